Background: an optimization exercise with open tools, aiming at a short achievable clock period and few clock cycles per item. Do not read the settings as production practice.
RTL that was checked went through simulation tests only; none was proved equivalent to the original.
Runs are listed by start time; runs that overlapped did not see each other's results, and the first one shown may already differ from the original design.
The series may have gaps, and a smaller design here may also do less where the tests do not look.
Only the layout flow was run in runs 1 to 16, 19, 20 and 24 to 27; the RTL was not checked for function there.
The clock cells of runs 9 and 11 to 30 come from the design's own scripts or RTL, not from TritonCTS.
No driver is modelled on the clock port, so clock power and skew are understated where the tree is cut down; a real chip needs a root buffer or a tree.
Power figures rest on the tool's default switching activity, not on a simulated workload.

### flow/design.v
module lcc_core (
    input  wire        clk,
    input  wire        rst,         
    input  wire        cmd_valid,
    output wire        cmd_ready,
    input  wire [7:0]  cmd,
    input  wire [15:0] din,
    output reg         rsp_valid,
    output reg  [15:0] dout,
    output reg  [1:0]  rsp
);
    localparam [1:0] RSP_OK        = 2'b00;
    localparam [1:0] RSP_MALFORMED = 2'b01;
    localparam [1:0] RSP_ILLEGAL   = 2'b10;
    localparam [3:0] OP_NOP      = 4'h0;
    localparam [3:0] OP_MAN_ENC  = 4'h1;
    localparam [3:0] OP_MAN_DEC  = 4'h2;
    localparam [3:0] OP_MAN_CHK  = 4'h3;
    localparam [3:0] OP_MAN_DECC = 4'h4;
    localparam [3:0] OP_DM_ENC   = 4'h5;
    localparam [3:0] OP_DM_DEC   = 4'h6;
    localparam [3:0] OP_BMC_ENC  = 4'h7;
    localparam [3:0] OP_BMC_DEC  = 4'h8;
    localparam [3:0] OP_BMC_CHK  = 4'h9;
    localparam [3:0] OP_TRANS    = 4'hA;
    localparam [3:0] OP_CSRR     = 4'hB;
    localparam [3:0] OP_CSRW     = 4'hC;
    reg        pol;
    reg        prev;
    reg        err;
    reg        ill;
    reg [15:0] cnt;
    assign cmd_ready = ~rst;
    wire accept = cmd_valid & cmd_ready;
    wire [3:0] op = cmd[7:4];
    wire [1:0] w  = cmd[3:2];
    wire [1:0] z  = cmd[1:0];
    wire [3:0] k  = cmd[3:0];
    reg legal;
    always @* begin
        case (op)
            OP_NOP:  legal = (k == 4'd0);
            OP_CSRR: legal = (k <= 4'd4);
            OP_CSRW: legal = (k <= 4'd3);
            OP_MAN_ENC, OP_MAN_DEC, OP_MAN_CHK, OP_DM_ENC, OP_DM_DEC,
            OP_BMC_ENC, OP_BMC_DEC, OP_BMC_CHK:
                     legal = (z == 2'b00) && (w != 2'b11);
            OP_MAN_DECC, OP_TRANS:
                     legal = (z == 2'b00) && (w == 2'b10);
            default: legal = 1'b0;
        endcase
    end
    reg [3:0] nbits;
    always @* begin
        case (w)
            2'b00:   nbits = 4'd1;
            2'b01:   nbits = 4'd4;
            default: nbits = 4'd8;
        endcase
    end
    integer j;
    reg [15:0] man_enc_out;
    always @* begin
        man_enc_out = 16'h0000;
        for (j = 0; j < 8; j = j + 1)
            if (j < nbits) begin
                man_enc_out[2*j+1] = ~(din[j] ^ pol);
                man_enc_out[2*j]   =   din[j] ^ pol;
            end
    end
    reg [15:0] man_dec_out;
    reg        man_bad;
    always @* begin
        man_dec_out = 16'h0000;
        man_bad     = 1'b0;
        for (j = 0; j < 8; j = j + 1)
            if (j < nbits) begin
                man_dec_out[j] = din[2*j] ^ pol;
                if (din[2*j+1] == din[2*j])
                    man_bad = 1'b1;
            end
    end
    reg [7:0] decc_data;
    reg       decc_valid;
    always @* begin
        decc_data  = 8'h00;
        decc_valid = 1'b1;
        for (j = 0; j < 8; j = j + 1) begin
            decc_data[j] = din[2*j] ^ pol;
            if (din[2*j+1] == din[2*j])
                decc_valid = 1'b0;
        end
    end
    reg [15:0] dm_enc_out;
    reg        dm_enc_prev;
    reg        dm_s0;
    always @* begin
        dm_enc_out  = 16'h0000;
        dm_enc_prev = prev;
        dm_s0       = 1'b0;
        for (j = 7; j >= 0; j = j - 1)
            if (j < nbits) begin
                dm_s0 = din[j] ? dm_enc_prev : ~dm_enc_prev;
                dm_enc_out[2*j+1] = dm_s0;
                dm_enc_out[2*j]   = ~dm_s0;
                dm_enc_prev       = ~dm_s0;
            end
    end
    reg [15:0] dm_dec_out;
    reg        dm_dec_prev;
    always @* begin
        dm_dec_out  = 16'h0000;
        dm_dec_prev = prev;
        for (j = 7; j >= 0; j = j - 1)
            if (j < nbits) begin
                dm_dec_out[j] = (dm_dec_prev == din[2*j+1]);
                dm_dec_prev   = din[2*j];
            end
    end
    reg [15:0] bmc_enc_out;
    reg        bmc_enc_prev;
    reg        bmc_s0;
    reg        bmc_s1;
    always @* begin
        bmc_enc_out  = 16'h0000;
        bmc_enc_prev = prev;
        bmc_s0       = 1'b0;
        bmc_s1       = 1'b0;
        for (j = 7; j >= 0; j = j - 1)
            if (j < nbits) begin
                bmc_s0 = ~bmc_enc_prev;
                bmc_s1 = din[j] ? ~bmc_s0 : bmc_s0;
                bmc_enc_out[2*j+1] = bmc_s0;
                bmc_enc_out[2*j]   = bmc_s1;
                bmc_enc_prev       = bmc_s1;
            end
    end
    reg [15:0] bmc_dec_out;
    always @* begin
        bmc_dec_out = 16'h0000;
        for (j = 0; j < 8; j = j + 1)
            if (j < nbits)
                bmc_dec_out[j] = din[2*j+1] ^ din[2*j];
    end
    reg bmc_chk_prev;
    reg bmc_bad;
    always @* begin
        bmc_chk_prev = prev;
        bmc_bad      = 1'b0;
        for (j = 7; j >= 0; j = j - 1)
            if (j < nbits) begin
                if (din[2*j+1] == bmc_chk_prev)
                    bmc_bad = 1'b1;
                bmc_chk_prev = din[2*j];
            end
    end
    wire [7:0] trans_mask = din[7:0] ^ {prev, din[7:1]};
    reg [15:0] csr_rdata;
    always @* begin
        case (k)
            4'd0:    csr_rdata = {15'd0, pol};
            4'd1:    csr_rdata = {15'd0, prev};
            4'd2:    csr_rdata = {14'd0, ill, err};
            4'd3:    csr_rdata = cnt;
            default: csr_rdata = err ? cnt : 16'h0000;
        endcase
    end
    wire [15:0] cnt_inc = (cnt == 16'hFFFF) ? cnt : cnt + 16'd1;
    reg        pol_n, prev_n, err_n, ill_n;
    reg [15:0] cnt_n;
    reg [15:0] dout_n;
    reg [1:0]  rsp_n;
    reg        chk_valid;
    reg        do_account;
    always @* begin
        pol_n      = pol;
        prev_n     = prev;
        err_n      = err;
        ill_n      = ill;
        cnt_n      = cnt;
        dout_n     = 16'h0000;
        rsp_n      = RSP_OK;
        chk_valid  = 1'b1;
        do_account = 1'b0;
        if (!legal) begin
            ill_n = 1'b1;
            rsp_n = RSP_ILLEGAL;
        end else begin
            case (op)
                OP_MAN_ENC: dout_n = man_enc_out;
                OP_MAN_DEC: begin
                    dout_n = man_dec_out;
                    rsp_n  = man_bad ? RSP_MALFORMED : RSP_OK;
                end
                OP_MAN_CHK: begin
                    chk_valid  = ~man_bad;
                    do_account = 1'b1;
                    rsp_n      = man_bad ? RSP_MALFORMED : RSP_OK;
                end
                OP_MAN_DECC: begin
                    chk_valid  = decc_valid;
                    do_account = 1'b1;
                    dout_n     = decc_valid ? {8'h00, decc_data} : 16'h0000;
                    rsp_n      = decc_valid ? RSP_OK : RSP_MALFORMED;
                end
                OP_DM_ENC: begin
                    dout_n = dm_enc_out;
                    prev_n = dm_enc_prev;
                end
                OP_DM_DEC: begin
                    dout_n = dm_dec_out;
                    prev_n = dm_dec_prev;
                end
                OP_BMC_ENC: begin
                    dout_n = bmc_enc_out;
                    prev_n = bmc_enc_prev;
                end
                OP_BMC_DEC: begin
                    dout_n = bmc_dec_out;
                    prev_n = din[0];
                end
                OP_BMC_CHK: begin
                    chk_valid  = ~bmc_bad;
                    do_account = 1'b1;
                    prev_n     = bmc_chk_prev;
                    rsp_n      = bmc_bad ? RSP_MALFORMED : RSP_OK;
                end
                OP_TRANS: dout_n = {8'h00, trans_mask};
                OP_CSRR:  dout_n = csr_rdata;
                OP_CSRW: begin
                    case (k)
                        4'd0: pol_n  = din[0];
                        4'd1: prev_n = din[0];
                        4'd2: begin
                            err_n = din[0];
                            ill_n = din[1];
                        end
                        default: cnt_n = din;
                    endcase
                end
                default: ;   
            endcase
            if (do_account) begin
                if (!chk_valid)
                    err_n = 1'b1;
                else if (!err)
                    cnt_n = cnt_inc;
            end
        end
    end
    always @(posedge clk) begin
        if (rst) begin
            pol       <= 1'b0;
            prev      <= 1'b0;
            err       <= 1'b0;
            ill       <= 1'b0;
            cnt       <= 16'h0000;
            rsp_valid <= 1'b0;
        end else begin
            rsp_valid <= accept;
            if (accept) begin
                pol  <= pol_n;
                prev <= prev_n;
                err  <= err_n;
                ill  <= ill_n;
                cnt  <= cnt_n;
                dout <= dout_n;
                rsp  <= rsp_n;
            end
        end
    end
endmodule
### flow/run.sh
#!/bin/bash
# synth_recipe.tcl (not shown) runs the flow's synth.tcl, then flattens the netlist and writes it again
# the make line also repeats each setting of config.mk as NAME=value (left out here)
make -C /OpenROAD-flow-scripts/flow DESIGN_CONFIG=/design/flow/config.mk WORK_HOME=/design/flow/orfs CLKGATE_MAP_FILE= SYNTH_SCRIPT=/design/flow/synth_recipe.tcl finish
### flow/config.mk
export PLATFORM = sky130hd
export DESIGN_NAME = lcc_core
export DESIGN_NICKNAME = lcc_core
export VERILOG_FILES = /design/flow/design.v
export SDC_FILE = /design/flow/constraint.sdc
export NUM_CORES = 4
export LEC_CHECK = 0
export CAP_MARGIN = 20
export CORE_MARGIN = 2
export CORE_UTILIZATION = 40
export SETUP_SLACK_MARGIN = 1.2
export SLEW_MARGIN = 20
### flow/constraint.sdc
create_clock -name core_clock -period 3.2 [get_ports {clk}]
set_input_delay 0.6400 -clock core_clock [delete_from_list [all_inputs] [get_ports {clk}]]
set_output_delay 0.6400 -clock core_clock [all_outputs]
set_load 0.01 [all_outputs]
==> results of run 1 <==
[placed cells by master (no fill, tap or decap), drive strengths merged, types with 20 or more instances in the layout]
master,n
nand2,42
dfxtp,21
xnor2,35
nor2,59
o21ai,32
buf,117
clkdlybuf4s50,21
xor2,20
a211oi,20
a21oi,29
[power by group through the flow]
stage	clock, W	sequential (W)	combinational (W)
global placement	0	0.000553	0.000553
CTS	0.000441	0.000542	0.000634
global route	0.000460	0.000543	0.000785
finish	0.000441	0.000542	0.000740
floorplan	0	0.000559	0.000321
detailed placement	0	0.000553	0.000556
[Yosys cell counts (8+ instances only)]
library cell	count	area, sq um
xor2_1	19	166
nand3_1	12	60.1
nor2_1	55	206
a21oi_1	29	145
nor3_1	13	65.1
o21ai_1	10	50.1
and3_1	13	81.3
clkbuf_1	15	56.3
nor2b_1	11	68.8
inv_1	8	30.0
xnor2_1	31	272
dfxtp_1	21	420
nand2_1	41	154
o21ai_0	22	110
buf_2	13	65.1
edfxtp_1	18	541
a211oi_1	15	113
o22a_1	10	87.6
nand2b_1	9	56.3
[registers in the layout (all words and copies together), names as in the netlist]
name,count
prev,1
rsp_valid,1
rsp,2
err,1
ill,1
cnt,16
dout,16
pol,1
[layout make-up]
type	instances	area [sq um]
Timing Repair Buffer	154	1380
Sequential cell	39	961
Inverter	10	41.3
Multi-Input combinational cell	405	3140
Clock inverter	3	43.8
Clock buffer	5	68.8
Fill cell	794	3530
Tap cell	129	161
[per-stage QoR]
step / cell area (sq um) / instances
5_1_grt: 5790 / 745
6_report: 5790 / 745
2_1_floorplan: 4000 / 486
3_5_place_dp: 5010 / 705
3_3_place_gp: 5010 / 705
4_1_cts: 5490 / 732
[worst min path at each step]
stage	from	to	slack, ns	depth (start not counted)
after floorplan	cnt[13]	cnt[13]	0.48	2
after global placement	cnt[13]	cnt[13]	0.53	2
after detailed placement	cnt[13]	cnt[13]	0.55	2
after CTS	cnt[13]	cnt[13]	0.57	2
after global routing	cnt[13]	cnt[13]	0.61	2
final	cnt[13]	cnt[13]	0.58	2
[critical path, stage by stage]
cell and delay [ns]:
buf_8 0.10, nor2_4 0.10, inv_2 0.06, ha_4 0.17, mux2i_4 0.22, xnor2_1 0.14, a21oi_1 0.09, nand3b_1 0.23
o31ai_4 0.42, a31oi_4 0.22, a21boi_2 0.25, o22a_1 0.22
[cell families after synthesis]
group,share of synthesized area
AOI/OAI and AO/OA,0.302
xor gates and xnor gates,0.145
adders and majority gates,0.00645
buffers and inverters,0.0535
DFF,0.248
muxes,0.0161
and+or+nand+nor,0.229
[timing repair]
item | CTS | global route
hold endpoints to repair | 0 | 0
gates resized for setup | 114 | 50
setup buffers | 15 | 13
gates cloned | 4 | 0
pin swaps | 40 | 34
setup endpoints to repair | 39 | 38
[layer usage]
metal | vias up | global-route usage | share of wire
met1 | 2142 | 0.406 | 0.42
met5 | - | 0 | 0
li1 | 2063 | - | -
met2 | 232 | 0.490 | 0.48
met3 | 34 | 0.0486 | 0.080
met4 | 0 | 0.0738 | 0.021
==> impl_metrics.yaml, run 1 <==
setup_path:
  crit_type: "in -> reg"
  crit_path_end_kind: "register"
  timing.rr.end: "cnt[1]"
  required_ns: 3.40
  startpoint: "cmd[3]"
  worst_ep_arrival_time_ns: 2.87
  r2r-start: "prev"
  cp_max_fo: 6
  ff2ff_path_depth: 8
  r2r_slack_ns: 0.72
  critPathCapture: "cnt[1]"
  crit_path_start_kind: "input pin"
detailed_routing:
  dr.pass1.iters: 7
  vias_per_cell: 6.00
  drtIter0Drc: 339
  wl_um: 15600
  wl_per_cell_um: 20.9
  ant_nets: 0
  vias: 4471
  drc: 0
sta:
  finalCriticalPeriod_ns: 2.68
  fmax_mhz: 374
  maxSlewHeadroom: 0.570
  rsz0062_at_grt: "true"
  worst_slack_ns: 0.524
  tightest_slew_ns: 0.644
  finalCritPeriodShare: 0.836
  setup_violations: 0
  hold_slack_ns: 0.578
  slew_viol_final: 0
  finClkSkew_ns: 0.0107
  hold_violations: 0
  tns_ns: 0
status:
  status: "no timing/DRC/antenna violations"
grt:
  grt_usage: 0.297
  grt_pass1_vias: 4198
  gr-total-overflow: 0
  grt_pass1_wl_um: 23500
  grt_max_degree: 20
  antenna_found_initial: 0
clock_network:
  clk_latency_ns: 0.30
  clkTransAtPathRegs_ns: 0.09
  htree_levels: 2
  clkSinkCount: 39
  cts_tree: "built"
  max-clock-path-buffers: 2
  ctsHoldBuffers: 0
  numCtsBuffers: 5
  cts_root_buf: "clkbuf_8"
cells_and_area:
  final_core_util: 0.621
  area.growth.synth_to_final_pct: 49.4
  layout-drive-gt1-share: 0.351
  diodes: 0
  nets: 644
min_path:
  worstHoldPathType: "reg -> reg"
pwr:
  p_seq_frac: 0.314
  comb_power_share: 0.430
  p_sw_frac: 0.340
  p_int_w: 0.00114
  switchingPower_w: 0.000586
  leakage_nw: 2.19
  irDropWorstVdd_v: 0.000194
  total_power_w: 0.00172
  power.density_nw_per_um2: 297
  power_frac_clock: 0.256
floorplanning:
  die_w_um: 102
  initial_utilization: 0.416
  die_area_sq_um: 10500
  design.core.area_sq_um: 9330
  rows: 35
  pin_count: 47
  dieHeight_um: 102
run:
  maxCapViolations: 0
logic_synthesis:
  synth_edf_count: 18
  syn-cell-area_sq_um: 3880
  synthArstFlopShare: 0
  synth-main-ff-cell: "dfxtp_1"
  synth-seq-cells: 39
  syn_nets: 515
  syn_avg_cell_area_sq_um: 7.98
  yosysWarningCount: 1
  yosysUniqueCellTypes: 75
  yosysSeqAreaShare: 0.248
  synthCells: 486
placed_design:
  port_buffers: 46
  post-place-ws_ns: -0.351
  place.gp.congestion: 0.982
  dp_hpwl_um: 11500
==> run 2, diff against run 1 <==
==> flow/design.v (replaced) <==
module lcc_core (
    input  wire        clk,
    input  wire        rst,         
    input  wire        cmd_valid,
    output wire        cmd_ready,
    input  wire [7:0]  cmd,
    input  wire [15:0] din,
    output reg         rsp_valid,
    output reg  [15:0] dout,
    output reg  [1:0]  rsp
);
    integer j;
    reg        pol;
    reg        prev;
    reg        err;
    reg        ill;
    reg [15:0] cnt;
    reg ready;
    assign cmd_ready = ready;
    reg        va;
    reg [7:0]  ca;
    reg [15:0] da;
    always @(posedge clk) begin
        ready <= ~rst;
        va    <= cmd_valid & ready & ~rst;
        ca    <= cmd;
        da    <= din;
    end
    wire [3:0] op_a = ca[7:4];
    wire [1:0] w_a  = ca[3:2];
    wire [1:0] z_a  = ca[1:0];
    wire [3:0] k_a  = ca[3:0];
    reg legal_a;
    always @* begin
        case (op_a)
            4'h0:    legal_a = (k_a == 4'd0);
            4'hB:    legal_a = (k_a <= 4'd4);
            4'hC:    legal_a = (k_a <= 4'd3);
            4'h1, 4'h2, 4'h3, 4'h5, 4'h6, 4'h7, 4'h8, 4'h9:
                     legal_a = (z_a == 2'b00) && (w_a != 2'b11);
            4'h4, 4'hA:
                     legal_a = (z_a == 2'b00) && (w_a == 2'b10);
            default: legal_a = 1'b0;
        endcase
    end
    wire [7:0] dmask_a = (w_a == 2'b00) ? 8'h01 : (w_a == 2'b01) ? 8'h0F : 8'hFF;
    wire [7:0] dm_a = da[7:0] & dmask_a;     
    wire [7:0] dn_a = ~da[7:0] & dmask_a;    
    reg [7:0] s_a, u_a;
    reg [7:0] xe_a, xo_a;                   
    reg [7:0] eq_a;                         
    reg [7:0] bl_a;                         
    always @* begin
        for (j = 0; j < 8; j = j + 1) begin
            s_a[j]  = ^(dm_a >> j);
            u_a[j]  = ^(dn_a >> j);
            xe_a[j] = da[2*j];
            xo_a[j] = da[2*j+1];
            eq_a[j] = ~(da[2*j+1] ^ da[2*j]);
        end
        for (j = 0; j < 7; j = j + 1)
            bl_a[j] = ~(da[2*j+1] ^ da[2*j+2]);
        bl_a[7] = 1'b0;
    end
    wire mal_a    = |(eq_a & dmask_a);
    wire [7:0] lmask_a = dmask_a >> 1;
    wire brest_a  = |(bl_a & lmask_a);
    wire xtop_a   = (w_a == 2'b00) ? da[1] : (w_a == 2'b01) ? da[7] : da[15];
    reg        vb;
    reg        lg_b;
    reg [7:0]  cb;
    reg [15:0] db;
    reg [7:0]  s_b, u_b, xo_b;
    reg        mal_b, brest_b, xtop_b;
    always @(posedge clk) begin
        vb      <= va & ~rst;
        lg_b    <= legal_a;
        cb      <= ca;
        db      <= da;
        s_b     <= s_a;
        u_b     <= u_a;
        xo_b    <= xo_a;
        mal_b   <= mal_a;
        brest_b <= brest_a;
        xtop_b  <= xtop_a;
    end
    wire [3:0] op_b = cb[7:4];
    wire [1:0] w_b  = cb[3:2];
    wire [3:0] k_b  = cb[3:0];
    wire [7:0]  dmask_b = (w_b == 2'b00) ? 8'h01 : (w_b == 2'b01) ? 8'h0F : 8'hFF;
    reg  [15:0] emask_b;
    reg  [15:0] topm_b;                     
    always @* begin
        for (j = 0; j < 8; j = j + 1) begin
            emask_b[2*j]   = dmask_b[j];
            emask_b[2*j+1] = dmask_b[j];
        end
        topm_b = (w_b == 2'b00) ? 16'h0001 : (w_b == 2'b01) ? 16'h0008 : 16'h0080;
    end
    reg [7:0] xe_b;
    always @* for (j = 0; j < 8; j = j + 1) xe_b[j] = db[2*j];
    reg [15:0] base_n, pm_n, qm_n;
    reg        sel_cnt_n, sel_cnte_n, sel_st_n;
    reg        r1_n, r0_n, ill_rsp_n;
    reg        pa_n, pb_n;                  
    reg        ekeep_n, es1_n, es0_n;       
    reg        i1_n, i0_n;                  
    reg        illset_n, illwr_n;
    reg        polwr_n, cntwr_n;
    always @* begin
        base_n     = 16'h0000;
        pm_n       = 16'h0000;
        qm_n       = 16'h0000;
        sel_cnt_n  = 1'b0;
        sel_cnte_n = 1'b0;
        sel_st_n   = 1'b0;
        r1_n       = 1'b0;
        r0_n       = 1'b0;
        ill_rsp_n  = 1'b0;
        pa_n       = 1'b1;
        pb_n       = 1'b0;
        ekeep_n    = 1'b1;
        es1_n      = 1'b0;
        es0_n      = 1'b0;
        i1_n       = 1'b0;
        i0_n       = 1'b0;
        illset_n   = 1'b0;
        illwr_n    = 1'b0;
        polwr_n    = 1'b0;
        cntwr_n    = 1'b0;
        if (!lg_b) begin
            illset_n  = 1'b1;
            ill_rsp_n = 1'b1;
        end else begin
            case (op_b)
                4'h1: begin  
                    for (j = 0; j < 8; j = j + 1) begin
                        base_n[2*j]   = db[j];
                        base_n[2*j+1] = ~db[j];
                    end
                    base_n = base_n & emask_b;
                    qm_n   = emask_b;
                end
                4'h2: begin  
                    base_n = {8'h00, xe_b & dmask_b};
                    qm_n   = {8'h00, dmask_b};
                    r1_n   = mal_b;
                    r0_n   = mal_b;
                end
                4'h3: begin  
                    r1_n  = mal_b;
                    r0_n  = mal_b;
                    es1_n = mal_b;
                    es0_n = mal_b;
                    i1_n  = ~mal_b;
                    i0_n  = ~mal_b;
                end
                4'h4: begin  
                    base_n = mal_b ? 16'h0000 : {8'h00, xe_b};
                    qm_n   = mal_b ? 16'h0000 : 16'h00FF;
                    r1_n   = mal_b;
                    r0_n   = mal_b;
                    es1_n  = mal_b;
                    es0_n  = mal_b;
                    i1_n   = ~mal_b;
                    i0_n   = ~mal_b;
                end
                4'h5: begin  
                    for (j = 0; j < 8; j = j + 1) begin
                        base_n[2*j+1] = ~s_b[j];
                        base_n[2*j]   = s_b[j];
                    end
                    base_n = base_n & emask_b;
                    pm_n   = emask_b;
                    pa_n   = ~s_b[0];
                    pb_n   = s_b[0];
                end
                4'h6: begin  
                    for (j = 0; j < 7; j = j + 1)
                        base_n[j] = ~(db[2*j+2] ^ db[2*j+1]);
                    base_n[7] = 1'b0;
                    base_n = (base_n & {8'h00, dmask_b >> 1})
                           | (topm_b & {16{~xtop_b}});
                    pm_n   = topm_b;
                    pa_n   = db[0];
                    pb_n   = db[0];
                end
                4'h7: begin  
                    for (j = 0; j < 8; j = j + 1) begin
                        base_n[2*j+1] = (j == 7) ? 1'b1 : ~u_b[(j+1) % 8];
                        base_n[2*j]   = u_b[j];
                    end
                    if (w_b == 2'b00) base_n[1] = 1'b1;
                    if (w_b == 2'b01) base_n[7] = 1'b1;
                    base_n = base_n & emask_b;
                    pm_n   = emask_b;
                    pa_n   = ~u_b[0];
                    pb_n   = u_b[0];
                end
                4'h8: begin  
                    base_n = {8'h00, (xo_b ^ xe_b) & dmask_b};
                    pa_n   = db[0];
                    pb_n   = db[0];
                end
                4'h9: begin  
                    r1_n  = xtop_b | brest_b;
                    r0_n  = ~xtop_b | brest_b;
                    es1_n = xtop_b | brest_b;
                    es0_n = ~xtop_b | brest_b;
                    i1_n  = ~(xtop_b | brest_b);
                    i0_n  = ~(~xtop_b | brest_b);
                    pa_n  = db[0];
                    pb_n  = db[0];
                end
                4'hA: begin  
                    base_n = {8'h00, db[7], db[6:0] ^ db[7:1]};
                    pm_n   = 16'h0080;
                end
                4'hB: begin  
                    case (k_b)
                        4'd0:    qm_n = 16'h0001;
                        4'd1:    pm_n = 16'h0001;
                        4'd2:    sel_st_n = 1'b1;
                        4'd3:    sel_cnt_n = 1'b1;
                        default: sel_cnte_n = 1'b1;
                    endcase
                end
                4'hC: begin  
                    case (k_b)
                        4'd0: polwr_n = 1'b1;
                        4'd1: begin
                            pa_n = db[0];
                            pb_n = db[0];
                        end
                        4'd2: begin
                            ekeep_n = 1'b0;
                            es1_n   = db[0];
                            es0_n   = db[0];
                            illwr_n = 1'b1;
                        end
                        default: cntwr_n = 1'b1;
                    endcase
                end
                default: ;  
            endcase
        end
        if (!vb) begin
            pa_n     = 1'b1;
            pb_n     = 1'b0;
            ekeep_n  = 1'b1;
            es1_n    = 1'b0;
            es0_n    = 1'b0;
            i1_n     = 1'b0;
            i0_n     = 1'b0;
            illset_n = 1'b0;
            illwr_n  = 1'b0;
            polwr_n  = 1'b0;
            cntwr_n  = 1'b0;
        end
    end
    reg        vc;
    reg [15:0] base_c, pm_c, qm_c, wd_c;
    reg        sel_cnt_c, sel_cnte_c, sel_st_c;
    reg        r1_c, r0_c, ill_rsp_c;
    reg        pa_c, pb_c, ekeep_c, es1_c, es0_c, i1_c, i0_c;
    reg        illset_c, illwr_c, polwr_c, cntwr_c;
    always @(posedge clk) begin
        vc         <= vb & ~rst;
        base_c     <= base_n;
        pm_c       <= pm_n;
        qm_c       <= qm_n;
        wd_c       <= db;
        sel_cnt_c  <= sel_cnt_n;
        sel_cnte_c <= sel_cnte_n;
        sel_st_c   <= sel_st_n;
        r1_c       <= r1_n;
        r0_c       <= r0_n;
        ill_rsp_c  <= ill_rsp_n;
        if (rst) begin
            pa_c     <= 1'b1;
            pb_c     <= 1'b0;
            ekeep_c  <= 1'b1;
            es1_c    <= 1'b0;
            es0_c    <= 1'b0;
            i1_c     <= 1'b0;
            i0_c     <= 1'b0;
            illset_c <= 1'b0;
            illwr_c  <= 1'b0;
            polwr_c  <= 1'b0;
            cntwr_c  <= 1'b0;
        end else begin
            pa_c     <= pa_n;
            pb_c     <= pb_n;
            ekeep_c  <= ekeep_n;
            es1_c    <= es1_n;
            es0_c    <= es0_n;
            i1_c     <= i1_n;
            i0_c     <= i0_n;
            illset_c <= illset_n;
            illwr_c  <= illwr_n;
            polwr_c  <= polwr_n;
            cntwr_c  <= cntwr_n;
        end
    end
    wire [15:0] cnt_inc = (cnt == 16'hFFFF) ? cnt : cnt + 16'd1;
    wire        do_inc  = ~err & (prev ? i1_c : i0_c);
    always @(posedge clk) begin
        if (rst) begin
            pol  <= 1'b0;
            prev <= 1'b0;
            err  <= 1'b0;
            ill  <= 1'b0;
            cnt  <= 16'h0000;
        end else begin
            if (polwr_c)
                pol <= wd_c[0];
            prev <= prev ? pa_c : pb_c;
            err  <= (err & ekeep_c) | (prev ? es1_c : es0_c);
            ill  <= illset_c | (illwr_c ? wd_c[1] : ill);
            if (cntwr_c)
                cnt <= wd_c;
            else if (do_inc)
                cnt <= cnt_inc;
        end
    end
    always @(posedge clk) begin
        rsp_valid <= vc & ~rst;
        dout <= base_c
              ^ (pm_c & {16{prev}})
              ^ (qm_c & {16{pol}})
              | (cnt & {16{sel_cnt_c | (sel_cnte_c & err)}})
              | {14'd0, sel_st_c & ill, sel_st_c & err};
        rsp  <= {ill_rsp_c, prev ? r1_c : r0_c};
    end
endmodule
==> run 2 against run 1 <==
  * Die area grew 67%
  * Largest cell class is now flip-flops and latches
  * Clock skew shrank 0.0014 ns
  * Global-route usage shrank 11 points
  * Flip-flop and latch count grew 132
  * Count of clock-buffer cells in the layout grew 15
  * Critical path type is now reg -> out
  * Setup slack gained 0.75 ns
  * Utilization shrank 13 points
==> impl_metrics.yaml, run 2 <==
setup_path:
  cp_max_fo: 2
  slowest_delay_ns: 0.53
  worst_ep_arrival_time_ns: 1.29
  worstPathCellList: "clkdlybuf4s50_1"
  crit_path_start_kind: "register"
  startpoint: "ready"
  required_ns: 2.56
  crit_type: "reg -> out"
  cpLargestDelayFamily: "buffers and inverters"
  r2r-start: "cnt[0]"
  path_buf_inv: 1
  crit_path_end_kind: "output port"
  r2r_slack_ns: 1.28
  slowest_stage: "clkdlybuf4s50_1"
cells_and_area:
  nFillCells: 1546
  final_area_sq_um: 7820
  area.growth.synth_to_final_pct: 18.9
  layout_commonest_cell: "dfxtp_1"
  layout-drive-gt1-share: 0.0895
  nets: 765
  diodes: 0
  mostFrequentLayoutCells: "164 x dfxtp_1, 77 x nand2_1, 64 x nor2_1, 54 x a21oi_1, 46 x clkdlybuf4s50_1"
sta:
  rsz0062_at_grt: "true"
  finalCriticalPeriod_ns: 1.93
  setup_violations: 0
  slew_viol_final: 0
  tightest_slew_ns: 0.606
  worst_slack_ns: 1.27
  finClkSkew_ns: 0.00931
  tns_ns: 0
  finalCritPeriodShare: 0.603
  fmax_mhz: 518
  hold_violations: 0
  maxSlewHeadroom: 0.593
clock_network:
  clk_latency_ns: 0.43
  htree_levels: 4
  max-clock-path-buffers: 2
  ctsHoldBuffers: 0
  cts_root_buf: "clkbuf_16"
  post_cts_buffers: 0
  cts_tree: "built"
  clkSinkCount: 171
  numCtsBuffers: 17
  clkTransAtPathRegs_ns: 0.06
logic_synthesis:
  yosysSeqAreaShare: 0.520
  synthCells: 700
  syn_nets: 728
  syn-cell-area_sq_um: 6580
  synth-main-ff-cell: "dfxtp_1"
  yosysUniqueCellTypes: 66
  synth_most_common_cell: "dfxtp_1"
  syn_avg_cell_area_sq_um: 9.40
  synth_edf_count: 0
  synth_top_cell_by_area: "dfxtp_1"
  synth_top_cells_by_count: "171 x dfxtp_1, 77 x nand2_1, 65 x nor2_1"
  synth-seq-cells: 171
  yosysTopAreaCellShare: 0.520
  ys_top_cells_by_area: "dfxtp_1 52%, nand2_1 4.4%, a21oi_1 4.1%"
  synthArstFlopShare: 0
  yosysWarningCount: 1
run:
  maxCapViolations: 0
floorplanning:
  die_w_um: 132
  rows: 46
  design.core.area_sq_um: 16000
  dieHeight_um: 132
  pin_count: 47
  die_area_sq_um: 17500
  initial_utilization: 0.411
grt:
  grt_pass1_wl_um: 26200
  grt_max_degree: 28
  grt_pass1_vias: 4872
  grt_usage: 0.192
  antenna_found_initial: 0
  gr-total-overflow: 0
detailed_routing:
  wl_um: 16600
  vias: 5104
  drtIter0Drc: 399
  drc: 0
  dr.pass1.iters: 6
  vias_per_cell: 5.29
  ant_nets: 0
  wl_per_cell_um: 17.2
min_path:
  min_from: "ill_rsp_c"
  worstHoldPathType: "reg -> reg"
placed_design:
  placed_area_sq_um: 7210
  dp_hpwl_um: 12100
  post-place-ws_ns: 0.956
  port_buffers: 46
  place.gp.congestion: 0.932
pwr:
  power.density_nw_per_um2: 588
  irDropWorstVdd_v: 0.000390
  leakage_nw: 2.88
status:
  status: "no timing/DRC/antenna violations"
## run 2: layout make-up
class | instances | area [sq um] | share of cell area
Sequential cell | 171 | 3440 | 0.440
Inverter | 15 | 56.3 | 0.00720
Clock inverter | 11 | 118 | 0.0150
Tap cell | 216 | 270 | 0.0345
Timing Repair Buffer | 52 | 505 | 0.0646
Clock buffer | 20 | 457 | 0.0584
Multi-Input combinational cell | 480 | 2980 | 0.381
## run 2: cell families (layout without fill, tap and decap cells)
logic type / after synthesis / after routing / share of synthesized area
compound gates: 147 / 147 / 0.138
xor+xnor: 62 / 62 / 0.0848
fa+ha+maj: 1 / 1 / 0.00190
buf+inv: 49 / 98 / 0.0308
flops: 171 / 171 / 0.520
mux: 17 / 17 / 0.0289
simple gates: 253 / 253 / 0.195
## run 2: through the flow
stage	utilization	hold WS, ns	total power (W)	std cells
floorplan	-	0.310	0.00251	700
global placement	0.450	0.311	0.00264	934
detailed placement	0.450	0.314	0.00264	934
CTS	0.487	0.328	0.00462	965
global route	0.489	0.338	0.00477	965
finish	0.489	0.327	0.00460	965
## run 2: per-layer routing
| metal | vias to the layer above | share of wire | GRT usage |
|---|---|---|---|
| met5 | - | 0 | 0 |
| met4 | 0 | 0.024 | 0.0848 |
| met3 | 32 | 0.049 | 0.0361 |
| met2 | 166 | 0.46 | 0.302 |
| met1 | 2408 | 0.47 | 0.257 |
| li1 | 2498 | - | - |
## run 2: repair_timing
item,CTS,global route
setup endpoints to repair,19,13
pin swaps,0,1
resized for setup,6,9
gates cloned,0,0
## run 2: path summary, 6_finish.rpt
path | to | cells past startpoint
setup reg to reg | cnt[9] | 6
setup / recovery | cmd_ready | 1
hold reg to reg | rsp[1] | 0
hold / removal | rsp[1] | 0
## run 2: power by group
part	total, W	switching, W	internal, W
sequential	0.00233	0.000106	0.00222
combinational	0.000273	0.000141	0.000131
clock	0.00200	0.000820	0.00118
total	0.00460	0.00107	0.00353
==> run 3, diff against run 2 <==
--- a/flow/config.mk
+++ b/flow/config.mk
@@ -8,5 +8,6 @@
 export CAP_MARGIN = 20
 export CORE_MARGIN = 2
 export CORE_UTILIZATION = 40
-export SETUP_SLACK_MARGIN = 1.2
+export SETUP_SLACK_MARGIN = 3.0
 export SLEW_MARGIN = 20
+export TNS_END_PERCENT = 100
==> run 3 against run 2 <==
  * Count of clock-buffer cells in the layout decreased by 2
  * Global-route usage increased by 3.3 points
  * Clock power decreased by 3%
  * Total power increased by 5.4%
  * Register-to-register slack improved by 0.22 ns
  * Die area unchanged
  * Final area increased by 38%
  * Combinational power increased by 120%
  * Sequential power about the same
==> impl_metrics.yaml, run 3 <==
logic_synthesis:
  synthSimpleGateAreaFrac: 0.195
  synth-seq-cells: 171
  muxShareOfSynthArea: 0.0289
  syn-cell-area_sq_um: 6580
  synth_comb_area_leader: "simple AND/OR/NAND/NOR gates"
  synth_top_cells_by_count: "171 x dfxtp_1, 77 x nand2_1, 65 x nor2_1"
  synth_compound_area_frac: 0.138
  synthArstFlopShare: 0
  synth-xor-area-share: 0.0848
  synthCells: 700
  synth_fa_ha_area_frac: 0.00190
  yosysUniqueCellTypes: 66
  yosysWarningCount: 1
  synth_most_common_cell: "dfxtp_1"
  syn_nets: 728
  synth_top_cell_by_area: "dfxtp_1"
  syn_avg_cell_area_sq_um: 9.40
  synth_edf_count: 0
  ys_top_cells_by_area: "dfxtp_1 52%, nand2_1 4.4%, a21oi_1 4.1%"
  yosysTopAreaCellShare: 0.520
  synth-main-ff-cell: "dfxtp_1"
  yosysSeqAreaShare: 0.520
pwr:
  power_frac_clock: 0.397
  power.density_nw_per_um2: 448
  switchingPower_w: 0.00124
  comb_power_share: 0.125
  p_int_w: 0.00361
  leakage_nw: 4.16
  p_seq_frac: 0.477
  p_sw_frac: 0.256
  irDropWorstVdd_v: 0.000413
setup_path:
  timing.rr.end: "cnt[9]"
  r2r-start: "cnt[0]"
  ff2ff_path_depth: 5
  worst_ep_arrival_time_ns: 2.01
  crit_path_end_kind: "register"
  crit_path_start_kind: "register"
  required_ns: 3.51
  cp_max_fo: 6
  r2r_slack_ns: 1.50
  crit_type: "reg -> reg"
  slowest_stage: "nor4_4"
  worstPathCellList: "nand4_1 -> nor4_4 -> o21ai_4 -> nor3b_1 -> nor4_2"
  path_buf_inv: 0
  cpLargestDelayFamily: "simple AND/OR/NAND/NOR gates"
  slowest_delay_ns: 0.41
cells_and_area:
  final_area_sq_um: 10800
  area.growth.synth_to_final_pct: 64.6
  seqCellArea_sq_um: 3630
  multi_input_area_sq_um: 4290
  nFillCells: 1189
  layout_commonest_cell: "buf_6"
  mostFrequentLayoutCells: "99 x buf_6, 88 x dfxtp_1, 66 x buf_4, 56 x nand2_1, 45 x nor2_1"
  layout-drive-gt1-share: 0.569
  instances_no_fill: 1100
  diodes: 0
  nets: 899
clock_network:
  clk_latency_ns: 0.44
  numCtsBuffers: 17
  cts_tree: "built"
  cts_root_buf: "clkbuf_16"
  max-clock-path-buffers: 2
  clkSinkCount: 171
  htree_levels: 4
  ctsHoldBuffers: 0
  clkTransAtPathRegs_ns: 0.07
sta:
  maxSlewHeadroom: 0.680
  hold_violations: 0
  finClkSkew_ns: 0.0117
  tns_ns: 0
  finalCritPeriodShare: 0.532
  slew_viol_final: 0
  finalCriticalPeriod_ns: 1.70
  worst_slack_ns: 1.50
  tightest_slew_ns: 0.479
  rsz0062_at_grt: "true"
  setup_violations: 0
  hold_slack_ns: 0.289
  fmax_mhz: 587
grt:
  gr-total-overflow: 0
  grt_pass1_vias: 5677
  grt_pass1_wl_um: 30600
  antenna_found_initial: 0
  grt_max_degree: 22
  grt_usage: 0.225
floorplanning:
  rows: 46
  die_area_sq_um: 17500
  pin_count: 47
  dieHeight_um: 132
  initial_utilization: 0.411
  design.core.area_sq_um: 16000
  die_w_um: 132
status:
  status: "no timing/DRC/antenna violations"
min_path:
  min_from: "din[4]"
  worstHoldPathType: "in -> reg"
  whs_endpoint: "da[4]"
  worstHoldPathCells: 1
detailed_routing:
  wl_um: 20200
  vias_per_cell: 5.22
  drc: 0
  ant_nets: 0
  wl_per_cell_um: 18.4
  drtIter0Drc: 263
  dr.pass1.iters: 5
  vias: 5741
placed_design:
  port_buffers: 46
  placed_cells: 934
  place.gp.congestion: 0.851
  post-place-ws_ns: 1.05
  placed_area_sq_um: 7700
  dp_hpwl_um: 12500
run:
  maxCapViolations: 0
run 3: metal layers:
metal	GRT usage	part of all wire	wire length, um	vias to the layer above
met1	0.282	0.42	8500	2771
met3	0.0500	0.043	868	41
li1	-	-	-	2768
met4	0.0812	0.024	484	0
met5	0	0	0	-
met2	0.382	0.51	10400	161
run 3: area by class of cell:
cell class / instances / share of cell area
well taps: 216 / 0.0250
clock inverters: 14 / 0.0111
flip-flops and latches: 171 / 0.335
repair buffers: 185 / 0.183
multi-input cells: 480 / 0.396
inverters: 15 / 0.00809
repair inverters: 1 / 0.00150
clock buffers: 18 / 0.0396
run 3: worst max-delay path by stage:
| stage | from | endpoint | slack (ns) | cells past startpoint |
|---|---|---|---|---|
| finish | cnt[0] | cnt[9] | 1.50 | 5 |
| global route | cnt[0] | cnt[9] | 1.44 | 5 |
| CTS | cntwr_c | cnt[14] | 1.59 | 4 |
| detailed placement | cb[7] | base_c[7] | 1.05 | 5 |
| global placement | cb[7] | base_c[12] | 1.12 | 5 |
| floorplan | cb[7] | base_c[3] | 1.65 | 7 |
run 3: stage by stage:
stage          utilization  power (W)
2_1_floorplan            -    0.00257
3_3_place_gp         0.481    0.00268
3_5_place_dp         0.481    0.00268
4_1_cts              0.624    0.00477
5_1_grt              0.677    0.00504
6_report             0.677    0.00485
run 3: power groups by stage:
stage	Sequential [W]	Combinational (W)	Clock [W]
6_report	0.00232	0.000608	0.00193
5_1_grt	0.00232	0.000645	0.00207
4_1_cts	0.00231	0.000493	0.00196
3_5_place_dp	0.00238	0.000295	0
3_3_place_gp	0.00238	0.000294	0
2_1_floorplan	0.00232	0.000243	0
run 3: timing repair:
item                       4_1_cts  5_1_grt
pin swaps                       88       68
setup endpoints to repair      191      191
gates cloned                     1        1
setup buffers                   93       39
gates resized for setup        429      106
run 3: worst register-to-register path: stages (launching register included):
cell,delay (ns)
dfxtp_4,0.37
nand4_1,0.19
nor4_4,0.41
o21ai_4,0.15
nor3b_1,0.38
nor4_2,0.08
run 3: logic make-up after synthesis:
| group | after synthesis |
|---|---|
| mux | 17 |
| fa+ha+maj | 1 |
| simple gates | 253 |
| xor+xnor | 62 |
| buf+inv | 49 |
| compound gates | 147 |
| flops | 171 |
==> run 4, diff against run 3 <==
--- a/flow/config.mk
+++ b/flow/config.mk
@@ -8,6 +8,6 @@
 export CAP_MARGIN = 20
 export CORE_MARGIN = 2
 export CORE_UTILIZATION = 40
-export SETUP_SLACK_MARGIN = 3.0
+export SETUP_SLACK_MARGIN = 2.0
 export SLEW_MARGIN = 20
 export TNS_END_PERCENT = 100
==> run 4 against run 3 <==
  * Flip-flop and latch count is the same
  * Largest power group unchanged
  * Largest cell class unchanged
  * Maximum frequency up 0.90%
  * Synthesized cell count did not move
  * Routed wire length down 3.0%
  * Hold slack improved by 0.048 ns
  * Sequential share of layout area grew 1.7 points
  * Still clean
  * Register-to-register slack improved by 0.02 ns
==> impl_metrics.yaml, run 4 <==
pwr:
  total_power_w: 0.00504
  p_sw_frac: 0.240
  power.density_nw_per_um2: 503
  p_int_w: 0.00383
  switchingPower_w: 0.00121
  p_seq_frac: 0.461
  comb_power_share: 0.102
  leakage_nw: 3.83
  power_frac_clock: 0.437
  irDropWorstVdd_v: 0.000378
grt:
  use_met3: 0.0396
  gr-total-overflow: 0
  grt_pass1_vias: 5530
  grt_pass1_wl_um: 29600
  grt_max_degree: 22
  grt_use_met1: 0.280
  antenna_found_initial: 0
  grt_usage: 0.215
  met2_usage: 0.350
  top_usage_layer: "met2"
sta:
  slew_viol_final: 0
  setup_violations: 0
  rsz0062_at_grt: "true"
  hold_violations: 0
  tns_ns: 0
  worst_slack_ns: 1.51
  hold_slack_ns: 0.337
  fmax_mhz: 592
  finalCritPeriodShare: 0.528
  maxSlewHeadroom: 0.601
  tightest_slew_ns: 0.597
  finClkSkew_ns: 0.00686
  finalCriticalPeriod_ns: 1.69
placed_design:
  post-place-ws_ns: 1.00
  place.gp.congestion: 0.888
  dp_hpwl_um: 11900
  port_buffers: 46
  placed_area_sq_um: 7430
detailed_routing:
  vias: 5736
  drc: 0
  wl_um: 19600
  ant_nets: 0
  vias_per_cell: 5.34
  wl_per_cell_um: 18.2
  drtIter0Drc: 472
  dr.pass1.iters: 7
logic_synthesis:
  synth-main-ff-cell: "dfxtp_1"
  synth_top_cells_by_count: "171 x dfxtp_1, 77 x nand2_1, 65 x nor2_1"
  synth_edf_count: 0
  synth_most_common_cell: "dfxtp_1"
  syn_nets: 728
  synthCells: 700
  synth_top_cell_by_area: "dfxtp_1"
  yosysSeqAreaShare: 0.520
  syn-cell-area_sq_um: 6580
  yosysUniqueCellTypes: 66
  synth-seq-cells: 171
  yosysTopAreaCellShare: 0.520
  ys_top_cells_by_area: "dfxtp_1 52%, nand2_1 4.4%, a21oi_1 4.1%"
  yosysWarningCount: 1
  synthArstFlopShare: 0
  syn_avg_cell_area_sq_um: 9.40
floorplanning:
  initial_utilization: 0.411
  design.core.area_sq_um: 16000
  pin_count: 47
  die_area_sq_um: 17500
  rows: 46
  die_w_um: 132
  dieHeight_um: 132
clock_network:
  cts_root_buf: "clkbuf_16"
  clkTransAtPathRegs_ns: 0.07
  clkSinkCount: 171
  cts_tree: "built"
  max-clock-path-buffers: 2
  htree_levels: 4
  clk_latency_ns: 0.42
  numCtsBuffers: 17
cells_and_area:
  layout_commonest_cell: "dfxtp_1"
  nets: 873
  nFillCells: 1279
  final_area_sq_um: 10000
  mostFrequentLayoutCells: "133 x dfxtp_1, 70 x buf_4, 65 x nand2_1, 52 x nor2_1, 40 x buf_6"
  layout-drive-gt1-share: 0.423
  area.growth.synth_to_final_pct: 52.2
  diodes: 0
setup_path:
  crit_path_start_kind: "register"
  required_ns: 3.51
  slowest_stage: "dfxtp_4"
  cp_max_fo: 5
  worst_ep_arrival_time_ns: 2.00
  worstPathCellList: "mux2i_4 -> buf_12 -> nor4_4 -> o21ai_4 -> buf_6 -> nor4b_4 -> nor3_2"
  crit_path_end_kind: "register"
  slowest_delay_ns: 0.35
  crit_type: "reg -> reg"
min_path:
  worstHoldPathType: "reg -> reg"
run:
  maxCapViolations: 0
status:
  status: "no timing/DRC/antenna violations"
==> run 4: worst max-delay path, delay by kind of cell, from the launching register on <==
family                 cells  cell delay [ns]
multiplexers               1             0.18
buffers and inverters      2             0.28
flip-flops                 1             0.35
AND/OR/NAND/NOR            3             0.60
AO/OA/AOI/OAI              1             0.15
==> run 4: cells by family after synthesis <==
logic type	after synthesis	synth area share
xor+xnor	62	0.0848
mux	17	0.0289
simple gates	253	0.195
flops	171	0.520
fa+ha+maj	1	0.00190
compound gates	147	0.138
buf+inv	49	0.0308
==> run 4: routing by layer <==
| metal | up-vias | part of all wire |
|---|---|---|
| met5 | - | 0 |
| met4 | 0 | 0.035 |
| met3 | 50 | 0.052 |
| met2 | 217 | 0.48 |
| met1 | 2753 | 0.43 |
| li1 | 2716 | - |
==> run 4: timing repair <==
action,in CTS,in global routing
resized for setup,236,114
setup buffers,73,35
setup endpoints to repair,107,104
pin swaps,57,63
gates cloned,1,0
hold buffers,0,0
==> run 4: layout make-up <==
cell class	instances	area, sq um	share of cell area
timing repair inverter	1	7.51	0.000750
timing repair buffer	159	1480	0.147
inverter	15	62.6	0.00625
sequential	171	3530	0.352
tap	216	270	0.0270
multi-input combinational	480	4030	0.402
clock inverter	11	154	0.0154
clock buffer	21	492	0.0491
==> run 4: final timing paths <==
path	from	slack (ns)	end	cells past startpoint
worst min register to register	ill_rsp_c	0.34	rsp[1]	0
worst max-delay path	prev	1.51	cnt[15]	7
worst max register to register	prev	1.51	cnt[15]	7
worst min-delay path	ill_rsp_c	0.34	rsp[1]	0
==> run 4: power by group through the flow <==
stage	Clock (W)	Combinational [W]	Sequential [W]
detailed placement	0	0.000281	0.00237
finish	0.00220	0.000512	0.00232
CTS	0.00223	0.000423	0.00231
floorplan	0	0.000225	0.00232
global route	0.00232	0.000543	0.00233
global placement	0	0.000280	0.00237
==> run 4: through the flow <==
stage          std cells  utilization
5_1_grt             1074        0.626
3_5_place_dp         933        0.465
6_report            1074        0.626
4_1_cts             1039        0.577
3_3_place_gp         933        0.465
2_1_floorplan        700            -
==> run 5, diff against run 4 <==
==> flow/design.v (replaced) <==
module lcc_core (
    input  wire        clk,
    input  wire        rst,         
    input  wire        cmd_valid,
    output wire        cmd_ready,
    input  wire [7:0]  cmd,
    input  wire [15:0] din,
    output reg         rsp_valid,
    output reg  [15:0] dout,
    output reg  [1:0]  rsp
);
    integer j;
    reg        pol;
    reg        prev;
    reg        err;
    reg        ill;
    reg [15:0] cnt;
    reg ready;
    assign cmd_ready = ready;
    reg        va;
    reg [7:0]  ca;
    reg [15:0] da;
    always @(posedge clk) begin
        ready <= ~rst;
        va    <= cmd_valid & ready & ~rst;
        ca    <= cmd;
        da    <= din;
    end
    wire [3:0] op_a = ca[7:4];
    wire [1:0] w_a  = ca[3:2];
    wire [1:0] z_a  = ca[1:0];
    wire [3:0] k_a  = ca[3:0];
    reg legal_a;
    always @* begin
        case (op_a)
            4'h0:    legal_a = (k_a == 4'd0);
            4'hB:    legal_a = (k_a <= 4'd4);
            4'hC:    legal_a = (k_a <= 4'd3);
            4'h1, 4'h2, 4'h3, 4'h5, 4'h6, 4'h7, 4'h8, 4'h9:
                     legal_a = (z_a == 2'b00) && (w_a != 2'b11);
            4'h4, 4'hA:
                     legal_a = (z_a == 2'b00) && (w_a == 2'b10);
            default: legal_a = 1'b0;
        endcase
    end
    wire        lv_a   = va & ~rst & legal_a;
    wire [15:0] oph_a  = lv_a ? (16'h0001 << op_a) : 16'h0000;
    wire [4:0]  kh_a   = 5'b00001 << k_a[2:0];      
    wire [7:0] dmask_a = (w_a == 2'b00) ? 8'h01 : (w_a == 2'b01) ? 8'h0F : 8'hFF;
    wire [7:0] dm_a = da[7:0] & dmask_a;     
    wire [7:0] dn_a = ~da[7:0] & dmask_a;    
    reg [7:0] s_a, u_a;
    reg [7:0] eq_a;                         
    reg [7:0] bl_a;                         
    always @* begin
        for (j = 0; j < 8; j = j + 1) begin
            s_a[j]  = ^(dm_a >> j);
            u_a[j]  = ^(dn_a >> j);
            eq_a[j] = ~(da[2*j+1] ^ da[2*j]);
        end
        for (j = 0; j < 7; j = j + 1)
            bl_a[j] = ~(da[2*j+1] ^ da[2*j+2]);
        bl_a[7] = 1'b0;
    end
    wire mal_a    = |(eq_a & dmask_a);
    wire brest_a  = |(bl_a & (dmask_a >> 1));
    wire xtop_a   = (w_a == 2'b00) ? da[1] : (w_a == 2'b01) ? da[7] : da[15];
    reg        vb;
    reg        ill_b;                       
    reg [15:0] oh_b;                        
    reg [4:0]  kh_b;
    reg [7:0]  dmask_b;
    reg [15:0] db;
    reg [7:0]  s_b, u_b;
    reg        mal_b, brest_b, xtop_b;
    always @(posedge clk) begin
        vb      <= va & ~rst;
        ill_b   <= va & ~rst & ~legal_a;
        oh_b    <= oph_a;
        kh_b    <= kh_a;
        dmask_b <= dmask_a;
        db      <= da;
        s_b     <= s_a;
        u_b     <= u_a;
        mal_b   <= mal_a;
        brest_b <= brest_a;
        xtop_b  <= xtop_a;
    end
    wire is_menc  = oh_b[1];
    wire is_mdec  = oh_b[2];
    wire is_mchk  = oh_b[3];
    wire is_decc  = oh_b[4];
    wire is_dmenc = oh_b[5];
    wire is_dmdec = oh_b[6];
    wire is_bmenc = oh_b[7];
    wire is_bmdec = oh_b[8];
    wire is_bmchk = oh_b[9];
    wire is_trans = oh_b[10];
    wire is_csrr  = oh_b[11];
    wire is_csrw  = oh_b[12];
    reg [15:0] emask_b;                     
    reg [7:0]  xe_b, xo_b;
    always @* begin
        for (j = 0; j < 8; j = j + 1) begin
            emask_b[2*j]   = dmask_b[j];
            emask_b[2*j+1] = dmask_b[j];
            xe_b[j]        = db[2*j];
            xo_b[j]        = db[2*j+1];
        end
    end
    wire [7:0] topm_b = dmask_b & ~(dmask_b >> 1);
    reg [15:0] menc_v, dmenc_v, bmenc_v;
    reg [7:0]  dmdec_v;
    always @* begin
        for (j = 0; j < 8; j = j + 1) begin
            menc_v[2*j]    = db[j];
            menc_v[2*j+1]  = ~db[j];
            dmenc_v[2*j]   = s_b[j];
            dmenc_v[2*j+1] = ~s_b[j];
            bmenc_v[2*j]   = u_b[j];
            bmenc_v[2*j+1] = (j == 7) ? 1'b1 : ~u_b[(j+1) % 8];
        end
        for (j = 0; j < 7; j = j + 1)
            dmdec_v[j] = ~(db[2*j+2] ^ db[2*j+1]) & dmask_b[j+1];
        dmdec_v[7] = 1'b0;
        dmdec_v = dmdec_v | (topm_b & {8{~xtop_b}});
    end
    wire bbad1 = xtop_b | brest_b;          
    wire bbad0 = ~xtop_b | brest_b;         
    wire acct  = is_mchk | is_decc | is_bmchk;
    wire setp  = is_dmdec | is_bmdec | is_bmchk | (is_csrw & kh_b[1]);
    wire [15:0] base_n =
          ({16{is_menc}}  & menc_v  & emask_b)
        | ({16{is_dmenc}} & dmenc_v & emask_b)
        | ({16{is_bmenc}} & bmenc_v & emask_b)
        | {8'h00,
             ({8{is_mdec}}  & xe_b & dmask_b)
           | ({8{is_decc & ~mal_b}} & xe_b)
           | ({8{is_dmdec}} & dmdec_v)
           | ({8{is_bmdec}} & (xo_b ^ xe_b) & dmask_b)
           | ({8{is_trans}} & {db[7], db[6:0] ^ db[7:1]})};
    wire [15:0] pm_n =
          ({16{is_dmenc | is_bmenc}} & emask_b)
        | {8'h00, {8{is_dmdec}} & topm_b}
        | {8'h00, is_trans, 6'd0, is_csrr & kh_b[1]};
    wire [15:0] qm_n =
          ({16{is_menc}} & emask_b)
        | {8'h00, {8{is_mdec}} & dmask_b}
        | {8'h00, {8{is_decc & ~mal_b}}}
        | {15'd0, is_csrr & kh_b[0]};
    wire sel_st_n   = is_csrr & kh_b[2];
    wire sel_cnt_n  = is_csrr & kh_b[3];
    wire sel_cnte_n = is_csrr & kh_b[4];
    wire r1_n = ((is_mdec | is_mchk | is_decc) & mal_b) | (is_bmchk & bbad1);
    wire r0_n = ((is_mdec | is_mchk | is_decc) & mal_b) | (is_bmchk & bbad0);
    wire pa_n = setp ? db[0]
              : is_dmenc ? ~s_b[0]
              : is_bmenc ? ~u_b[0]
              : 1'b1;
    wire pb_n = setp ? db[0]
              : is_dmenc ? s_b[0]
              : is_bmenc ? u_b[0]
              : 1'b0;
    wire errwr_n = is_csrw & kh_b[2];
    wire ekeep_n = ~errwr_n;
    wire es1_n   = errwr_n ? db[0] : ((is_mchk | is_decc) & mal_b) | (is_bmchk & bbad1);
    wire es0_n   = errwr_n ? db[0] : ((is_mchk | is_decc) & mal_b) | (is_bmchk & bbad0);
    wire i1_n    = ((is_mchk | is_decc) & ~mal_b) | (is_bmchk & ~bbad1);
    wire i0_n    = ((is_mchk | is_decc) & ~mal_b) | (is_bmchk & ~bbad0);
    wire illset_n = ill_b;
    wire illwr_n  = is_csrw & kh_b[2];
    wire polwr_n  = is_csrw & kh_b[0];
    wire cntwr_n  = is_csrw & kh_b[3];
    reg        vc;
    reg [15:0] base_c, pm_c, qm_c, wd_c;
    reg        sel_cnt_c, sel_cnte_c, sel_st_c;
    reg        r1_c, r0_c, ill_rsp_c;
    reg        pa_c, pb_c, ekeep_c, es1_c, es0_c, inc_c;
    reg        illset_c, illwr_c, polwr_c, cntwr_c;
    wire prev_nx = prev ? pa_c : pb_c;
    wire err_nx  = (err & ekeep_c) | (prev ? es1_c : es0_c);
    always @(posedge clk) begin
        vc         <= vb & ~rst;
        base_c     <= base_n;
        pm_c       <= pm_n;
        qm_c       <= qm_n;
        wd_c       <= db;
        sel_cnt_c  <= sel_cnt_n;
        sel_cnte_c <= sel_cnte_n;
        sel_st_c   <= sel_st_n;
        r1_c       <= r1_n;
        r0_c       <= r0_n;
        ill_rsp_c  <= ill_b;
        if (rst) begin
            pa_c     <= 1'b1;
            pb_c     <= 1'b0;
            ekeep_c  <= 1'b1;
            es1_c    <= 1'b0;
            es0_c    <= 1'b0;
            inc_c    <= 1'b0;
            illset_c <= 1'b0;
            illwr_c  <= 1'b0;
            polwr_c  <= 1'b0;
            cntwr_c  <= 1'b0;
        end else begin
            pa_c     <= pa_n;
            pb_c     <= pb_n;
            ekeep_c  <= ekeep_n;
            es1_c    <= es1_n;
            es0_c    <= es0_n;
            inc_c    <= (prev_nx ? i1_n : i0_n) & ~err_nx;
            illset_c <= illset_n;
            illwr_c  <= illwr_n;
            polwr_c  <= polwr_n;
            cntwr_c  <= cntwr_n;
        end
    end
    wire [15:0] cnt_inc = (&cnt) ? cnt : cnt + 16'd1;
    always @(posedge clk) begin
        if (rst) begin
            pol  <= 1'b0;
            prev <= 1'b0;
            err  <= 1'b0;
            ill  <= 1'b0;
            cnt  <= 16'h0000;
        end else begin
            if (polwr_c)
                pol <= wd_c[0];
            prev <= prev_nx;
            err  <= err_nx;
            ill  <= illset_c | (illwr_c ? wd_c[1] : ill);
            if (cntwr_c)
                cnt <= wd_c;
            else if (inc_c)
                cnt <= cnt_inc;
        end
    end
    always @(posedge clk) begin
        rsp_valid <= vc & ~rst;
        dout <= base_c
              ^ (pm_c & {16{prev}})
              ^ (qm_c & {16{pol}})
              | (cnt & {16{sel_cnt_c | (sel_cnte_c & err)}})
              | {14'd0, sel_st_c & ill, sel_st_c & err};
        rsp  <= {ill_rsp_c, prev ? r1_c : r0_c};
    end
endmodule
==> run 5 against run 4 <==
  * Clock skew grew 0.0032 ns
  * Maximum frequency grew 6.1%
  * Count of clock-buffer cells in the layout down 3
  * Utilization shrank 2.6 points
  * Critical endpoint is now cnt[0]
  * Largest cell class is now flip-flops and latches
==> impl_metrics.yaml, run 5 <==
status:
  status: "no timing/DRC/antenna violations"
setup_path:
  crit_path_start_kind: "register"
  slowest_delay_ns: 0.61
  cp_max_fo: 4
  worstPathCellList: "nand4_4 -> or4_4 -> nand2_4 -> xnor2_1 -> a22o_1"
  slowest_stage: "or4_4"
  crit_path_end_kind: "register"
  startpoint: "cnt[14]"
  r2r-start: "cnt[14]"
  crit_type: "reg -> reg"
  worst_ep_arrival_time_ns: 1.90
  required_ns: 3.51
logic_synthesis:
  yosysSeqAreaShare: 0.568
  synth_top_cell_by_area: "dfxtp_1"
  yosysUniqueCellTypes: 66
  yosysWarningCount: 1
  synth_top_cells_by_count: "181 x dfxtp_1, 85 x nand2_1, 38 x nor2_1"
  yosysTopAreaCellShare: 0.568
  ys_top_cells_by_area: "dfxtp_1 57%, nand2_1 5.0%, xnor2_1 4.4%"
  syn-cell-area_sq_um: 6380
  synth-seq-cells: 181
  syn_avg_cell_area_sq_um: 10.1
  syn_nets: 661
  synth-main-ff-cell: "dfxtp_1"
  synthArstFlopShare: 0
  synth_most_common_cell: "dfxtp_1"
  synth_edf_count: 0
  synthCells: 633
floorplanning:
  rows: 46
  dieHeight_um: 130
  pin_count: 47
  design.core.area_sq_um: 15700
  initial_utilization: 0.406
  die_area_sq_um: 17000
  die_w_um: 130
sta:
  tns_ns: 0
  setup_violations: 0
  hold_violations: 0
  rsz0062_at_grt: "true"
  finClkSkew_ns: 0.0101
  fmax_mhz: 628
  finalCritPeriodShare: 0.498
  maxSlewHeadroom: 0.685
  tightest_slew_ns: 0.473
  slew_viol_final: 0
  finalCriticalPeriod_ns: 1.59
detailed_routing:
  wl_met3_um: 517
  routed.top_layer: "met4"
  vias: 4921
  drt-met1-wl_um: 6990
  vias_per_cell: 4.98
  dr.pass1.iters: 5
  ant_nets: 0
  drtIter0Drc: 328
  drc: 0
  wl_per_cell_um: 16.3
  wl_met2_um: 8350
  wl_um: 16100
run:
  maxCapViolations: 0
placed_design:
  port_buffers: 46
  dp_hpwl_um: 10400
  place.gp.congestion: 0.865
cells_and_area:
  layout-drive-gt1-share: 0.429
  diodes: 0
  area.growth.synth_to_final_pct: 47.8
  nFillCells: 1200
  layout_commonest_cell: "dfxtp_1"
  nets: 788
  mostFrequentLayoutCells: "122 x dfxtp_1, 72 x nand2_1, 68 x buf_4, 38 x dfxtp_4, 35 x nor2_1"
grt:
  grt_pass1_wl_um: 25100
  gr-total-overflow: 0
  antenna_found_initial: 0
  grt_usage: 0.193
  grt_max_degree: 20
  grt_pass1_vias: 4894
clock_network:
  cts_root_buf: "clkbuf_16"
  htree_levels: 4
  numCtsBuffers: 17
  clkTransAtPathRegs_ns: 0.06
  cts_tree: "built"
  max-clock-path-buffers: 2
  clkSinkCount: 181
  clk_latency_ns: 0.43
pwr:
  irDropWorstVdd_v: 0.000370
  leakage_nw: 3.84
  total_power_w: 0.00489
  power.density_nw_per_um2: 519
min_path:
  min_from: "ill_rsp_c"
  worstHoldPathType: "reg -> reg"
-- run 5: changes by cell type in the layout (fill, tap and decap cells not counted), moves of 7 or more --
cell / before / now
buf_6: 40 / 18
xnor2_2: 8 / 18
xnor2_1: 21 / 11
inv_1: 12 / 22
a21oi_1: 36 / 8
a31oi_1: 8 / 1
o21ai_0: 20 / 13
nand2_1: 65 / 72
a21oi_2: 15 / 5
nor2_1: 52 / 35
nor2_4: 8 / 1
dfxtp_4: 22 / 38
dfxtp_1: 133 / 122
-- run 5: final timing paths --
path / slack, ns / cells past startpoint / to
setup reg to reg: 1.61 / 5 / cnt[0]
hold reg to reg: 0.33 / 0 / rsp[1]
hold / removal: 0.33 / 0 / rsp[1]
setup / recovery: 1.61 / 5 / cnt[0]
-- run 5: final cells by class --
cell class                 count  area [sq um]  area share
sequential                   181          3790       0.402
multi-input combinational    398          3460       0.367
timing repair buffer         135          1170       0.124
clock buffer                  18           439      0.0466
tap                          216           270      0.0287
clock inverter                13           181      0.0192
inverter                      27           111      0.0118
-- run 5: through the flow --
stage | utilization | cells | cell area, sq um | setup WS (ns) | hold WS [ns]
after global placement | 0.457 | 869 | 7180 | 0.920 | 0.311
final | 0.600 | 988 | 9430 | 1.61 | 0.333
after global routing | 0.600 | 988 | 9430 | 1.57 | 0.342
after detailed placement | 0.457 | 869 | 7180 | 0.814 | 0.323
after floorplan | - | 633 | 6650 | 1.72 | 0.310
after CTS | 0.564 | 972 | 8870 | 1.62 | 0.338
-- run 5: cells by family after synthesis --
family	after synthesis	synth area share
multiplexers	6	0.0116
AO/OA/AOI/OAI	115	0.131
adder cells (fa/ha/maj)	1	0.00196
XOR/XNOR	66	0.0930
AND/OR/NAND/NOR	210	0.158
flip-flops	181	0.568
buffers and inverters	54	0.0361
-- run 5: worst max-delay path, delay by kind of cell (launching register included) --
family	cells	cell delay, ns
AOI/OAI and AO/OA	1	0.19
xor gates and xnor gates	1	0.08
DFF	1	0.38
and+or+nand+nor	3	0.84
-- run 5: timing repair --
| item | in CTS | in global routing |
|---|---|---|
| setup buffers | 72 | 16 |
| gates resized for setup | 240 | 84 |
| pin swaps | 53 | 67 |
| endpoints found under the setup margin | 110 | 90 |
| hold buffers | 0 | 0 |
-- run 5: metal layers --
layer  GRT usage  vias to the layer above
met2       0.331                      122
met1       0.239                     2349
met3      0.0443                       18
met5           0                        -
met4      0.0670                        0
li1            -                     2432
-- run 5: where the power goes --
| group | internal [W] | switching, W |
|---|---|---|
| sequential | 0.00232 | 0.0000904 |
| clock | 0.00132 | 0.000864 |
| combinational | 0.000172 | 0.000122 |
==> run 6, diff against run 5 <==
--- a/flow/config.mk
+++ b/flow/config.mk
@@ -8,6 +8,6 @@
 export CAP_MARGIN = 20
 export CORE_MARGIN = 2
 export CORE_UTILIZATION = 40
-export SETUP_SLACK_MARGIN = 2.0
+export SETUP_SLACK_MARGIN = 2.5
 export SLEW_MARGIN = 20
 export TNS_END_PERCENT = 100
==> run 6 against run 5 <==
  * Final area increased by 8.6%
  * Synthesized cell count unchanged
  * Synthesized area unchanged
  * Register-to-register slack got worse by 0.06 ns
  * Hold slack got worse by 0.019 ns
  * Global-route usage increased by 0.24 points
  * Clock skew increased by 0.0018 ns
  * Flip-flop and latch count unchanged
  * Critical path type unchanged
  * Largest cell class unchanged
  * Largest power group unchanged
==> impl_metrics.yaml, run 6 <==
cells_and_area:
  nFillCells: 1138
  multi_input_area_sq_um: 3730
  layout-drive-gt1-share: 0.523
  diodes: 0
  area.growth.synth_to_final_pct: 60.5
  mostFrequentLayoutCells: "101 x dfxtp_1, 64 x buf_6, 63 x nand2_1, 56 x buf_4, 43 x dfxtp_2"
  nets: 814
  layout_commonest_cell: "dfxtp_1"
  seqCellArea_sq_um: 3820
detailed_routing:
  drc: 0
  wl_per_cell_um: 16.9
  wl_um: 17100
  drtIter0Drc: 418
  dr.pass1.iters: 7
  ant_nets: 0
  vias_per_cell: 5.06
  vias: 5131
floorplanning:
  dieHeight_um: 130
  die_area_sq_um: 17000
  rows: 46
  design.core.area_sq_um: 15700
  die_w_um: 130
  pin_count: 47
  initial_utilization: 0.406
sta:
  setup_violations: 0
  hold_slack_ns: 0.315
  rsz0062_at_grt: "true"
  finClkSkew_ns: 0.0119
  fmax_mhz: 605
  finalCriticalPeriod_ns: 1.65
  maxSlewHeadroom: 0.703
  hold_violations: 0
  tns_ns: 0
  slew_viol_final: 0
  finalCritPeriodShare: 0.516
  tightest_slew_ns: 0.445
logic_synthesis:
  synthArstFlopShare: 0
  synth_top_cells_by_count: "181 x dfxtp_1, 85 x nand2_1, 38 x nor2_1"
  synth_top_cell_by_area: "dfxtp_1"
  yosysUniqueCellTypes: 66
  syn_nets: 661
  yosysSeqAreaShare: 0.568
  syn-cell-area_sq_um: 6380
  synth_most_common_cell: "dfxtp_1"
  synthCells: 633
  ys_top_cells_by_area: "dfxtp_1 57%, nand2_1 5.0%, xnor2_1 4.4%"
  yosysTopAreaCellShare: 0.568
  syn_avg_cell_area_sq_um: 10.1
  yosysWarningCount: 1
  synth_edf_count: 0
  synth-seq-cells: 181
  synth-main-ff-cell: "dfxtp_1"
grt:
  antenna_found_initial: 0
  grt_max_degree: 20
  grt_usage: 0.195
  grt_pass1_wl_um: 25100
  gr-total-overflow: 0
  grt_pass1_vias: 4980
clock_network:
  clk_latency_ns: 0.43
  clkTransAtPathRegs_ns: 0.06
  max-clock-path-buffers: 2
  htree_levels: 4
  cts_tree: "built"
  cts_root_buf: "clkbuf_16"
  numCtsBuffers: 17
  clkSinkCount: 181
setup_path:
  startpoint: "cnt[2]"
  ff2ff_path_depth: 5
  crit_path_end_kind: "register"
  r2r-start: "cnt[2]"
  r2r_slack_ns: 1.55
  required_ns: 3.51
  worst_ep_arrival_time_ns: 1.96
  timing.rr.end: "cnt[3]"
  crit_type: "reg -> reg"
  cp_max_fo: 5
  crit_path_start_kind: "register"
min_path:
  worstHoldPathCells: 1
  whs_endpoint: "da[2]"
  worstHoldPathType: "in -> reg"
  min_from: "din[2]"
pwr:
  irDropWorstVdd_v: 0.000407
  power.density_nw_per_um2: 472
  leakage_nw: 4.16
placed_design:
  place.gp.congestion: 0.855
  port_buffers: 46
  dp_hpwl_um: 10300
run:
  maxCapViolations: 0
status:
  status: "no timing/DRC/antenna violations"
==> run 6: how the worst max path moves through the flow <==
stage          slack, ns      end  cells after the start
2_1_floorplan       1.72   cnt[1]                      5
3_3_place_gp        0.81  oh_b[8]                      5
3_5_place_dp        0.72  oh_b[8]                      5
4_1_cts             1.57   cnt[1]                      6
5_1_grt             1.50   cnt[3]                      5
6_report            1.55   cnt[3]                      5
==> run 6: what timing repair did <==
action	CTS	global route
setup buffers	80	32
resized for setup	302	100
hold buffers	0	0
endpoints found under the setup margin	150	145
pin swaps	97	69
gates cloned	0	0
==> run 6: where the power goes <==
| part | internal [W] | switching, W | leakage (nW) | total, W |
|---|---|---|---|---|
| logic | 0.000211 | 0.000154 | 2.35 | 0.000365 |
| registers | 0.00232 | 0.0000949 | 1.52 | 0.00242 |
| clock network | 0.00122 | 0.000834 | 0.287 | 0.00205 |
==> run 6: final cells by class <==
| type | instances | area share |
|---|---|---|
| Sequential cell | 181 | 0.373 |
| Timing Repair Buffer | 161 | 0.165 |
| Clock inverter | 10 | 0.0119 |
| Inverter | 27 | 0.0126 |
| Tap cell | 216 | 0.0264 |
| Clock buffer | 22 | 0.0463 |
| Multi-Input combinational cell | 398 | 0.365 |
==> run 6: cells by family (layout without fill, tap and decap cells) <==
| family | Yosys count | in the layout | share of synthesized area |
|---|---|---|---|
| fa+ha+maj | 1 | 1 | 0.00196 |
| buf+inv | 54 | 220 | 0.0361 |
| compound gates | 115 | 115 | 0.131 |
| simple gates | 210 | 210 | 0.158 |
| mux | 6 | 6 | 0.0116 |
| xor+xnor | 66 | 66 | 0.0930 |
| flops | 181 | 181 | 0.568 |
==> run 6: through the flow <==
stage | worst slack, ns | power [W] | instances | utilization | area (sq um)
after floorplan | 1.72 | 0.00261 | 633 | - | 7030
after global placement | 0.807 | 0.00267 | 871 | 0.475 | 7470
after detailed placement | 0.722 | 0.00268 | 871 | 0.475 | 7470
after CTS | 1.57 | 0.00480 | 983 | 0.601 | 9450
after global routing | 1.50 | 0.00500 | 1015 | 0.651 | 10200
final | 1.55 | 0.00483 | 1015 | 0.651 | 10200
==> run 6: worst max-delay path, cell delays in order, from the launching register on <==
cell and delay (ns):
dfxtp_4 0.37, nand4_1 0.18, or4_4 0.59, nand3_2 0.12, xor2_1 0.18, a211oi_1 0.09
==> run 6: routing by layer <==
metal / wire (um) / vias up / GRT usage / part of all wire
met5: 0 / - / 0 / 0
met3: 629 / 50 / 0.0349 / 0.037
met4: 613 / 0 / 0.113 / 0.036
li1: - / 2487 / - / -
met1: 7130 / 2424 / 0.233 / 0.42
met2: 8760 / 170 / 0.333 / 0.51
==> run 7, diff against run 6 <==
--- a/flow/design.v
+++ b/flow/design.v
@@ -15,6 +15,7 @@
     reg        err;
     reg        ill;
     reg [15:0] cnt;
+    reg        full;                        
     reg ready;
     assign cmd_ready = ready;
     reg        va;
@@ -127,7 +128,6 @@
     end
     wire bbad1 = xtop_b | brest_b;          
     wire bbad0 = ~xtop_b | brest_b;         
-    wire acct  = is_mchk | is_decc | is_bmchk;
     wire setp  = is_dmdec | is_bmdec | is_bmchk | (is_csrw & kh_b[1]);
     wire [15:0] base_n =
           ({16{is_menc}}  & menc_v  & emask_b)
@@ -177,6 +177,7 @@
     reg        r1_c, r0_c, ill_rsp_c;
     reg        pa_c, pb_c, ekeep_c, es1_c, es0_c, inc_c;
     reg        illset_c, illwr_c, polwr_c, cntwr_c;
+    reg        wdfull_c;                    
     wire prev_nx = prev ? pa_c : pb_c;
     wire err_nx  = (err & ekeep_c) | (prev ? es1_c : es0_c);
     always @(posedge clk) begin
@@ -185,6 +186,7 @@
         pm_c       <= pm_n;
         qm_c       <= qm_n;
         wd_c       <= db;
+        wdfull_c   <= &db;
         sel_cnt_c  <= sel_cnt_n;
         sel_cnte_c <= sel_cnte_n;
         sel_st_c   <= sel_st_n;
@@ -215,7 +217,8 @@
             cntwr_c  <= cntwr_n;
         end
     end
-    wire [15:0] cnt_inc = (&cnt) ? cnt : cnt + 16'd1;
+    wire        do_inc  = inc_c & ~full;
+    wire [15:0] cnt_inc = cnt + 16'd1;
     always @(posedge clk) begin
         if (rst) begin
             pol  <= 1'b0;
@@ -223,16 +226,20 @@
             err  <= 1'b0;
             ill  <= 1'b0;
             cnt  <= 16'h0000;
+            full <= 1'b0;
         end else begin
             if (polwr_c)
                 pol <= wd_c[0];
             prev <= prev_nx;
             err  <= err_nx;
             ill  <= illset_c | (illwr_c ? wd_c[1] : ill);
-            if (cntwr_c)
-                cnt <= wd_c;
-            else if (inc_c)
-                cnt <= cnt_inc;
+            if (cntwr_c) begin
+                cnt  <= wd_c;
+                full <= wdfull_c;
+            end else if (do_inc) begin
+                cnt  <= cnt_inc;
+                full <= (cnt == 16'hFFFE);
+            end
         end
     end
     always @(posedge clk) begin
--- a/flow/config.mk
+++ b/flow/config.mk
@@ -8,6 +8,6 @@
 export CAP_MARGIN = 20
 export CORE_MARGIN = 2
 export CORE_UTILIZATION = 40
-export SETUP_SLACK_MARGIN = 2.5
+export SETUP_SLACK_MARGIN = 2.0
 export SLEW_MARGIN = 20
 export TNS_END_PERCENT = 100
==> run 7 against run 6 <==
  * Utilization down 7.0 points
  * Setup slack improved by 0.16 ns
  * Via count decreased by 7.1%
  * Register-to-register slack gained 0.18 ns
  * Count of clock-buffer cells in the layout unchanged
  * Clock skew shrank 0.0056 ns
  * First-iteration DRC count shrank 16%
  * Still clean
  * Sequential share of layout area increased by 4.3 points
  * Routed wire length decreased by 7.2%
==> impl_metrics.yaml, run 7 <==
floorplanning:
  pin_count: 47
  dieHeight_um: 131
  die_area_sq_um: 17100
  die_w_um: 131
  design.core.area_sq_um: 15800
  rows: 46
  initial_utilization: 0.407
pwr:
  power.density_nw_per_um2: 536
  p_seq_frac: 0.495
  irDropWorstVdd_v: 0.000436
  p_sw_frac: 0.221
  switchingPower_w: 0.00108
  comb_power_share: 0.065
  p_int_w: 0.00383
  power_frac_clock: 0.440
  leakage_nw: 3.81
logic_synthesis:
  synthArstFlopShare: 0
  yosysUniqueCellTypes: 54
  synth_top_cells_by_count: "183 x dfxtp_1, 77 x nand2_1, 40 x nor2_1, 40 x xnor2_1, 25 x xor2_1"
  ys_top_cells_by_area: "dfxtp_1 57%, xnor2_1 5.5%, nand2_1 4.5%"
  synth_most_common_cell: "dfxtp_1"
  synth-seq-cells: 183
  syn-cell-area_sq_um: 6420
  synth_top_cell_by_area: "dfxtp_1"
  yosysWarningCount: 1
  synth-main-ff-cell: "dfxtp_1"
  syn_nets: 662
  yosysSeqAreaShare: 0.571
  yosysTopAreaCellShare: 0.571
  synthCells: 625
  synth_edf_count: 0
  syn_avg_cell_area_sq_um: 10.3
placed_design:
  post-place-ws_ns: 1.20
  port_buffers: 46
  place.gp.congestion: 0.799
  placed_area_sq_um: 7190
  dp_hpwl_um: 10100
setup_path:
  required_ns: 2.56
  worst_ep_arrival_time_ns: 0.86
  cp_max_fo: 2
  cpLargestDelayFamily: "flip-flops"
  slowest_stage: "dfxtp_2"
  worstPathCellList: "buf_6"
  crit_type: "reg -> out"
  path_buf_inv: 1
  crit_path_end_kind: "output port"
  slowest_delay_ns: 0.32
  crit_path_start_kind: "register"
sta:
  slew_viol_final: 0
  tightest_slew_ns: 0.590
  setup_violations: 0
  rsz0062_at_grt: "true"
  worst_slack_ns: 1.70
  finalCritPeriodShare: 0.468
  fmax_mhz: 668
  maxSlewHeadroom: 0.607
  finClkSkew_ns: 0.00630
  finalCriticalPeriod_ns: 1.50
  tns_ns: 0
  hold_violations: 0
  hold_slack_ns: 0.329
detailed_routing:
  vias: 4768
  dr.pass1.iters: 5
  wl_um: 15900
  ant_nets: 0
  vias_per_cell: 4.92
  wl_per_cell_um: 16.4
  drc: 0
  drtIter0Drc: 353
clock_network:
  cts_root_buf: "clkbuf_16"
  clk_latency_ns: 0.43
  clkSinkCount: 183
  clkTransAtPathRegs_ns: 0.06
  numCtsBuffers: 17
  htree_levels: 4
  cts_tree: "built"
  max-clock-path-buffers: 2
grt:
  grt_pass1_wl_um: 24300
  grt_usage: 0.187
  grt_pass1_vias: 4644
  antenna_found_initial: 0
  gr-total-overflow: 0
  grt_max_degree: 28
cells_and_area:
  diodes: 0
  seqCellArea_sq_um: 3810
  final_area_sq_um: 9160
  area.growth.synth_to_final_pct: 42.7
  layout_commonest_cell: "dfxtp_1"
  mostFrequentLayoutCells: "124 x dfxtp_1, 63 x nand2_1, 53 x buf_4, 35 x nor2_1, 30 x dfxtp_4"
  nFillCells: 1283
  layout-drive-gt1-share: 0.393
  nets: 777
  multi_input_area_sq_um: 3300
  final_core_util: 0.581
run:
  maxCapViolations: 0
status:
  status: "no timing/DRC/antenna violations"
min_path:
  worstHoldPathType: "reg -> reg"
run 7: cell type report:
type,instances,share of cell area
timing repair buffer,120,0.116
tap,216,0.0295
clock buffer,22,0.0518
multi-input combinational,395,0.360
inverter,23,0.0108
sequential,183,0.416
clock inverter,10,0.0157
run 7: final timing paths:
path	depth (start not counted)	to	slack [ns]	startpoint
hold reg to reg	0	rsp[1]	0.33	ill_rsp_c
hold / removal	0	rsp[1]	0.33	ill_rsp_c
setup / recovery	1	cmd_ready	1.70	ready
setup reg to reg	6	full	1.73	full
run 7: timing repair:
action | CTS | global route
pin swaps | 52 | 43
hold buffers | 0 | 0
resized for setup | 206 | 112
setup buffers | 51 | 22
setup endpoints to repair | 110 | 92
run 7: power groups by stage:
stage | Combinational (W) | Sequential, W | Clock [W]
6_report | 0.000317 | 0.00243 | 0.00216
5_1_grt | 0.000342 | 0.00244 | 0.00229
4_1_cts | 0.000257 | 0.00243 | 0.00219
3_5_place_dp | 0.000191 | 0.00250 | 0
3_3_place_gp | 0.000187 | 0.00250 | 0
2_1_floorplan | 0.000149 | 0.00246 | 0
run 7: per-layer routing:
layer,part of all wire,track usage,routed length (um)
met1,0.45,0.233,7110
met2,0.50,0.312,7890
met4,0.018,0.0738,293
met5,0,0,0
met3,0.038,0.0493,596
run 7: logic make-up (layout without fill, tap and decap cells):
| kind of cell | Yosys count | after routing | synth area share |
|---|---|---|---|
| and+or+nand+nor | 212 | 212 | 0.159 |
| DFF | 183 | 183 | 0.571 |
| AOI/OAI and AO/OA | 89 | 89 | 0.0970 |
| xor gates and xnor gates | 69 | 69 | 0.0988 |
| buffers and inverters | 47 | 175 | 0.0292 |
| muxes | 15 | 15 | 0.0255 |
| adders and majority gates | 10 | 10 | 0.0195 |
run 7: per-stage QoR:
| stage | power [W] | instances |
|---|---|---|
| final | 0.00491 | 969 |
| after CTS | 0.00488 | 947 |
| after floorplan | 0.00261 | 625 |
| after detailed placement | 0.00269 | 864 |
| after global placement | 0.00268 | 864 |
| after global routing | 0.00507 | 969 |
==> run 8, diff against run 7 <==
==> flow/flow/run.sh (new file) <==
#!/bin/bash
# Standard ORFS layout, with the clock tree replaced after CTS by a single
# level of clock buffers (flow/clocktree.tcl, run as the POST_CTS hook).
set -euo pipefail
export POST_CTS_TCL="$PWD/flow/clocktree.tcl"
bash standard.sh > "$PWD/standard.log" 2>&1
==> flow/flow/clocktree.tcl (new file) <==
# Replace the clock tree TritonCTS built with a two-level tree of clkbuf_16
# cells: the clock port drives NTOP buffers, each of which drives a share of
# NLEAF leaf buffers; each leaf drives one balanced cluster of flip-flops.
set ntop 2
set nleaf 8
if {[info exists ::env(OWN_CLK_NTOP)]} { set ntop $::env(OWN_CLK_NTOP) }
if {[info exists ::env(OWN_CLK_NLEAF)]} { set nleaf $::env(OWN_CLK_NLEAF) }
set block [ord::get_db_block]
set db [ord::get_db]
set bufm [$db findMaster sky130_fd_sc_hd__clkbuf_16]
set clkport_net [$block findNet clk]

# flip-flop clock pins
set sinks {}
foreach inst [$block getInsts] {
  set m [$inst getMaster]
  if {[$m isSequential]} {
    set it [$inst findITerm CLK]
    if {$it ne "NULL" && $it ne ""} { lappend sinks $it }
  }
}
puts "own clock tree: [llength $sinks] sinks, $ntop top and $nleaf leaf buffers"

# remove the buffers of the existing clock tree (everything between the
# clock port and the flip-flop clock pins) and their nets
set oldnets {}
set oldinsts {}
set queue [list $clkport_net]
while {[llength $queue]} {
  set net [lindex $queue 0]
  set queue [lrange $queue 1 end]
  foreach it [$net getITerms] {
    set inst [$it getInst]
    if {[$it isInputSignal] && ![[$inst getMaster] isSequential]} {
      if {[lsearch -exact $oldinsts $inst] >= 0} { continue }
      lappend oldinsts $inst
      foreach o [$inst getITerms] {
        if {[$o isOutputSignal] && [$o getNet] ne "NULL"} {
          lappend oldnets [$o getNet]
          lappend queue [$o getNet]
        }
      }
    }
  }
}
foreach inst $oldinsts {
  puts "  removing [$inst getName] ([[$inst getMaster] getName])"
  odb::dbInst_destroy $inst
}
foreach it $sinks { $it disconnect }
foreach n [lsort -unique $oldnets] { odb::dbNet_destroy $n }

# split the sinks into nbuf clusters by recursive median cuts
proc sink_xy {it} {
  if {[string match "*dbITerm*" $it]} { set inst [$it getInst] } else { set inst $it }
  set bb [$inst getBBox]
  return [list [expr {([$bb xMin] + [$bb xMax]) / 2}] [expr {([$bb yMin] + [$bb yMax]) / 2}]]
}
proc split_sinks {sinks n} {
  if {$n <= 1} { return [list $sinks] }
  set xs {}; set ys {}
  foreach it $sinks { lassign [sink_xy $it] x y; lappend xs $x; lappend ys $y }
  set dx [expr {[tcl::mathfunc::max {*}$xs] - [tcl::mathfunc::min {*}$xs]}]
  set dy [expr {[tcl::mathfunc::max {*}$ys] - [tcl::mathfunc::min {*}$ys]}]
  set idx [expr {$dx >= $dy ? 0 : 1}]
  set keyed {}
  foreach it $sinks { lappend keyed [list [lindex [sink_xy $it] $idx] $it] }
  set keyed [lsort -integer -index 0 $keyed]
  set n1 [expr {$n / 2}]
  set cut [expr {([llength $keyed] * $n1) / $n}]
  set a {}; set b {}
  set i 0
  foreach k $keyed {
    if {$i < $cut} { lappend a [lindex $k 1] } else { lappend b [lindex $k 1] }
    incr i
  }
  return [concat [split_sinks $a $n1] [split_sinks $b [expr {$n - $n1}]]]
}


# place a clkbuf_16 driving the given load pins (or buffer instances), fed
# from net src; returns the new buffer instance
proc add_buf {name src loads} {
  global block bufm
  set sx 0; set sy 0
  foreach it $loads { lassign [sink_xy $it] x y; incr sx $x; incr sy $y }
  set cx [expr {$sx / [llength $loads]}]
  set cy [expr {$sy / [llength $loads]}]
  set buf [odb::dbInst_create $block $bufm $name]
  set net [odb::dbNet_create $block "${name}_net"]
  $net setSigType CLOCK
  [$buf findITerm A] connect $src
  [$buf findITerm X] connect $net
  foreach it $loads {
    if {[string match "*dbITerm*" $it]} { $it connect $net } else { [$it findITerm A] connect $net }
  }
  $buf setLocation $cx $cy
  $buf setPlacementStatus PLACED
  puts "  $name: [llength $loads] loads at $cx $cy"
  return $buf
}

# leaves first (placed at their clusters), then the top level over them;
# leaf inputs are connected when the top level is built
set leaves {}
set gi 0
foreach g [split_sinks $sinks $nleaf] {
  set tmp [odb::dbNet_create $block "clkleaf_tmp_$gi"]
  lappend leaves [add_buf "clkleaf_$gi" $tmp $g]
  incr gi
}
set ti 0
foreach g [split_sinks $leaves $ntop] {
  foreach l $g {
    set a [$l findITerm A]
    set tmp [$a getNet]
    $a disconnect
    odb::dbNet_destroy $tmp
  }
  add_buf "clktop_$ti" $clkport_net $g
  incr ti
}

detailed_placement
estimate_parasitics -placement
repair_timing_helper
detailed_placement
check_placement -verbose
report_clock_latency
==> flow/standard.sh (new file) <==
#!/bin/bash
# synth_recipe.tcl (not shown) runs the flow's synth.tcl, then flattens the netlist and writes it again
# the make line also repeats each setting of config.mk as NAME=value (left out here)
make -C /OpenROAD-flow-scripts/flow DESIGN_CONFIG=/design/flow/config.mk WORK_HOME=/design/flow/orfs CLKGATE_MAP_FILE= SYNTH_SCRIPT=/design/flow/synth_recipe.tcl "${@:-finish}"
removed: flow/run.sh
==> run 8 against run 7 <==
  * The flow now stops in 4_1_cts
  * Synthesized area is the same
  * Synthesized cell count did not move
==> impl_metrics.yaml, run 8 <==
status:
  status: "aborted with a tool error"
  lastStage: "4_1_cts"
  error: "Error: cts.tcl, 90 can't read \"block\": no such variable"
logic_synthesis:
  synth_most_common_cell: "dfxtp_1"
  yosysSeqAreaShare: 0.571
  synthArstFlopShare: 0
  synth_top_cells_by_count: "183 x dfxtp_1, 77 x nand2_1, 40 x nor2_1, 40 x xnor2_1, 25 x xor2_1"
  synth_edf_count: 0
  synth_top_cell_by_area: "dfxtp_1"
  yosysUniqueCellTypes: 54
  synthCells: 625
  syn_nets: 662
  syn-cell-area_sq_um: 6420
  synth-seq-cells: 183
  yosysTopAreaCellShare: 0.571
  yosysWarningCount: 1
  synth-main-ff-cell: "dfxtp_1"
  ys_top_cells_by_area: "dfxtp_1 57%, xnor2_1 5.5%, nand2_1 4.5%"
  syn_avg_cell_area_sq_um: 10.3
floorplanning:
  pin_count: 47
  rows: 46
  dieHeight_um: 131
  die_w_um: 131
  initial_utilization: 0.407
placed_design:
  place.gp.congestion: 0.799
  port_buffers: 46
  dp_hpwl_um: 10100
clock_network:
  clkSinkCount: 183
==> run 8: cell counts after synthesis <==
No cell type changed its count.
==> run 8: worst max-delay path by stage <==
stage / start / end / slack [ns] / cells after the start
after floorplan: rst / oh_b[4] / 1.74 / 6
after global placement: rst / illwr_c / 1.23 / 4
after detailed placement: rst / illwr_c / 1.20 / 4
==> run 8: kinds of logic after synthesis <==
kind of cell / count (synthesis) / share of synthesized area
AO/OA/AOI/OAI: 89 / 0.0970
multiplexers: 15 / 0.0255
XOR/XNOR: 69 / 0.0988
flip-flops: 183 / 0.571
AND/OR/NAND/NOR: 212 / 0.159
adder cells (fa/ha/maj): 10 / 0.0195
buffers and inverters: 47 / 0.0292
==> run 8: stage by stage <==
stage,cell area (sq um),worst slack [ns],cells,total power [W],hold WS (ns)
floorplan,6610,1.74,625,0.00261,0.310
global placement,7190,1.23,864,0.00268,0.313
detailed placement,7190,1.20,864,0.00269,0.319
==> run 8: power groups by stage <==
| stage | clock network [W] | logic, W | registers, W |
|---|---|---|---|
| global placement | 0 | 0.000187 | 0.00250 |
| floorplan | 0 | 0.000149 | 0.00246 |
| detailed placement | 0 | 0.000191 | 0.00250 |
==> run 9, diff against run 8 <==
--- a/flow/design.v
+++ b/flow/design.v
@@ -16,6 +16,7 @@
     reg        ill;
     reg [15:0] cnt;
     reg        full;                        
+    reg        lofull;                      
     reg ready;
     assign cmd_ready = ready;
     reg        va;
@@ -66,6 +67,33 @@
     wire mal_a    = |(eq_a & dmask_a);
     wire brest_a  = |(bl_a & (dmask_a >> 1));
     wire xtop_a   = (w_a == 2'b00) ? da[1] : (w_a == 2'b01) ? da[7] : da[15];
+    wire [15:0] opl_a = legal_a ? (16'h0001 << op_a) : 16'h0000;
+    reg  [15:0] emask_a;                    
+    reg  [7:0]  xe_a, xo_a;
+    always @* begin
+        for (j = 0; j < 8; j = j + 1) begin
+            emask_a[2*j]   = dmask_a[j];
+            emask_a[2*j+1] = dmask_a[j];
+            xe_a[j]        = da[2*j];
+            xo_a[j]        = da[2*j+1];
+        end
+    end
+    wire [7:0] topm_a = dmask_a & ~(dmask_a >> 1);    
+    reg  [15:0] menc_a;
+    always @* for (j = 0; j < 8; j = j + 1) begin
+        menc_a[2*j]   = da[j];
+        menc_a[2*j+1] = ~da[j];
+    end
+    wire [7:0] dmdec_a = (bl_a & (dmask_a >> 1)) | (topm_a & {8{~xtop_a}});
+    wire [15:0] npar_a =
+          ({16{opl_a[1]}} & menc_a & emask_a)
+        | {8'h00,
+             ({8{opl_a[2]}}  & xe_a & dmask_a)
+           | ({8{opl_a[4] & ~mal_a}} & xe_a)
+           | ({8{opl_a[6]}}  & dmdec_a)
+           | ({8{opl_a[8]}}  & (xo_a ^ xe_a) & dmask_a)
+           | ({8{opl_a[10]}} & {da[7], da[6:0] ^ da[7:1]})};
+    reg [15:0] npar_b;
     reg        vb;
     reg        ill_b;                       
     reg [15:0] oh_b;                        
@@ -76,6 +104,7 @@
     reg        mal_b, brest_b, xtop_b;
     always @(posedge clk) begin
         vb      <= va & ~rst;
+        npar_b  <= npar_a;
         ill_b   <= va & ~rst & ~legal_a;
         oh_b    <= oph_a;
         kh_b    <= kh_a;
@@ -100,45 +129,28 @@
     wire is_csrr  = oh_b[11];
     wire is_csrw  = oh_b[12];
     reg [15:0] emask_b;                     
-    reg [7:0]  xe_b, xo_b;
     always @* begin
         for (j = 0; j < 8; j = j + 1) begin
             emask_b[2*j]   = dmask_b[j];
             emask_b[2*j+1] = dmask_b[j];
-            xe_b[j]        = db[2*j];
-            xo_b[j]        = db[2*j+1];
         end
     end
     wire [7:0] topm_b = dmask_b & ~(dmask_b >> 1);
-    reg [15:0] menc_v, dmenc_v, bmenc_v;
-    reg [7:0]  dmdec_v;
-    always @* begin
-        for (j = 0; j < 8; j = j + 1) begin
-            menc_v[2*j]    = db[j];
-            menc_v[2*j+1]  = ~db[j];
+    reg [15:0] dmenc_v, bmenc_v;
+    always @* begin
+        for (j = 0; j < 8; j = j + 1) begin
             dmenc_v[2*j]   = s_b[j];
             dmenc_v[2*j+1] = ~s_b[j];
             bmenc_v[2*j]   = u_b[j];
             bmenc_v[2*j+1] = (j == 7) ? 1'b1 : ~u_b[(j+1) % 8];
         end
-        for (j = 0; j < 7; j = j + 1)
-            dmdec_v[j] = ~(db[2*j+2] ^ db[2*j+1]) & dmask_b[j+1];
-        dmdec_v[7] = 1'b0;
-        dmdec_v = dmdec_v | (topm_b & {8{~xtop_b}});
     end
     wire bbad1 = xtop_b | brest_b;          
     wire bbad0 = ~xtop_b | brest_b;         
     wire setp  = is_dmdec | is_bmdec | is_bmchk | (is_csrw & kh_b[1]);
-    wire [15:0] base_n =
-          ({16{is_menc}}  & menc_v  & emask_b)
+    wire [15:0] base_n = npar_b
         | ({16{is_dmenc}} & dmenc_v & emask_b)
-        | ({16{is_bmenc}} & bmenc_v & emask_b)
-        | {8'h00,
-             ({8{is_mdec}}  & xe_b & dmask_b)
-           | ({8{is_decc & ~mal_b}} & xe_b)
-           | ({8{is_dmdec}} & dmdec_v)
-           | ({8{is_bmdec}} & (xo_b ^ xe_b) & dmask_b)
-           | ({8{is_trans}} & {db[7], db[6:0] ^ db[7:1]})};
+        | ({16{is_bmenc}} & bmenc_v & emask_b);
     wire [15:0] pm_n =
           ({16{is_dmenc | is_bmenc}} & emask_b)
         | {8'h00, {8{is_dmdec}} & topm_b}
@@ -178,6 +190,7 @@
     reg        pa_c, pb_c, ekeep_c, es1_c, es0_c, inc_c;
     reg        illset_c, illwr_c, polwr_c, cntwr_c;
     reg        wdfull_c;                    
+    reg        wdlofull_c;                  
     wire prev_nx = prev ? pa_c : pb_c;
     wire err_nx  = (err & ekeep_c) | (prev ? es1_c : es0_c);
     always @(posedge clk) begin
@@ -187,6 +200,7 @@
         qm_c       <= qm_n;
         wd_c       <= db;
         wdfull_c   <= &db;
+        wdlofull_c <= &db[7:0];
         sel_cnt_c  <= sel_cnt_n;
         sel_cnte_c <= sel_cnte_n;
         sel_st_c   <= sel_st_n;
@@ -218,7 +232,7 @@
         end
     end
     wire        do_inc  = inc_c & ~full;
-    wire [15:0] cnt_inc = cnt + 16'd1;
+    wire [15:0] cnt_inc = {cnt[15:8] + {7'd0, lofull}, cnt[7:0] + 8'd1};
     always @(posedge clk) begin
         if (rst) begin
             pol  <= 1'b0;
@@ -227,6 +241,7 @@
             ill  <= 1'b0;
             cnt  <= 16'h0000;
             full <= 1'b0;
+            lofull <= 1'b0;
         end else begin
             if (polwr_c)
                 pol <= wd_c[0];
@@ -236,9 +251,11 @@
             if (cntwr_c) begin
                 cnt  <= wd_c;
                 full <= wdfull_c;
+                lofull <= wdlofull_c;
             end else if (do_inc) begin
                 cnt  <= cnt_inc;
                 full <= (cnt == 16'hFFFE);
+                lofull <= (cnt[7:0] == 8'hFE);
             end
         end
     end
--- a/flow/flow/clocktree.tcl
+++ b/flow/flow/clocktree.tcl
@@ -8,6 +8,8 @@
 set block [ord::get_db_block]
 set db [ord::get_db]
 set bufm [$db findMaster sky130_fd_sc_hd__clkbuf_16]
+set ::ct_block $block
+set ::ct_bufm $bufm
 set clkport_net [$block findNet clk]
 
 # flip-flop clock pins
@@ -81,7 +83,8 @@
 # place a clkbuf_16 driving the given load pins (or buffer instances), fed
 # from net src; returns the new buffer instance
 proc add_buf {name src loads} {
-  global block bufm
+  set block $::ct_block
+  set bufm $::ct_bufm
   set sx 0; set sy 0
   foreach it $loads { lassign [sink_xy $it] x y; incr sx $x; incr sy $y }
   set cx [expr {$sx / [llength $loads]}]
==> run 9 against run 8 <==
  * Now clean on timing, DRC and antenna
  * Synthesized area up 11%
  * Synthesized cell count up 9.0%
==> impl_metrics.yaml, run 9 <==
grt:
  grt_max_degree: 33
  gr-total-overflow: 0
  grt_usage: 0.187
  grt_pass1_vias: 5167
  grt_pass1_wl_um: 27300
  antenna_found_initial: 0
detailed_routing:
  wl_per_cell_um: 17.2
  ant_nets: 0
  drtIter0Drc: 333
  vias_per_cell: 5.14
  drc: 0
  vias: 5227
  wl_um: 17500
  dr.pass1.iters: 5
cells_and_area:
  nets: 824
  mostFrequentLayoutCells: "158 x dfxtp_1, 64 x nand2_1, 55 x buf_4, 38 x nor2_1"
  layout-drive-gt1-share: 0.348
  area.growth.synth_to_final_pct: 35.2
  diodes: 0
  final_core_util: 0.554
  layout_commonest_cell: "dfxtp_1"
floorplanning:
  rows: 48
  dieHeight_um: 137
  design.core.area_sq_um: 17400
  die_area_sq_um: 18900
  initial_utilization: 0.410
  die_w_um: 137
  pin_count: 47
clock_network:
  clkSinkCount: 201
  clk_latency_ns: 0.32
  clkTransAtPathRegs_ns: 0.09
sta:
  hold_violations: 0
  slew_viol_final: 0
  finalCriticalPeriod_ns: 1.71
  fmax_mhz: 585
  tns_ns: 0
  rsz0062_at_grt: "true"
  finalCritPeriodShare: 0.535
  tightest_slew_ns: 0.477
  maxSlewHeadroom: 0.682
  finClkSkew_ns: 0.00488
  setup_violations: 0
logic_synthesis:
  yosysWarningCount: 1
  ys_top_cells_by_area: "dfxtp_1 57%, xnor2_1 4.4%, nand2_1 4.0%"
  syn_avg_cell_area_sq_um: 10.4
  synth_top_cell_by_area: "dfxtp_1"
  synthArstFlopShare: 0
  syn-cell-area_sq_um: 7110
  yosysUniqueCellTypes: 73
  synth_most_common_cell: "dfxtp_1"
  yosysSeqAreaShare: 0.566
  synth-seq-cells: 201
  synth_edf_count: 0
  synthCells: 681
  syn_nets: 712
  yosysTopAreaCellShare: 0.566
  synth_top_cells_by_count: "201 x dfxtp_1, 75 x nand2_1, 44 x nor2_1"
  synth-main-ff-cell: "dfxtp_1"
placed_design:
  port_buffers: 46
  dp_hpwl_um: 11400
  place.gp.congestion: 0.854
setup_path:
  crit_path_start_kind: "register"
  worst_ep_arrival_time_ns: 1.95
  crit_type: "reg -> reg"
  required_ns: 3.44
  cp_max_fo: 6
  crit_path_end_kind: "register"
run:
  maxCapViolations: 0
pwr:
  irDropWorstVdd_v: 0.000278
  leakage_nw: 3.91
  power.density_nw_per_um2: 454
  total_power_w: 0.00437
min_path:
  worstHoldPathType: "reg -> reg"
status:
  status: "no timing/DRC/antenna violations"
==> run 9: cell count changes after synthesis, moves of 7 or more <==
cell      delta
dfxtp_1     +18
and3_1       +8
clkbuf_1     -7
buf_2       +14
o22ai_1     +11
nand3_1      -7
a222oi_1     -7
inv_1        -8
==> run 9: power by group <==
group          total, W  leakage [nW]  internal [W]  switching (W)
Clock           0.00127         0.123      0.000565       0.000709
Sequential      0.00267          1.67       0.00258      0.0000837
Combinational  0.000429          2.12      0.000230       0.000199
==> run 9: logic make-up after synthesis <==
group	after synthesis	synth area share
simple gates	234	0.174
compound gates	118	0.119
flops	201	0.566
fa+ha+maj	4	0.00704
xor+xnor	62	0.0832
buf+inv	50	0.0320
mux	12	0.0188
==> run 9: critical path, cell delays in order (launching register included) <==
cell     delay [ns]
dfxtp_4        0.36
or2_4          0.24
o31a_1         0.27
o32ai_4        0.31
nor2_4         0.09
buf_12         0.15
nor4b_4        0.20
==> run 9: routing by layer <==
| metal | wire length [um] | global-route usage |
|---|---|---|
| met3 | 794 | 0.0210 |
| met4 | 420 | 0.0481 |
| met2 | 8960 | 0.338 |
| met1 | 7330 | 0.237 |
| met5 | 0 | 0 |
==> run 9: cell type report <==
class / count / area, sq um
tap: 225 / 282
sequential: 201 / 4130
inverter: 19 / 88.8
multi-input combinational: 430 / 3640
fill: 1428 / 7740
timing repair buffer: 131 / 1220
buffer: 10 / 250
==> run 9: stage by stage <==
step	setup slack, ns	hold WS (ns)	cell area [sq um]	std cells
6_report	1.49	0.334	9620	1016
5_1_grt	1.42	0.350	9620	1016
3_5_place_dp	1.02	0.314	7840	926
3_3_place_gp	1.09	0.313	7840	926
2_1_floorplan	1.57	0.310	7260	681
==> run 9: final timing paths <==
path | depth (start not counted) | slack, ns | start | to
max | 6 | 1.49 | ca[7] | oh_b[2]
min | 0 | 0.33 | ill_rsp_c | rsp[1]
max reg2reg | 6 | 1.49 | ca[7] | oh_b[2]
min reg2reg | 0 | 0.33 | ill_rsp_c | rsp[1]
==> run 10, diff against run 9 <==
==> flow/run.sh (new file) <==
#!/bin/bash
# synth_recipe.tcl (not shown) runs the flow's synth.tcl, then flattens the netlist and writes it again
# the make line also repeats each setting of config.mk as NAME=value (left out here)
make -C /OpenROAD-flow-scripts/flow DESIGN_CONFIG=/design/flow/config.mk WORK_HOME=/design/flow/orfs CLKGATE_MAP_FILE= SYNTH_SCRIPT=/design/flow/synth_recipe.tcl finish
removed: flow/flow/run.sh
removed: flow/flow/clocktree.tcl
removed: flow/standard.sh
==> run 10 against run 9 <==
  * Still clean on timing, DRC and antenna
  * Flip-flop and latch count unchanged
  * Clock power grew 86%
  * Final cell count increased by 1.5%
  * Final area increased by 3.2%
  * Clock skew grew 0.0053 ns
  * Critical path type unchanged
  * Critical endpoint is now npar_b[2]
  * Highest routed layer unchanged
==> impl_metrics.yaml, run 10 <==
cells_and_area:
  final_core_util: 0.572
  mostFrequentLayoutCells: "159 x dfxtp_1, 62 x nand2_1, 46 x buf_4, 35 x nor2_1, 25 x clkdlybuf4s50_1"
  diodes: 0
  layout_commonest_cell: "dfxtp_1"
  nets: 825
  layout-drive-gt1-share: 0.355
  area.growth.synth_to_final_pct: 39.5
  final_area_sq_um: 9920
logic_synthesis:
  synth_edf_count: 0
  synth-main-ff-cell: "dfxtp_1"
  syn_avg_cell_area_sq_um: 10.4
  synth_top_cells_by_count: "201 x dfxtp_1, 75 x nand2_1, 44 x nor2_1"
  yosysSeqAreaShare: 0.566
  synthCells: 681
  syn_nets: 712
  ys_top_cells_by_area: "dfxtp_1 57%, xnor2_1 4.4%, nand2_1 4.0%"
  syn-cell-area_sq_um: 7110
  yosysWarningCount: 1
  yosysUniqueCellTypes: 73
  synth_top_cell_by_area: "dfxtp_1"
  synth_most_common_cell: "dfxtp_1"
  yosysTopAreaCellShare: 0.566
  synthArstFlopShare: 0
  synth-seq-cells: 201
clock_network:
  max-clock-path-buffers: 3
  numCtsBuffers: 21
  ctsHoldBuffers: 0
  clkSinkCount: 201
  cts_root_buf: "clkbuf_16"
  htree_levels: 1
  cts_tree: "built"
  clk_latency_ns: 0.49
  clkTransAtPathRegs_ns: 0.06
detailed_routing:
  wl_per_cell_um: 16.9
  vias: 5249
  drtIter0Drc: 371
  drc: 0
  vias_per_cell: 5.09
  ant_nets: 0
  dr.pass1.iters: 5
  wl_um: 17400
placed_design:
  post-place-ws_ns: 1.02
  dp_hpwl_um: 11400
  place.gp.congestion: 0.854
  port_buffers: 46
  placed_area_sq_um: 7840
sta:
  tns_ns: 0
  finClkSkew_ns: 0.0102
  maxSlewHeadroom: 0.688
  slew_viol_final: 0
  worst_slack_ns: 1.47
  finalCriticalPeriod_ns: 1.73
  rsz0062_at_grt: "true"
  hold_violations: 0
  finalCritPeriodShare: 0.541
  hold_slack_ns: 0.326
  tightest_slew_ns: 0.467
  fmax_mhz: 578
  setup_violations: 0
grt:
  gr-total-overflow: 0
  grt_pass1_wl_um: 26800
  grt_usage: 0.183
  antenna_found_initial: 0
  grt_max_degree: 33
  grt_pass1_vias: 5161
setup_path:
  required_ns: 3.56
  crit_type: "reg -> reg"
  crit_path_start_kind: "register"
  r2r_slack_ns: 1.47
  cp_max_fo: 8
  worst_ep_arrival_time_ns: 2.09
  crit_path_end_kind: "register"
floorplanning:
  die_w_um: 137
  die_area_sq_um: 18900
  initial_utilization: 0.410
  design.core.area_sq_um: 17400
  rows: 48
  dieHeight_um: 137
  pin_count: 47
pwr:
  irDropWorstVdd_v: 0.000358
  leakage_nw: 4.10
  power.density_nw_per_um2: 550
min_path:
  worstHoldPathType: "reg -> reg"
run:
  maxCapViolations: 0
status:
  status: "no timing/DRC/antenna violations"
## run 10: cell types whose count changed in the layout (fill, tap and decap cells not counted), moves of 3 or more
| cell | delta |
|---|---|
| clkbuf_16 | +11 |
| buf_4 | -9 |
| clkbuf_1 | +5 |
| nand2_4 | +4 |
| clkinv_2 | +3 |
| nor2_1 | -3 |
| nor2_2 | +3 |
## run 10: cell families after synthesis
logic type,share of synthesized area
xor gates and xnor gates,0.0832
buffers and inverters,0.0320
muxes,0.0188
adders and majority gates,0.00704
DFF,0.566
AOI/OAI and AO/OA,0.119
and+or+nand+nor,0.174
## run 10: area by class of cell
type | instances | area, sq um
repair buffers | 121 | 1130
multi-input cells | 430 | 3630
flip-flops and latches | 201 | 4130
fillers | 1395 | 7430
inverters | 19 | 88.8
clock inverters | 7 | 98.8
well taps | 225 | 282
clock buffers | 28 | 572
## run 10: power breakdown
group | total [W] | switching [W] | leakage, nW | internal [W]
clock network | 0.00236 | 0.000947 | 0.326 | 0.00142
registers | 0.00267 | 0.0000872 | 1.67 | 0.00259
logic | 0.000416 | 0.000192 | 2.11 | 0.000224
## run 10: metal layers
metal,up-vias,track usage,routed length [um]
met3,33,0.0305,786
met2,163,0.314,8870
li1,2566,-,-
met4,0,0.0647,325
met1,2487,0.233,7440
met5,-,0,0
## run 10: worst max-delay path, stage by stage, from the launching register on
cell       delay, ns
dfxtp_4         0.35
buf_4           0.17
buf_4           0.16
a2bb2oi_2       0.16
o211a_4         0.29
buf_4           0.14
o2111ai_2       0.21
nand2_1         0.12
## run 10: worst paths after layout
path	start	end	depth (start not counted)
worst max-delay path	ca[7]	npar_b[2]	7
worst min register to register	ill_rsp_c	rsp[1]	0
worst max register to register	ca[7]	npar_b[2]	7
worst min-delay path	ill_rsp_c	rsp[1]	0
## run 10: per-stage QoR
stage	total power, W	cells
6_report	0.00545	1031
3_5_place_dp	0.00298	926
4_1_cts	0.00544	1010
3_3_place_gp	0.00297	926
5_1_grt	0.00563	1031
2_1_floorplan	0.00289	681
## run 10: timing repair
| action | CTS | global route |
|---|---|---|
| pin swaps | 61 | 48 |
| cloned | 4 | 1 |
| hold endpoints to repair | 0 | 0 |
| gates resized for setup | 212 | 88 |
| endpoints found under the setup margin | 111 | 107 |
| setup buffers | 45 | 20 |
==> run 11, diff against run 10 <==
==> flow/flow/run.sh (new file) <==
#!/bin/bash
# Standard ORFS layout, with the clock tree replaced after CTS by a single
# level of clock buffers (flow/clocktree.tcl, run as the POST_CTS hook).
set -euo pipefail
export POST_CTS_TCL="$PWD/flow/clocktree.tcl"
bash standard.sh > "$PWD/standard.log" 2>&1
==> flow/flow/clocktree.tcl (new file) <==
# Replace the clock tree TritonCTS built with a two-level tree of clock
# inverters (two inversions, so the flip-flops see the clock's own
# polarity): the clock port drives NTOP top inverters, each of which drives
# a share of NLEAF leaf inverters; each leaf drives one balanced cluster of
# flip-flops. Every flip-flop is two equal stages from the clock port.
set ntop 4
set nleaf 10
set topcell sky130_fd_sc_hd__clkinv_8
set leafcell sky130_fd_sc_hd__clkinv_16
if {[info exists ::env(OWN_CLK_TOPCELL)]} { set topcell $::env(OWN_CLK_TOPCELL) }
if {[info exists ::env(OWN_CLK_LEAFCELL)]} { set leafcell $::env(OWN_CLK_LEAFCELL) }
if {[info exists ::env(OWN_CLK_NTOP)]} { set ntop $::env(OWN_CLK_NTOP) }
if {[info exists ::env(OWN_CLK_NLEAF)]} { set nleaf $::env(OWN_CLK_NLEAF) }
set block [ord::get_db_block]
set db [ord::get_db]
set ::ct_block $block
set ::ct_top [$db findMaster $topcell]
set ::ct_leaf [$db findMaster $leafcell]
set clkport_net [$block findNet clk]

# flip-flop clock pins
set sinks {}
foreach inst [$block getInsts] {
  set m [$inst getMaster]
  if {[$m isSequential]} {
    set it [$inst findITerm CLK]
    if {$it ne "NULL" && $it ne ""} { lappend sinks $it }
  }
}
puts "own clock tree: [llength $sinks] sinks, $ntop $topcell, $nleaf $leafcell"

# remove the buffers of the existing clock tree (everything between the
# clock port and the flip-flop clock pins) and their nets
set oldnets {}
set oldinsts {}
set queue [list $clkport_net]
while {[llength $queue]} {
  set net [lindex $queue 0]
  set queue [lrange $queue 1 end]
  foreach it [$net getITerms] {
    set inst [$it getInst]
    if {[$it isInputSignal] && ![[$inst getMaster] isSequential]} {
      if {[lsearch -exact $oldinsts $inst] >= 0} { continue }
      lappend oldinsts $inst
      foreach o [$inst getITerms] {
        if {[$o isOutputSignal] && [$o getNet] ne "NULL"} {
          lappend oldnets [$o getNet]
          lappend queue [$o getNet]
        }
      }
    }
  }
}
foreach inst $oldinsts {
  puts "  removing [$inst getName] ([[$inst getMaster] getName])"
  odb::dbInst_destroy $inst
}
foreach it $sinks { $it disconnect }
foreach n [lsort -unique $oldnets] { odb::dbNet_destroy $n }

# split the sinks into nbuf clusters by recursive median cuts
proc sink_xy {it} {
  if {[string match "*dbITerm*" $it]} { set inst [$it getInst] } else { set inst $it }
  set bb [$inst getBBox]
  return [list [expr {([$bb xMin] + [$bb xMax]) / 2}] [expr {([$bb yMin] + [$bb yMax]) / 2}]]
}
proc split_sinks {sinks n} {
  if {$n <= 1} { return [list $sinks] }
  set xs {}; set ys {}
  foreach it $sinks { lassign [sink_xy $it] x y; lappend xs $x; lappend ys $y }
  set dx [expr {[tcl::mathfunc::max {*}$xs] - [tcl::mathfunc::min {*}$xs]}]
  set dy [expr {[tcl::mathfunc::max {*}$ys] - [tcl::mathfunc::min {*}$ys]}]
  set idx [expr {$dx >= $dy ? 0 : 1}]
  set keyed {}
  foreach it $sinks { lappend keyed [list [lindex [sink_xy $it] $idx] $it] }
  set keyed [lsort -integer -index 0 $keyed]
  set n1 [expr {$n / 2}]
  set cut [expr {([llength $keyed] * $n1) / $n}]
  set a {}; set b {}
  set i 0
  foreach k $keyed {
    if {$i < $cut} { lappend a [lindex $k 1] } else { lappend b [lindex $k 1] }
    incr i
  }
  return [concat [split_sinks $a $n1] [split_sinks $b [expr {$n - $n1}]]]
}


# place a clkbuf_16 driving the given load pins (or buffer instances), fed
# from net src; returns the new buffer instance
proc add_buf {name bufm src loads} {
  set block $::ct_block
  set sx 0; set sy 0
  foreach it $loads { lassign [sink_xy $it] x y; incr sx $x; incr sy $y }
  set cx [expr {$sx / [llength $loads]}]
  set cy [expr {$sy / [llength $loads]}]
  set buf [odb::dbInst_create $block $bufm $name]
  set net [odb::dbNet_create $block "${name}_net"]
  $net setSigType CLOCK
  [$buf findITerm A] connect $src
  foreach o [$buf getITerms] {
    if {[$o isOutputSignal]} { $o connect $net }
  }
  foreach it $loads {
    if {[string match "*dbITerm*" $it]} { $it connect $net } else { [$it findITerm A] connect $net }
  }
  $buf setLocation $cx $cy
  $buf setPlacementStatus PLACED
  puts "  $name: [llength $loads] loads at $cx $cy"
  return $buf
}

# leaves first (placed at their clusters), then the top level over them;
# leaf inputs are connected when the top level is built
set leaves {}
set gi 0
foreach g [split_sinks $sinks $nleaf] {
  set tmp [odb::dbNet_create $block "clkleaf_tmp_$gi"]
  lappend leaves [add_buf "clkleaf_$gi" $::ct_leaf $tmp $g]
  incr gi
}
set ti 0
foreach g [split_sinks $leaves $ntop] {
  foreach l $g {
    set a [$l findITerm A]
    set tmp [$a getNet]
    $a disconnect
    odb::dbNet_destroy $tmp
  }
  add_buf "clktop_$ti" $::ct_top $clkport_net $g
  incr ti
}

detailed_placement
estimate_parasitics -placement
repair_timing_helper
detailed_placement
check_placement -verbose
report_clock_latency
==> flow/standard.sh (new file) <==
#!/bin/bash
# synth_recipe.tcl (not shown) runs the flow's synth.tcl, then flattens the netlist and writes it again
# the make line also repeats each setting of config.mk as NAME=value (left out here)
make -C /OpenROAD-flow-scripts/flow DESIGN_CONFIG=/design/flow/config.mk WORK_HOME=/design/flow/orfs CLKGATE_MAP_FILE= SYNTH_SCRIPT=/design/flow/synth_recipe.tcl "${@:-finish}"
removed: flow/run.sh
==> run 11 against run 10 <==
  * Still clean
  * Synthesized area unchanged
  * Via count barely moved
  * Clock power fell by 44%
  * Critical path depth unchanged
  * Sequential power barely moved
  * Die area unchanged
  * Setup slack improved by 0.0052 ns
  * Synthesized cell count unchanged
  * Combinational power is 1% higher
  * Critical path type unchanged
  * Critical endpoint unchanged
  * Largest cell class unchanged
  * Largest power group unchanged
==> impl_metrics.yaml, run 11 <==
grt:
  gr-total-overflow: 0
  antenna_found_initial: 0
  grt_pass1_vias: 5154
  grt_usage: 0.188
  grt_max_degree: 33
  grt_pass1_wl_um: 27300
setup_path:
  worstPathCellList: "or2_4 -> o31a_1 -> o32ai_4 -> buf_4 -> buf_6 -> o2111ai_1 -> nand2_1"
  slowest_stage: "dfxtp_4"
  slowest_delay_ns: 0.34
  cp_max_fo: 5
  required_ns: 3.35
  worst_ep_arrival_time_ns: 1.87
  cpLargestDelayFamily: "compound AO/OA/AOI/OAI gates"
  crit_type: "reg -> reg"
  path_buf_inv: 2
  crit_path_start_kind: "register"
  crit_path_end_kind: "register"
logic_synthesis:
  syn_nets: 712
  synthCells: 681
  synth-seq-cells: 201
  syn-cell-area_sq_um: 7110
  synth_fa_ha_area_frac: 0.00704
  muxShareOfSynthArea: 0.0188
  yosysUniqueCellTypes: 73
  synth_top_cells_by_count: "201 x dfxtp_1, 75 x nand2_1, 44 x nor2_1"
  synth-xor-area-share: 0.0832
  synth-main-ff-cell: "dfxtp_1"
  synth_comb_area_leader: "simple AND/OR/NAND/NOR gates"
  synth_edf_count: 0
  synthSimpleGateAreaFrac: 0.174
  synth_most_common_cell: "dfxtp_1"
  synth_compound_area_frac: 0.119
  yosysTopAreaCellShare: 0.566
  yosysWarningCount: 1
  synthArstFlopShare: 0
  yosysSeqAreaShare: 0.566
  syn_avg_cell_area_sq_um: 10.4
  ys_top_cells_by_area: "dfxtp_1 57%, xnor2_1 4.4%, nand2_1 4.0%"
  synth_top_cell_by_area: "dfxtp_1"
status:
  status: "no timing/DRC/antenna violations"
detailed_routing:
  wl_per_cell_um: 17.2
  drc: 0
  wl_um: 17500
  vias: 5247
  drtIter0Drc: 373
  dr.pass1.iters: 5
  vias_per_cell: 5.15
  ant_nets: 0
sta:
  tns_ns: 0
  finalCriticalPeriod_ns: 1.73
  slew_viol_final: 0
  fmax_mhz: 579
  setup_violations: 0
  tightest_slew_ns: 0.478
  finClkSkew_ns: 0.0615
  finalCritPeriodShare: 0.539
  hold_slack_ns: 0.326
  maxSlewHeadroom: 0.681
  hold_violations: 0
  rsz0062_at_grt: "true"
floorplanning:
  pin_count: 47
  initial_utilization: 0.410
  dieHeight_um: 137
  design.core.area_sq_um: 17400
  die_area_sq_um: 18900
  die_w_um: 137
  rows: 48
pwr:
  power.density_nw_per_um2: 455
  leakage_nw: 3.97
  irDropWorstVdd_v: 0.000290
  total_power_w: 0.00442
clock_network:
  clkTransAtPathRegs_ns: 0.06
  clkSinkCount: 201
  clk_latency_ns: 0.22
placed_design:
  dp_hpwl_um: 11400
  port_buffers: 46
  place.gp.congestion: 0.854
min_path:
  worstHoldPathType: "reg -> reg"
cells_and_area:
  nets: 827
  nFillCells: 1418
  mostFrequentLayoutCells: "160 x dfxtp_1, 62 x nand2_1, 53 x buf_4, 38 x nor2_1, 25 x clkdlybuf4s50_1"
  area.growth.synth_to_final_pct: 36.5
  layout_commonest_cell: "dfxtp_1"
  diodes: 0
  layout-drive-gt1-share: 0.354
run:
  maxCapViolations: 0
-- run 11: cell families (layout without fill, tap and decap cells) --
kind of cell	after synthesis	in the layout
simple gates	234	234
flops	201	201
compound gates	118	118
xor+xnor	62	62
buf+inv	50	163
mux	12	12
fa+ha+maj	4	4
-- run 11: power breakdown --
part	leakage (nW)	internal, W	switching (W)
clock network	0.142	0.000282	0.00105
registers	1.67	0.00258	0.0000848
logic	2.16	0.000226	0.000196
total	3.97	0.00309	0.00133
-- run 11: area by class of cell --
| type | instances | area [sq um] | area share |
|---|---|---|---|
| flip-flops and latches | 201 | 4130 | 0.425 |
| multi-input cells | 430 | 3640 | 0.375 |
| repair buffers | 130 | 1210 | 0.124 |
| inverters | 33 | 452 | 0.0465 |
| well taps | 225 | 282 | 0.0290 |
-- run 11: worst paths after layout --
kind	depth (start not counted)	slack, ns	start	end
hold / removal	0	0.33	ill_rsp_c	rsp[1]
hold reg to reg	0	0.33	ill_rsp_c	rsp[1]
setup / recovery	7	1.47	ca[7]	npar_b[2]
setup reg to reg	7	1.47	ca[7]	npar_b[2]
-- run 11: per-stage QoR --
stage,utilization,instance area [sq um],std cells,setup WS [ns]
3_3_place_gp,0.452,7840,926,1.09
2_1_floorplan,-,7260,681,1.57
5_1_grt,0.559,9710,1019,1.44
3_5_place_dp,0.452,7840,926,1.02
6_report,0.559,9710,1019,1.47
-- run 11: metal layers --
metal	share of wire	track usage
met1	0.43	0.240
met2	0.50	0.327
met3	0.040	0.0309
met4	0.028	0.0556
met5	0	0
-- run 11: worst reg2reg max path, stage by stage, from the launching register on --
cell	delay, ns
dfxtp_4	0.34
or2_4	0.25
o31a_1	0.27
o32ai_4	0.32
buf_4	0.17
buf_6	0.12
o2111ai_1	0.13
nand2_1	0.12
==> run 12, diff against run 11 <==
--- a/flow/design.v
+++ b/flow/design.v
@@ -19,55 +19,66 @@
     reg        lofull;                      
     reg ready;
     assign cmd_ready = ready;
-    reg        va;
-    reg [7:0]  ca;
+    wire [3:0] op_i = cmd[7:4];
+    wire [1:0] w_i  = cmd[3:2];
+    wire [1:0] z_i  = cmd[1:0];
+    wire [3:0] k_i  = cmd[3:0];
+    reg legal_i;
+    always @* begin
+        case (op_i)
+            4'h0:    legal_i = (k_i == 4'd0);
+            4'hB:    legal_i = (k_i <= 4'd4);
+            4'hC:    legal_i = (k_i <= 4'd3);
+            4'h1, 4'h2, 4'h3, 4'h5, 4'h6, 4'h7, 4'h8, 4'h9:
+                     legal_i = (z_i == 2'b00) && (w_i != 2'b11);
+            4'h4, 4'hA:
+                     legal_i = (z_i == 2'b00) && (w_i == 2'b10);
+            default: legal_i = 1'b0;
+        endcase
+    end
+    wire [7:0] dmask_i = (w_i == 2'b00) ? 8'h01 : (w_i == 2'b01) ? 8'h0F : 8'hFF;
+    reg [7:0] eq_i;                         
+    reg [7:0] bl_i;                         
+    always @* begin
+        for (j = 0; j < 8; j = j + 1)
+            eq_i[j] = ~(din[2*j+1] ^ din[2*j]);
+        for (j = 0; j < 7; j = j + 1)
+            bl_i[j] = ~(din[2*j+1] ^ din[2*j+2]);
+        bl_i[7] = 1'b0;
+    end
+    reg        va;                          
+    reg        lg_a;                        
+    reg [15:0] ol_a;                        
+    reg [4:0]  kh_a;                        
+    reg [7:0]  dmask_a;
     reg [15:0] da;
-    always @(posedge clk) begin
-        ready <= ~rst;
-        va    <= cmd_valid & ready & ~rst;
-        ca    <= cmd;
-        da    <= din;
-    end
-    wire [3:0] op_a = ca[7:4];
-    wire [1:0] w_a  = ca[3:2];
-    wire [1:0] z_a  = ca[1:0];
-    wire [3:0] k_a  = ca[3:0];
-    reg legal_a;
-    always @* begin
-        case (op_a)
-            4'h0:    legal_a = (k_a == 4'd0);
-            4'hB:    legal_a = (k_a <= 4'd4);
-            4'hC:    legal_a = (k_a <= 4'd3);
-            4'h1, 4'h2, 4'h3, 4'h5, 4'h6, 4'h7, 4'h8, 4'h9:
-                     legal_a = (z_a == 2'b00) && (w_a != 2'b11);
-            4'h4, 4'hA:
-                     legal_a = (z_a == 2'b00) && (w_a == 2'b10);
-            default: legal_a = 1'b0;
-        endcase
-    end
-    wire        lv_a   = va & ~rst & legal_a;
-    wire [15:0] oph_a  = lv_a ? (16'h0001 << op_a) : 16'h0000;
-    wire [4:0]  kh_a   = 5'b00001 << k_a[2:0];      
-    wire [7:0] dmask_a = (w_a == 2'b00) ? 8'h01 : (w_a == 2'b01) ? 8'h0F : 8'hFF;
-    wire [7:0] dm_a = da[7:0] & dmask_a;     
-    wire [7:0] dn_a = ~da[7:0] & dmask_a;    
+    reg [7:0]  dm_a, dn_a;                  
+    reg [7:0]  eqm_a, blm_a;                
+    reg        xtop_a;                      
+    always @(posedge clk) begin
+        ready   <= ~rst;
+        va      <= cmd_valid & ready & ~rst;
+        lg_a    <= legal_i;
+        ol_a    <= legal_i ? (16'h0001 << op_i) : 16'h0000;
+        kh_a    <= 5'b00001 << k_i[2:0];
+        dmask_a <= dmask_i;
+        da      <= din;
+        dm_a    <= din[7:0] & dmask_i;
+        dn_a    <= ~din[7:0] & dmask_i;
+        eqm_a   <= eq_i & dmask_i;
+        blm_a   <= bl_i & (dmask_i >> 1);
+        xtop_a  <= (w_i == 2'b00) ? din[1] : (w_i == 2'b01) ? din[7] : din[15];
+    end
     reg [7:0] s_a, u_a;
-    reg [7:0] eq_a;                         
-    reg [7:0] bl_a;                         
-    always @* begin
-        for (j = 0; j < 8; j = j + 1) begin
-            s_a[j]  = ^(dm_a >> j);
-            u_a[j]  = ^(dn_a >> j);
-            eq_a[j] = ~(da[2*j+1] ^ da[2*j]);
-        end
-        for (j = 0; j < 7; j = j + 1)
-            bl_a[j] = ~(da[2*j+1] ^ da[2*j+2]);
-        bl_a[7] = 1'b0;
-    end
-    wire mal_a    = |(eq_a & dmask_a);
-    wire brest_a  = |(bl_a & (dmask_a >> 1));
-    wire xtop_a   = (w_a == 2'b00) ? da[1] : (w_a == 2'b01) ? da[7] : da[15];
-    wire [15:0] opl_a = legal_a ? (16'h0001 << op_a) : 16'h0000;
+    always @* begin
+        for (j = 0; j < 8; j = j + 1) begin
+            s_a[j] = ^(dm_a >> j);
+            u_a[j] = ^(dn_a >> j);
+        end
+    end
+    wire mal_a   = |eqm_a;
+    wire brest_a = |blm_a;
+    wire [15:0] opl_a = ol_a;
     reg  [15:0] emask_a;                    
     reg  [7:0]  xe_a, xo_a;
     always @* begin
@@ -84,12 +95,11 @@
         menc_a[2*j]   = da[j];
         menc_a[2*j+1] = ~da[j];
     end
-    wire [7:0] dmdec_a = (bl_a & (dmask_a >> 1)) | (topm_a & {8{~xtop_a}});
+    wire [7:0] dmdec_a = blm_a | (topm_a & {8{~xtop_a}});
     wire [15:0] npar_a =
           ({16{opl_a[1]}} & menc_a & emask_a)
         | {8'h00,
              ({8{opl_a[2]}}  & xe_a & dmask_a)
-           | ({8{opl_a[4] & ~mal_a}} & xe_a)
            | ({8{opl_a[6]}}  & dmdec_a)
            | ({8{opl_a[8]}}  & (xo_a ^ xe_a) & dmask_a)
            | ({8{opl_a[10]}} & {da[7], da[6:0] ^ da[7:1]})};
@@ -105,8 +115,8 @@
     always @(posedge clk) begin
         vb      <= va & ~rst;
         npar_b  <= npar_a;
-        ill_b   <= va & ~rst & ~legal_a;
-        oh_b    <= oph_a;
+        ill_b   <= va & ~rst & ~lg_a;
+        oh_b    <= ol_a & {16{va & ~rst}};
         kh_b    <= kh_a;
         dmask_b <= dmask_a;
         db      <= da;
@@ -148,7 +158,10 @@
     wire bbad1 = xtop_b | brest_b;          
     wire bbad0 = ~xtop_b | brest_b;         
     wire setp  = is_dmdec | is_bmdec | is_bmchk | (is_csrw & kh_b[1]);
+    reg [7:0] xe_b;
+    always @* for (j = 0; j < 8; j = j + 1) xe_b[j] = db[2*j];
     wire [15:0] base_n = npar_b
+        | {8'h00, {8{is_decc & ~mal_b}} & xe_b}
         | ({16{is_dmenc}} & dmenc_v & emask_b)
         | ({16{is_bmenc}} & bmenc_v & emask_b);
     wire [15:0] pm_n =
--- a/flow/flow/clocktree.tcl
+++ b/flow/flow/clocktree.tcl
@@ -4,7 +4,7 @@
 # a share of NLEAF leaf inverters; each leaf drives one balanced cluster of
 # flip-flops. Every flip-flop is two equal stages from the clock port.
 set ntop 4
-set nleaf 10
+set nleaf 12
 set topcell sky130_fd_sc_hd__clkinv_8
 set leafcell sky130_fd_sc_hd__clkinv_16
 if {[info exists ::env(OWN_CLK_TOPCELL)]} { set topcell $::env(OWN_CLK_TOPCELL) }
==> run 12 against run 11 <==
  * Flip-flop and latch count up 43
  * First-iteration DRC count fell by 19%
  * Die area up 10%
  * Largest power group unchanged
  * Critical endpoint is now u_b[0]
  * Combinational power is 27% lower
  * Still clean
  * Setup slack improved by 0.17 ns
  * Total power up 16%
  * Sequential share of layout area is 8.3 points higher
  * Via count shrank 4.9%
  * Sequential power up 22%
  * Hold slack about the same
  * Global-route usage fell by 2.7 points
  * Clock skew shrank 0.050 ns
==> impl_metrics.yaml, run 12 <==
status:
  status: "no timing/DRC/antenna violations"
logic_synthesis:
  synthCells: 711
  yosysUniqueCellTypes: 51
  syn-cell-area_sq_um: 7850
  synth-seq-cells: 244
  synth-main-ff-cell: "dfxtp_1"
  synth_most_common_cell: "dfxtp_1"
  synth_top_cell_by_area: "dfxtp_1"
  yosysWarningCount: 1
  ys_top_cells_by_area: "dfxtp_1 62%, xor2_1 5.0%, nand2_1 3.4%"
  yosysSeqAreaShare: 0.622
  synthArstFlopShare: 0
  synth_top_cells_by_count: "244 x dfxtp_1, 71 x nand2_1, 53 x nor2_1"
  syn_nets: 742
  syn_avg_cell_area_sq_um: 11.0
  synth_edf_count: 0
  yosysTopAreaCellShare: 0.622
grt:
  grt_max_degree: 27
  grt_pass1_vias: 4920
  grt_pass1_wl_um: 26000
  gr-total-overflow: 0
  antenna_found_initial: 0
  grt_usage: 0.162
floorplanning:
  dieHeight_um: 144
  initial_utilization: 0.406
  design.core.area_sq_um: 19300
  rows: 51
  die_area_sq_um: 20800
  pin_count: 47
  die_w_um: 144
clock_network:
  clkSinkCount: 244
  clk_latency_ns: 0.22
  clkTransAtPathRegs_ns: 0.06
detailed_routing:
  drc: 0
  dr.pass1.iters: 5
  vias: 4992
  wl_um: 16500
  drtIter0Drc: 301
  wl_per_cell_um: 15.7
  vias_per_cell: 4.76
  ant_nets: 0
setup_path:
  required_ns: 3.30
  crit_top_cell: "xnor3_2"
  ff2ff_path_depth: 4
  slowest_stage: "xnor3_2"
  crit_path_start_kind: "register"
  crit_path_end_kind: "register"
  r2r-start: "dn_a[5]"
  slowest_delay_ns: 0.48
  r2r_slack_ns: 1.65
  worstPathCellList: "xnor3_2 -> xnor2_4 -> xnor3_2 -> xnor2_2"
  crit_type: "reg -> reg"
  worst_ep_arrival_time_ns: 1.65
  timing.rr.end: "u_b[0]"
  cp_max_fo: 3
placed_design:
  place.gp.congestion: 0.882
  port_buffers: 46
  post-place-ws_ns: 0.748
  dp_hpwl_um: 11700
min_path:
  whs_endpoint: "rsp[1]"
  worstHoldPathType: "reg -> reg"
  min_from: "ill_rsp_c"
  worstHoldPathCells: 0
sta:
  fmax_mhz: 644
  worst_slack_ns: 1.65
  slew_viol_final: 0
  tns_ns: 0
  maxSlewHeadroom: 0.709
  finalCritPeriodShare: 0.485
  setup_violations: 0
  hold_violations: 0
  rsz0062_at_grt: "true"
  finClkSkew_ns: 0.0111
  tightest_slew_ns: 0.436
  finalCriticalPeriod_ns: 1.55
cells_and_area:
  layout-drive-gt1-share: 0.253
  layout_commonest_cell: "dfxtp_1"
  nets: 816
  area.growth.synth_to_final_pct: 24.2
  mostFrequentLayoutCells: "207 x dfxtp_1, 61 x nand2_1, 48 x nor2_1, 44 x xor2_1, 29 x dfxtp_2"
  diodes: 0
  final_core_util: 0.504
pwr:
  leakage_nw: 4.02
  irDropWorstVdd_v: 0.000318
  power.density_nw_per_um2: 528
run:
  maxCapViolations: 0
run 12: area by class of cell:
class / count / area, sq um
Timing Repair Buffer: 80 / 718
Inverter: 37 / 528
Multi-Input combinational cell: 422 / 3220
Fill cell: 1684 / 9590
Sequential cell: 244 / 4950
Tap cell: 265 / 332
run 12: cells by family (layout without fill, tap and decap cells):
kind of cell               after synthesis  in the layout  synth area share
buffers and inverters                   45            117            0.0220
DFF                                    244            244             0.622
xor gates and xnor gates                79             79             0.102
muxes                                    7              7           0.00941
AOI/OAI and AO/OA                      114            114             0.102
adders and majority gates                4              4           0.00638
and+or+nand+nor                        218            218             0.136
run 12: power breakdown:
part / switching (W) / total [W] / internal (W)
Sequential: 0.0000986 / 0.00327 / 0.00317
Clock: 0.00125 / 0.00157 / 0.000319
Combinational: 0.000141 / 0.000309 / 0.000168
run 12: worst max-delay path, delay by kind of cell (launching register included):
kind	cells	cell delay, ns
xor gates and xnor gates	4	1.14
DFF	1	0.31
run 12: layer usage:
| metal | routed length (um) | GRT usage |
|---|---|---|
| met5 | 0 | 0 |
| met4 | 250 | 0.0372 |
| met3 | 552 | 0.0281 |
| met2 | 8030 | 0.278 |
| met1 | 7670 | 0.213 |
run 12: how the worst max path moves through the flow:
stage | from | end | slack [ns] | cells past startpoint
detailed placement | cmd[3] | lg_a | 0.75 | 5
finish | dn_a[5] | u_b[0] | 1.65 | 4
global route | dn_a[5] | u_b[0] | 1.62 | 4
floorplan | cmd[2] | ol_a[8] | 1.57 | 4
global placement | cmd[3] | lg_a | 0.79 | 5
run 12: per-stage QoR:
stage	power (W)	hold slack (ns)	area [sq um]	cells
finish	0.00514	0.326	9750	1048
global route	0.00537	0.334	9750	1048
global placement	0.00359	0.313	8630	1000
floorplan	0.00347	0.310	8000	711
detailed placement	0.00359	0.313	8630	1000
==> run 13, diff against run 12 <==
--- a/flow/design.v
+++ b/flow/design.v
@@ -52,7 +52,8 @@
     reg [4:0]  kh_a;                        
     reg [7:0]  dmask_a;
     reg [15:0] da;
-    reg [7:0]  dm_a, dn_a;                  
+    reg [7:0]  dm_a;                        
+    reg [6:0]  tp_a;                        
     reg [7:0]  eqm_a, blm_a;                
     reg        xtop_a;                      
     always @(posedge clk) begin
@@ -64,17 +65,22 @@
         dmask_a <= dmask_i;
         da      <= din;
         dm_a    <= din[7:0] & dmask_i;
-        dn_a    <= ~din[7:0] & dmask_i;
+        tp_a    <= (din[6:0] ^ din[7:1]) & dmask_i[6:0] & dmask_i[7:1]
+                 | (din[6:0] & dmask_i[6:0] & ~dmask_i[7:1]);
         eqm_a   <= eq_i & dmask_i;
         blm_a   <= bl_i & (dmask_i >> 1);
         xtop_a  <= (w_i == 2'b00) ? din[1] : (w_i == 2'b01) ? din[7] : din[15];
     end
-    reg [7:0] s_a, u_a;
-    always @* begin
-        for (j = 0; j < 8; j = j + 1) begin
-            s_a[j] = ^(dm_a >> j);
-            u_a[j] = ^(dn_a >> j);
-        end
+    reg [7:0] s_a;
+    always @* begin
+        s_a[7] = dm_a[7];
+        s_a[6] = tp_a[6];
+        s_a[5] = tp_a[5] ^ dm_a[7];
+        s_a[4] = tp_a[4] ^ tp_a[6];
+        s_a[3] = tp_a[3] ^ tp_a[5] ^ dm_a[7];
+        s_a[2] = tp_a[2] ^ tp_a[4] ^ tp_a[6];
+        s_a[1] = tp_a[1] ^ tp_a[3] ^ tp_a[5] ^ dm_a[7];
+        s_a[0] = tp_a[0] ^ tp_a[2] ^ tp_a[4] ^ tp_a[6];
     end
     wire mal_a   = |eqm_a;
     wire brest_a = |blm_a;
@@ -110,7 +116,7 @@
     reg [4:0]  kh_b;
     reg [7:0]  dmask_b;
     reg [15:0] db;
-    reg [7:0]  s_b, u_b;
+    reg [7:0]  s_b;
     reg        mal_b, brest_b, xtop_b;
     always @(posedge clk) begin
         vb      <= va & ~rst;
@@ -121,7 +127,6 @@
         dmask_b <= dmask_a;
         db      <= da;
         s_b     <= s_a;
-        u_b     <= u_a;
         mal_b   <= mal_a;
         brest_b <= brest_a;
         xtop_b  <= xtop_a;
@@ -146,6 +151,13 @@
         end
     end
     wire [7:0] topm_b = dmask_b & ~(dmask_b >> 1);
+    wire       n1_b = dmask_b[0] & ~dmask_b[1];
+    reg [7:0]  u_b;
+    always @* begin
+        for (j = 0; j < 8; j = j + 1)
+            u_b[j] = s_b[j] ^ (dmask_b[j] & ((j % 2) == 1));
+        u_b[0] = s_b[0] ^ n1_b;
+    end
     reg [15:0] dmenc_v, bmenc_v;
     always @* begin
         for (j = 0; j < 8; j = j + 1) begin
==> run 13 against run 12 <==
  * Still clean on timing, DRC and antenna
  * Die area fell by 4.9%
  * Clock skew rose by 0.0056 ns
  * Critical path depth rose by 2
  * Flip-flop and latch count fell by 15
  * Via count fell by 0.94%
  * Maximum frequency fell by 18%
  * Total power fell by 5.9%
  * Setup slack got worse by 0.34 ns
  * Utilization rose by 2.4 points
  * First-iteration DRC count fell by 2.0%
  * Largest cell class unchanged
==> impl_metrics.yaml, run 13 <==
logic_synthesis:
  ys_top_cells_by_area: "dfxtp_1 61%, xnor2_1 4.2%, xor2_1 4.1%"
  synth_edf_count: 0
  synth_top_cell_by_area: "dfxtp_1"
  yosysSeqAreaShare: 0.615
  syn_avg_cell_area_sq_um: 10.9
  synthArstFlopShare: 0
  synth-main-ff-cell: "dfxtp_1"
  synth_most_common_cell: "dfxtp_1"
  syn_nets: 718
  synthCells: 687
  yosysWarningCount: 1
  yosysUniqueCellTypes: 56
  synth-seq-cells: 229
  syn-cell-area_sq_um: 7450
  yosysTopAreaCellShare: 0.615
  synth_top_cells_by_count: "229 x dfxtp_1, 75 x nand2_1, 41 x nor2_1"
floorplanning:
  pin_count: 47
  rows: 49
  initial_utilization: 0.411
  die_area_sq_um: 19700
  die_w_um: 141
  dieHeight_um: 141
  design.core.area_sq_um: 18100
sta:
  finalCriticalPeriod_ns: 1.89
  slew_viol_final: 0
  maxSlewHeadroom: 0.582
  rsz0062_at_grt: "true"
  fmax_mhz: 530
  finalCritPeriodShare: 0.590
  finClkSkew_ns: 0.0167
  tightest_slew_ns: 0.621
  tns_ns: 0
  setup_violations: 0
  hold_violations: 0
setup_path:
  required_ns: 3.31
  cp_max_fo: 5
  worst_ep_arrival_time_ns: 2.00
  crit_path_start_kind: "input pin"
  crit_type: "in -> reg"
  crit_path_end_kind: "register"
detailed_routing:
  wl_per_cell_um: 16.4
  ant_nets: 0
  drtIter0Drc: 295
  drc: 0
  dr.pass1.iters: 5
  vias: 4945
  vias_per_cell: 4.96
  wl_um: 16300
grt:
  top_usage_layer: "met2"
  gr-total-overflow: 0
  grt_use_met1: 0.208
  grt_max_degree: 21
  grt_pass1_wl_um: 26400
  met2_usage: 0.295
  antenna_found_initial: 0
  grt_usage: 0.167
  use_met3: 0.0311
  grt_pass1_vias: 5115
pwr:
  irDropWorstVdd_v: 0.000328
  total_power_w: 0.00484
  power.density_nw_per_um2: 505
  leakage_nw: 3.94
run:
  maxCapViolations: 0
cells_and_area:
  nets: 801
  layout-drive-gt1-share: 0.276
  layout_commonest_cell: "dfxtp_1"
  diodes: 0
  area.growth.synth_to_final_pct: 28.7
  mostFrequentLayoutCells: "204 x dfxtp_1, 66 x nand2_1, 34 x nor2_1, 33 x and2_1, 26 x xor2_1"
placed_design:
  dp_hpwl_um: 11000
  place.gp.congestion: 0.885
  port_buffers: 46
clock_network:
  clkTransAtPathRegs_ns: 0.06
  clkSinkCount: 229
  clk_latency_ns: 0.21
min_path:
  worstHoldPathType: "reg -> reg"
status:
  status: "no timing/DRC/antenna violations"
[run 13: critical path, stage by stage]
cell and delay, ns:
buf_6 0.09, buf_6 0.10, or4_4 0.53, a2111oi_4 0.36
a221oi_4 0.10, nor4_1 0.17
[run 13: logic make-up after synthesis]
| group | after synthesis | synth area share |
|---|---|---|
| compound gates | 103 | 0.104 |
| flops | 229 | 0.615 |
| fa+ha+maj | 4 | 0.00671 |
| mux | 10 | 0.0136 |
| simple gates | 227 | 0.154 |
| buf+inv | 43 | 0.0232 |
| xor+xnor | 71 | 0.0834 |
[run 13: per-layer routing]
metal	wire, um	vias up
met4	419	0
met3	555	25
met2	8060	119
met1	7290	2329
met5	0	-
li1	-	2472
[run 13: final timing paths]
path,startpoint,end,slack [ns],depth (start not counted)
max,cmd[7],ol_a[3],1.31,6
min,ill_rsp_c,rsp[1],0.33,0
min reg2reg,ill_rsp_c,rsp[1],0.33,0
max reg2reg,cnt[8],cnt[12],1.78,5
[run 13: stage by stage]
| step | cell area (sq um) | hold slack, ns | util | worst slack [ns] | instances |
|---|---|---|---|---|---|
| 2_1_floorplan | 7640 | 0.310 | - | 1.29 | 687 |
| 3_3_place_gp | 8220 | 0.314 | 0.453 | 0.687 | 941 |
| 3_5_place_dp | 8220 | 0.316 | 0.453 | 0.577 | 941 |
| 5_1_grt | 9590 | 0.332 | 0.529 | 1.26 | 997 |
| 6_report | 9590 | 0.327 | 0.529 | 1.31 | 997 |
[run 13: final cells by class]
cell class	count	area [sq um]
multi-input cells	416	3280
fillers	1567	8560
inverters	33	504
repair buffers	90	885
well taps	229	287
flip-flops and latches	229	4640
[run 13: power breakdown]
group	total [W]	internal, W	switching (W)	leakage, nW
clock	0.00152	0.000319	0.00120	0.164
combinational	0.000289	0.000153	0.000136	1.89
sequential	0.00303	0.00294	0.0000864	1.89
total	0.00484	0.00342	0.00142	3.94
==> run 14, diff against run 13 <==
--- a/flow/flow/run.sh
+++ b/flow/flow/run.sh
@@ -3,4 +3,5 @@
 # level of clock buffers (flow/clocktree.tcl, run as the POST_CTS hook).
 set -euo pipefail
 export POST_CTS_TCL="$PWD/flow/clocktree.tcl"
+export SETUP_MOVE_SEQUENCE="unbuffer,sizeup,swap,clone"
 bash standard.sh > "$PWD/standard.log" 2>&1
--- a/flow/config.mk
+++ b/flow/config.mk
@@ -5,6 +5,7 @@
 export SDC_FILE = /design/flow/constraint.sdc
 export NUM_CORES = 4
 export LEC_CHECK = 0
+export ABC_CLOCK_PERIOD_IN_PS = 1000
 export CAP_MARGIN = 20
 export CORE_MARGIN = 2
 export CORE_UTILIZATION = 40
==> run 14 against run 13 <==
  * Still clean on timing, DRC and antenna
  * Routed wire length fell by 2.2%
  * Critical path depth did not move
  * Synthesized area is the same
  * First-iteration DRC count up 3.1%
  * Synthesized cell count is the same
  * Utilization fell by 1.9 points
  * Critical endpoint unchanged
==> impl_metrics.yaml, run 14 <==
cells_and_area:
  mostFrequentLayoutCells: "205 x dfxtp_1, 65 x nand2_1, 39 x nor2_1, 34 x and2_1, 29 x xor2_1"
  layout_commonest_cell: "dfxtp_1"
  area.growth.synth_to_final_pct: 24.2
  nFillCells: 1623
  layout-drive-gt1-share: 0.217
  diodes: 0
  nets: 772
logic_synthesis:
  yosysUniqueCellTypes: 56
  synth_top_cells_by_count: "229 x dfxtp_1, 75 x nand2_1, 41 x nor2_1"
  synth-seq-cells: 229
  synthArstFlopShare: 0
  ys_top_cells_by_area: "dfxtp_1 61%, xnor2_1 4.2%, xor2_1 4.1%"
  syn_nets: 718
  yosysWarningCount: 1
  synth-main-ff-cell: "dfxtp_1"
  yosysTopAreaCellShare: 0.615
  synth_top_cell_by_area: "dfxtp_1"
  synthCells: 687
  yosysSeqAreaShare: 0.615
  syn_avg_cell_area_sq_um: 10.9
  synth_most_common_cell: "dfxtp_1"
  syn-cell-area_sq_um: 7450
  synth_edf_count: 0
setup_path:
  worst_ep_arrival_time_ns: 2.02
  r2r-start: "cnt[8]"
  required_ns: 3.31
  crit_path_end_kind: "register"
  startpoint: "cmd[7]"
  crit_type: "in -> reg"
  cp_max_fo: 7
  crit_path_start_kind: "input pin"
sta:
  slew_viol_final: 0
  fmax_mhz: 524
  hold_violations: 0
  tightest_slew_ns: 0.528
  finalCritPeriodShare: 0.596
  setup_violations: 0
  rsz0062_at_grt: "true"
  maxSlewHeadroom: 0.645
  finClkSkew_ns: 0.0162
  finalCriticalPeriod_ns: 1.91
  tns_ns: 0
min_path:
  worstHoldPathType: "reg -> reg"
  min_from: "ill_rsp_c"
floorplanning:
  initial_utilization: 0.411
  dieHeight_um: 141
  design.core.area_sq_um: 18100
  die_w_um: 141
  die_area_sq_um: 19700
  rows: 49
  pin_count: 47
grt:
  grt_pass1_vias: 4973
  grt_max_degree: 25
  gr-total-overflow: 0
  grt_pass1_wl_um: 25800
  antenna_found_initial: 0
  grt_usage: 0.164
placed_design:
  dp_hpwl_um: 11000
  place.gp.congestion: 0.885
  port_buffers: 46
pwr:
  leakage_nw: 3.77
  irDropWorstVdd_v: 0.000326
  total_power_w: 0.00482
  power.density_nw_per_um2: 521
detailed_routing:
  drc: 0
  ant_nets: 0
  vias_per_cell: 5.05
  drtIter0Drc: 304
  wl_um: 16000
  vias: 4884
  wl_per_cell_um: 16.5
  dr.pass1.iters: 7
clock_network:
  clk_latency_ns: 0.21
  clkTransAtPathRegs_ns: 0.06
  clkSinkCount: 229
run:
  maxCapViolations: 0
status:
  status: "no timing/DRC/antenna violations"
[run 14: cell families (layout without fill, tap and decap cells)]
family                   after synthesis  count (layout)  share of synthesized area
AO/OA/AOI/OAI                        103             103                      0.104
XOR/XNOR                              71              71                     0.0834
adder cells (fa/ha/maj)                4               4                    0.00671
buffers and inverters                 43              92                     0.0232
flip-flops                           229             229                      0.615
multiplexers                          10              10                     0.0136
AND/OR/NAND/NOR                      227             230                      0.154
[run 14: area by class of cell]
| type | instances | area [sq um] | area share |
|---|---|---|---|
| inverters | 33 | 507 | 0.0548 |
| well taps | 229 | 287 | 0.0310 |
| flip-flops and latches | 229 | 4630 | 0.500 |
| repair buffers | 59 | 647 | 0.0699 |
| multi-input cells | 418 | 3180 | 0.344 |
[run 14: path summary, 6_finish.rpt]
kind              to  slack [ns]  cells after the start
min reg2reg   rsp[1]        0.33                      0
min           rsp[1]        0.33                      0
max reg2reg  cnt[12]        1.73                      5
max          ol_a[3]        1.29                      6
[run 14: routing by layer]
layer,up-vias,wire length [um],track usage
met5,-,0,0
met4,0,392,0.0484
met3,28,618,0.0325
met2,119,7830,0.287
met1,2312,7120,0.205
li1,2425,-,-
[run 14: worst max-delay path, stage by stage]
cell,delay (ns)
buf_8,0.10
buf_6,0.12
or4_4,0.54
a2111oi_4,0.36
a221oi_4,0.09
nor4_1,0.17
[run 14: power by group]
part | leakage, nW | switching [W] | internal (W)
registers | 1.89 | 0.0000870 | 0.00295
logic | 1.72 | 0.000123 | 0.000136
clock network | 0.164 | 0.00121 | 0.000319
[run 14: stage by stage]
stage | hold slack [ns] | instance area [sq um] | utilization | instances | setup slack [ns]
3_3_place_gp | 0.314 | 8220 | 0.453 | 941 | 0.687
6_report | 0.327 | 9260 | 0.510 | 968 | 1.29
5_1_grt | 0.332 | 9260 | 0.510 | 968 | 1.27
2_1_floorplan | 0.310 | 7640 | - | 687 | 1.29
3_5_place_dp | 0.316 | 8220 | 0.453 | 941 | 0.577
==> run 15, diff against run 14 <==
--- a/flow/design.v
+++ b/flow/design.v
@@ -23,19 +23,11 @@
     wire [1:0] w_i  = cmd[3:2];
     wire [1:0] z_i  = cmd[1:0];
     wire [3:0] k_i  = cmd[3:0];
-    reg legal_i;
-    always @* begin
-        case (op_i)
-            4'h0:    legal_i = (k_i == 4'd0);
-            4'hB:    legal_i = (k_i <= 4'd4);
-            4'hC:    legal_i = (k_i <= 4'd3);
-            4'h1, 4'h2, 4'h3, 4'h5, 4'h6, 4'h7, 4'h8, 4'h9:
-                     legal_i = (z_i == 2'b00) && (w_i != 2'b11);
-            4'h4, 4'hA:
-                     legal_i = (z_i == 2'b00) && (w_i == 2'b10);
-            default: legal_i = 1'b0;
-        endcase
-    end
+    wire cond_codec_i = ~cmd[1] & ~cmd[0] & ~(cmd[3] & cmd[2]);    
+    wire cond_byte_i  = ~cmd[1] & ~cmd[0] & cmd[3] & ~cmd[2];      
+    wire cond_nop_i   = ~cmd[3] & ~cmd[2] & ~cmd[1] & ~cmd[0];     
+    wire cond_csrr_i  = ~cmd[3] & (~cmd[2] | (~cmd[1] & ~cmd[0]));  
+    wire cond_csrw_i  = ~cmd[3] & ~cmd[2];                         
     wire [7:0] dmask_i = (w_i == 2'b00) ? 8'h01 : (w_i == 2'b01) ? 8'h0F : 8'hFF;
     reg [7:0] eq_i;                         
     reg [7:0] bl_i;                         
@@ -47,8 +39,8 @@
         bl_i[7] = 1'b0;
     end
     reg        va;                          
-    reg        lg_a;                        
-    reg [15:0] ol_a;                        
+    reg [12:0] ohr_a;                       
+    reg        cc_a, cb_a, cn_a, cr_a, cw_a;  
     reg [4:0]  kh_a;                        
     reg [7:0]  dmask_a;
     reg [15:0] da;
@@ -59,8 +51,12 @@
     always @(posedge clk) begin
         ready   <= ~rst;
         va      <= cmd_valid & ready & ~rst;
-        lg_a    <= legal_i;
-        ol_a    <= legal_i ? (16'h0001 << op_i) : 16'h0000;
+        ohr_a   <= 13'h0001 << op_i;
+        cc_a    <= cond_codec_i;
+        cb_a    <= cond_byte_i;
+        cn_a    <= cond_nop_i;
+        cr_a    <= cond_csrr_i;
+        cw_a    <= cond_csrw_i;
         kh_a    <= 5'b00001 << k_i[2:0];
         dmask_a <= dmask_i;
         da      <= din;
@@ -71,6 +67,15 @@
         blm_a   <= bl_i & (dmask_i >> 1);
         xtop_a  <= (w_i == 2'b00) ? din[1] : (w_i == 2'b01) ? din[7] : din[15];
     end
+    wire [15:0] ol_a = {3'b000,
+                        ohr_a[12] & cw_a,
+                        ohr_a[11] & cr_a,
+                        ohr_a[10] & cb_a,
+                        ohr_a[9:5] & {5{cc_a}},
+                        ohr_a[4] & cb_a,
+                        ohr_a[3:1] & {3{cc_a}},
+                        ohr_a[0] & cn_a};
+    wire lg_a = |ol_a;
     reg [7:0] s_a;
     always @* begin
         s_a[7] = dm_a[7];
==> flow/flow/run.sh (replaced) <==
#!/bin/bash
# Standard ORFS layout, with the clock tree replaced after CTS by a single
# level of clock buffers (flow/clocktree.tcl, run as the POST_CTS hook).
set -euo pipefail
export POST_CTS_TCL="$PWD/flow/clocktree.tcl"
bash standard.sh > "$PWD/standard.log" 2>&1
--- a/flow/config.mk
+++ b/flow/config.mk
@@ -5,7 +5,6 @@
 export SDC_FILE = /design/flow/constraint.sdc
 export NUM_CORES = 4
 export LEC_CHECK = 0
-export ABC_CLOCK_PERIOD_IN_PS = 1000
 export CAP_MARGIN = 20
 export CORE_MARGIN = 2
 export CORE_UTILIZATION = 40
==> run 15 against run 14 <==
  * Hold slack lost 0.0035 ns
  * Combinational power shrank 13%
  * Die area grew 3.6%
  * Register-to-register slack is essentially flat
  * Still clean on timing, DRC and antenna
  * Critical path type is now reg -> reg
==> impl_metrics.yaml, run 15 <==
status:
  status: "no timing/DRC/antenna violations"
floorplanning:
  die_area_sq_um: 20500
  initial_utilization: 0.411
  pin_count: 47
  die_w_um: 143
  design.core.area_sq_um: 18800
  rows: 50
  dieHeight_um: 143
logic_synthesis:
  synth_most_common_cell: "dfxtp_1"
  syn_nets: 733
  synth_top_cells_by_count: "234 x dfxtp_1, 73 x nand2_1, 41 x nor2_1"
  syn_avg_cell_area_sq_um: 11.0
  synthArstFlopShare: 0
  yosysWarningCount: 1
  synth_top_cell_by_area: "dfxtp_1"
  ys_top_cells_by_area: "dfxtp_1 61%, xnor3_1 4.4%, nand2_1 3.5%"
  syn-cell-area_sq_um: 7730
  yosysUniqueCellTypes: 63
  yosysTopAreaCellShare: 0.606
  yosysSeqAreaShare: 0.606
  synth-seq-cells: 234
  synth_edf_count: 0
  synth-main-ff-cell: "dfxtp_1"
  synthCells: 702
cells_and_area:
  final_area_sq_um: 9460
  multi_input_area_sq_um: 3240
  layout-drive-gt1-share: 0.230
  nets: 802
  instances_no_fill: 1029
  diodes: 0
  area.growth.synth_to_final_pct: 22.4
  nFillCells: 1656
  mostFrequentLayoutCells: "205 x dfxtp_1, 72 x nand2_1, 38 x nor2_1"
  final_core_util: 0.503
  seqCellArea_sq_um: 4750
  layout_commonest_cell: "dfxtp_1"
grt:
  antenna_found_initial: 0
  grt_pass1_vias: 5282
  grt_max_degree: 24
  grt_pass1_wl_um: 27900
  grt_usage: 0.174
  gr-total-overflow: 0
setup_path:
  worstPathCellList: "ha_4 -> ha_4 -> nand3b_1 -> or3_4 -> a311oi_2"
  slowest_stage: "or3_4"
  crit_path_start_kind: "register"
  required_ns: 3.32
  worst_ep_arrival_time_ns: 1.58
  path_buf_inv: 0
  cpLargestDelayFamily: "simple AND/OR/NAND/NOR gates"
  crit_path_end_kind: "register"
  cp_max_fo: 3
  slowest_delay_ns: 0.38
  crit_type: "reg -> reg"
  crit_top_cell: "ha_4"
clock_network:
  clkSinkCount: 234
  clk_latency_ns: 0.21
  clkTransAtPathRegs_ns: 0.06
detailed_routing:
  wl_per_cell_um: 17.3
  vias: 5249
  vias_per_cell: 5.10
  drtIter0Drc: 421
  ant_nets: 0
  drc: 0
  wl_um: 17800
  dr.pass1.iters: 5
sta:
  slew_viol_final: 0
  setup_violations: 0
  tns_ns: 0
  fmax_mhz: 687
  tightest_slew_ns: 0.445
  rsz0062_at_grt: "true"
  maxSlewHeadroom: 0.703
  finalCritPeriodShare: 0.455
  finalCriticalPeriod_ns: 1.46
  finClkSkew_ns: 0.0111
  hold_violations: 0
min_path:
  worstHoldPathType: "reg -> reg"
pwr:
  leakage_nw: 3.78
  irDropWorstVdd_v: 0.000379
  power.density_nw_per_um2: 515
placed_design:
  placed_cells: 981
  port_buffers: 46
  place.gp.congestion: 0.882
  placed_area_sq_um: 8500
  dp_hpwl_um: 12100
run:
  maxCapViolations: 0
[run 15: cell types whose count changed after synthesis, moves of 6 or more]
cell / change
o21ai_0: +9
a211oi_1: -9
xnor3_1: +15
xnor2_1: -19
or3_1: +6
a311oi_1: +10
xor2_1: -17
[run 15: where the power goes]
group          switching (W)  internal (W)
Sequential         0.0000983       0.00301
Combinational       0.000114      0.000113
Clock                0.00122      0.000319
Total                0.00143       0.00344
[run 15: worst paths after layout]
path,from,cells after the start,to,slack [ns]
worst max-delay path,cnt[8],5,cnt[12],1.74
worst max register to register,cnt[8],5,cnt[12],1.74
worst min register to register,ill_rsp_c,0,rsp[1],0.32
worst min-delay path,ill_rsp_c,0,rsp[1],0.32
[run 15: cell families after synthesis]
| logic type | Yosys count | synth area share |
|---|---|---|
| and+or+nand+nor | 238 | 0.156 |
| DFF | 234 | 0.606 |
| AOI/OAI and AO/OA | 122 | 0.114 |
| xor gates and xnor gates | 51 | 0.0864 |
| buffers and inverters | 48 | 0.0241 |
| muxes | 5 | 0.00663 |
| adders and majority gates | 4 | 0.00647 |
[run 15: area by class of cell]
class / instances / area share
Timing Repair Buffer: 78 / 0.0648
Timing Repair inverter: 1 / 0.000793
Inverter: 36 / 0.0562
Tap cell: 260 / 0.0344
Multi-Input combinational cell: 420 / 0.342
Sequential cell: 234 / 0.502
[run 15: worst register-to-register path, delay by kind of cell (launching register included)]
kind	cells	cell delay [ns]
AND/OR/NAND/NOR	2	0.54
AO/OA/AOI/OAI	1	0.21
flip-flops	1	0.35
adder cells (fa/ha/maj)	2	0.27
[run 15: per-layer routing]
metal	wire, um	up-vias	part of all wire	GRT usage
met5	0	-	0	0
met4	340	0	0.019	0.0464
met3	754	30	0.042	0.0285
met2	8860	165	0.50	0.304
met1	7810	2505	0.44	0.224
li1	-	2549	-	-
[run 15: through the flow]
step                      setup WS (ns)  total power [W]  hold WS (ns)
final                              1.74          0.00487         0.323
after global routing               1.68          0.00510         0.330
after detailed placement          0.919          0.00339         0.314
after global placement            0.980          0.00338         0.314
after floorplan                    1.81          0.00326         0.310
==> run 16, diff against run 15 <==
--- a/flow/flow/run.sh
+++ b/flow/flow/run.sh
@@ -3,4 +3,5 @@
 # level of clock buffers (flow/clocktree.tcl, run as the POST_CTS hook).
 set -euo pipefail
 export POST_CTS_TCL="$PWD/flow/clocktree.tcl"
+export SETUP_MOVE_SEQUENCE="unbuffer,sizeup,swap,clone"
 bash standard.sh > "$PWD/standard.log" 2>&1
==> run 16 against run 15 <==
  * Still clean
  * Sequential share of layout area is 1.1 points higher
  * Hold slack worse by 0.0032 ns
  * Clock power hardly changed
  * Final cell count is 2.4% lower
  * Final area is 2.1% lower
  * Critical path depth is 1 lower
  * Total power is 0.12% higher
  * Synthesized area stayed put
  * First-iteration DRC count is 7.1% higher
  * Sequential power hardly changed
  * Setup slack worse by 0.091 ns
  * Flip-flop and latch count stayed put
==> impl_metrics.yaml, run 16 <==
grt:
  grt_pass1_wl_um: 27600
  grt_usage: 0.173
  grt_pass1_vias: 5172
  grt_max_degree: 24
  gr-total-overflow: 0
  antenna_found_initial: 0
cells_and_area:
  mostFrequentLayoutCells: "206 x dfxtp_1, 72 x nand2_1, 39 x nor2_1, 29 x o21ai_0, 26 x and2_1"
  layout_commonest_cell: "dfxtp_1"
  layout-drive-gt1-share: 0.200
  nets: 777
  diodes: 0
  area.growth.synth_to_final_pct: 19.9
clock_network:
  clk_latency_ns: 0.21
  clkTransAtPathRegs_ns: 0.06
  clkSinkCount: 234
setup_path:
  slowest_delay_ns: 0.47
  path_buf_inv: 0
  crit_type: "reg -> reg"
  crit_path_start_kind: "register"
  crit_path_end_kind: "register"
  cp_max_fo: 6
  required_ns: 3.32
  worst_ep_arrival_time_ns: 1.67
  startpoint: "cnt[8]"
  worstPathCellList: "ha_4 -> nand4b_1 -> or4_1 -> a311oi_1"
  r2r-start: "cnt[8]"
  cpLargestDelayFamily: "simple AND/OR/NAND/NOR gates"
  slowest_stage: "or4_1"
logic_synthesis:
  synthCells: 702
  yosysSeqAreaShare: 0.606
  yosysWarningCount: 1
  synth_edf_count: 0
  syn_avg_cell_area_sq_um: 11.0
  yosysTopAreaCellShare: 0.606
  synth-main-ff-cell: "dfxtp_1"
  yosysUniqueCellTypes: 63
  synth_top_cell_by_area: "dfxtp_1"
  synth_top_cells_by_count: "234 x dfxtp_1, 73 x nand2_1, 41 x nor2_1"
  synthArstFlopShare: 0
  synth-seq-cells: 234
  syn-cell-area_sq_um: 7730
  synth_most_common_cell: "dfxtp_1"
  ys_top_cells_by_area: "dfxtp_1 61%, xnor3_1 4.4%, nand2_1 3.5%"
  syn_nets: 733
sta:
  fmax_mhz: 646
  tns_ns: 0
  finalCritPeriodShare: 0.484
  setup_violations: 0
  tightest_slew_ns: 0.471
  slew_viol_final: 0
  rsz0062_at_grt: "true"
  maxSlewHeadroom: 0.686
  finalCriticalPeriod_ns: 1.55
  hold_violations: 0
  finClkSkew_ns: 0.0131
  worst_slack_ns: 1.65
floorplanning:
  initial_utilization: 0.411
  rows: 50
  pin_count: 47
  die_w_um: 143
  dieHeight_um: 143
  design.core.area_sq_um: 18800
  die_area_sq_um: 20500
pwr:
  irDropWorstVdd_v: 0.000379
  comb_power_share: 0.046
  power.density_nw_per_um2: 526
  total_power_w: 0.00488
  p_int_w: 0.00344
  p_seq_frac: 0.637
  leakage_nw: 3.64
  power_frac_clock: 0.317
  p_sw_frac: 0.294
  switchingPower_w: 0.00144
placed_design:
  place.gp.congestion: 0.882
  dp_hpwl_um: 12100
  post-place-ws_ns: 0.919
  port_buffers: 46
detailed_routing:
  drc: 0
  vias: 5170
  wl_per_cell_um: 17.3
  vias_per_cell: 5.15
  wl_um: 17400
  drtIter0Drc: 451
  dr.pass1.iters: 5
  ant_nets: 0
run:
  maxCapViolations: 0
status:
  status: "no timing/DRC/antenna violations"
min_path:
  worstHoldPathType: "reg -> reg"
  min_from: "ill_rsp_c"
==> run 16: per-stage QoR <==
step | std cells | hold WS (ns) | utilization | cell area (sq um)
after detailed placement | 981 | 0.314 | 0.451 | 8500
after global routing | 1004 | 0.330 | 0.492 | 9270
after floorplan | 702 | 0.310 | - | 7840
after global placement | 981 | 0.314 | 0.451 | 8500
final | 1004 | 0.320 | 0.492 | 9270
==> run 16: power by group through the flow <==
stage | logic [W] | clock network [W] | registers [W]
2_1_floorplan | 0.000126 | 0 | 0.00314
6_report | 0.000224 | 0.00154 | 0.00311
5_1_grt | 0.000246 | 0.00172 | 0.00312
3_5_place_dp | 0.000203 | 0 | 0.00318
3_3_place_gp | 0.000200 | 0 | 0.00318
==> run 16: kinds of logic after synthesis <==
kind of cell               count (synthesis)  share of synthesized area
AOI/OAI and AO/OA                        122                      0.114
xor gates and xnor gates                  51                     0.0864
adders and majority gates                  4                    0.00647
buffers and inverters                     48                     0.0241
DFF                                      234                      0.606
muxes                                      5                    0.00663
and+or+nand+nor                          238                      0.156
==> run 16: per-layer routing <==
| layer | up-vias | wire [um] | GRT usage |
|---|---|---|---|
| met4 | 0 | 280 | 0.0396 |
| met3 | 27 | 686 | 0.0282 |
| met2 | 150 | 8610 | 0.301 |
| met5 | - | 0 | 0 |
| met1 | 2491 | 7780 | 0.226 |
| li1 | 2502 | - | - |
==> run 16: layout make-up <==
cell class	instances	area [sq um]
well taps	260	325
fillers	1674	9560
repair buffers	49	414
flip-flops and latches	234	4750
inverters	36	532
multi-input cells	420	3200
repair inverters	5	47.5
==> run 16: final timing paths <==
path / endpoint / slack, ns / cells after the start
worst max register to register: cnt[15] / 1.65 / 4
worst max-delay path: cnt[15] / 1.65 / 4
worst min-delay path: rsp[1] / 0.32 / 0
worst min register to register: rsp[1] / 0.32 / 0
==> run 17, diff against run 16 <==
--- a/flow/design.v
+++ b/flow/design.v
@@ -262,7 +262,13 @@
         end
     end
     wire        do_inc  = inc_c & ~full;
-    wire [15:0] cnt_inc = {cnt[15:8] + {7'd0, lofull}, cnt[7:0] + 8'd1};
+    reg  [15:0] cnt_inc;
+    always @* begin
+        for (j = 0; j < 8; j = j + 1) begin
+            cnt_inc[j]   = cnt[j] ^ (&(cnt[7:0] | ~(8'hFF >> (8 - j))));
+            cnt_inc[j+8] = cnt[j+8] ^ (lofull & (&(cnt[15:8] | ~(8'hFF >> (8 - j)))));
+        end
+    end
     always @(posedge clk) begin
         if (rst) begin
             pol  <= 1'b0;
==> flow/flow/run.sh (replaced) <==
#!/bin/bash
# Standard ORFS layout, with the clock tree replaced after CTS by a single
# level of clock buffers (flow/clocktree.tcl, run as the POST_CTS hook).
set -euo pipefail
export POST_CTS_TCL="$PWD/flow/clocktree.tcl"
bash standard.sh > "$PWD/standard.log" 2>&1
--- a/flow/config.mk
+++ b/flow/config.mk
@@ -5,6 +5,7 @@
 export SDC_FILE = /design/flow/constraint.sdc
 export NUM_CORES = 4
 export LEC_CHECK = 0
+export ABC_CLOCK_PERIOD_IN_PS = 400
 export CAP_MARGIN = 20
 export CORE_MARGIN = 2
 export CORE_UTILIZATION = 40
==> run 17 against run 16 <==
  * Hold slack improved by 0.0066 ns
  * Global-route usage is essentially flat
  * First-iteration DRC count is 23% lower
  * Critical endpoint is now inc_c
  * Largest cell class unchanged
  * Highest routed layer unchanged
==> impl_metrics.yaml, run 17 <==
status:
  status: "no timing/DRC/antenna violations"
grt:
  grt_usage: 0.174
  gr-total-overflow: 0
  grt_max_degree: 28
  grt_pass1_vias: 5213
  grt_pass1_wl_um: 28200
  antenna_found_initial: 0
setup_path:
  worstPathCellList: "mux2i_1 -> or4b_1 -> a311oi_2"
  crit_type: "reg -> reg"
  slowest_delay_ns: 0.51
  crit_path_end_kind: "register"
  cp.depth: 3
  ff2ff_path_depth: 3
  r2r-start: "prev"
  slowest_stage: "or4b_1"
  cpLargestDelayFamily: "simple AND/OR/NAND/NOR gates"
  worst_ep_arrival_time_ns: 1.50
  crit_path_start_kind: "register"
  r2r_slack_ns: 1.81
  required_ns: 3.30
  cp_max_fo: 3
  timing.rr.end: "inc_c"
  path_buf_inv: 0
detailed_routing:
  drtIter0Drc: 349
  dr.pass1.iters: 6
  wl_um: 17600
  drc: 0
  vias: 5215
  vias_per_cell: 5.04
  wl_per_cell_um: 17.0
  ant_nets: 0
placed_design:
  place.gp.congestion: 0.817
  port_buffers: 46
  dp_hpwl_um: 12300
  placed_cells: 988
  post-place-ws_ns: 0.932
cells_and_area:
  diodes: 0
  mostFrequentLayoutCells: "201 x dfxtp_1, 63 x nand2_1, 35 x nor2_1, 29 x and2_1, 23 x buf_4"
  layout_commonest_cell: "dfxtp_1"
  instances_no_fill: 1035
  layout-drive-gt1-share: 0.223
  area.growth.synth_to_final_pct: 21.0
  nets: 804
floorplanning:
  pin_count: 47
  rows: 51
  die_area_sq_um: 20800
  design.core.area_sq_um: 19400
  dieHeight_um: 144
  die_w_um: 144
  initial_utilization: 0.405
min_path:
  worstHoldPathCells: 0
  worstHoldPathType: "reg -> reg"
  whs_endpoint: "kh_b[2]"
  min_from: "kh_a[2]"
sta:
  worst_slack_ns: 1.81
  tns_ns: 0
  finalCritPeriodShare: 0.435
  slew_viol_final: 0
  finClkSkew_ns: 0.00791
  fmax_mhz: 718
  setup_violations: 0
  hold_violations: 0
  rsz0062_at_grt: "true"
  tightest_slew_ns: 0.397
  finalCriticalPeriod_ns: 1.39
  hold_slack_ns: 0.327
  maxSlewHeadroom: 0.733
logic_synthesis:
  synth-seq-cells: 234
  yosysUniqueCellTypes: 71
  syn-cell-area_sq_um: 7860
  yosysWarningCount: 1
  synthArstFlopShare: 0
  yosysTopAreaCellShare: 0.596
  synth_most_common_cell: "dfxtp_1"
  syn_nets: 740
  synth-main-ff-cell: "dfxtp_1"
  synth_top_cell_by_area: "dfxtp_1"
  ys_top_cells_by_area: "dfxtp_1 60%, xnor3_1 4.3%, nand2_1 3.1%"
  syn_avg_cell_area_sq_um: 11.1
  synth_edf_count: 0
  synth_top_cells_by_count: "234 x dfxtp_1, 64 x nand2_1, 39 x nor2_1"
  yosysSeqAreaShare: 0.596
  synthCells: 708
clock_network:
  clkTransAtPathRegs_ns: 0.06
  clkSinkCount: 234
  clk_latency_ns: 0.21
pwr:
  p_int_w: 0.00345
  leakage_nw: 3.95
  switchingPower_w: 0.00144
  total_power_w: 0.00489
  irDropWorstVdd_v: 0.000346
  power_frac_clock: 0.315
  p_sw_frac: 0.294
  p_seq_frac: 0.637
  power.density_nw_per_um2: 514
  comb_power_share: 0.049
run:
  maxCapViolations: 0
-- run 17: per-stage QoR --
stage          utilization  cell area (sq um)
2_1_floorplan            -               7940
3_3_place_gp         0.441               8560
3_5_place_dp         0.441               8560
5_1_grt              0.490               9510
6_report             0.490               9510
-- run 17: how the worst max path moves through the flow --
stage	slack [ns]	start	end
finish	1.81	prev	inc_c
global route	1.75	prev	inc_c
detailed placement	0.93	cmd[3]	eqm_a[1]
global placement	1.04	cmd[3]	blm_a[1]
floorplan	1.76	rst	cnt[15]
-- run 17: kinds of logic after synthesis --
group,share of synthesized area
AOI/OAI and AO/OA,0.105
muxes,0.0105
buffers and inverters,0.0260
and+or+nand+nor,0.166
xor gates and xnor gates,0.0884
DFF,0.596
adders and majority gates,0.00796
-- run 17: power by group through the flow --
stage | combinational, W | sequential [W] | clock [W]
5_1_grt | 0.000260 | 0.00312 | 0.00171
3_3_place_gp | 0.000198 | 0.00318 | 0
2_1_floorplan | 0.000129 | 0.00314 | 0
6_report | 0.000237 | 0.00311 | 0.00154
3_5_place_dp | 0.000201 | 0.00319 | 0
-- run 17: worst reg2reg max path: stages (launching register included) --
cell and delay [ns]:
dfxtp_4 0.35, mux2i_1 0.14, or4b_1 0.51, a311oi_2 0.29
-- run 17: metal layers --
metal / vias to the layer above / track usage / part of all wire
met5: - / 0 / 0
met1: 2503 / 0.221 / 0.45
li1: 2557 / - / -
met4: 0 / 0.0567 / 0.022
met2: 128 / 0.300 / 0.49
met3: 27 / 0.0308 / 0.034
-- run 17: area by class of cell --
| type | count | area, sq um |
|---|---|---|
| Timing Repair Buffer | 77 | 642 |
| Inverter | 33 | 509 |
| Fill cell | 1781 | 9890 |
| Sequential cell | 234 | 4770 |
| Tap cell | 265 | 332 |
| Multi-Input combinational cell | 425 | 3250 |
| Timing Repair inverter | 1 | 6.26 |
Testbench counts for the RTL of run 17, summed over its fixed seeds: cycles 24,040, cmds 24,000.
==> run 18, diff against run 17 <==
--- a/flow/config.mk
+++ b/flow/config.mk
@@ -5,7 +5,6 @@
 export SDC_FILE = /design/flow/constraint.sdc
 export NUM_CORES = 4
 export LEC_CHECK = 0
-export ABC_CLOCK_PERIOD_IN_PS = 400
 export CAP_MARGIN = 20
 export CORE_MARGIN = 2
 export CORE_UTILIZATION = 40
==> run 18 against run 17 <==
  * Synthesized area unchanged
  * Largest power group unchanged
  * Utilization unchanged
  * Final cell count unchanged
  * Critical path depth unchanged
  * Combinational power about the same
  * Sequential power about the same
  * Synthesized cell count unchanged
  * Sequential share of layout area unchanged
  * Critical path type unchanged
  * Highest routed layer unchanged
  * Clock skew unchanged
  * Register-to-register slack about the same
  * Total power unchanged
==> impl_metrics.yaml, run 18 <==
sta:
  finClkSkew_ns: 0.00791
  setup_violations: 0
  hold_violations: 0
  fmax_mhz: 718
  tns_ns: 0
  rsz0062_at_grt: "true"
  finalCritPeriodShare: 0.435
  tightest_slew_ns: 0.397
  slew_viol_final: 0
  finalCriticalPeriod_ns: 1.39
  worst_slack_ns: 1.81
  maxSlewHeadroom: 0.733
setup_path:
  required_ns: 3.30
  ff2ff_path_depth: 3
  slowest_delay_ns: 0.51
  crit_path_start_kind: "register"
  slowest_stage: "or4b_1"
  cp_max_fo: 3
  worstPathCellList: "mux2i_1 -> or4b_1 -> a311oi_2"
  crit_path_end_kind: "register"
  worst_ep_arrival_time_ns: 1.50
  crit_type: "reg -> reg"
cells_and_area:
  layout_commonest_cell: "dfxtp_1"
  seqCellArea_sq_um: 4770
  area.growth.synth_to_final_pct: 21.0
  nFillCells: 1781
  mostFrequentLayoutCells: "201 x dfxtp_1, 63 x nand2_1, 35 x nor2_1, 29 x and2_1, 23 x buf_4"
  final_area_sq_um: 9510
  multi_input_area_sq_um: 3250
  layout-drive-gt1-share: 0.223
  nets: 804
  diodes: 0
grt:
  grt_pass1_vias: 5213
  grt_usage: 0.174
  grt_max_degree: 28
  antenna_found_initial: 0
  grt_pass1_wl_um: 28200
  gr-total-overflow: 0
clock_network:
  clkTransAtPathRegs_ns: 0.06
  clk_latency_ns: 0.21
  clkSinkCount: 234
logic_synthesis:
  ys_top_cells_by_area: "dfxtp_1 60%, xnor3_1 4.3%, nand2_1 3.1%"
  yosysTopAreaCellShare: 0.596
  syn-cell-area_sq_um: 7860
  synth_edf_count: 0
  synthCells: 708
  syn_avg_cell_area_sq_um: 11.1
  syn_nets: 740
  yosysSeqAreaShare: 0.596
  synth_most_common_cell: "dfxtp_1"
  synthArstFlopShare: 0
  yosysWarningCount: 1
  synth-main-ff-cell: "dfxtp_1"
  synth-seq-cells: 234
  synth_top_cells_by_count: "234 x dfxtp_1, 64 x nand2_1, 39 x nor2_1"
  yosysUniqueCellTypes: 71
  synth_top_cell_by_area: "dfxtp_1"
pwr:
  p_seq_frac: 0.637
  p_int_w: 0.00345
  comb_power_share: 0.049
  switchingPower_w: 0.00144
  irDropWorstVdd_v: 0.000346
  power_frac_clock: 0.315
  p_sw_frac: 0.294
  leakage_nw: 3.95
  power.density_nw_per_um2: 514
detailed_routing:
  vias: 5215
  wl_um: 17600
  dr.pass1.iters: 6
  vias_per_cell: 5.04
  ant_nets: 0
  drtIter0Drc: 349
  wl_per_cell_um: 17.0
  drc: 0
floorplanning:
  die_w_um: 144
  dieHeight_um: 144
  pin_count: 47
  initial_utilization: 0.405
  die_area_sq_um: 20800
  rows: 51
  design.core.area_sq_um: 19400
min_path:
  worstHoldPathType: "reg -> reg"
  worstHoldPathCells: 0
placed_design:
  place.gp.congestion: 0.817
  dp_hpwl_um: 12300
  port_buffers: 46
  placed_area_sq_um: 8560
  post-place-ws_ns: 0.932
run:
  maxCapViolations: 0
status:
  status: "no timing/DRC/antenna violations"
[run 18: final cells by class]
| cell class | instances | share of cell area |
|---|---|---|
| well taps | 265 | 0.0349 |
| inverters | 33 | 0.0536 |
| repair buffers | 77 | 0.0675 |
| repair inverters | 1 | 0.000658 |
| multi-input cells | 425 | 0.342 |
| flip-flops and latches | 234 | 0.501 |
[run 18: routing by layer]
layer | up-vias | global-route usage | wire [um]
li1 | 2557 | - | -
met4 | 0 | 0.0567 | 390
met5 | - | 0 | 0
met3 | 27 | 0.0308 | 607
met2 | 128 | 0.300 | 8680
met1 | 2503 | 0.221 | 7950
[run 18: final timing paths]
check	slack, ns	startpoint	to
max reg2reg	1.81	prev	inc_c
max	1.81	prev	inc_c
min reg2reg	0.33	kh_a[2]	kh_b[2]
min	0.33	kh_a[2]	kh_b[2]
[run 18: logic make-up after synthesis]
logic type | after synthesis | synth area share
AO/OA/AOI/OAI | 113 | 0.105
XOR/XNOR | 54 | 0.0884
adder cells (fa/ha/maj) | 5 | 0.00796
buffers and inverters | 49 | 0.0260
flip-flops | 234 | 0.596
multiplexers | 8 | 0.0105
AND/OR/NAND/NOR | 245 | 0.166
[run 18: per-stage QoR]
stage                     total power, W  hold slack [ns]  instances   util
after floorplan                  0.00327            0.310        708      -
final                            0.00489            0.327       1035  0.490
after detailed placement         0.00339            0.313        988  0.441
after global placement           0.00338            0.316        988  0.441
after global routing             0.00510            0.327       1035  0.490
[run 18: power by group through the flow]
stage	logic (W)	clock network [W]	registers [W]
floorplan	0.000129	0	0.00314
global placement	0.000198	0	0.00318
detailed placement	0.000201	0	0.00319
global route	0.000260	0.00171	0.00312
finish	0.000237	0.00154	0.00311
[run 18: critical path, delay by kind of cell (launching register included)]
kind               cells  cell delay [ns]
muxes                  1             0.14
and+or+nand+nor        1             0.51
DFF                    1             0.35
AOI/OAI and AO/OA      1             0.29
==> run 19, diff against run 18 <==
--- a/flow/design.v
+++ b/flow/design.v
@@ -223,6 +223,17 @@
     reg        wdlofull_c;                  
     wire prev_nx = prev ? pa_c : pb_c;
     wire err_nx  = (err & ekeep_c) | (prev ? es1_c : es0_c);
+    reg [3:0] inc_pe;
+    reg       p_nx, e_nx;
+    integer   pe;
+    always @* begin
+        for (pe = 0; pe < 4; pe = pe + 1) begin
+            p_nx = pe[1] ? pa_c : pb_c;
+            e_nx = (pe[0] & ekeep_c) | (pe[1] ? es1_c : es0_c);
+            inc_pe[pe] = (p_nx ? i1_n : i0_n) & ~e_nx;
+        end
+    end
+    wire inc_nx = inc_pe[{prev, err}];
     always @(posedge clk) begin
         vc         <= vb & ~rst;
         base_c     <= base_n;
@@ -254,7 +265,7 @@
             ekeep_c  <= ekeep_n;
             es1_c    <= es1_n;
             es0_c    <= es0_n;
-            inc_c    <= (prev_nx ? i1_n : i0_n) & ~err_nx;
+            inc_c    <= inc_nx;
             illset_c <= illset_n;
             illwr_c  <= illwr_n;
             polwr_c  <= polwr_n;
==> run 19 against run 18 <==
  * Critical path depth is 5 higher
  * Setup slack worse by 0.040 ns
  * Combinational power about the same
  * First-iteration DRC count rose by 3.4%
  * Clock skew grew 0.0046 ns
  * Routed wire length down 5.7%
  * Clock power about the same
  * Hold slack lost 0.0045 ns
==> impl_metrics.yaml, run 19 <==
logic_synthesis:
  muxShareOfSynthArea: 0.0108
  ys_top_cells_by_area: "dfxtp_1 62%, nand2_1 4.4%, xnor2_1 4.4%"
  syn_avg_cell_area_sq_um: 10.9
  synth_most_common_cell: "dfxtp_1"
  synth_fa_ha_area_frac: 0.00829
  synth_compound_area_frac: 0.104
  syn-cell-area_sq_um: 7540
  synth_comb_area_leader: "simple AND/OR/NAND/NOR gates"
  yosysTopAreaCellShare: 0.621
  synth_top_cells_by_count: "234 x dfxtp_1, 89 x nand2_1, 38 x xnor2_1"
  synth-seq-cells: 234
  synth_edf_count: 0
  yosysUniqueCellTypes: 55
  synthArstFlopShare: 0
  synthSimpleGateAreaFrac: 0.153
  yosysWarningCount: 1
  syn_nets: 724
  synth-xor-area-share: 0.0815
  yosysSeqAreaShare: 0.621
  synthCells: 692
  synth-main-ff-cell: "dfxtp_1"
  synth_top_cell_by_area: "dfxtp_1"
detailed_routing:
  routed.top_layer: "met4"
  wl_um: 16600
  drtIter0Drc: 361
  vias_per_cell: 4.95
  drc: 0
  dr.pass1.iters: 4
  wl_met2_um: 8180
  ant_nets: 0
  wl_met3_um: 478
  vias: 4988
  drt-met1-wl_um: 7520
  wl_per_cell_um: 16.5
grt:
  antenna_found_initial: 0
  grt_pass1_vias: 5127
  grt_pass1_wl_um: 26600
  grt_max_degree: 25
  gr-total-overflow: 0
  grt_usage: 0.167
sta:
  maxSlewHeadroom: 0.675
  rsz0062_at_grt: "true"
  setup_violations: 0
  tightest_slew_ns: 0.487
  finalCritPeriodShare: 0.448
  tns_ns: 0
  hold_slack_ns: 0.322
  slew_viol_final: 0
  finClkSkew_ns: 0.0125
  fmax_mhz: 698
  finalCriticalPeriod_ns: 1.43
  hold_violations: 0
setup_path:
  required_ns: 3.31
  cp_max_fo: 2
  worst_ep_arrival_time_ns: 1.54
  crit_path_end_kind: "register"
  r2r-start: "cnt[1]"
  crit_type: "reg -> reg"
  startpoint: "cnt[1]"
  crit_path_start_kind: "register"
cells_and_area:
  layout_commonest_cell: "dfxtp_1"
  mostFrequentLayoutCells: "206 x dfxtp_1, 78 x nand2_1, 32 x nor2_1, 32 x buf_4, 26 x and2_1"
  nets: 808
  final_core_util: 0.517
  instances_no_fill: 1008
  nFillCells: 1588
  area.growth.synth_to_final_pct: 27.5
  layout-drive-gt1-share: 0.267
  diodes: 0
  final_area_sq_um: 9610
pwr:
  leakage_nw: 4.00
  power.density_nw_per_um2: 507
  irDropWorstVdd_v: 0.000319
status:
  status: "no timing/DRC/antenna violations"
placed_design:
  placed_cells: 948
  port_buffers: 46
  place.gp.congestion: 0.888
  placed_area_sq_um: 8250
  dp_hpwl_um: 11500
floorplanning:
  rows: 50
  dieHeight_um: 141
  design.core.area_sq_um: 18600
  pin_count: 47
  initial_utilization: 0.406
  die_area_sq_um: 20000
  die_w_um: 141
clock_network:
  clkSinkCount: 234
  clk_latency_ns: 0.21
  clkTransAtPathRegs_ns: 0.06
min_path:
  min_from: "kh_a[2]"
  worstHoldPathType: "reg -> reg"
run:
  maxCapViolations: 0
## run 19: routing by layer
metal / up-vias / GRT usage
met5: - / 0
met4: 0 / 0.0542
met3: 28 / 0.0277
met2: 105 / 0.293
met1: 2363 / 0.211
li1: 2492 / -
## run 19: cell type report
type	instances	area [sq um]	area share
multi-input combinational	418	3280	0.342
inverter	31	500	0.0521
tap	234	293	0.0305
timing repair buffer	90	778	0.0810
timing repair inverter	1	7.51	0.000781
sequential	234	4750	0.494
## run 19: final timing paths
path	end	depth (start not counted)	slack, ns
setup / recovery	cnt[3]	8	1.77
hold / removal	kh_b[2]	0	0.32
setup reg to reg	cnt[3]	8	1.77
hold reg to reg	kh_b[2]	0	0.32
## run 19: power by group
group	switching (W)	internal (W)
registers	0.0000945	0.00301
clock network	0.00121	0.000319
logic	0.000116	0.000122
total	0.00142	0.00345
## run 19: metrics by stage
stage               setup slack (ns)  total power [W]
global route                    1.71          0.00509
floorplan                       1.88          0.00327
global placement                1.07          0.00338
detailed placement              1.02          0.00338
finish                          1.77          0.00487
## run 19: worst max-delay path, stage by stage (launching register included)
cell      delay [ns]
dfxtp_4         0.35
ha_4            0.16
buf_4           0.13
buf_6           0.11
ha_4            0.14
nand3b_1        0.10
xor2_1          0.16
nand2_1         0.07
o211a_1         0.11
## run 19: logic make-up after synthesis
logic type	count (synthesis)
flip-flops	234
multiplexers	8
AO/OA/AOI/OAI	107
adder cells (fa/ha/maj)	5
AND/OR/NAND/NOR	230
XOR/XNOR	68
buffers and inverters	40
==> run 20, diff against run 19 <==
--- a/flow/flow/run.sh
+++ b/flow/flow/run.sh
@@ -3,4 +3,10 @@
 # level of clock buffers (flow/clocktree.tcl, run as the POST_CTS hook).
 set -euo pipefail
 export POST_CTS_TCL="$PWD/flow/clocktree.tcl"
+# slow OR cells are kept out of synthesis and repair
+slow=""
+for c in or3 or3b or4 or4b or4bb; do
+  for n in 1 2 4; do slow="$slow sky130_fd_sc_hd__${c}_$n"; done
+done
+export DONT_USE_CELLS="$slow"
 bash standard.sh > "$PWD/standard.log" 2>&1
==> run 20 against run 19 <==
  * Still clean
  * Global-route usage unchanged
  * Synthesized area unchanged
  * Clock power about the same
  * Setup slack got worse by 0.00089 ns
  * Final cell count unchanged
  * Largest power group unchanged
==> impl_metrics.yaml, run 20 <==
status:
  status: "no timing/DRC/antenna violations"
floorplanning:
  dieHeight_um: 141
  initial_utilization: 0.406
  rows: 50
  die_area_sq_um: 20000
  design.core.area_sq_um: 18600
  die_w_um: 141
  pin_count: 47
clock_network:
  clk_latency_ns: 0.21
  clkTransAtPathRegs_ns: 0.06
  clkSinkCount: 234
cells_and_area:
  final_core_util: 0.517
  mostFrequentLayoutCells: "206 x dfxtp_1, 78 x nand2_1, 32 x nor2_1, 32 x buf_4, 26 x and2_1"
  final_area_sq_um: 9610
  diodes: 0
  multi_input_area_sq_um: 3280
  area.growth.synth_to_final_pct: 27.5
  layout-drive-gt1-share: 0.267
  seqCellArea_sq_um: 4750
  nets: 808
  nFillCells: 1588
  layout_commonest_cell: "dfxtp_1"
sta:
  tightest_slew_ns: 0.488
  setup_violations: 0
  fmax_mhz: 697
  slew_viol_final: 0
  rsz0062_at_grt: "true"
  hold_violations: 0
  tns_ns: 0
  maxSlewHeadroom: 0.674
  finalCritPeriodShare: 0.448
  finalCriticalPeriod_ns: 1.43
  hold_slack_ns: 0.320
  finClkSkew_ns: 0.0120
pwr:
  total_power_w: 0.00487
  leakage_nw: 4.00
  irDropWorstVdd_v: 0.000320
  power.density_nw_per_um2: 506
grt:
  grt_max_degree: 25
  antenna_found_initial: 0
  grt_pass1_wl_um: 26600
  gr-total-overflow: 0
  grt_pass1_vias: 5127
  grt_usage: 0.167
detailed_routing:
  wl_um: 16600
  drc: 0
  ant_nets: 0
  vias: 4992
  vias_per_cell: 4.95
  drtIter0Drc: 358
  wl_per_cell_um: 16.5
  dr.pass1.iters: 4
setup_path:
  required_ns: 3.31
  worst_ep_arrival_time_ns: 1.54
  crit_path_end_kind: "register"
  crit_type: "reg -> reg"
  crit_path_start_kind: "register"
  cp_max_fo: 2
logic_synthesis:
  synthArstFlopShare: 0
  synth_top_cells_by_count: "234 x dfxtp_1, 89 x nand2_1, 38 x xnor2_1"
  yosysTopAreaCellShare: 0.621
  yosysWarningCount: 1
  synth_edf_count: 0
  synth_most_common_cell: "dfxtp_1"
  synth-seq-cells: 234
  ys_top_cells_by_area: "dfxtp_1 62%, nand2_1 4.4%, xnor2_1 4.4%"
  synth_top_cell_by_area: "dfxtp_1"
  syn_avg_cell_area_sq_um: 10.9
  syn_nets: 724
  synth-main-ff-cell: "dfxtp_1"
  yosysUniqueCellTypes: 55
  yosysSeqAreaShare: 0.621
  syn-cell-area_sq_um: 7540
  synthCells: 692
run:
  maxCapViolations: 0
min_path:
  worstHoldPathType: "reg -> reg"
placed_design:
  port_buffers: 46
  dp_hpwl_um: 11500
  place.gp.congestion: 0.888
  placed_area_sq_um: 8250
[run 20: cell counts after synthesis]
Identical to the previous run, type by type.
[run 20: final timing paths]
check	end	depth (start not counted)	slack, ns	startpoint
max reg2reg	cnt[3]	8	1.77	cnt[1]
min	kh_b[2]	0	0.32	kh_a[2]
max	cnt[3]	8	1.77	cnt[1]
min reg2reg	kh_b[2]	0	0.32	kh_a[2]
[run 20: kinds of logic after synthesis]
logic type | after synthesis | share of synthesized area
fa+ha+maj | 5 | 0.00829
buf+inv | 40 | 0.0211
simple gates | 230 | 0.153
compound gates | 107 | 0.104
xor+xnor | 68 | 0.0815
flops | 234 | 0.621
mux | 8 | 0.0108
[run 20: per-layer routing]
| metal | vias up | global-route usage | share of wire |
|---|---|---|---|
| met2 | 104 | 0.293 | 0.49 |
| met1 | 2366 | 0.211 | 0.45 |
| met5 | - | 0 | 0 |
| met3 | 30 | 0.0277 | 0.028 |
| li1 | 2492 | - | - |
| met4 | 0 | 0.0542 | 0.029 |
[run 20: report_power, final]
| part | internal (W) | switching (W) |
|---|---|---|
| Clock | 0.000319 | 0.00120 |
| Combinational | 0.000122 | 0.000116 |
| Sequential | 0.00301 | 0.0000945 |
| Total | 0.00345 | 0.00142 |
[run 20: per-stage QoR]
| step | worst slack (ns) | cells |
|---|---|---|
| 5_1_grt | 1.71 | 1008 |
| 6_report | 1.77 | 1008 |
| 3_5_place_dp | 1.02 | 948 |
| 2_1_floorplan | 1.88 | 692 |
| 3_3_place_gp | 1.07 | 948 |
[run 20: worst max-delay path, stage by stage, from the launching register on]
cell and delay [ns]:
dfxtp_4 0.35, ha_4 0.16, buf_4 0.13, buf_6 0.11, ha_4 0.14, nand3b_1 0.10, xor2_1 0.17, nand2_1 0.07
o211a_1 0.11
[run 20: area by class of cell]
class | instances | area share
Timing Repair inverter | 1 | 0.000781
Timing Repair Buffer | 90 | 0.0810
Tap cell | 234 | 0.0305
Sequential cell | 234 | 0.494
Inverter | 31 | 0.0521
Multi-Input combinational cell | 418 | 0.342
==> run 21, diff against run 20 <==
--- a/flow/design.v
+++ b/flow/design.v
@@ -15,8 +15,7 @@
     reg        err;
     reg        ill;
     reg [15:0] cnt;
-    reg        full;                        
-    reg        lofull;                      
+    reg [3:0]  nib1;                        
     reg ready;
     assign cmd_ready = ready;
     wire [3:0] op_i = cmd[7:4];
@@ -219,8 +218,7 @@
     reg        r1_c, r0_c, ill_rsp_c;
     reg        pa_c, pb_c, ekeep_c, es1_c, es0_c, inc_c;
     reg        illset_c, illwr_c, polwr_c, cntwr_c;
-    reg        wdfull_c;                    
-    reg        wdlofull_c;                  
+    reg [3:0]  wdnib1_c;                    
     wire prev_nx = prev ? pa_c : pb_c;
     wire err_nx  = (err & ekeep_c) | (prev ? es1_c : es0_c);
     reg [3:0] inc_pe;
@@ -240,8 +238,7 @@
         pm_c       <= pm_n;
         qm_c       <= qm_n;
         wd_c       <= db;
-        wdfull_c   <= &db;
-        wdlofull_c <= &db[7:0];
+        wdnib1_c   <= {&db[15:12], &db[11:8], &db[7:4], &db[3:0]};
         sel_cnt_c  <= sel_cnt_n;
         sel_cnte_c <= sel_cnte_n;
         sel_st_c   <= sel_st_n;
@@ -272,14 +269,16 @@
             cntwr_c  <= cntwr_n;
         end
     end
-    wire        do_inc  = inc_c & ~full;
+    wire       full   = &nib1;
+    wire       do_inc = inc_c & ~full;
+    wire [3:0] carry  = {&nib1[2:0], &nib1[1:0], nib1[0], 1'b1};
+    wire [3:0] step   = carry & {4{do_inc}};
     reg  [15:0] cnt_inc;
     always @* begin
-        for (j = 0; j < 8; j = j + 1) begin
-            cnt_inc[j]   = cnt[j] ^ (&(cnt[7:0] | ~(8'hFF >> (8 - j))));
-            cnt_inc[j+8] = cnt[j+8] ^ (lofull & (&(cnt[15:8] | ~(8'hFF >> (8 - j)))));
-        end
+        for (j = 0; j < 16; j = j + 1)
+            cnt_inc[j] = cnt[j] ^ (&(cnt[j - (j % 4) +: 4] | ~(4'hF >> (4 - (j % 4)))));
     end
+    integer m;
     always @(posedge clk) begin
         if (rst) begin
             pol  <= 1'b0;
@@ -287,8 +286,7 @@
             err  <= 1'b0;
             ill  <= 1'b0;
             cnt  <= 16'h0000;
-            full <= 1'b0;
-            lofull <= 1'b0;
+            nib1 <= 4'h0;
         end else begin
             if (polwr_c)
                 pol <= wd_c[0];
@@ -297,12 +295,13 @@
             ill  <= illset_c | (illwr_c ? wd_c[1] : ill);
             if (cntwr_c) begin
                 cnt  <= wd_c;
-                full <= wdfull_c;
-                lofull <= wdlofull_c;
-            end else if (do_inc) begin
-                cnt  <= cnt_inc;
-                full <= (cnt == 16'hFFFE);
-                lofull <= (cnt[7:0] == 8'hFE);
+                nib1 <= wdnib1_c;
+            end else begin
+                for (m = 0; m < 4; m = m + 1)
+                    if (step[m]) begin
+                        cnt[4*m +: 4] <= cnt_inc[4*m +: 4];
+                        nib1[m]       <= (cnt[4*m +: 4] == 4'hE);
+                    end
             end
         end
     end
==> flow/flow/run.sh (replaced) <==
#!/bin/bash
# Standard ORFS layout, with the clock tree replaced after CTS by a balanced
# two-level tree of clock inverters (flow/clocktree.tcl, run as the POST_CTS
# hook). Each tool's output stays in orfs/logs; make's own output goes to
# standard.log.
set -euo pipefail
export POST_CTS_TCL="$PWD/flow/clocktree.tcl"
export OWN_CLK_TOPCELL=sky130_fd_sc_hd__clkinv_16
export OWN_CLK_NLEAF=16
bash standard.sh > "$PWD/standard.log" 2>&1
==> run 21 against run 20 <==
  * Synthesized cell count grew 3.9%
  * Synthesized area increased by 3.1%
  * Hold slack gained 0.00050 ns
  * Routed wire length rose by 8.8%
  * Maximum frequency increased by 8.1%
  * Sequential share of layout area shrank 2.2 points
  * Critical path depth fell by 3
  * Total power up 8.3%
  * Global-route usage grew 0.90 points
  * Critical path type unchanged
  * Largest cell class unchanged
  * Highest routed layer unchanged
==> impl_metrics.yaml, run 21 <==
status:
  status: "no timing/DRC/antenna violations"
setup_path:
  crit_path_end_kind: "register"
  required_ns: 3.27
  cp_max_fo: 7
  crit_type: "reg -> reg"
  worst_ep_arrival_time_ns: 1.39
  crit_path_start_kind: "register"
clock_network:
  clkTransAtPathRegs_ns: 0.05
  clk_latency_ns: 0.19
  clkSinkCount: 238
logic_synthesis:
  synthArstFlopShare: 0
  syn_avg_cell_area_sq_um: 10.8
  synthCells: 719
  yosysWarningCount: 1
  synth_top_cells_by_count: "238 x dfxtp_1, 82 x nand2_1, 40 x xnor2_1"
  synth_top_cell_by_area: "dfxtp_1"
  yosysUniqueCellTypes: 62
  synth-main-ff-cell: "dfxtp_1"
  synth_most_common_cell: "dfxtp_1"
  syn-cell-area_sq_um: 7780
  ys_top_cells_by_area: "dfxtp_1 61%, xnor2_1 4.5%, nand2_1 4.0%"
  yosysTopAreaCellShare: 0.613
  syn_nets: 758
  synth_edf_count: 0
  synth-seq-cells: 238
  yosysSeqAreaShare: 0.613
sta:
  finalCriticalPeriod_ns: 1.33
  finClkSkew_ns: 0.00788
  tns_ns: 0
  hold_violations: 0
  rsz0062_at_grt: "true"
  worst_slack_ns: 1.87
  setup_violations: 0
  tightest_slew_ns: 0.419
  fmax_mhz: 754
  finalCritPeriodShare: 0.414
  maxSlewHeadroom: 0.718
  slew_viol_final: 0
pwr:
  comb_power_share: 0.043
  switchingPower_w: 0.00163
  power.density_nw_per_um2: 513
  p_seq_frac: 0.601
  p_int_w: 0.00364
  p_sw_frac: 0.310
  power_frac_clock: 0.356
  leakage_nw: 4.10
  irDropWorstVdd_v: 0.000336
detailed_routing:
  vias_per_cell: 5.04
  wl_um: 18100
  drc: 0
  wl_per_cell_um: 16.9
  drtIter0Drc: 404
  ant_nets: 0
  dr.pass1.iters: 5
  vias: 5381
grt:
  gr-total-overflow: 0
  grt_max_degree: 26
  grt_usage: 0.176
  antenna_found_initial: 0
  grt_pass1_vias: 5509
  grt_pass1_wl_um: 28600
floorplanning:
  dieHeight_um: 143
  initial_utilization: 0.404
  pin_count: 47
  die_area_sq_um: 20600
  design.core.area_sq_um: 19300
  rows: 51
  die_w_um: 143
placed_design:
  post-place-ws_ns: 0.988
  place.gp.congestion: 0.837
  port_buffers: 46
  placed_cells: 1005
  dp_hpwl_um: 11700
cells_and_area:
  area.growth.synth_to_final_pct: 32.0
  layout-drive-gt1-share: 0.308
  diodes: 0
  instances_no_fill: 1068
  nets: 844
  layout_commonest_cell: "dfxtp_1"
  mostFrequentLayoutCells: "202 x dfxtp_1, 71 x nand2_1, 34 x nor2_1, 34 x buf_4, 25 x and2_1"
min_path:
  worstHoldPathType: "reg -> reg"
run:
  maxCapViolations: 0
run 21: path summary, 6_finish.rpt:
check / start / depth (start not counted) / end / slack, ns
min: kh_a[2] / 0 / kh_b[2] / 0.32
max reg2reg: inc_c / 5 / cnt[14] / 1.87
min reg2reg: kh_a[2] / 0 / kh_b[2] / 0.32
max: inc_c / 5 / cnt[14] / 1.87
run 21: cell type report:
class	instances	area (sq um)
Inverter	44	718
Fill cell	1646	9000
Multi-Input combinational cell	430	3570
Sequential cell	238	4850
Tap cell	265	332
Timing Repair Buffer	91	802
run 21: power groups by stage:
| stage | Sequential [W] | Combinational, W | Clock, W |
|---|---|---|---|
| global placement | 0.00323 | 0.000196 | 0 |
| global route | 0.00317 | 0.000249 | 0.00208 |
| finish | 0.00317 | 0.000227 | 0.00188 |
| detailed placement | 0.00323 | 0.000201 | 0 |
| floorplan | 0.00319 | 0.000125 | 0 |
run 21: logic make-up after synthesis:
logic type / synth area share
buf+inv: 0.0264
fa+ha+maj: 0.0193
simple gates: 0.148
xor+xnor: 0.0719
flops: 0.613
mux: 0.00788
compound gates: 0.114
run 21: routing by layer:
metal  global-route usage  vias up  share of wire
met5                    0        -              0
met4               0.0671        0          0.030
met3               0.0330       47          0.039
met2                0.291      152           0.48
met1                0.231     2590           0.45
li1                     -     2592              -
run 21: critical path, stage by stage, from the launching register on:
cell and delay [ns]:
dfxtp_4 0.38, nand3_4 0.09, nor3b_4 0.25, buf_12 0.16, mux2i_1 0.21, a211oi_1 0.10
run 21: per-stage QoR:
stage | instance area [sq um] | total power (W) | hold slack [ns] | utilization
after floorplan | 7870 | 0.00332 | 0.310 | -
after global placement | 8540 | 0.00343 | 0.313 | 0.443
after detailed placement | 8540 | 0.00343 | 0.313 | 0.443
after global routing | 10300 | 0.00551 | 0.323 | 0.533
final | 10300 | 0.00527 | 0.321 | 0.533
Testbench counts for the RTL of run 21, summed over its fixed seeds: cycles 24,040, cmds 24,000.
==> run 22, diff against run 21 <==
--- a/flow/flow/run.sh
+++ b/flow/flow/run.sh
@@ -5,6 +5,4 @@
 # standard.log.
 set -euo pipefail
 export POST_CTS_TCL="$PWD/flow/clocktree.tcl"
-export OWN_CLK_TOPCELL=sky130_fd_sc_hd__clkinv_16
-export OWN_CLK_NLEAF=16
 bash standard.sh > "$PWD/standard.log" 2>&1
==> run 22 against run 21 <==
  * Synthesized cell count stayed put
  * Sequential power barely moved
  * Final cell count is 1.0% lower
  * Highest routed layer unchanged
  * Largest power group unchanged
  * Still clean on timing, DRC and antenna
  * Utilization shrank 1.5 points
  * Critical endpoint is now cnt[13]
  * Die area did not move
  * Synthesized area did not move
  * Flip-flop and latch count stayed put
  * Hold slack got worse by 0.0034 ns
==> impl_metrics.yaml, run 22 <==
logic_synthesis:
  muxShareOfSynthArea: 0.00788
  syn-cell-area_sq_um: 7780
  yosysTopAreaCellShare: 0.613
  synth-main-ff-cell: "dfxtp_1"
  synth_compound_area_frac: 0.114
  synth_top_cells_by_count: "238 x dfxtp_1, 82 x nand2_1, 40 x xnor2_1"
  synth_top_cell_by_area: "dfxtp_1"
  synthSimpleGateAreaFrac: 0.148
  synth-xor-area-share: 0.0719
  synth_most_common_cell: "dfxtp_1"
  syn_avg_cell_area_sq_um: 10.8
  synth_fa_ha_area_frac: 0.0193
  ys_top_cells_by_area: "dfxtp_1 61%, xnor2_1 4.5%, nand2_1 4.0%"
  synth_comb_area_leader: "simple AND/OR/NAND/NOR gates"
  yosysSeqAreaShare: 0.613
  yosysUniqueCellTypes: 62
  syn_nets: 758
  synthCells: 719
  synth_edf_count: 0
  synthArstFlopShare: 0
  synth-seq-cells: 238
  yosysWarningCount: 1
sta:
  tns_ns: 0
  setup_violations: 0
  finalCriticalPeriod_ns: 1.31
  finClkSkew_ns: 0.0122
  tightest_slew_ns: 0.401
  slew_viol_final: 0
  finalCritPeriodShare: 0.409
  fmax_mhz: 764
  maxSlewHeadroom: 0.732
  hold_violations: 0
  rsz0062_at_grt: "true"
  worst_slack_ns: 1.89
detailed_routing:
  drc: 0
  wl_per_cell_um: 16.3
  dr.pass1.iters: 6
  wl_um: 17300
  ant_nets: 0
  vias: 5301
  vias_per_cell: 5.02
  drtIter0Drc: 376
cells_and_area:
  area.growth.synth_to_final_pct: 28.3
  final_area_sq_um: 9980
  layout-drive-gt1-share: 0.283
  mostFrequentLayoutCells: "202 x dfxtp_1, 72 x nand2_1, 34 x nor2_1, 26 x xnor2_1"
  nFillCells: 1687
  layout_commonest_cell: "dfxtp_1"
  nets: 833
  final_core_util: 0.518
  diodes: 0
  instances_no_fill: 1057
setup_path:
  required_ns: 3.30
  worstPathCellList: "nand3_4 -> nor3b_4 -> buf_12 -> nor4b_2 -> a311o_1"
  cp_max_fo: 7
  crit_path_end_kind: "register"
  slowest_stage: "dfxtp_4"
  slowest_delay_ns: 0.39
  cpLargestDelayFamily: "flip-flops"
  worst_ep_arrival_time_ns: 1.41
  path_buf_inv: 1
  crit_type: "reg -> reg"
  crit_path_start_kind: "register"
placed_design:
  post-place-ws_ns: 0.988
  placed_cells: 1005
  dp_hpwl_um: 11700
  place.gp.congestion: 0.837
  port_buffers: 46
  placed_area_sq_um: 8540
pwr:
  p_sw_frac: 0.293
  p_int_w: 0.00348
  comb_power_share: 0.045
  leakage_nw: 4.01
  p_seq_frac: 0.641
  power_frac_clock: 0.315
  switchingPower_w: 0.00145
  irDropWorstVdd_v: 0.000268
  power.density_nw_per_um2: 494
floorplanning:
  design.core.area_sq_um: 19300
  initial_utilization: 0.404
  rows: 51
  pin_count: 47
  die_w_um: 143
  die_area_sq_um: 20600
  dieHeight_um: 143
clock_network:
  clk_latency_ns: 0.22
  clkTransAtPathRegs_ns: 0.06
  clkSinkCount: 238
grt:
  grt_pass1_wl_um: 27900
  grt_usage: 0.173
  grt_pass1_vias: 5377
  antenna_found_initial: 0
  grt_max_degree: 26
  gr-total-overflow: 0
min_path:
  worstHoldPathType: "reg -> reg"
run:
  maxCapViolations: 0
status:
  status: "no timing/DRC/antenna violations"
run 22: kinds of logic after synthesis:
| group | Yosys count |
|---|---|
| fa+ha+maj | 12 |
| compound gates | 121 |
| flops | 238 |
| mux | 6 |
| buf+inv | 51 |
| xor+xnor | 63 |
| simple gates | 228 |
run 22: through the flow:
| stage | hold slack (ns) | power (W) |
|---|---|---|
| final | 0.317 | 0.00493 |
| after global routing | 0.322 | 0.00515 |
| after detailed placement | 0.313 | 0.00343 |
| after global placement | 0.313 | 0.00343 |
| after floorplan | 0.310 | 0.00332 |
run 22: worst reg2reg max path, delay by kind of cell, from the launching register on:
family	cells	cell delay, ns
AOI/OAI and AO/OA	1	0.26
and+or+nand+nor	3	0.39
DFF	1	0.39
buffers and inverters	1	0.16
run 22: area by class of cell:
cell class	count	area, sq um	share of cell area
sequential	238	4850	0.486
multi-input combinational	430	3490	0.350
inverter	40	541	0.0541
tap	265	332	0.0332
timing repair buffer	84	762	0.0763
run 22: routing by layer:
layer / global-route usage / up-vias / wire, um
met1: 0.227 / 2521 / 7910
met3: 0.0313 / 43 / 724
li1: - / 2578 / -
met2: 0.287 / 159 / 8180
met4: 0.0593 / 0 / 466
met5: 0 / - / 0
run 22: power by group through the flow:
stage / clock (W) / combinational (W) / sequential [W]
2_1_floorplan: 0 / 0.000125 / 0.00319
3_3_place_gp: 0 / 0.000196 / 0.00323
5_1_grt: 0.00173 / 0.000242 / 0.00317
6_report: 0.00155 / 0.000220 / 0.00316
3_5_place_dp: 0 / 0.000201 / 0.00323
run 22: path summary, 6_finish.rpt:
check	start	end	slack [ns]	depth (start not counted)
max reg2reg	inc_c	cnt[13]	1.89	5
max	inc_c	cnt[13]	1.89	5
min	kh_a[2]	kh_b[2]	0.32	0
min reg2reg	kh_a[2]	kh_b[2]	0.32	0
==> run 23, diff against run 22 <==
--- a/flow/design.v
+++ b/flow/design.v
@@ -20,7 +20,6 @@
     assign cmd_ready = ready;
     wire [3:0] op_i = cmd[7:4];
     wire [1:0] w_i  = cmd[3:2];
-    wire [1:0] z_i  = cmd[1:0];
     wire [3:0] k_i  = cmd[3:0];
     wire cond_codec_i = ~cmd[1] & ~cmd[0] & ~(cmd[3] & cmd[2]);    
     wire cond_byte_i  = ~cmd[1] & ~cmd[0] & cmd[3] & ~cmd[2];      
--- a/flow/config.mk
+++ b/flow/config.mk
@@ -7,7 +7,7 @@
 export LEC_CHECK = 0
 export CAP_MARGIN = 20
 export CORE_MARGIN = 2
-export CORE_UTILIZATION = 40
+export CORE_UTILIZATION = 60
 export SETUP_SLACK_MARGIN = 2.0
 export SLEW_MARGIN = 20
 export TNS_END_PERCENT = 100
==> run 23 against run 22 <==
  * Critical path type unchanged
  * Critical path depth is 1 higher
  * First-iteration DRC count down 12%
  * Critical endpoint is now cnt[11]
  * Die area decreased by 32%
==> impl_metrics.yaml, run 23 <==
status:
  status: "no timing/DRC/antenna violations"
sta:
  rsz0062_at_grt: "true"
  hold_violations: 0
  tightest_slew_ns: 0.529
  worst_slack_ns: 1.80
  hold_slack_ns: 0.323
  finalCritPeriodShare: 0.438
  finalCriticalPeriod_ns: 1.40
  fmax_mhz: 714
  slew_viol_final: 0
  setup_violations: 0
  maxSlewHeadroom: 0.644
  finClkSkew_ns: 0.00975
  tns_ns: 0
min_path:
  whs_endpoint: "kh_b[3]"
  worstHoldPathCells: 0
  worstHoldPathType: "reg -> reg"
  min_from: "kh_a[3]"
detailed_routing:
  drtIter0Drc: 332
  drc: 0
  wl_um: 18700
  vias: 5520
  wl_per_cell_um: 19.0
  ant_nets: 0
  dr.pass1.iters: 7
  vias_per_cell: 5.61
logic_synthesis:
  syn_nets: 758
  synth-main-ff-cell: "dfxtp_1"
  yosysUniqueCellTypes: 62
  yosysWarningCount: 1
  synth_top_cell_by_area: "dfxtp_1"
  synth-seq-cells: 238
  syn-cell-area_sq_um: 7780
  yosysSeqAreaShare: 0.613
  synth_most_common_cell: "dfxtp_1"
  syn_avg_cell_area_sq_um: 10.8
  synth_top_cells_by_count: "238 x dfxtp_1, 82 x nand2_1, 40 x xnor2_1"
  ys_top_cells_by_area: "dfxtp_1 61%, xnor2_1 4.5%, nand2_1 4.0%"
  synth_edf_count: 0
  synthCells: 719
  synthArstFlopShare: 0
  yosysTopAreaCellShare: 0.613
grt:
  grt_usage: 0.253
  use_met3: 0.0441
  antenna_found_initial: 0
  grt_use_met1: 0.320
  grt_max_degree: 23
  grt_pass1_wl_um: 28100
  gr-total-overflow: 0
  grt_pass1_vias: 5502
  met2_usage: 0.438
  top_usage_layer: "met2"
floorplanning:
  die_w_um: 118
  design.core.area_sq_um: 12600
  die_area_sq_um: 13900
  pin_count: 47
  rows: 41
  initial_utilization: 0.616
  dieHeight_um: 118
pwr:
  power.density_nw_per_um2: 493
  leakage_nw: 4.09
  irDropWorstVdd_v: 0.000345
clock_network:
  clk_latency_ns: 0.21
  clkSinkCount: 238
  clkTransAtPathRegs_ns: 0.06
setup_path:
  ff2ff_path_depth: 6
  cp_max_fo: 4
  worst_ep_arrival_time_ns: 1.50
  crit_type: "reg -> reg"
  timing.rr.end: "cnt[11]"
  r2r_slack_ns: 1.80
  r2r-start: "nib1[1]"
  required_ns: 3.30
  crit_path_end_kind: "register"
  crit_path_start_kind: "register"
placed_design:
  post-place-ws_ns: 1.06
  port_buffers: 46
  place.gp.congestion: 0.881
  dp_hpwl_um: 11300
cells_and_area:
  area.growth.synth_to_final_pct: 27.9
  nets: 853
  diodes: 0
  layout_commonest_cell: "dfxtp_1"
  layout-drive-gt1-share: 0.292
  mostFrequentLayoutCells: "202 x dfxtp_1, 72 x nand2_1, 40 x buf_4, 34 x nor2_1, 26 x xnor2_1"
run:
  maxCapViolations: 0
[run 23: layer usage]
| layer | up-vias | routed length, um | share of wire |
|---|---|---|---|
| met5 | - | 0 | 0 |
| met4 | 0 | 639 | 0.034 |
| met3 | 65 | 664 | 0.036 |
| met2 | 180 | 9700 | 0.52 |
| met1 | 2650 | 7680 | 0.41 |
| li1 | 2625 | - | - |
[run 23: worst max path at each step]
stage,from,to,slack [ns],depth (start not counted)
finish,nib1[1],cnt[11],1.80,6
global route,inc_c,cnt[11],1.78,6
detailed placement,cmd[3],tp_a[0],1.06,5
global placement,rst,cnt[13],1.09,4
floorplan,inc_c,cnt[15],1.90,5
[run 23: layout make-up]
cell class | instances | area, sq um
sequential | 238 | 4840
multi-input combinational | 430 | 3450
fill | 796 | 2670
timing repair buffer | 103 | 898
inverter | 40 | 533
tap | 172 | 215
timing repair inverter | 1 | 7.51
[run 23: critical path: stages (launching register included)]
cell and delay (ns):
dfxtp_4 0.36, nand3_4 0.10, buf_6 0.11, a21oi_4 0.04, buf_6 0.12, and4_4 0.19
a2111oi_4 0.36
[run 23: power by group]
group	leakage [nW]	switching, W	total, W	internal [W]
Sequential	1.97	0.0000957	0.00316	0.00306
Clock	0.164	0.00121	0.00153	0.000318
Combinational	1.95	0.000115	0.000220	0.000105
Total	4.09	0.00142	0.00490	0.00349
[run 23: cell families after synthesis]
family / share of synthesized area
adder cells (fa/ha/maj): 0.0193
AND/OR/NAND/NOR: 0.148
multiplexers: 0.00788
buffers and inverters: 0.0264
flip-flops: 0.613
XOR/XNOR: 0.0719
AO/OA/AOI/OAI: 0.114
[run 23: through the flow]
step / instance area, sq um / std cells / total power, W / util
floorplan: 7870 / 719 / 0.00332 / -
global placement: 8440 / 914 / 0.00342 / 0.669
detailed placement: 8440 / 914 / 0.00343 / 0.669
global route: 9950 / 984 / 0.00512 / 0.788
finish: 9950 / 984 / 0.00490 / 0.788
Testbench counts for the RTL of run 23, summed over its fixed seeds: cycles 24,040, cmds 24,000.
==> run 24, diff against run 23 <==
--- a/flow/design.v
+++ b/flow/design.v
@@ -87,7 +87,6 @@
     end
     wire mal_a   = |eqm_a;
     wire brest_a = |blm_a;
-    wire [15:0] opl_a = ol_a;
     reg  [15:0] emask_a;                    
     reg  [7:0]  xe_a, xo_a;
     always @* begin
@@ -106,12 +105,12 @@
     end
     wire [7:0] dmdec_a = blm_a | (topm_a & {8{~xtop_a}});
     wire [15:0] npar_a =
-          ({16{opl_a[1]}} & menc_a & emask_a)
+          ({16{ol_a[1]}} & menc_a & emask_a)
         | {8'h00,
-             ({8{opl_a[2]}}  & xe_a & dmask_a)
-           | ({8{opl_a[6]}}  & dmdec_a)
-           | ({8{opl_a[8]}}  & (xo_a ^ xe_a) & dmask_a)
-           | ({8{opl_a[10]}} & {da[7], da[6:0] ^ da[7:1]})};
+             ({8{ol_a[2]}}  & xe_a & dmask_a)
+           | ({8{ol_a[6]}}  & dmdec_a)
+           | ({8{ol_a[8]}}  & (xo_a ^ xe_a) & dmask_a)
+           | ({8{ol_a[10]}} & {da[7], da[6:0] ^ da[7:1]})};
     reg [15:0] npar_b;
     reg        vb;
     reg        ill_b;                       
@@ -213,13 +212,15 @@
     wire cntwr_n  = is_csrw & kh_b[3];
     reg        vc;
     reg [15:0] base_c, pm_c, qm_c, wd_c;
-    reg        sel_cnt_c, sel_cnte_c, sel_st_c;
+    reg        selc_c;                      
+    reg [1:0]  st_c;                        
     reg        r1_c, r0_c, ill_rsp_c;
     reg        pa_c, pb_c, ekeep_c, es1_c, es0_c, inc_c;
     reg        illset_c, illwr_c, polwr_c, cntwr_c;
     reg [3:0]  wdnib1_c;                    
     wire prev_nx = prev ? pa_c : pb_c;
     wire err_nx  = (err & ekeep_c) | (prev ? es1_c : es0_c);
+    wire ill_nx  = illset_c | (illwr_c ? wd_c[1] : ill);
     reg [3:0] inc_pe;
     reg       p_nx, e_nx;
     integer   pe;
@@ -238,9 +239,8 @@
         qm_c       <= qm_n;
         wd_c       <= db;
         wdnib1_c   <= {&db[15:12], &db[11:8], &db[7:4], &db[3:0]};
-        sel_cnt_c  <= sel_cnt_n;
-        sel_cnte_c <= sel_cnte_n;
-        sel_st_c   <= sel_st_n;
+        selc_c     <= sel_cnt_n | (sel_cnte_n & err_nx);
+        st_c       <= {sel_st_n & ill_nx, sel_st_n & err_nx};
         r1_c       <= r1_n;
         r0_c       <= r0_n;
         ill_rsp_c  <= ill_b;
@@ -291,7 +291,7 @@
                 pol <= wd_c[0];
             prev <= prev_nx;
             err  <= err_nx;
-            ill  <= illset_c | (illwr_c ? wd_c[1] : ill);
+            ill  <= ill_nx;
             if (cntwr_c) begin
                 cnt  <= wd_c;
                 nib1 <= wdnib1_c;
@@ -309,8 +309,8 @@
         dout <= base_c
               ^ (pm_c & {16{prev}})
               ^ (qm_c & {16{pol}})
-              | (cnt & {16{sel_cnt_c | (sel_cnte_c & err)}})
-              | {14'd0, sel_st_c & ill, sel_st_c & err};
+              | (cnt & {16{selc_c}})
+              | {14'd0, st_c};
         rsp  <= {ill_rsp_c, prev ? r1_c : r0_c};
     end
 endmodule
--- a/flow/config.mk
+++ b/flow/config.mk
@@ -7,7 +7,7 @@
 export LEC_CHECK = 0
 export CAP_MARGIN = 20
 export CORE_MARGIN = 2
-export CORE_UTILIZATION = 60
+export CORE_UTILIZATION = 40
 export SETUP_SLACK_MARGIN = 2.0
 export SLEW_MARGIN = 20
 export TNS_END_PERCENT = 100
==> run 24 against run 23 <==
  * Via count down 4.8%
  * Utilization down 27 points
  * Sequential power about the same
  * First-iteration DRC count up 10%
  * Largest power group unchanged
  * Highest routed layer unchanged
==> impl_metrics.yaml, run 24 <==
logic_synthesis:
  yosysTopAreaCellShare: 0.612
  synth-seq-cells: 238
  syn_avg_cell_area_sq_um: 10.7
  synth_top_cell_by_area: "dfxtp_1"
  synthArstFlopShare: 0
  ys_top_cells_by_area: "dfxtp_1 61%, xnor2_1 4.3%, nand2_1 4.1%"
  syn_nets: 763
  synth-main-ff-cell: "dfxtp_1"
  syn-cell-area_sq_um: 7780
  yosysSeqAreaShare: 0.612
  yosysWarningCount: 1
  synth_edf_count: 0
  synth_top_cells_by_count: "238 x dfxtp_1, 85 x nand2_1, 38 x xnor2_1"
  yosysUniqueCellTypes: 62
  synthCells: 724
  synth_most_common_cell: "dfxtp_1"
clock_network:
  clk_latency_ns: 0.21
  clkTransAtPathRegs_ns: 0.06
  clkSinkCount: 238
cells_and_area:
  final_area_sq_um: 10000
  nFillCells: 1703
  mostFrequentLayoutCells: "196 x dfxtp_1, 73 x nand2_1, 35 x nor2_1, 29 x xnor2_1, 27 x dfxtp_2"
  diodes: 0
  layout_commonest_cell: "dfxtp_1"
  area.growth.synth_to_final_pct: 28.7
  layout-drive-gt1-share: 0.281
  nets: 838
sta:
  setup_violations: 0
  finClkSkew_ns: 0.0117
  hold_violations: 0
  rsz0062_at_grt: "true"
  tns_ns: 0
  slew_viol_final: 0
  fmax_mhz: 753
  maxSlewHeadroom: 0.505
  tightest_slew_ns: 0.742
  worst_slack_ns: 1.87
  finalCriticalPeriod_ns: 1.33
  finalCritPeriodShare: 0.415
grt:
  gr-total-overflow: 0
  grt_pass1_vias: 5377
  antenna_found_initial: 0
  grt_max_degree: 26
  grt_usage: 0.176
  grt_pass1_wl_um: 28500
setup_path:
  crit_type: "reg -> reg"
  path_buf_inv: 1
  worst_ep_arrival_time_ns: 1.42
  worstPathCellList: "nand3_4 -> nor3b_4 -> buf_12 -> nor4b_2 -> a311o_1"
  required_ns: 3.29
  crit_path_end_kind: "register"
  slowest_delay_ns: 0.40
  slowest_stage: "dfxtp_4"
  cp_max_fo: 7
  r2r_slack_ns: 1.87
  cpLargestDelayFamily: "flip-flops"
  crit_path_start_kind: "register"
floorplanning:
  design.core.area_sq_um: 19300
  dieHeight_um: 143
  die_area_sq_um: 20600
  rows: 51
  initial_utilization: 0.404
  die_w_um: 143
  pin_count: 47
detailed_routing:
  vias_per_cell: 4.95
  wl_per_cell_um: 16.7
  wl_um: 17700
  drtIter0Drc: 366
  vias: 5254
  dr.pass1.iters: 4
  drc: 0
  ant_nets: 0
pwr:
  leakage_nw: 3.96
  irDropWorstVdd_v: 0.000266
  power.density_nw_per_um2: 492
placed_design:
  post-place-ws_ns: 1.03
  place.gp.congestion: 0.874
  placed_area_sq_um: 8530
  port_buffers: 46
  dp_hpwl_um: 11900
status:
  status: "no timing/DRC/antenna violations"
run:
  maxCapViolations: 0
min_path:
  worstHoldPathType: "reg -> reg"
[run 24: cell count changes in the layout (fill, tap and decap cells not counted), sizes merged, moves of 2 or more]
cell      change
buf          -20
clkinvlp      -2
nand2         +3
xor2          +2
nor2b         +2
a21oi         +3
xnor2         -2
and2          -2
[run 24: layer usage]
metal  track usage  vias to the layer above  wire (um)
met1         0.232                     2508       8110
met4        0.0531                        0        476
li1              -                     2582          -
met5             0                        -          0
met2         0.293                      129       8410
met3        0.0343                       35        739
[run 24: kinds of logic (layout without fill, tap and decap cells)]
family,after synthesis,after routing,share of synthesized area
XOR/XNOR,63,63,0.0719
adder cells (fa/ha/maj),12,12,0.0193
flip-flops,238,238,0.612
AND/OR/NAND/NOR,233,233,0.151
multiplexers,6,6,0.00788
buffers and inverters,52,125,0.0269
AO/OA/AOI/OAI,120,120,0.111
[run 24: where the power goes]
part	switching (W)	total, W	internal [W]	leakage [nW]
clock network	0.00123	0.00155	0.000319	0.164
registers	0.0000972	0.00316	0.00306	1.98
logic	0.000111	0.000216	0.000105	1.82
[run 24: final timing paths]
kind / start / endpoint / cells after the start
setup reg to reg: nib1[1] / cnt[13] / 5
setup / recovery: nib1[1] / cnt[13] / 5
hold reg to reg: kh_a[2] / kh_b[2] / 0
hold / removal: kh_a[2] / kh_b[2] / 0
[run 24: cell type report]
type	count	area, sq um	share of cell area
flip-flops and latches	238	4850	0.485
repair buffers	85	810	0.0809
well taps	265	332	0.0331
multi-input cells	434	3480	0.348
inverters	40	536	0.0535
[run 24: worst register-to-register path, cell delays in order, from the launching register on]
cell and delay (ns):
dfxtp_4 0.40, nand3_4 0.12, nor3b_4 0.24, buf_12 0.16, nor4b_2 0.05, a311o_1 0.26
[run 24: metrics by stage]
step | hold WS [ns] | std cells | total power [W] | util
2_1_floorplan | 0.310 | 724 | 0.00332 | -
3_3_place_gp | 0.312 | 1009 | 0.00343 | 0.443
3_5_place_dp | 0.312 | 1009 | 0.00343 | 0.443
5_1_grt | 0.328 | 1062 | 0.00515 | 0.519
6_report | 0.318 | 1062 | 0.00492 | 0.519
==> run 25, diff against run 24 <==
--- a/flow/design.v
+++ b/flow/design.v
@@ -16,6 +16,7 @@
     reg        ill;
     reg [15:0] cnt;
     reg [3:0]  nib1;                        
+    reg [4:2]  low1;                        
     reg ready;
     assign cmd_ready = ready;
     wire [3:0] op_i = cmd[7:4];
@@ -268,16 +269,21 @@
             cntwr_c  <= cntwr_n;
         end
     end
-    wire       full   = &nib1;
-    wire       do_inc = inc_c & ~full;
-    wire [3:0] carry  = {&nib1[2:0], &nib1[1:0], nib1[0], 1'b1};
-    wire [3:0] step   = carry & {4{do_inc}};
+    wire       do_inc = inc_c & ~low1[4];
+    wire [3:0] step   = {low1[3], low1[2], nib1[0], 1'b1} & {4{do_inc}};
     reg  [15:0] cnt_inc;
     always @* begin
         for (j = 0; j < 16; j = j + 1)
             cnt_inc[j] = cnt[j] ^ (&(cnt[j - (j % 4) +: 4] | ~(4'hF >> (4 - (j % 4)))));
     end
+    reg [3:0] nib1_nx;
     integer m;
+    always @* begin
+        for (m = 0; m < 4; m = m + 1)
+            nib1_nx[m] = cntwr_c ? wdnib1_c[m]
+                       : step[m] ? (cnt[4*m +: 4] == 4'hE)
+                       : nib1[m];
+    end
     always @(posedge clk) begin
         if (rst) begin
             pol  <= 1'b0;
@@ -286,22 +292,21 @@
             ill  <= 1'b0;
             cnt  <= 16'h0000;
             nib1 <= 4'h0;
+            low1 <= 3'b000;
         end else begin
             if (polwr_c)
                 pol <= wd_c[0];
             prev <= prev_nx;
             err  <= err_nx;
             ill  <= ill_nx;
-            if (cntwr_c) begin
-                cnt  <= wd_c;
-                nib1 <= wdnib1_c;
-            end else begin
+            nib1 <= nib1_nx;
+            low1 <= {&nib1_nx[3:0], &nib1_nx[2:0], &nib1_nx[1:0]};
+            if (cntwr_c)
+                cnt <= wd_c;
+            else
                 for (m = 0; m < 4; m = m + 1)
-                    if (step[m]) begin
+                    if (step[m])
                         cnt[4*m +: 4] <= cnt_inc[4*m +: 4];
-                        nib1[m]       <= (cnt[4*m +: 4] == 4'hE);
-                    end
-            end
         end
     end
     always @(posedge clk) begin
==> run 25 against run 24 <==
  * Combinational power shrank 4%
  * Highest routed layer unchanged
  * Synthesized cell count grew 0.97%
  * Die area up 1.8%
  * Largest cell class unchanged
  * Via count is essentially flat
  * Critical path depth shrank 1
  * Routed wire length shrank 2.5%
  * Maximum frequency fell by 3.6%
  * Final area increased by 0.19%
  * Still clean on timing, DRC and antenna
==> impl_metrics.yaml, run 25 <==
logic_synthesis:
  yosysSeqAreaShare: 0.609
  synth_fa_ha_area_frac: 0.0189
  muxShareOfSynthArea: 0.0260
  yosysTopAreaCellShare: 0.609
  yosysUniqueCellTypes: 57
  synth_top_cell_by_area: "dfxtp_1"
  synthArstFlopShare: 0
  syn-cell-area_sq_um: 7930
  synth_top_cells_by_count: "241 x dfxtp_1, 80 x nand2_1, 52 x nor2_1"
  synth-xor-area-share: 0.0709
  synth-main-ff-cell: "dfxtp_1"
  syn_nets: 770
  ys_top_cells_by_area: "dfxtp_1 61%, xnor2_1 4.6%, nand2_1 3.8%"
  synth_compound_area_frac: 0.0927
  syn_avg_cell_area_sq_um: 10.8
  synthCells: 731
  synth-seq-cells: 241
  yosysWarningCount: 1
  synthSimpleGateAreaFrac: 0.160
  synth_most_common_cell: "dfxtp_1"
  synth_comb_area_leader: "simple AND/OR/NAND/NOR gates"
  synth_edf_count: 0
floorplanning:
  die_area_sq_um: 21000
  rows: 51
  dieHeight_um: 145
  pin_count: 47
  initial_utilization: 0.407
  die_w_um: 145
  design.core.area_sq_um: 19500
detailed_routing:
  wl_um: 17300
  ant_nets: 0
  drc: 0
  wl_per_cell_um: 16.0
  dr.pass1.iters: 5
  wl_met3_um: 613
  wl_met2_um: 8550
  vias: 5259
  drtIter0Drc: 292
  routed.top_layer: "met4"
  vias_per_cell: 4.87
  drt-met1-wl_um: 7700
setup_path:
  cpLargestDelayFamily: "multiplexers"
  slowest_stage: "dfxtp_4"
  slowest_delay_ns: 0.37
  crit_path_end_kind: "register"
  required_ns: 3.30
  path_buf_inv: 0
  worst_ep_arrival_time_ns: 1.48
  crit_path_start_kind: "register"
  crit_type: "reg -> reg"
  cp_max_fo: 7
  worstPathCellList: "nand3b_1 -> mux2_4 -> mux2i_1 -> nor2_1"
grt:
  grt_pass1_vias: 5361
  grt_usage: 0.170
  antenna_found_initial: 0
  grt_pass1_wl_um: 27600
  grt_max_degree: 27
  gr-total-overflow: 0
run:
  maxCapViolations: 0
sta:
  maxSlewHeadroom: 0.590
  finalCriticalPeriod_ns: 1.38
  worst_slack_ns: 1.82
  tightest_slew_ns: 0.614
  fmax_mhz: 726
  slew_viol_final: 0
  tns_ns: 0
  finClkSkew_ns: 0.0111
  hold_violations: 0
  finalCritPeriodShare: 0.431
  rsz0062_at_grt: "true"
  setup_violations: 0
status:
  status: "no timing/DRC/antenna violations"
pwr:
  power_frac_clock: 0.314
  comb_power_share: 0.042
  switchingPower_w: 0.00144
  power.density_nw_per_um2: 494
  p_sw_frac: 0.290
  p_seq_frac: 0.644
  p_int_w: 0.00352
  irDropWorstVdd_v: 0.000313
  leakage_nw: 4.09
cells_and_area:
  area.growth.synth_to_final_pct: 26.6
  layout_commonest_cell: "dfxtp_1"
  final_core_util: 0.515
  mostFrequentLayoutCells: "207 x dfxtp_1, 71 x nand2_1, 48 x nor2_1, 30 x xnor2_1, 30 x buf_4"
  diodes: 0
  layout-drive-gt1-share: 0.267
  nets: 856
placed_design:
  post-place-ws_ns: 1.04
  place.gp.congestion: 0.862
  port_buffers: 46
  dp_hpwl_um: 12100
clock_network:
  clk_latency_ns: 0.21
  clkSinkCount: 241
  clkTransAtPathRegs_ns: 0.06
min_path:
  worstHoldPathType: "reg -> reg"
==> run 25: layout make-up <==
class / instances / area, sq um
fill: 1655 / 9430
inverter: 34 / 503
multi-input combinational: 449 / 3490
sequential: 241 / 4920
tap: 265 / 332
timing repair buffer: 91 / 790
==> run 25: stage by stage <==
step                      cells  power [W]  hold slack, ns  cell area (sq um)
after floorplan             731    0.00334           0.310               8080
final                      1080    0.00496           0.326              10000
after global placement     1021    0.00345           0.313               8750
after global routing       1080    0.00519           0.334              10000
after detailed placement   1021    0.00346           0.312               8750
==> run 25: worst register-to-register path, delay by kind of cell, from the launching register on <==
family        cells  cell delay [ns]
mux               2             0.52
flops             1             0.37
simple gates      2             0.37
==> run 25: logic make-up (layout without fill, tap and decap cells) <==
group | Yosys count | count (layout)
simple gates | 250 | 250
flops | 241 | 241
compound gates | 105 | 105
xor+xnor | 62 | 62
buf+inv | 41 | 125
mux | 20 | 20
fa+ha+maj | 12 | 12
==> run 25: path summary, 6_finish.rpt <==
| check | endpoint | slack, ns | cells after the start | startpoint |
|---|---|---|---|---|
| setup / recovery | cnt[14] | 1.82 | 4 | low1[4] |
| hold / removal | rsp[1] | 0.33 | 0 | ill_rsp_c |
| setup reg to reg | cnt[14] | 1.82 | 4 | low1[4] |
| hold reg to reg | rsp[1] | 0.33 | 0 | ill_rsp_c |
==> run 25: metal layers <==
layer	track usage	vias to the layer above
li1	-	2609
met1	0.218	2488
met2	0.290	122
met3	0.0273	40
met4	0.0598	0
met5	0	-
==> run 25: power by group through the flow <==
stage               combinational, W  sequential, W  clock, W
floorplan                   0.000115        0.00323         0
global placement            0.000186        0.00327         0
detailed placement          0.000189        0.00327         0
global route                0.000229        0.00320   0.00175
finish                      0.000207        0.00319   0.00156
==> run 26, diff against run 25 <==
--- a/flow/flow/run.sh
+++ b/flow/flow/run.sh
@@ -5,4 +5,5 @@
 # standard.log.
 set -euo pipefail
 export POST_CTS_TCL="$PWD/flow/clocktree.tcl"
+export OWN_CLK_TOPCELL=sky130_fd_sc_hd__clkinv_16
 bash standard.sh > "$PWD/standard.log" 2>&1
==> run 26 against run 25 <==
  * Largest power group unchanged
  * Register-to-register slack better by 0.02 ns
  * Highest routed layer unchanged
  * Global-route usage barely moved
  * Maximum frequency rose by 1.2%
  * Die area unchanged
  * Critical endpoint is now cnt[13]
  * Setup slack improved by 0.016 ns
==> impl_metrics.yaml, run 26 <==
placed_design:
  place.gp.congestion: 0.862
  placed_area_sq_um: 8750
  dp_hpwl_um: 12100
  port_buffers: 46
setup_path:
  worst_ep_arrival_time_ns: 1.46
  cp_max_fo: 7
  crit_path_start_kind: "register"
  slowest_delay_ns: 0.41
  required_ns: 3.30
  slowest_stage: "dfxtp_4"
  crit_path_end_kind: "register"
  crit_type: "reg -> reg"
  worstPathCellList: "nor2b_4 -> buf_6 -> a21oi_2 -> a311o_1 -> a21oi_1"
sta:
  slew_viol_final: 0
  rsz0062_at_grt: "true"
  tightest_slew_ns: 0.618
  finalCritPeriodShare: 0.426
  setup_violations: 0
  maxSlewHeadroom: 0.588
  fmax_mhz: 734
  hold_slack_ns: 0.324
  tns_ns: 0
  hold_violations: 0
  finalCriticalPeriod_ns: 1.36
  finClkSkew_ns: 0.0126
cells_and_area:
  layout_commonest_cell: "dfxtp_1"
  seqCellArea_sq_um: 4910
  mostFrequentLayoutCells: "207 x dfxtp_1, 71 x nand2_1, 48 x nor2_1, 28 x xnor2_1, 27 x buf_4"
  final_area_sq_um: 10100
  nFillCells: 1652
  final_core_util: 0.517
  layout-drive-gt1-share: 0.273
  multi_input_area_sq_um: 3480
  nets: 853
  area.growth.synth_to_final_pct: 26.9
  diodes: 0
min_path:
  worstHoldPathType: "reg -> reg"
logic_synthesis:
  syn-cell-area_sq_um: 7930
  synthArstFlopShare: 0
  synth-main-ff-cell: "dfxtp_1"
  synth_top_cell_by_area: "dfxtp_1"
  yosysUniqueCellTypes: 57
  synth_compound_area_frac: 0.0927
  synth_fa_ha_area_frac: 0.0189
  yosysTopAreaCellShare: 0.609
  synth_comb_area_leader: "simple AND/OR/NAND/NOR gates"
  yosysWarningCount: 1
  synth_top_cells_by_count: "241 x dfxtp_1, 80 x nand2_1, 52 x nor2_1"
  yosysSeqAreaShare: 0.609
  synth_edf_count: 0
  synth_most_common_cell: "dfxtp_1"
  synthCells: 731
  ys_top_cells_by_area: "dfxtp_1 61%, xnor2_1 4.6%, nand2_1 3.8%"
  muxShareOfSynthArea: 0.0260
  syn_avg_cell_area_sq_um: 10.8
  synth-xor-area-share: 0.0709
  syn_nets: 770
  synth-seq-cells: 241
  synthSimpleGateAreaFrac: 0.160
grt:
  antenna_found_initial: 0
  grt_pass1_vias: 5394
  grt_pass1_wl_um: 27800
  grt_usage: 0.170
  gr-total-overflow: 0
  grt_max_degree: 27
clock_network:
  clkTransAtPathRegs_ns: 0.06
  clkSinkCount: 241
  clk_latency_ns: 0.17
floorplanning:
  dieHeight_um: 145
  die_area_sq_um: 21000
  initial_utilization: 0.407
  rows: 51
  pin_count: 47
  die_w_um: 145
  design.core.area_sq_um: 19500
pwr:
  switchingPower_w: 0.00145
  comb_power_share: 0.041
  p_int_w: 0.00360
  p_sw_frac: 0.287
  irDropWorstVdd_v: 0.000284
  leakage_nw: 4.08
  power_frac_clock: 0.325
  power.density_nw_per_um2: 502
  p_seq_frac: 0.634
status:
  status: "no timing/DRC/antenna violations"
detailed_routing:
  dr.pass1.iters: 4
  wl_per_cell_um: 16.0
  vias_per_cell: 4.85
  vias: 5227
  wl_um: 17200
  drtIter0Drc: 313
  ant_nets: 0
  drc: 0
run:
  maxCapViolations: 0
-- run 26: cell counts after synthesis --
Identical to the previous run, type by type.
-- run 26: worst max-delay path, delay by kind of cell (launching register included) --
family / cells / cell delay, ns
buffers and inverters: 1 / 0.15
AOI/OAI and AO/OA: 3 / 0.45
DFF: 1 / 0.41
and+or+nand+nor: 1 / 0.27
-- run 26: path summary, 6_finish.rpt --
check	from	to	slack, ns	depth (start not counted)
hold / removal	ill_rsp_c	rsp[1]	0.32	0
hold reg to reg	ill_rsp_c	rsp[1]	0.32	0
setup reg to reg	inc_c	cnt[13]	1.84	5
setup / recovery	inc_c	cnt[13]	1.84	5
-- run 26: power by group through the flow --
stage / Combinational [W] / Sequential (W) / Clock [W]
after floorplan: 0.000115 / 0.00323 / 0
after global placement: 0.000186 / 0.00327 / 0
after detailed placement: 0.000189 / 0.00327 / 0
after global routing: 0.000226 / 0.00321 / 0.00183
final: 0.000205 / 0.00320 / 0.00164
-- run 26: cell type report --
| class | instances | share of cell area |
|---|---|---|
| inverter | 34 | 0.0557 |
| multi-input combinational | 449 | 0.346 |
| sequential | 241 | 0.488 |
| tap | 265 | 0.0330 |
| timing repair buffer | 87 | 0.0760 |
| timing repair inverter | 1 | 0.000498 |
-- run 26: cell families (layout without fill, tap and decap cells) --
kind of cell | count (synthesis) | after routing
multiplexers | 20 | 20
adder cells (fa/ha/maj) | 12 | 12
AND/OR/NAND/NOR | 250 | 250
AO/OA/AOI/OAI | 105 | 105
XOR/XNOR | 62 | 62
flip-flops | 241 | 241
buffers and inverters | 41 | 122
-- run 26: metal layers --
layer,share of wire,up-vias,GRT usage
li1,-,2591,-
met3,0.031,44,0.0273
met5,0,-,0
met2,0.49,116,0.291
met1,0.45,2476,0.218
met4,0.029,0,0.0593
-- run 26: through the flow --
step	worst slack, ns	power [W]	instances
after floorplan	1.92	0.00334	731
after global placement	1.10	0.00345	1021
after detailed placement	1.04	0.00346	1021
after global routing	1.75	0.00526	1077
final	1.84	0.00504	1077
==> run 27, diff against run 26 <==
--- a/flow/design.v
+++ b/flow/design.v
@@ -16,7 +16,6 @@
     reg        ill;
     reg [15:0] cnt;
     reg [3:0]  nib1;                        
-    reg [4:2]  low1;                        
     reg ready;
     assign cmd_ready = ready;
     wire [3:0] op_i = cmd[7:4];
@@ -269,21 +268,16 @@
             cntwr_c  <= cntwr_n;
         end
     end
-    wire       do_inc = inc_c & ~low1[4];
-    wire [3:0] step   = {low1[3], low1[2], nib1[0], 1'b1} & {4{do_inc}};
+    wire       full   = &nib1;
+    wire       do_inc = inc_c & ~full;
+    wire [3:0] carry  = {&nib1[2:0], &nib1[1:0], nib1[0], 1'b1};
+    wire [3:0] step   = carry & {4{do_inc}};
     reg  [15:0] cnt_inc;
     always @* begin
         for (j = 0; j < 16; j = j + 1)
             cnt_inc[j] = cnt[j] ^ (&(cnt[j - (j % 4) +: 4] | ~(4'hF >> (4 - (j % 4)))));
     end
-    reg [3:0] nib1_nx;
     integer m;
-    always @* begin
-        for (m = 0; m < 4; m = m + 1)
-            nib1_nx[m] = cntwr_c ? wdnib1_c[m]
-                       : step[m] ? (cnt[4*m +: 4] == 4'hE)
-                       : nib1[m];
-    end
     always @(posedge clk) begin
         if (rst) begin
             pol  <= 1'b0;
@@ -292,21 +286,22 @@
             ill  <= 1'b0;
             cnt  <= 16'h0000;
             nib1 <= 4'h0;
-            low1 <= 3'b000;
         end else begin
             if (polwr_c)
                 pol <= wd_c[0];
             prev <= prev_nx;
             err  <= err_nx;
             ill  <= ill_nx;
-            nib1 <= nib1_nx;
-            low1 <= {&nib1_nx[3:0], &nib1_nx[2:0], &nib1_nx[1:0]};
-            if (cntwr_c)
-                cnt <= wd_c;
-            else
+            if (cntwr_c) begin
+                cnt  <= wd_c;
+                nib1 <= wdnib1_c;
+            end else begin
                 for (m = 0; m < 4; m = m + 1)
-                    if (step[m])
+                    if (step[m]) begin
                         cnt[4*m +: 4] <= cnt_inc[4*m +: 4];
+                        nib1[m]       <= (cnt[4*m +: 4] == 4'hE);
+                    end
+            end
         end
     end
     always @(posedge clk) begin
==> run 27 against run 26 <==
  * Still clean on timing, DRC and antenna
  * Via count increased by 0.94%
  * Hold slack got worse by 0.0059 ns
  * Clock skew is 0.0034 ns lower
  * Die area fell by 1.8%
  * Global-route usage increased by 0.71 points
  * Sequential share of layout area down 0.53 points
  * Flip-flop and latch count fell by 3
  * Total power is 0.61% lower
  * First-iteration DRC count grew 26%
  * Final area barely moved
==> impl_metrics.yaml, run 27 <==
status:
  status: "no timing/DRC/antenna violations"
detailed_routing:
  drtIter0Drc: 394
  wl_met2_um: 8460
  wl_um: 17800
  wl_per_cell_um: 16.8
  drt-met1-wl_um: 8130
  ant_nets: 0
  vias_per_cell: 4.97
  drc: 0
  routed.top_layer: "met4"
  vias: 5276
  dr.pass1.iters: 4
  wl_met3_um: 703
logic_synthesis:
  synth_edf_count: 0
  synth-seq-cells: 238
  synth_top_cell_by_area: "dfxtp_1"
  synthCells: 724
  yosysWarningCount: 1
  synthArstFlopShare: 0
  syn_nets: 763
  synth_top_cells_by_count: "238 x dfxtp_1, 85 x nand2_1, 38 x xnor2_1"
  synth_most_common_cell: "dfxtp_1"
  ys_top_cells_by_area: "dfxtp_1 61%, xnor2_1 4.3%, nand2_1 4.1%"
  yosysSeqAreaShare: 0.612
  synth-main-ff-cell: "dfxtp_1"
  yosysUniqueCellTypes: 62
  yosysTopAreaCellShare: 0.612
  syn-cell-area_sq_um: 7780
  syn_avg_cell_area_sq_um: 10.7
pwr:
  comb_power_share: 0.045
  power_frac_clock: 0.324
  power.density_nw_per_um2: 498
  switchingPower_w: 0.00144
  p_seq_frac: 0.631
  irDropWorstVdd_v: 0.000267
  p_sw_frac: 0.288
  leakage_nw: 4.00
  p_int_w: 0.00357
cells_and_area:
  mostFrequentLayoutCells: "195 x dfxtp_1, 73 x nand2_1, 35 x nor2_1, 28 x xnor2_1, 27 x dfxtp_2"
  layout_commonest_cell: "dfxtp_1"
  diodes: 0
  nets: 837
  layout-drive-gt1-share: 0.294
  final_area_sq_um: 10100
  nFillCells: 1706
  final_core_util: 0.522
  area.growth.synth_to_final_pct: 29.3
  instances_no_fill: 1061
floorplanning:
  dieHeight_um: 143
  die_w_um: 143
  design.core.area_sq_um: 19300
  rows: 51
  die_area_sq_um: 20600
  pin_count: 47
  initial_utilization: 0.404
setup_path:
  crit_path_start_kind: "register"
  required_ns: 3.31
  crit_type: "reg -> reg"
  worst_ep_arrival_time_ns: 1.43
  crit_path_end_kind: "register"
  slowest_stage: "dfxtp_4"
  slowest_delay_ns: 0.38
  worstPathCellList: "nand4_1 -> buf_4 -> a311o_1 -> a21oi_2"
  cp_max_fo: 4
sta:
  rsz0062_at_grt: "true"
  finalCritPeriodShare: 0.414
  setup_violations: 0
  maxSlewHeadroom: 0.541
  worst_slack_ns: 1.87
  tightest_slew_ns: 0.688
  finClkSkew_ns: 0.00916
  fmax_mhz: 755
  tns_ns: 0
  slew_viol_final: 0
  hold_violations: 0
  finalCriticalPeriod_ns: 1.33
clock_network:
  clkTransAtPathRegs_ns: 0.05
  clk_latency_ns: 0.17
  clkSinkCount: 238
placed_design:
  dp_hpwl_um: 11900
  placed_cells: 1009
  placed_area_sq_um: 8530
  post-place-ws_ns: 1.03
  port_buffers: 46
  place.gp.congestion: 0.874
run:
  maxCapViolations: 0
grt:
  grt_max_degree: 26
  grt_pass1_wl_um: 28700
  gr-total-overflow: 0
  grt_usage: 0.177
  antenna_found_initial: 0
  grt_pass1_vias: 5370
min_path:
  worstHoldPathType: "reg -> reg"
[run 27: power by group through the flow]
stage	clock network (W)	logic, W	registers, W
after global placement	0	0.000193	0.00323
after detailed placement	0	0.000198	0.00324
final	0.00162	0.000227	0.00316
after floorplan	0	0.000125	0.00319
after global routing	0.00182	0.000249	0.00317
[run 27: path summary, 6_finish.rpt]
check | from | endpoint | slack [ns] | cells past startpoint
setup / recovery | nib1[0] | cnt[1] | 1.87 | 4
hold reg to reg | kh_a[2] | kh_b[2] | 0.32 | 0
hold / removal | kh_a[2] | kh_b[2] | 0.32 | 0
setup reg to reg | nib1[0] | cnt[1] | 1.87 | 4
[run 27: worst max-delay path, delay by kind of cell, from the launching register on]
kind | cells | cell delay, ns
flip-flops | 1 | 0.38
buffers and inverters | 1 | 0.22
AND/OR/NAND/NOR | 1 | 0.24
AO/OA/AOI/OAI | 2 | 0.43
[run 27: area by class of cell]
class | count | area, sq um | area share
timing repair buffer | 84 | 823 | 0.0818
tap | 265 | 332 | 0.0330
sequential | 238 | 4860 | 0.483
multi-input combinational | 434 | 3460 | 0.344
inverter | 40 | 591 | 0.0587
[run 27: stage by stage]
| step | hold WS [ns] | total power, W |
|---|---|---|
| after global placement | 0.312 | 0.00343 |
| after detailed placement | 0.312 | 0.00343 |
| after floorplan | 0.310 | 0.00332 |
| final | 0.318 | 0.00501 |
| after global routing | 0.329 | 0.00524 |
[run 27: kinds of logic after synthesis]
| logic type | Yosys count | share of synthesized area |
|---|---|---|
| simple gates | 233 | 0.151 |
| flops | 238 | 0.612 |
| xor+xnor | 63 | 0.0719 |
| mux | 6 | 0.00788 |
| compound gates | 120 | 0.111 |
| fa+ha+maj | 12 | 0.0193 |
| buf+inv | 52 | 0.0269 |
[run 27: layer usage]
| layer | up-vias | GRT usage |
|---|---|---|
| met1 | 2529 | 0.234 |
| met5 | - | 0 |
| met4 | 0 | 0.0599 |
| li1 | 2583 | - |
| met2 | 127 | 0.292 |
| met3 | 37 | 0.0333 |
==> run 28, diff against run 27 <==
==> flow/design.v: back to that of run 23 <==
==> run 28 against run 27 <==
  * Still clean
  * Routed wire length shrank 2.3%
  * Total power is 0.17% higher
  * Clock skew is 0.0011 ns higher
  * Final area grew 1.0%
  * Critical path depth rose by 1
  * Final cell count is essentially flat
  * Hold slack got worse by 0.00075 ns
  * Register-to-register slack gained 0.02 ns
  * Highest routed layer unchanged
==> impl_metrics.yaml, run 28 <==
status:
  status: "no timing/DRC/antenna violations"
setup_path:
  r2r-start: "inc_c"
  slowest_delay_ns: 0.38
  r2r_slack_ns: 1.89
  crit_path_start_kind: "register"
  path_buf_inv: 1
  worst_ep_arrival_time_ns: 1.36
  ff2ff_path_depth: 5
  timing.rr.end: "cnt[13]"
  required_ns: 3.25
  crit_path_end_kind: "register"
  cpLargestDelayFamily: "flip-flops"
  worstPathCellList: "nand3_4 -> nor3b_4 -> buf_12 -> nor4b_2 -> a311o_1"
  slowest_stage: "dfxtp_4"
  cp_max_fo: 7
  crit_type: "reg -> reg"
floorplanning:
  pin_count: 47
  dieHeight_um: 143
  rows: 51
  die_w_um: 143
  die_area_sq_um: 20600
  initial_utilization: 0.404
  design.core.area_sq_um: 19300
logic_synthesis:
  yosysTopAreaCellShare: 0.613
  ys_top_cells_by_area: "dfxtp_1 61%, xnor2_1 4.5%, nand2_1 4.0%"
  synth-main-ff-cell: "dfxtp_1"
  syn-cell-area_sq_um: 7780
  synth_most_common_cell: "dfxtp_1"
  synth-seq-cells: 238
  syn_nets: 758
  synth_top_cells_by_count: "238 x dfxtp_1, 82 x nand2_1, 40 x xnor2_1"
  yosysWarningCount: 1
  synth_top_cell_by_area: "dfxtp_1"
  yosysSeqAreaShare: 0.613
  synthCells: 719
  yosysUniqueCellTypes: 62
  synth_edf_count: 0
  syn_avg_cell_area_sq_um: 10.8
  synthArstFlopShare: 0
sta:
  finClkSkew_ns: 0.0103
  tightest_slew_ns: 0.402
  tns_ns: 0
  rsz0062_at_grt: "true"
  hold_violations: 0
  finalCriticalPeriod_ns: 1.31
  setup_violations: 0
  worst_slack_ns: 1.89
  fmax_mhz: 764
  maxSlewHeadroom: 0.732
  hold_slack_ns: 0.317
  finalCritPeriodShare: 0.409
  slew_viol_final: 0
min_path:
  worstHoldPathCells: 0
  min_from: "kh_a[2]"
  whs_endpoint: "kh_b[2]"
  worstHoldPathType: "reg -> reg"
clock_network:
  clkSinkCount: 238
  clk_latency_ns: 0.17
  clkTransAtPathRegs_ns: 0.05
cells_and_area:
  final_core_util: 0.527
  diodes: 0
  instances_no_fill: 1062
  layout-drive-gt1-share: 0.299
  layout_commonest_cell: "dfxtp_1"
  mostFrequentLayoutCells: "202 x dfxtp_1, 70 x nand2_1, 34 x nor2_1, 30 x buf_4, 25 x and2_1"
  area.growth.synth_to_final_pct: 30.7
  nets: 838
  nFillCells: 1669
placed_design:
  placed_cells: 1005
  port_buffers: 46
  dp_hpwl_um: 11700
  place.gp.congestion: 0.837
  post-place-ws_ns: 0.988
detailed_routing:
  vias_per_cell: 4.96
  ant_nets: 0
  wl_per_cell_um: 16.4
  wl_um: 17400
  drc: 0
  dr.pass1.iters: 4
  vias: 5266
  drtIter0Drc: 376
pwr:
  irDropWorstVdd_v: 0.000290
  leakage_nw: 4.12
  power.density_nw_per_um2: 494
grt:
  grt_pass1_vias: 5405
  gr-total-overflow: 0
  grt_usage: 0.174
  grt_max_degree: 26
  grt_pass1_wl_um: 28200
  antenna_found_initial: 0
run:
  maxCapViolations: 0
[run 28: final cells by class]
class | instances | area [sq um] | share of cell area
tap | 265 | 332 | 0.0326
timing repair buffer | 89 | 828 | 0.0815
multi-input combinational | 430 | 3560 | 0.350
sequential | 238 | 4850 | 0.477
inverter | 40 | 596 | 0.0586
[run 28: cell families after synthesis]
family | synth area share
adders and majority gates | 0.0193
buffers and inverters | 0.0264
and+or+nand+nor | 0.148
DFF | 0.613
xor gates and xnor gates | 0.0719
AOI/OAI and AO/OA | 0.114
muxes | 0.00788
[run 28: worst max-delay path by stage]
stage	start	to	slack, ns	cells after the start
floorplan	inc_c	cnt[15]	1.90	5
global placement	cmd[3]	tp_a[0]	1.08	5
detailed placement	cmd[3]	tp_a[0]	0.99	5
global route	inc_c	nib1[2]	1.85	6
finish	inc_c	cnt[13]	1.89	5
[run 28: per-stage QoR]
step	total power, W	instance area (sq um)
floorplan	0.00332	7870
global placement	0.00343	8540
detailed placement	0.00343	8540
global route	0.00524	10200
finish	0.00502	10200
[run 28: layer usage]
layer | global-route usage | up-vias | wire, um
li1 | - | 2588 | -
met4 | 0.0578 | 0 | 426
met3 | 0.0300 | 36 | 716
met1 | 0.230 | 2492 | 7930
met2 | 0.291 | 150 | 8330
met5 | 0 | - | 0
[run 28: report_power, final]
part	switching, W	internal, W
combinational	0.000117	0.000117
sequential	0.0000997	0.00306
clock	0.00123	0.000392
[run 28: worst register-to-register path: cells and delay by family (launching register included)]
kind,cells,cell delay (ns)
compound gates,1,0.26
flops,1,0.38
simple gates,3,0.38
buf+inv,1,0.16
Testbench counts for the RTL of run 28, summed over its fixed seeds: cycles 24,040, cmds 24,000.
==> run 29, diff against run 28 <==
--- a/flow/config.mk
+++ b/flow/config.mk
@@ -8,6 +8,6 @@
 export CAP_MARGIN = 20
 export CORE_MARGIN = 2
 export CORE_UTILIZATION = 40
-export SETUP_SLACK_MARGIN = 2.0
+export SETUP_SLACK_MARGIN = 1.7
 export SLEW_MARGIN = 20
 export TNS_END_PERCENT = 100
==> run 29 against run 28 <==
  * Die area unchanged
  * Sequential share of layout area is 4.9 points higher
  * Setup slack worse by 0.14 ns
  * Critical endpoint is now nib1[0]
  * Largest power group unchanged
  * Still clean
==> impl_metrics.yaml, run 29 <==
status:
  status: "no timing/DRC/antenna violations"
clock_network:
  clkTransAtPathRegs_ns: 0.05
  clk_latency_ns: 0.17
  clkSinkCount: 238
setup_path:
  crit_type: "reg -> reg"
  r2r_slack_ns: 1.75
  worst_ep_arrival_time_ns: 1.50
  ff2ff_path_depth: 4
  crit_path_start_kind: "register"
  r2r-start: "nib1[3]"
  crit_path_end_kind: "register"
  timing.rr.end: "nib1[0]"
  cp_max_fo: 6
  required_ns: 3.24
detailed_routing:
  drtIter0Drc: 363
  wl_per_cell_um: 15.8
  wl_um: 16300
  vias_per_cell: 4.94
  vias: 5096
  ant_nets: 0
  dr.pass1.iters: 5
  drc: 0
pwr:
  p_seq_frac: 0.636
  irDropWorstVdd_v: 0.000274
  comb_power_share: 0.041
  switchingPower_w: 0.00142
  p_int_w: 0.00357
  p_sw_frac: 0.284
  leakage_nw: 3.74
  power.density_nw_per_um2: 549
  power_frac_clock: 0.322
  total_power_w: 0.00499
cells_and_area:
  layout-drive-gt1-share: 0.117
  layout_commonest_cell: "dfxtp_1"
  area.growth.synth_to_final_pct: 16.8
  final_core_util: 0.472
  nets: 807
  diodes: 0
  mostFrequentLayoutCells: "228 x dfxtp_1, 82 x nand2_1, 40 x xnor2_1, 34 x nor2_1, 29 x o21ai_0"
  nFillCells: 1811
logic_synthesis:
  ys_top_cells_by_area: "dfxtp_1 61%, xnor2_1 4.5%, nand2_1 4.0%"
  syn_avg_cell_area_sq_um: 10.8
  synth-xor-area-share: 0.0719
  syn_nets: 758
  yosysWarningCount: 1
  yosysTopAreaCellShare: 0.613
  synth-seq-cells: 238
  syn-cell-area_sq_um: 7780
  yosysSeqAreaShare: 0.613
  muxShareOfSynthArea: 0.00788
  synth_top_cells_by_count: "238 x dfxtp_1, 82 x nand2_1, 40 x xnor2_1"
  synthSimpleGateAreaFrac: 0.148
  synth_compound_area_frac: 0.114
  synth-main-ff-cell: "dfxtp_1"
  synthCells: 719
  synth_top_cell_by_area: "dfxtp_1"
  synth_fa_ha_area_frac: 0.0193
  yosysUniqueCellTypes: 62
  synth_comb_area_leader: "simple AND/OR/NAND/NOR gates"
  synthArstFlopShare: 0
  synth_most_common_cell: "dfxtp_1"
  synth_edf_count: 0
grt:
  grt_max_degree: 30
  grt_pass1_vias: 5117
  grt_pass1_wl_um: 26300
  gr-total-overflow: 0
  antenna_found_initial: 0
  grt_usage: 0.161
sta:
  setup_violations: 0
  tns_ns: 0
  slew_viol_final: 0
  finalCriticalPeriod_ns: 1.45
  maxSlewHeadroom: 0.599
  tightest_slew_ns: 0.602
  finClkSkew_ns: 0.00820
  rsz0062_at_grt: "true"
  fmax_mhz: 689
  finalCritPeriodShare: 0.454
  hold_violations: 0
placed_design:
  place.gp.congestion: 0.861
  dp_hpwl_um: 11900
  port_buffers: 46
run:
  maxCapViolations: 0
floorplanning:
  rows: 51
  die_w_um: 143
  die_area_sq_um: 20600
  pin_count: 47
  design.core.area_sq_um: 19300
  dieHeight_um: 143
  initial_utilization: 0.404
min_path:
  worstHoldPathCells: 0
  whs_endpoint: "kh_b[2]"
  worstHoldPathType: "reg -> reg"
  min_from: "kh_a[2]"
[run 29: layout make-up]
cell class | count | area, sq um | area share
inverters | 40 | 582 | 0.0640
multi-input cells | 430 | 2900 | 0.320
flip-flops and latches | 238 | 4780 | 0.526
well taps | 265 | 332 | 0.0365
repair buffers | 58 | 490 | 0.0540
[run 29: kinds of logic (layout without fill, tap and decap cells)]
kind of cell	after synthesis	in the layout
flops	238	238
fa+ha+maj	12	12
compound gates	121	121
mux	6	6
simple gates	228	228
buf+inv	51	98
xor+xnor	63	63
[run 29: power groups by stage]
stage | logic, W | registers, W | clock network [W]
2_1_floorplan | 0.000122 | 0.00319 | 0
6_report | 0.000207 | 0.00317 | 0.00161
3_3_place_gp | 0.000195 | 0.00323 | 0
3_5_place_dp | 0.000199 | 0.00324 | 0
5_1_grt | 0.000229 | 0.00318 | 0.00181
[run 29: worst max-delay path: stages, from the launching register on]
cell       delay (ns)
dfxtp_2          0.45
nand4_1          0.22
nand2_1          0.20
a311oi_1         0.09
a2111oi_1        0.38
[run 29: layer usage]
layer | wire length, um | share of wire | up-vias | global-route usage
met4 | 428 | 0.026 | 0 | 0.0475
met3 | 608 | 0.037 | 31 | 0.0310
li1 | - | - | 2526 | -
met5 | 0 | 0 | - | 0
met2 | 7660 | 0.47 | 127 | 0.271
met1 | 7600 | 0.47 | 2412 | 0.210
[run 29: worst max-delay path by stage]
| stage | slack (ns) | from | endpoint |
|---|---|---|---|
| 2_1_floorplan | 1.76 | cmd[2] | tp_a[0] |
| 5_1_grt | 1.68 | nib1[3] | nib1[0] |
| 3_3_place_gp | 1.01 | cmd[3] | tp_a[0] |
| 6_report | 1.75 | nib1[3] | nib1[0] |
| 3_5_place_dp | 0.89 | cmd[3] | tp_a[0] |
[run 29: through the flow]
| stage | std cells | hold slack (ns) | cell area [sq um] | worst slack, ns |
|---|---|---|---|---|
| 6_report | 1031 | 0.322 | 9090 | 1.75 |
| 5_1_grt | 1031 | 0.329 | 9090 | 1.68 |
| 3_5_place_dp | 1005 | 0.312 | 8470 | 0.889 |
| 3_3_place_gp | 1005 | 0.313 | 8470 | 1.01 |
| 2_1_floorplan | 719 | 0.310 | 7780 | 1.76 |
==> run 30, diff against run 29 <==
--- a/flow/config.mk
+++ b/flow/config.mk
@@ -8,6 +8,6 @@
 export CAP_MARGIN = 20
 export CORE_MARGIN = 2
 export CORE_UTILIZATION = 40
-export SETUP_SLACK_MARGIN = 1.7
+export SETUP_SLACK_MARGIN = 2.5
 export SLEW_MARGIN = 20
 export TNS_END_PERCENT = 100
==> run 30 against run 29 <==
  * Via count grew 11%
  * Total power up 4.7%
  * Sequential power about the same
  * Hold slack better by 0.0019 ns
  * Sequential share of layout area down 12 points
  * Setup slack improved by 0.073 ns
  * Maximum frequency rose by 5.3%
  * Synthesized area did not move
  * First-iteration DRC count grew 16%
  * Highest routed layer unchanged
  * Utilization grew 15 points
  * Combinational power is 94% higher
  * Clock power hardly changed
==> impl_metrics.yaml, run 30 <==
cells_and_area:
  final_core_util: 0.625
  layout_commonest_cell: "dfxtp_1"
  seqCellArea_sq_um: 4920
  area.growth.synth_to_final_pct: 54.9
  multi_input_area_sq_um: 4310
  mostFrequentLayoutCells: "165 x dfxtp_1, 80 x buf_6, 52 x nand2_1, 48 x dfxtp_2, 38 x buf_4"
  layout-drive-gt1-share: 0.541
  nFillCells: 1440
  instances_no_fill: 1127
  nets: 903
  diodes: 0
pwr:
  power.density_nw_per_um2: 433
  leakage_nw: 4.82
  irDropWorstVdd_v: 0.000352
  comb_power_share: 0.077
  p_seq_frac: 0.610
  power_frac_clock: 0.313
  switchingPower_w: 0.00153
  p_int_w: 0.00369
  p_sw_frac: 0.293
sta:
  hold_violations: 0
  tns_ns: 0
  rsz0062_at_grt: "true"
  slew_viol_final: 0
  tightest_slew_ns: 0.364
  maxSlewHeadroom: 0.757
  finalCritPeriodShare: 0.431
  setup_violations: 0
  finalCriticalPeriod_ns: 1.38
  fmax_mhz: 725
  finClkSkew_ns: 0.0105
logic_synthesis:
  syn_nets: 758
  synth_top_cell_by_area: "dfxtp_1"
  yosysWarningCount: 1
  synth-seq-cells: 238
  yosysSeqAreaShare: 0.613
  syn-cell-area_sq_um: 7780
  syn_avg_cell_area_sq_um: 10.8
  synth-main-ff-cell: "dfxtp_1"
  ys_top_cells_by_area: "dfxtp_1 61%, xnor2_1 4.5%, nand2_1 4.0%"
  synth_edf_count: 0
  synthArstFlopShare: 0
  synth_most_common_cell: "dfxtp_1"
  yosysTopAreaCellShare: 0.613
  yosysUniqueCellTypes: 62
  synth_top_cells_by_count: "238 x dfxtp_1, 82 x nand2_1, 40 x xnor2_1"
  synthCells: 719
floorplanning:
  initial_utilization: 0.404
  dieHeight_um: 143
  pin_count: 47
  design.core.area_sq_um: 19300
  die_area_sq_um: 20600
  rows: 51
  die_w_um: 143
placed_design:
  port_buffers: 46
  dp_hpwl_um: 12300
  placed_cells: 1006
  place.gp.congestion: 0.837
grt:
  gr-total-overflow: 0
  grt_max_degree: 21
  grt_usage: 0.192
  antenna_found_initial: 0
  grt_pass1_vias: 5799
  grt_pass1_wl_um: 30800
detailed_routing:
  vias_per_cell: 5.02
  drtIter0Drc: 421
  drc: 0
  dr.pass1.iters: 5
  ant_nets: 0
  wl_um: 19900
  wl_per_cell_um: 17.6
  vias: 5655
setup_path:
  required_ns: 3.24
  r2r_slack_ns: 1.82
  slowest_delay_ns: 0.36
  ff2ff_path_depth: 6
  crit_path_end_kind: "register"
  slowest_stage: "dfxtp_4"
  worstPathCellList: "buf_6 -> nand4_1 -> nand2_2 -> buf_4 -> a311oi_4 -> a2111oi_4"
  crit_path_start_kind: "register"
  cpLargestDelayFamily: "flip-flops"
  worst_ep_arrival_time_ns: 1.42
  path_buf_inv: 2
  r2r-start: "nib1[1]"
  timing.rr.end: "nib1[0]"
  crit_type: "reg -> reg"
  cp_max_fo: 5
status:
  status: "no timing/DRC/antenna violations"
clock_network:
  clkTransAtPathRegs_ns: 0.05
  clk_latency_ns: 0.17
  clkSinkCount: 238
run:
  maxCapViolations: 0
min_path:
  whs_endpoint: "kh_b[1]"
  worstHoldPathType: "reg -> reg"
  min_from: "kh_a[1]"
  worstHoldPathCells: 0
run 30: cell counts after synthesis:
Identical to the previous run, type by type.
run 30: final cells by class:
class | instances | area share
inverters | 40 | 0.0522
multi-input cells | 431 | 0.358
well taps | 265 | 0.0275
repair inverters | 1 | 0.000934
repair buffers | 152 | 0.153
flip-flops and latches | 238 | 0.408
run 30: how the worst max path moves through the flow:
| stage | endpoint | startpoint | slack, ns | cells past startpoint |
|---|---|---|---|---|
| 2_1_floorplan | cnt[15] | inc_c | 1.90 | 5 |
| 3_3_place_gp | tp_a[0] | cmd[3] | 1.06 | 5 |
| 3_5_place_dp | tp_a[0] | cmd[3] | 1.01 | 5 |
| 5_1_grt | nib1[0] | nib1[1] | 1.79 | 6 |
| 6_report | nib1[0] | nib1[1] | 1.82 | 6 |
run 30: through the flow:
stage                     instance area, sq um  power (W)  setup WS [ns]  hold slack, ns
after global routing                     12100    0.00545           1.79           0.335
after floorplan                           8470    0.00335           1.90           0.310
after global placement                    8930    0.00345           1.06           0.316
after detailed placement                  8930    0.00346           1.01           0.314
final                                    12100    0.00522           1.82           0.323
run 30: power by group through the flow:
stage	logic, W	registers [W]	clock network, W
final	0.000402	0.00319	0.00163
after global routing	0.000426	0.00320	0.00182
after detailed placement	0.000219	0.00324	0
after global placement	0.000214	0.00324	0
after floorplan	0.000156	0.00320	0
run 30: cell families after synthesis:
logic type                 after synthesis  share of synthesized area
xor gates and xnor gates                63                     0.0719
muxes                                    6                    0.00788
buffers and inverters                   51                     0.0264
and+or+nand+nor                        228                      0.148
DFF                                    238                      0.613
adders and majority gates               12                     0.0193
AOI/OAI and AO/OA                      121                      0.114
run 30: worst register-to-register path, delay by kind of cell (launching register included):
family / cells / cell delay (ns)
and+or+nand+nor: 2 / 0.31
DFF: 1 / 0.36
AOI/OAI and AO/OA: 2 / 0.30
buffers and inverters: 2 / 0.28
run 30: routing by layer:
metal	vias to the layer above	GRT usage	routed length, um
met3	33	0.0330	695
met1	2739	0.238	8430
li1	2730	-	-
met2	153	0.339	10200
met5	-	0	0
met4	0	0.0655	531

## separate check: timing with driven ports
The results above use ideal ports. As a check the final layouts listed here were re-extracted and re-timed, cells and wires unchanged.
Step 1 (the two cells are an assumption about what drives the block):
set clk [get_ports {clk}]
set_driving_cell -lib_cell sky130_fd_sc_hd__clkbuf_16 $clk
set_driving_cell -lib_cell sky130_fd_sc_hd__buf_2 [delete_from_list [all_inputs] $clk]
Step 2 times the ports against the registers' clock, not the clock port: input delays grow and output delays shrink by t, the midpoint of the rising clock arrivals with the driver on.
Slacks: ideal ports / drivers / drivers and shift; pairs: ideal ports / drivers.
run | shift t [ns] | setup WS [ns] | worst setup path after step 2 | latest minus earliest clock arrival (ns)
run 1 | 0.331 | 0.524 / 0.518 / 0.188 | input to register | 0.011 / 0.011
run 2 | 0.470 | 1.270 / 1.224 / 0.906 | input to register | 0.010 / 0.010
run 3 | 0.470 | 1.496 / 1.496 / 1.496 | register to register | 0.014 / 0.014
run 4 | 0.461 | 1.511 / 1.511 / 1.418 | input to register | 0.007 / 0.007
run 5 | 0.466 | 1.608 / 1.608 / 1.385 | input to register | 0.012 / 0.012
run 6 | 0.467 | 1.548 / 1.548 / 1.477 | input to register | 0.014 / 0.013
run 7 | 0.470 | 1.703 / 1.658 / 1.585 | input to register | 0.008 / 0.008
run 9 | 0.370 | 1.490 / 1.490 / 1.490 | register to register | 0.007 / 0.007
run 10 | 0.526 | 1.469 / 1.469 / 1.453 | input to register | 0.011 / 0.011
run 11 | 0.333 | 1.474 / 1.473 / 1.473 | register to register | 0.064 / 0.063
run 12 | 0.357 | 1.648 / 1.647 / 1.472 | input to register | 0.011 / 0.011
run 13 | 0.347 | 1.312 / 1.427 / 1.080 | input to register | 0.017 / 0.016
run 14 | 0.348 | 1.293 / 1.397 / 1.050 | input to register | 0.017 / 0.017
run 15 | 0.350 | 1.743 / 1.743 / 1.726 | input to register | 0.012 / 0.013
run 16 | 0.350 | 1.652 / 1.652 / 1.652 | register to register | 0.014 / 0.014
run 17 | 0.357 | 1.807 / 1.763 / 1.589 | input to register | 0.010 / 0.011
run 18 | 0.357 | 1.807 / 1.763 / 1.589 | input to register | 0.010 / 0.011
run 19 | 0.350 | 1.767 / 1.763 / 1.734 | input to register | 0.014 / 0.014
run 20 | 0.349 | 1.766 / 1.765 / 1.736 | input to register | 0.014 / 0.014
run 21 | 0.405 | 1.874 / 1.726 / 1.711 | input to register | 0.013 / 0.013
run 22 | 0.354 | 1.891 / 1.770 / 1.683 | input to register | 0.013 / 0.013
run 23 | 0.349 | 1.799 / 1.764 / 1.679 | input to register | 0.011 / 0.010
run 24 | 0.354 | 1.871 / 1.765 / 1.666 | input to register | 0.012 / 0.012
run 25 | 0.357 | 1.822 / 1.767 / 1.743 | input to register | 0.011 / 0.011
run 26 | 0.384 | 1.838 / 1.742 / 1.731 | input to register | 0.013 / 0.014
run 27 | 0.383 | 1.875 / 1.738 / 1.745 | input to register | 0.009 / 0.011
run 28 | 0.384 | 1.891 / 1.744 / 1.754 | input to register | 0.010 / 0.011
run 29 | 0.378 | 1.748 / 1.742 / 1.606 | input to register | 0.008 / 0.009
run 30 | 0.384 | 1.821 / 1.744 / 1.673 | input to register | 0.013 / 0.013
After both steps every run listed still meets setup and hold. For run 2, which loses most, drivers alone change the setup slack by -0.046 ns; drivers and shift together by -0.364 ns.
